Context: an optimization exercise on an open-source flow, tuned for small area, a short achievable clock period and few clock cycles. The choices shown serve that exercise and are no tape-out recipe.
Only simulation tests tie the RTL to the original design; equivalence was not proved.
Runs are listed by start time; runs that overlapped did not see each other's results, and the first one shown may already differ from the original design.
Some runs may be left out. An edit can pass the tests and still lose a function that they never use.
No activity file was given, so power comes from the tool's default toggle rates.

`flow/run.sh`:
```
#!/bin/bash
# synth_recipe.tcl (not shown) runs the flow's synth.tcl, then flattens the netlist and writes it again
# the make line also repeats each setting of config.mk as NAME=value (left out here)
make -C /OpenROAD-flow-scripts/flow DESIGN_CONFIG=/design/flow/config.mk WORK_HOME=/design/flow/orfs CLKGATE_MAP_FILE= SYNTH_SCRIPT=/design/flow/synth_recipe.tcl finish
```
`flow/config.mk`:
```
export PLATFORM = sky130hd
export DESIGN_NAME = ht_probe_core
export DESIGN_NICKNAME = ht_probe_core
export VERILOG_FILES = /design/flow/design.v
export SDC_FILE = /design/flow/constraint.sdc
export NUM_CORES = 4
export LEC_CHECK = 0
export CAP_MARGIN = 20
export CORE_MARGIN = 2
export CORE_UTILIZATION = 40
export PLACE_DENSITY = 0.6
export SLEW_MARGIN = 20
```
`flow/constraint.sdc`:
```
create_clock -name core_clock -period 8.0 [get_ports {clk}]
set_input_delay 1.6000 -clock core_clock [delete_from_list [all_inputs] [get_ports {clk}]]
set_output_delay 1.6000 -clock core_clock [all_outputs]
set_load 0.01 [all_outputs]
```
`flow/design.v`:
```
module ht_home_mod (
    input  wire [5:0]  cap,
    input  wire [63:0] hash,
    output wire [10:0] s_a,
    output wire [10:0] s_b
);
    reg [319:0] res;
    always @(*) begin
        case (cap)
            6'd1: res = 320'h0;
            6'd2: res = 320'h1;
            6'd3: res = 320'h10441104411044110441104411044110441104411044110441104411044110441104411044110441;
            6'd4: res = 320'h41;
            6'd5: res = 320'h19041190411904119041190411904119041190411904119041190411904119041190411904119041;
            6'd6: res = 320'h11044110441104411044110441104411044110441104411044110441104411044110441104411041;
            6'd7: res = 320'h9041208241048209041208241048209041208241048209041208241048209041208241048209041;
            6'd8: res = 320'h1041;
            6'd9: res = 320'h4104129d04104a74104129d04104a74104129d04104a74104129d04104a74104129d04104a741041;
            6'd10: res = 320'h41046410464104641046410464104641046410464104641046410464104641046410464104641041;
            6'd11: res = 320'h4104130ce951504104c33a5454104130ce951504104c33a5454104130ce951504104c33a54541041;
            6'd12: res = 320'h41104411044110441104411044110441104411044110441104411044110441104411044110441041;
            6'd13: res = 320'h410413a8a95b0c3410413a8a95b0c3410413a8a95b0c3410413a8a95b0c3410413a8a95b0c341041;
            6'd14: res = 320'h41048209041208241048209041208241048209041208241048209041208241048209041208241041;
            6'd15: res = 320'h41041410414104141041410414104141041410414104141041410414104141041410414104141041;
            6'd16: res = 320'h41041;
            6'd17: res = 320'h4b5f0410414b5f0410414b5f0410414b5f0410414b5f0410414b5f0410414b5f0410414b5f041041;
            6'd18: res = 320'h4104a74104129d04104a74104129d04104a74104129d04104a74104129d04104a74104129d041041;
            6'd19: res = 320'h925c76c104105456186b7c64971db041041515861adf1925c76c104105456186b7c64971db041041;
            6'd20: res = 320'h41190411904119041190411904119041190411904119041190411904119041190411904119041041;
            6'd21: res = 320'h410415c10410570410415c10410570410415c10410570410415c10410570410415c1041057041041;
            6'd22: res = 320'h4104c33a5454104130ce951504104c33a5454104130ce951504104c33a5454104130ce9515041041;
            6'd23: res = 320'h1b649820820b0c36c930410416186d926082082c30db24c104105861b649820820b0c36c93041041;
            6'd24: res = 320'h44110441104411044110441104411044110441104411044110441104411044110441104411041041;
            6'd25: res = 320'h410416cecb92635be1861b8f0410416cecb92635be1861b8f0410416cecb92635be1861b8f041041;
            6'd26: res = 320'h4104ea2a56c30d04104ea2a56c30d04104ea2a56c30d04104ea2a56c30d04104ea2a56c30d041041;
            6'd27: res = 320'hd368a2c104105c78d973be74da28b04104171e365cef9d368a2c104105c78d973be74da28b041041;
            6'd28: res = 320'h41208241048209041208241048209041208241048209041208241048209041208241048209041041;
            6'd29: res = 320'h61870410417d97451637d36b9df1c79267861870410417d97451637d36b9df1c7926786187041041;
            6'd30: res = 320'h41050410504105041050410504105041050410504105041050410504105041050410504105041041;
            6'd31: res = 320'h41041820820c104106082083041041820820c104106082083041041820820c104106082083041041;
            6'd32: res = 320'h1041041;
            default: res = 320'h0;
        endcase
    end
    wire t1;
    wire t2;
    assign t1 = (hash[0] & res[0]) ^ (hash[1] & res[5]);
    assign t2 = (hash[0] & res[0]) & (hash[1] & res[5]);
    wire t3;
    wire t4;
    assign t3 = (hash[0] & res[1]) ^ (hash[1] & res[6]) ^ (hash[2] & res[11]);
    assign t4 = ((hash[0] & res[1]) & (hash[1] & res[6])) | ((hash[0] & res[1]) & (hash[2] & res[11])) | ((hash[1] & res[6]) & (hash[2] & res[11]));
    wire t5;
    wire t6;
    assign t5 = (hash[0] & res[2]) ^ (hash[1] & res[7]) ^ (hash[2] & res[12]);
    assign t6 = ((hash[0] & res[2]) & (hash[1] & res[7])) | ((hash[0] & res[2]) & (hash[2] & res[12])) | ((hash[1] & res[7]) & (hash[2] & res[12]));
    wire t7;
    wire t8;
    assign t7 = (hash[0] & res[3]) ^ (hash[1] & res[8]) ^ (hash[2] & res[13]);
    assign t8 = ((hash[0] & res[3]) & (hash[1] & res[8])) | ((hash[0] & res[3]) & (hash[2] & res[13])) | ((hash[1] & res[8]) & (hash[2] & res[13]));
    wire t9;
    wire t10;
    assign t9 = (hash[0] & res[4]) ^ (hash[1] & res[9]) ^ (hash[2] & res[14]);
    assign t10 = ((hash[0] & res[4]) & (hash[1] & res[9])) | ((hash[0] & res[4]) & (hash[2] & res[14])) | ((hash[1] & res[9]) & (hash[2] & res[14]));
    wire t11;
    wire t12;
    assign t11 = t1 ^ (hash[2] & res[10]) ^ (hash[3] & res[15]);
    assign t12 = (t1 & (hash[2] & res[10])) | (t1 & (hash[3] & res[15])) | ((hash[2] & res[10]) & (hash[3] & res[15]));
    wire t13;
    wire t14;
    assign t13 = (hash[4] & res[20]) ^ (hash[5] & res[25]) ^ (hash[6] & res[30]);
    assign t14 = ((hash[4] & res[20]) & (hash[5] & res[25])) | ((hash[4] & res[20]) & (hash[6] & res[30])) | ((hash[5] & res[25]) & (hash[6] & res[30]));
    wire t15;
    wire t16;
    assign t15 = (hash[7] & res[35]) ^ (hash[8] & res[40]) ^ (hash[9] & res[45]);
    assign t16 = ((hash[7] & res[35]) & (hash[8] & res[40])) | ((hash[7] & res[35]) & (hash[9] & res[45])) | ((hash[8] & res[40]) & (hash[9] & res[45]));
    wire t17;
    wire t18;
    assign t17 = (hash[10] & res[50]) ^ (hash[11] & res[55]) ^ (hash[12] & res[60]);
    assign t18 = ((hash[10] & res[50]) & (hash[11] & res[55])) | ((hash[10] & res[50]) & (hash[12] & res[60])) | ((hash[11] & res[55]) & (hash[12] & res[60]));
    wire t19;
    wire t20;
    assign t19 = (hash[13] & res[65]) ^ (hash[14] & res[70]) ^ (hash[15] & res[75]);
    assign t20 = ((hash[13] & res[65]) & (hash[14] & res[70])) | ((hash[13] & res[65]) & (hash[15] & res[75])) | ((hash[14] & res[70]) & (hash[15] & res[75]));
    wire t21;
    wire t22;
    assign t21 = (hash[16] & res[80]) ^ (hash[17] & res[85]) ^ (hash[18] & res[90]);
    assign t22 = ((hash[16] & res[80]) & (hash[17] & res[85])) | ((hash[16] & res[80]) & (hash[18] & res[90])) | ((hash[17] & res[85]) & (hash[18] & res[90]));
    wire t23;
    wire t24;
    assign t23 = (hash[19] & res[95]) ^ (hash[20] & res[100]) ^ (hash[21] & res[105]);
    assign t24 = ((hash[19] & res[95]) & (hash[20] & res[100])) | ((hash[19] & res[95]) & (hash[21] & res[105])) | ((hash[20] & res[100]) & (hash[21] & res[105]));
    wire t25;
    wire t26;
    assign t25 = (hash[22] & res[110]) ^ (hash[23] & res[115]) ^ (hash[24] & res[120]);
    assign t26 = ((hash[22] & res[110]) & (hash[23] & res[115])) | ((hash[22] & res[110]) & (hash[24] & res[120])) | ((hash[23] & res[115]) & (hash[24] & res[120]));
    wire t27;
    wire t28;
    assign t27 = (hash[25] & res[125]) ^ (hash[26] & res[130]) ^ (hash[27] & res[135]);
    assign t28 = ((hash[25] & res[125]) & (hash[26] & res[130])) | ((hash[25] & res[125]) & (hash[27] & res[135])) | ((hash[26] & res[130]) & (hash[27] & res[135]));
    wire t29;
    wire t30;
    assign t29 = (hash[28] & res[140]) ^ (hash[29] & res[145]) ^ (hash[30] & res[150]);
    assign t30 = ((hash[28] & res[140]) & (hash[29] & res[145])) | ((hash[28] & res[140]) & (hash[30] & res[150])) | ((hash[29] & res[145]) & (hash[30] & res[150]));
    wire t31;
    wire t32;
    assign t31 = (hash[31] & res[155]) ^ (hash[32] & res[160]);
    assign t32 = (hash[31] & res[155]) & (hash[32] & res[160]);
    wire t33;
    wire t34;
    assign t33 = t2 ^ t3 ^ (hash[3] & res[16]);
    assign t34 = (t2 & t3) | (t2 & (hash[3] & res[16])) | (t3 & (hash[3] & res[16]));
    wire t35;
    wire t36;
    assign t35 = (hash[4] & res[21]) ^ (hash[5] & res[26]) ^ (hash[6] & res[31]);
    assign t36 = ((hash[4] & res[21]) & (hash[5] & res[26])) | ((hash[4] & res[21]) & (hash[6] & res[31])) | ((hash[5] & res[26]) & (hash[6] & res[31]));
    wire t37;
    wire t38;
    assign t37 = (hash[7] & res[36]) ^ (hash[8] & res[41]) ^ (hash[9] & res[46]);
    assign t38 = ((hash[7] & res[36]) & (hash[8] & res[41])) | ((hash[7] & res[36]) & (hash[9] & res[46])) | ((hash[8] & res[41]) & (hash[9] & res[46]));
    wire t39;
    wire t40;
    assign t39 = (hash[10] & res[51]) ^ (hash[11] & res[56]) ^ (hash[12] & res[61]);
    assign t40 = ((hash[10] & res[51]) & (hash[11] & res[56])) | ((hash[10] & res[51]) & (hash[12] & res[61])) | ((hash[11] & res[56]) & (hash[12] & res[61]));
    wire t41;
    wire t42;
    assign t41 = (hash[13] & res[66]) ^ (hash[14] & res[71]) ^ (hash[15] & res[76]);
    assign t42 = ((hash[13] & res[66]) & (hash[14] & res[71])) | ((hash[13] & res[66]) & (hash[15] & res[76])) | ((hash[14] & res[71]) & (hash[15] & res[76]));
    wire t43;
    wire t44;
    assign t43 = (hash[16] & res[81]) ^ (hash[17] & res[86]) ^ (hash[18] & res[91]);
    assign t44 = ((hash[16] & res[81]) & (hash[17] & res[86])) | ((hash[16] & res[81]) & (hash[18] & res[91])) | ((hash[17] & res[86]) & (hash[18] & res[91]));
    wire t45;
    wire t46;
    assign t45 = (hash[19] & res[96]) ^ (hash[20] & res[101]) ^ (hash[21] & res[106]);
    assign t46 = ((hash[19] & res[96]) & (hash[20] & res[101])) | ((hash[19] & res[96]) & (hash[21] & res[106])) | ((hash[20] & res[101]) & (hash[21] & res[106]));
    wire t47;
    wire t48;
    assign t47 = (hash[22] & res[111]) ^ (hash[23] & res[116]) ^ (hash[24] & res[121]);
    assign t48 = ((hash[22] & res[111]) & (hash[23] & res[116])) | ((hash[22] & res[111]) & (hash[24] & res[121])) | ((hash[23] & res[116]) & (hash[24] & res[121]));
    wire t49;
    wire t50;
    assign t49 = (hash[25] & res[126]) ^ (hash[26] & res[131]) ^ (hash[27] & res[136]);
    assign t50 = ((hash[25] & res[126]) & (hash[26] & res[131])) | ((hash[25] & res[126]) & (hash[27] & res[136])) | ((hash[26] & res[131]) & (hash[27] & res[136]));
    wire t51;
    wire t52;
    assign t51 = (hash[28] & res[141]) ^ (hash[29] & res[146]) ^ (hash[30] & res[151]);
    assign t52 = ((hash[28] & res[141]) & (hash[29] & res[146])) | ((hash[28] & res[141]) & (hash[30] & res[151])) | ((hash[29] & res[146]) & (hash[30] & res[151]));
    wire t53;
    wire t54;
    assign t53 = (hash[31] & res[156]) ^ (hash[32] & res[161]) ^ (hash[33] & res[166]);
    assign t54 = ((hash[31] & res[156]) & (hash[32] & res[161])) | ((hash[31] & res[156]) & (hash[33] & res[166])) | ((hash[32] & res[161]) & (hash[33] & res[166]));
    wire t55;
    wire t56;
    assign t55 = (hash[34] & res[171]) ^ (hash[35] & res[176]) ^ (hash[36] & res[181]);
    assign t56 = ((hash[34] & res[171]) & (hash[35] & res[176])) | ((hash[34] & res[171]) & (hash[36] & res[181])) | ((hash[35] & res[176]) & (hash[36] & res[181]));
    wire t57;
    wire t58;
    assign t57 = (hash[37] & res[186]) ^ (hash[38] & res[191]) ^ (hash[39] & res[196]);
    assign t58 = ((hash[37] & res[186]) & (hash[38] & res[191])) | ((hash[37] & res[186]) & (hash[39] & res[196])) | ((hash[38] & res[191]) & (hash[39] & res[196]));
    wire t59;
    wire t60;
    assign t59 = (hash[40] & res[201]) ^ (hash[41] & res[206]) ^ (hash[42] & res[211]);
    assign t60 = ((hash[40] & res[201]) & (hash[41] & res[206])) | ((hash[40] & res[201]) & (hash[42] & res[211])) | ((hash[41] & res[206]) & (hash[42] & res[211]));
    wire t61;
    wire t62;
    assign t61 = (hash[43] & res[216]) ^ (hash[44] & res[221]) ^ (hash[45] & res[226]);
    assign t62 = ((hash[43] & res[216]) & (hash[44] & res[221])) | ((hash[43] & res[216]) & (hash[45] & res[226])) | ((hash[44] & res[221]) & (hash[45] & res[226]));
    wire t63;
    wire t64;
    assign t63 = (hash[46] & res[231]) ^ (hash[47] & res[236]) ^ (hash[48] & res[241]);
    assign t64 = ((hash[46] & res[231]) & (hash[47] & res[236])) | ((hash[46] & res[231]) & (hash[48] & res[241])) | ((hash[47] & res[236]) & (hash[48] & res[241]));
    wire t65;
    wire t66;
    assign t65 = t4 ^ t5 ^ (hash[3] & res[17]);
    assign t66 = (t4 & t5) | (t4 & (hash[3] & res[17])) | (t5 & (hash[3] & res[17]));
    wire t67;
    wire t68;
    assign t67 = (hash[4] & res[22]) ^ (hash[5] & res[27]) ^ (hash[6] & res[32]);
    assign t68 = ((hash[4] & res[22]) & (hash[5] & res[27])) | ((hash[4] & res[22]) & (hash[6] & res[32])) | ((hash[5] & res[27]) & (hash[6] & res[32]));
    wire t69;
    wire t70;
    assign t69 = (hash[7] & res[37]) ^ (hash[8] & res[42]) ^ (hash[9] & res[47]);
    assign t70 = ((hash[7] & res[37]) & (hash[8] & res[42])) | ((hash[7] & res[37]) & (hash[9] & res[47])) | ((hash[8] & res[42]) & (hash[9] & res[47]));
    wire t71;
    wire t72;
    assign t71 = (hash[10] & res[52]) ^ (hash[11] & res[57]) ^ (hash[12] & res[62]);
    assign t72 = ((hash[10] & res[52]) & (hash[11] & res[57])) | ((hash[10] & res[52]) & (hash[12] & res[62])) | ((hash[11] & res[57]) & (hash[12] & res[62]));
    wire t73;
    wire t74;
    assign t73 = (hash[13] & res[67]) ^ (hash[14] & res[72]) ^ (hash[15] & res[77]);
    assign t74 = ((hash[13] & res[67]) & (hash[14] & res[72])) | ((hash[13] & res[67]) & (hash[15] & res[77])) | ((hash[14] & res[72]) & (hash[15] & res[77]));
    wire t75;
    wire t76;
    assign t75 = (hash[16] & res[82]) ^ (hash[17] & res[87]) ^ (hash[18] & res[92]);
    assign t76 = ((hash[16] & res[82]) & (hash[17] & res[87])) | ((hash[16] & res[82]) & (hash[18] & res[92])) | ((hash[17] & res[87]) & (hash[18] & res[92]));
    wire t77;
    wire t78;
    assign t77 = (hash[19] & res[97]) ^ (hash[20] & res[102]) ^ (hash[21] & res[107]);
    assign t78 = ((hash[19] & res[97]) & (hash[20] & res[102])) | ((hash[19] & res[97]) & (hash[21] & res[107])) | ((hash[20] & res[102]) & (hash[21] & res[107]));
    wire t79;
    wire t80;
    assign t79 = (hash[22] & res[112]) ^ (hash[23] & res[117]) ^ (hash[24] & res[122]);
    assign t80 = ((hash[22] & res[112]) & (hash[23] & res[117])) | ((hash[22] & res[112]) & (hash[24] & res[122])) | ((hash[23] & res[117]) & (hash[24] & res[122]));
    wire t81;
    wire t82;
    assign t81 = (hash[25] & res[127]) ^ (hash[26] & res[132]) ^ (hash[27] & res[137]);
    assign t82 = ((hash[25] & res[127]) & (hash[26] & res[132])) | ((hash[25] & res[127]) & (hash[27] & res[137])) | ((hash[26] & res[132]) & (hash[27] & res[137]));
    wire t83;
    wire t84;
    assign t83 = (hash[28] & res[142]) ^ (hash[29] & res[147]) ^ (hash[30] & res[152]);
    assign t84 = ((hash[28] & res[142]) & (hash[29] & res[147])) | ((hash[28] & res[142]) & (hash[30] & res[152])) | ((hash[29] & res[147]) & (hash[30] & res[152]));
    wire t85;
    wire t86;
    assign t85 = (hash[31] & res[157]) ^ (hash[32] & res[162]) ^ (hash[33] & res[167]);
    assign t86 = ((hash[31] & res[157]) & (hash[32] & res[162])) | ((hash[31] & res[157]) & (hash[33] & res[167])) | ((hash[32] & res[162]) & (hash[33] & res[167]));
    wire t87;
    wire t88;
    assign t87 = (hash[34] & res[172]) ^ (hash[35] & res[177]) ^ (hash[36] & res[182]);
    assign t88 = ((hash[34] & res[172]) & (hash[35] & res[177])) | ((hash[34] & res[172]) & (hash[36] & res[182])) | ((hash[35] & res[177]) & (hash[36] & res[182]));
    wire t89;
    wire t90;
    assign t89 = (hash[37] & res[187]) ^ (hash[38] & res[192]) ^ (hash[39] & res[197]);
    assign t90 = ((hash[37] & res[187]) & (hash[38] & res[192])) | ((hash[37] & res[187]) & (hash[39] & res[197])) | ((hash[38] & res[192]) & (hash[39] & res[197]));
    wire t91;
    wire t92;
    assign t91 = (hash[40] & res[202]) ^ (hash[41] & res[207]) ^ (hash[42] & res[212]);
    assign t92 = ((hash[40] & res[202]) & (hash[41] & res[207])) | ((hash[40] & res[202]) & (hash[42] & res[212])) | ((hash[41] & res[207]) & (hash[42] & res[212]));
    wire t93;
    wire t94;
    assign t93 = (hash[43] & res[217]) ^ (hash[44] & res[222]) ^ (hash[45] & res[227]);
    assign t94 = ((hash[43] & res[217]) & (hash[44] & res[222])) | ((hash[43] & res[217]) & (hash[45] & res[227])) | ((hash[44] & res[222]) & (hash[45] & res[227]));
    wire t95;
    wire t96;
    assign t95 = (hash[46] & res[232]) ^ (hash[47] & res[237]) ^ (hash[48] & res[242]);
    assign t96 = ((hash[46] & res[232]) & (hash[47] & res[237])) | ((hash[46] & res[232]) & (hash[48] & res[242])) | ((hash[47] & res[237]) & (hash[48] & res[242]));
    wire t97;
    wire t98;
    assign t97 = (hash[49] & res[247]) ^ (hash[50] & res[252]) ^ (hash[51] & res[257]);
    assign t98 = ((hash[49] & res[247]) & (hash[50] & res[252])) | ((hash[49] & res[247]) & (hash[51] & res[257])) | ((hash[50] & res[252]) & (hash[51] & res[257]));
    wire t99;
    wire t100;
    assign t99 = (hash[52] & res[262]) ^ (hash[53] & res[267]) ^ (hash[54] & res[272]);
    assign t100 = ((hash[52] & res[262]) & (hash[53] & res[267])) | ((hash[52] & res[262]) & (hash[54] & res[272])) | ((hash[53] & res[267]) & (hash[54] & res[272]));
    wire t101;
    wire t102;
    assign t101 = (hash[55] & res[277]) ^ (hash[56] & res[282]);
    assign t102 = (hash[55] & res[277]) & (hash[56] & res[282]);
    wire t103;
    wire t104;
    assign t103 = t6 ^ t7 ^ (hash[3] & res[18]);
    assign t104 = (t6 & t7) | (t6 & (hash[3] & res[18])) | (t7 & (hash[3] & res[18]));
    wire t105;
    wire t106;
    assign t105 = (hash[4] & res[23]) ^ (hash[5] & res[28]) ^ (hash[6] & res[33]);
    assign t106 = ((hash[4] & res[23]) & (hash[5] & res[28])) | ((hash[4] & res[23]) & (hash[6] & res[33])) | ((hash[5] & res[28]) & (hash[6] & res[33]));
    wire t107;
    wire t108;
    assign t107 = (hash[7] & res[38]) ^ (hash[8] & res[43]) ^ (hash[9] & res[48]);
    assign t108 = ((hash[7] & res[38]) & (hash[8] & res[43])) | ((hash[7] & res[38]) & (hash[9] & res[48])) | ((hash[8] & res[43]) & (hash[9] & res[48]));
    wire t109;
    wire t110;
    assign t109 = (hash[10] & res[53]) ^ (hash[11] & res[58]) ^ (hash[12] & res[63]);
    assign t110 = ((hash[10] & res[53]) & (hash[11] & res[58])) | ((hash[10] & res[53]) & (hash[12] & res[63])) | ((hash[11] & res[58]) & (hash[12] & res[63]));
    wire t111;
    wire t112;
    assign t111 = (hash[13] & res[68]) ^ (hash[14] & res[73]) ^ (hash[15] & res[78]);
    assign t112 = ((hash[13] & res[68]) & (hash[14] & res[73])) | ((hash[13] & res[68]) & (hash[15] & res[78])) | ((hash[14] & res[73]) & (hash[15] & res[78]));
    wire t113;
    wire t114;
    assign t113 = (hash[16] & res[83]) ^ (hash[17] & res[88]) ^ (hash[18] & res[93]);
    assign t114 = ((hash[16] & res[83]) & (hash[17] & res[88])) | ((hash[16] & res[83]) & (hash[18] & res[93])) | ((hash[17] & res[88]) & (hash[18] & res[93]));
    wire t115;
    wire t116;
    assign t115 = (hash[19] & res[98]) ^ (hash[20] & res[103]) ^ (hash[21] & res[108]);
    assign t116 = ((hash[19] & res[98]) & (hash[20] & res[103])) | ((hash[19] & res[98]) & (hash[21] & res[108])) | ((hash[20] & res[103]) & (hash[21] & res[108]));
    wire t117;
    wire t118;
    assign t117 = (hash[22] & res[113]) ^ (hash[23] & res[118]) ^ (hash[24] & res[123]);
    assign t118 = ((hash[22] & res[113]) & (hash[23] & res[118])) | ((hash[22] & res[113]) & (hash[24] & res[123])) | ((hash[23] & res[118]) & (hash[24] & res[123]));
    wire t119;
    wire t120;
    assign t119 = (hash[25] & res[128]) ^ (hash[26] & res[133]) ^ (hash[27] & res[138]);
    assign t120 = ((hash[25] & res[128]) & (hash[26] & res[133])) | ((hash[25] & res[128]) & (hash[27] & res[138])) | ((hash[26] & res[133]) & (hash[27] & res[138]));
    wire t121;
    wire t122;
    assign t121 = (hash[28] & res[143]) ^ (hash[29] & res[148]) ^ (hash[30] & res[153]);
    assign t122 = ((hash[28] & res[143]) & (hash[29] & res[148])) | ((hash[28] & res[143]) & (hash[30] & res[153])) | ((hash[29] & res[148]) & (hash[30] & res[153]));
    wire t123;
    wire t124;
    assign t123 = (hash[31] & res[158]) ^ (hash[32] & res[163]) ^ (hash[33] & res[168]);
    assign t124 = ((hash[31] & res[158]) & (hash[32] & res[163])) | ((hash[31] & res[158]) & (hash[33] & res[168])) | ((hash[32] & res[163]) & (hash[33] & res[168]));
    wire t125;
    wire t126;
    assign t125 = (hash[34] & res[173]) ^ (hash[35] & res[178]) ^ (hash[36] & res[183]);
    assign t126 = ((hash[34] & res[173]) & (hash[35] & res[178])) | ((hash[34] & res[173]) & (hash[36] & res[183])) | ((hash[35] & res[178]) & (hash[36] & res[183]));
    wire t127;
    wire t128;
    assign t127 = (hash[37] & res[188]) ^ (hash[38] & res[193]) ^ (hash[39] & res[198]);
    assign t128 = ((hash[37] & res[188]) & (hash[38] & res[193])) | ((hash[37] & res[188]) & (hash[39] & res[198])) | ((hash[38] & res[193]) & (hash[39] & res[198]));
    wire t129;
    wire t130;
    assign t129 = (hash[40] & res[203]) ^ (hash[41] & res[208]) ^ (hash[42] & res[213]);
    assign t130 = ((hash[40] & res[203]) & (hash[41] & res[208])) | ((hash[40] & res[203]) & (hash[42] & res[213])) | ((hash[41] & res[208]) & (hash[42] & res[213]));
    wire t131;
    wire t132;
    assign t131 = (hash[43] & res[218]) ^ (hash[44] & res[223]) ^ (hash[45] & res[228]);
    assign t132 = ((hash[43] & res[218]) & (hash[44] & res[223])) | ((hash[43] & res[218]) & (hash[45] & res[228])) | ((hash[44] & res[223]) & (hash[45] & res[228]));
    wire t133;
    wire t134;
    assign t133 = (hash[46] & res[233]) ^ (hash[47] & res[238]) ^ (hash[48] & res[243]);
    assign t134 = ((hash[46] & res[233]) & (hash[47] & res[238])) | ((hash[46] & res[233]) & (hash[48] & res[243])) | ((hash[47] & res[238]) & (hash[48] & res[243]));
    wire t135;
    wire t136;
    assign t135 = (hash[49] & res[248]) ^ (hash[50] & res[253]) ^ (hash[51] & res[258]);
    assign t136 = ((hash[49] & res[248]) & (hash[50] & res[253])) | ((hash[49] & res[248]) & (hash[51] & res[258])) | ((hash[50] & res[253]) & (hash[51] & res[258]));
    wire t137;
    wire t138;
    assign t137 = (hash[52] & res[263]) ^ (hash[53] & res[268]) ^ (hash[54] & res[273]);
    assign t138 = ((hash[52] & res[263]) & (hash[53] & res[268])) | ((hash[52] & res[263]) & (hash[54] & res[273])) | ((hash[53] & res[268]) & (hash[54] & res[273]));
    wire t139;
    wire t140;
    assign t139 = (hash[55] & res[278]) ^ (hash[56] & res[283]) ^ (hash[57] & res[288]);
    assign t140 = ((hash[55] & res[278]) & (hash[56] & res[283])) | ((hash[55] & res[278]) & (hash[57] & res[288])) | ((hash[56] & res[283]) & (hash[57] & res[288]));
    wire t141;
    wire t142;
    assign t141 = (hash[58] & res[293]) ^ (hash[59] & res[298]) ^ (hash[60] & res[303]);
    assign t142 = ((hash[58] & res[293]) & (hash[59] & res[298])) | ((hash[58] & res[293]) & (hash[60] & res[303])) | ((hash[59] & res[298]) & (hash[60] & res[303]));
    wire t143;
    wire t144;
    assign t143 = t8 ^ t9 ^ (hash[3] & res[19]);
    assign t144 = (t8 & t9) | (t8 & (hash[3] & res[19])) | (t9 & (hash[3] & res[19]));
    wire t145;
    wire t146;
    assign t145 = (hash[4] & res[24]) ^ (hash[5] & res[29]) ^ (hash[6] & res[34]);
    assign t146 = ((hash[4] & res[24]) & (hash[5] & res[29])) | ((hash[4] & res[24]) & (hash[6] & res[34])) | ((hash[5] & res[29]) & (hash[6] & res[34]));
    wire t147;
    wire t148;
    assign t147 = (hash[7] & res[39]) ^ (hash[8] & res[44]) ^ (hash[9] & res[49]);
    assign t148 = ((hash[7] & res[39]) & (hash[8] & res[44])) | ((hash[7] & res[39]) & (hash[9] & res[49])) | ((hash[8] & res[44]) & (hash[9] & res[49]));
    wire t149;
    wire t150;
    assign t149 = (hash[10] & res[54]) ^ (hash[11] & res[59]) ^ (hash[12] & res[64]);
    assign t150 = ((hash[10] & res[54]) & (hash[11] & res[59])) | ((hash[10] & res[54]) & (hash[12] & res[64])) | ((hash[11] & res[59]) & (hash[12] & res[64]));
    wire t151;
    wire t152;
    assign t151 = (hash[13] & res[69]) ^ (hash[14] & res[74]) ^ (hash[15] & res[79]);
    assign t152 = ((hash[13] & res[69]) & (hash[14] & res[74])) | ((hash[13] & res[69]) & (hash[15] & res[79])) | ((hash[14] & res[74]) & (hash[15] & res[79]));
    wire t153;
    wire t154;
    assign t153 = (hash[16] & res[84]) ^ (hash[17] & res[89]) ^ (hash[18] & res[94]);
    assign t154 = ((hash[16] & res[84]) & (hash[17] & res[89])) | ((hash[16] & res[84]) & (hash[18] & res[94])) | ((hash[17] & res[89]) & (hash[18] & res[94]));
    wire t155;
    wire t156;
    assign t155 = (hash[19] & res[99]) ^ (hash[20] & res[104]) ^ (hash[21] & res[109]);
    assign t156 = ((hash[19] & res[99]) & (hash[20] & res[104])) | ((hash[19] & res[99]) & (hash[21] & res[109])) | ((hash[20] & res[104]) & (hash[21] & res[109]));
    wire t157;
    wire t158;
    assign t157 = (hash[22] & res[114]) ^ (hash[23] & res[119]) ^ (hash[24] & res[124]);
    assign t158 = ((hash[22] & res[114]) & (hash[23] & res[119])) | ((hash[22] & res[114]) & (hash[24] & res[124])) | ((hash[23] & res[119]) & (hash[24] & res[124]));
    wire t159;
    wire t160;
    assign t159 = (hash[25] & res[129]) ^ (hash[26] & res[134]) ^ (hash[27] & res[139]);
    assign t160 = ((hash[25] & res[129]) & (hash[26] & res[134])) | ((hash[25] & res[129]) & (hash[27] & res[139])) | ((hash[26] & res[134]) & (hash[27] & res[139]));
    wire t161;
    wire t162;
    assign t161 = (hash[28] & res[144]) ^ (hash[29] & res[149]) ^ (hash[30] & res[154]);
    assign t162 = ((hash[28] & res[144]) & (hash[29] & res[149])) | ((hash[28] & res[144]) & (hash[30] & res[154])) | ((hash[29] & res[149]) & (hash[30] & res[154]));
    wire t163;
    wire t164;
    assign t163 = (hash[31] & res[159]) ^ (hash[32] & res[164]) ^ (hash[33] & res[169]);
    assign t164 = ((hash[31] & res[159]) & (hash[32] & res[164])) | ((hash[31] & res[159]) & (hash[33] & res[169])) | ((hash[32] & res[164]) & (hash[33] & res[169]));
    wire t165;
    wire t166;
    assign t165 = (hash[34] & res[174]) ^ (hash[35] & res[179]) ^ (hash[36] & res[184]);
    assign t166 = ((hash[34] & res[174]) & (hash[35] & res[179])) | ((hash[34] & res[174]) & (hash[36] & res[184])) | ((hash[35] & res[179]) & (hash[36] & res[184]));
    wire t167;
    wire t168;
    assign t167 = (hash[37] & res[189]) ^ (hash[38] & res[194]) ^ (hash[39] & res[199]);
    assign t168 = ((hash[37] & res[189]) & (hash[38] & res[194])) | ((hash[37] & res[189]) & (hash[39] & res[199])) | ((hash[38] & res[194]) & (hash[39] & res[199]));
    wire t169;
    wire t170;
    assign t169 = (hash[40] & res[204]) ^ (hash[41] & res[209]) ^ (hash[42] & res[214]);
    assign t170 = ((hash[40] & res[204]) & (hash[41] & res[209])) | ((hash[40] & res[204]) & (hash[42] & res[214])) | ((hash[41] & res[209]) & (hash[42] & res[214]));
    wire t171;
    wire t172;
    assign t171 = (hash[43] & res[219]) ^ (hash[44] & res[224]) ^ (hash[45] & res[229]);
    assign t172 = ((hash[43] & res[219]) & (hash[44] & res[224])) | ((hash[43] & res[219]) & (hash[45] & res[229])) | ((hash[44] & res[224]) & (hash[45] & res[229]));
    wire t173;
    wire t174;
    assign t173 = (hash[46] & res[234]) ^ (hash[47] & res[239]) ^ (hash[48] & res[244]);
    assign t174 = ((hash[46] & res[234]) & (hash[47] & res[239])) | ((hash[46] & res[234]) & (hash[48] & res[244])) | ((hash[47] & res[239]) & (hash[48] & res[244]));
    wire t175;
    wire t176;
    assign t175 = (hash[49] & res[249]) ^ (hash[50] & res[254]) ^ (hash[51] & res[259]);
    assign t176 = ((hash[49] & res[249]) & (hash[50] & res[254])) | ((hash[49] & res[249]) & (hash[51] & res[259])) | ((hash[50] & res[254]) & (hash[51] & res[259]));
    wire t177;
    wire t178;
    assign t177 = (hash[52] & res[264]) ^ (hash[53] & res[269]) ^ (hash[54] & res[274]);
    assign t178 = ((hash[52] & res[264]) & (hash[53] & res[269])) | ((hash[52] & res[264]) & (hash[54] & res[274])) | ((hash[53] & res[269]) & (hash[54] & res[274]));
    wire t179;
    wire t180;
    assign t179 = (hash[55] & res[279]) ^ (hash[56] & res[284]) ^ (hash[57] & res[289]);
    assign t180 = ((hash[55] & res[279]) & (hash[56] & res[284])) | ((hash[55] & res[279]) & (hash[57] & res[289])) | ((hash[56] & res[284]) & (hash[57] & res[289]));
    wire t181;
    wire t182;
    assign t181 = (hash[58] & res[294]) ^ (hash[59] & res[299]) ^ (hash[60] & res[304]);
    assign t182 = ((hash[58] & res[294]) & (hash[59] & res[299])) | ((hash[58] & res[294]) & (hash[60] & res[304])) | ((hash[59] & res[299]) & (hash[60] & res[304]));
    wire t183;
    wire t184;
    assign t183 = (hash[61] & res[309]) ^ (hash[62] & res[314]);
    assign t184 = (hash[61] & res[309]) & (hash[62] & res[314]);
    wire t185;
    wire t186;
    assign t185 = t11 ^ t13 ^ t15;
    assign t186 = (t11 & t13) | (t11 & t15) | (t13 & t15);
    wire t187;
    wire t188;
    assign t187 = t17 ^ t19 ^ t21;
    assign t188 = (t17 & t19) | (t17 & t21) | (t19 & t21);
    wire t189;
    wire t190;
    assign t189 = t23 ^ t25 ^ t27;
    assign t190 = (t23 & t25) | (t23 & t27) | (t25 & t27);
    wire t191;
    wire t192;
    assign t191 = t29 ^ t31 ^ (hash[33] & res[165]);
    assign t192 = (t29 & t31) | (t29 & (hash[33] & res[165])) | (t31 & (hash[33] & res[165]));
    wire t193;
    wire t194;
    assign t193 = (hash[34] & res[170]) ^ (hash[35] & res[175]) ^ (hash[36] & res[180]);
    assign t194 = ((hash[34] & res[170]) & (hash[35] & res[175])) | ((hash[34] & res[170]) & (hash[36] & res[180])) | ((hash[35] & res[175]) & (hash[36] & res[180]));
    wire t195;
    wire t196;
    assign t195 = (hash[37] & res[185]) ^ (hash[38] & res[190]) ^ (hash[39] & res[195]);
    assign t196 = ((hash[37] & res[185]) & (hash[38] & res[190])) | ((hash[37] & res[185]) & (hash[39] & res[195])) | ((hash[38] & res[190]) & (hash[39] & res[195]));
    wire t197;
    wire t198;
    assign t197 = (hash[40] & res[200]) ^ (hash[41] & res[205]) ^ (hash[42] & res[210]);
    assign t198 = ((hash[40] & res[200]) & (hash[41] & res[205])) | ((hash[40] & res[200]) & (hash[42] & res[210])) | ((hash[41] & res[205]) & (hash[42] & res[210]));
    wire t199;
    wire t200;
    assign t199 = t12 ^ t14 ^ t16;
    assign t200 = (t12 & t14) | (t12 & t16) | (t14 & t16);
    wire t201;
    wire t202;
    assign t201 = t18 ^ t20 ^ t22;
    assign t202 = (t18 & t20) | (t18 & t22) | (t20 & t22);
    wire t203;
    wire t204;
    assign t203 = t24 ^ t26 ^ t28;
    assign t204 = (t24 & t26) | (t24 & t28) | (t26 & t28);
    wire t205;
    wire t206;
    assign t205 = t30 ^ t32 ^ t33;
    assign t206 = (t30 & t32) | (t30 & t33) | (t32 & t33);
    wire t207;
    wire t208;
    assign t207 = t35 ^ t37 ^ t39;
    assign t208 = (t35 & t37) | (t35 & t39) | (t37 & t39);
    wire t209;
    wire t210;
    assign t209 = t41 ^ t43 ^ t45;
    assign t210 = (t41 & t43) | (t41 & t45) | (t43 & t45);
    wire t211;
    wire t212;
    assign t211 = t47 ^ t49 ^ t51;
    assign t212 = (t47 & t49) | (t47 & t51) | (t49 & t51);
    wire t213;
    wire t214;
    assign t213 = t53 ^ t55 ^ t57;
    assign t214 = (t53 & t55) | (t53 & t57) | (t55 & t57);
    wire t215;
    wire t216;
    assign t215 = t59 ^ t61 ^ t63;
    assign t216 = (t59 & t61) | (t59 & t63) | (t61 & t63);
    wire t217;
    wire t218;
    assign t217 = (hash[49] & res[246]) ^ (hash[50] & res[251]) ^ (hash[51] & res[256]);
    assign t218 = ((hash[49] & res[246]) & (hash[50] & res[251])) | ((hash[49] & res[246]) & (hash[51] & res[256])) | ((hash[50] & res[251]) & (hash[51] & res[256]));
    wire t219;
    wire t220;
    assign t219 = (hash[52] & res[261]) ^ (hash[53] & res[266]);
    assign t220 = (hash[52] & res[261]) & (hash[53] & res[266]);
    wire t221;
    wire t222;
    assign t221 = t34 ^ t36 ^ t38;
    assign t222 = (t34 & t36) | (t34 & t38) | (t36 & t38);
    wire t223;
    wire t224;
    assign t223 = t40 ^ t42 ^ t44;
    assign t224 = (t40 & t42) | (t40 & t44) | (t42 & t44);
    wire t225;
    wire t226;
    assign t225 = t46 ^ t48 ^ t50;
    assign t226 = (t46 & t48) | (t46 & t50) | (t48 & t50);
    wire t227;
    wire t228;
    assign t227 = t52 ^ t54 ^ t56;
    assign t228 = (t52 & t54) | (t52 & t56) | (t54 & t56);
    wire t229;
    wire t230;
    assign t229 = t58 ^ t60 ^ t62;
    assign t230 = (t58 & t60) | (t58 & t62) | (t60 & t62);
    wire t231;
    wire t232;
    assign t231 = t64 ^ t65 ^ t67;
    assign t232 = (t64 & t65) | (t64 & t67) | (t65 & t67);
    wire t233;
    wire t234;
    assign t233 = t69 ^ t71 ^ t73;
    assign t234 = (t69 & t71) | (t69 & t73) | (t71 & t73);
    wire t235;
    wire t236;
    assign t235 = t75 ^ t77 ^ t79;
    assign t236 = (t75 & t77) | (t75 & t79) | (t77 & t79);
    wire t237;
    wire t238;
    assign t237 = t81 ^ t83 ^ t85;
    assign t238 = (t81 & t83) | (t81 & t85) | (t83 & t85);
    wire t239;
    wire t240;
    assign t239 = t87 ^ t89 ^ t91;
    assign t240 = (t87 & t89) | (t87 & t91) | (t89 & t91);
    wire t241;
    wire t242;
    assign t241 = t93 ^ t95 ^ t97;
    assign t242 = (t93 & t95) | (t93 & t97) | (t95 & t97);
    wire t243;
    wire t244;
    assign t243 = t99 ^ t101 ^ (hash[57] & res[287]);
    assign t244 = (t99 & t101) | (t99 & (hash[57] & res[287])) | (t101 & (hash[57] & res[287]));
    wire t245;
    wire t246;
    assign t245 = (hash[58] & res[292]) ^ (hash[59] & res[297]);
    assign t246 = (hash[58] & res[292]) & (hash[59] & res[297]);
    wire t247;
    wire t248;
    assign t247 = t66 ^ t68 ^ t70;
    assign t248 = (t66 & t68) | (t66 & t70) | (t68 & t70);
    wire t249;
    wire t250;
    assign t249 = t72 ^ t74 ^ t76;
    assign t250 = (t72 & t74) | (t72 & t76) | (t74 & t76);
    wire t251;
    wire t252;
    assign t251 = t78 ^ t80 ^ t82;
    assign t252 = (t78 & t80) | (t78 & t82) | (t80 & t82);
    wire t253;
    wire t254;
    assign t253 = t84 ^ t86 ^ t88;
    assign t254 = (t84 & t86) | (t84 & t88) | (t86 & t88);
    wire t255;
    wire t256;
    assign t255 = t90 ^ t92 ^ t94;
    assign t256 = (t90 & t92) | (t90 & t94) | (t92 & t94);
    wire t257;
    wire t258;
    assign t257 = t96 ^ t98 ^ t100;
    assign t258 = (t96 & t98) | (t96 & t100) | (t98 & t100);
    wire t259;
    wire t260;
    assign t259 = t102 ^ t103 ^ t105;
    assign t260 = (t102 & t103) | (t102 & t105) | (t103 & t105);
    wire t261;
    wire t262;
    assign t261 = t107 ^ t109 ^ t111;
    assign t262 = (t107 & t109) | (t107 & t111) | (t109 & t111);
    wire t263;
    wire t264;
    assign t263 = t113 ^ t115 ^ t117;
    assign t264 = (t113 & t115) | (t113 & t117) | (t115 & t117);
    wire t265;
    wire t266;
    assign t265 = t119 ^ t121 ^ t123;
    assign t266 = (t119 & t121) | (t119 & t123) | (t121 & t123);
    wire t267;
    wire t268;
    assign t267 = t125 ^ t127 ^ t129;
    assign t268 = (t125 & t127) | (t125 & t129) | (t127 & t129);
    wire t269;
    wire t270;
    assign t269 = t131 ^ t133 ^ t135;
    assign t270 = (t131 & t133) | (t131 & t135) | (t133 & t135);
    wire t271;
    wire t272;
    assign t271 = t137 ^ t139 ^ t141;
    assign t272 = (t137 & t139) | (t137 & t141) | (t139 & t141);
    wire t273;
    wire t274;
    assign t273 = (hash[61] & res[308]) ^ (hash[62] & res[313]);
    assign t274 = (hash[61] & res[308]) & (hash[62] & res[313]);
    wire t275;
    wire t276;
    assign t275 = t104 ^ t106 ^ t108;
    assign t276 = (t104 & t106) | (t104 & t108) | (t106 & t108);
    wire t277;
    wire t278;
    assign t277 = t110 ^ t112 ^ t114;
    assign t278 = (t110 & t112) | (t110 & t114) | (t112 & t114);
    wire t279;
    wire t280;
    assign t279 = t116 ^ t118 ^ t120;
    assign t280 = (t116 & t118) | (t116 & t120) | (t118 & t120);
    wire t281;
    wire t282;
    assign t281 = t122 ^ t124 ^ t126;
    assign t282 = (t122 & t124) | (t122 & t126) | (t124 & t126);
    wire t283;
    wire t284;
    assign t283 = t128 ^ t130 ^ t132;
    assign t284 = (t128 & t130) | (t128 & t132) | (t130 & t132);
    wire t285;
    wire t286;
    assign t285 = t134 ^ t136 ^ t138;
    assign t286 = (t134 & t136) | (t134 & t138) | (t136 & t138);
    wire t287;
    wire t288;
    assign t287 = t140 ^ t142 ^ t143;
    assign t288 = (t140 & t142) | (t140 & t143) | (t142 & t143);
    wire t289;
    wire t290;
    assign t289 = t145 ^ t147 ^ t149;
    assign t290 = (t145 & t147) | (t145 & t149) | (t147 & t149);
    wire t291;
    wire t292;
    assign t291 = t151 ^ t153 ^ t155;
    assign t292 = (t151 & t153) | (t151 & t155) | (t153 & t155);
    wire t293;
    wire t294;
    assign t293 = t157 ^ t159 ^ t161;
    assign t294 = (t157 & t159) | (t157 & t161) | (t159 & t161);
    wire t295;
    wire t296;
    assign t295 = t163 ^ t165 ^ t167;
    assign t296 = (t163 & t165) | (t163 & t167) | (t165 & t167);
    wire t297;
    wire t298;
    assign t297 = t169 ^ t171 ^ t173;
    assign t298 = (t169 & t171) | (t169 & t173) | (t171 & t173);
    wire t299;
    wire t300;
    assign t299 = t175 ^ t177 ^ t179;
    assign t300 = (t175 & t177) | (t175 & t179) | (t177 & t179);
    wire t301;
    wire t302;
    assign t301 = t181 ^ t183 ^ (hash[63] & res[319]);
    assign t302 = (t181 & t183) | (t181 & (hash[63] & res[319])) | (t183 & (hash[63] & res[319]));
    wire t303;
    wire t304;
    assign t303 = t144 ^ t146 ^ t148;
    assign t304 = (t144 & t146) | (t144 & t148) | (t146 & t148);
    wire t305;
    wire t306;
    assign t305 = t150 ^ t152 ^ t154;
    assign t306 = (t150 & t152) | (t150 & t154) | (t152 & t154);
    wire t307;
    wire t308;
    assign t307 = t156 ^ t158 ^ t160;
    assign t308 = (t156 & t158) | (t156 & t160) | (t158 & t160);
    wire t309;
    wire t310;
    assign t309 = t162 ^ t164 ^ t166;
    assign t310 = (t162 & t164) | (t162 & t166) | (t164 & t166);
    wire t311;
    wire t312;
    assign t311 = t185 ^ t187 ^ t189;
    assign t312 = (t185 & t187) | (t185 & t189) | (t187 & t189);
    wire t313;
    wire t314;
    assign t313 = t191 ^ t193 ^ t195;
    assign t314 = (t191 & t193) | (t191 & t195) | (t193 & t195);
    wire t315;
    wire t316;
    assign t315 = t197 ^ (hash[43] & res[215]) ^ (hash[44] & res[220]);
    assign t316 = (t197 & (hash[43] & res[215])) | (t197 & (hash[44] & res[220])) | ((hash[43] & res[215]) & (hash[44] & res[220]));
    wire t317;
    wire t318;
    assign t317 = (hash[45] & res[225]) ^ (hash[46] & res[230]) ^ (hash[47] & res[235]);
    assign t318 = ((hash[45] & res[225]) & (hash[46] & res[230])) | ((hash[45] & res[225]) & (hash[47] & res[235])) | ((hash[46] & res[230]) & (hash[47] & res[235]));
    wire t319;
    wire t320;
    assign t319 = (hash[48] & res[240]) ^ (hash[49] & res[245]);
    assign t320 = (hash[48] & res[240]) & (hash[49] & res[245]);
    wire t321;
    wire t322;
    assign t321 = t186 ^ t188 ^ t190;
    assign t322 = (t186 & t188) | (t186 & t190) | (t188 & t190);
    wire t323;
    wire t324;
    assign t323 = t192 ^ t194 ^ t196;
    assign t324 = (t192 & t194) | (t192 & t196) | (t194 & t196);
    wire t325;
    wire t326;
    assign t325 = t198 ^ t199 ^ t201;
    assign t326 = (t198 & t199) | (t198 & t201) | (t199 & t201);
    wire t327;
    wire t328;
    assign t327 = t203 ^ t205 ^ t207;
    assign t328 = (t203 & t205) | (t203 & t207) | (t205 & t207);
    wire t329;
    wire t330;
    assign t329 = t209 ^ t211 ^ t213;
    assign t330 = (t209 & t211) | (t209 & t213) | (t211 & t213);
    wire t331;
    wire t332;
    assign t331 = t215 ^ t217 ^ t219;
    assign t332 = (t215 & t217) | (t215 & t219) | (t217 & t219);
    wire t333;
    wire t334;
    assign t333 = (hash[54] & res[271]) ^ (hash[55] & res[276]) ^ (hash[56] & res[281]);
    assign t334 = ((hash[54] & res[271]) & (hash[55] & res[276])) | ((hash[54] & res[271]) & (hash[56] & res[281])) | ((hash[55] & res[276]) & (hash[56] & res[281]));
    wire t335;
    wire t336;
    assign t335 = t200 ^ t202 ^ t204;
    assign t336 = (t200 & t202) | (t200 & t204) | (t202 & t204);
    wire t337;
    wire t338;
    assign t337 = t206 ^ t208 ^ t210;
    assign t338 = (t206 & t208) | (t206 & t210) | (t208 & t210);
    wire t339;
    wire t340;
    assign t339 = t212 ^ t214 ^ t216;
    assign t340 = (t212 & t214) | (t212 & t216) | (t214 & t216);
    wire t341;
    wire t342;
    assign t341 = t218 ^ t220 ^ t221;
    assign t342 = (t218 & t220) | (t218 & t221) | (t220 & t221);
    wire t343;
    wire t344;
    assign t343 = t223 ^ t225 ^ t227;
    assign t344 = (t223 & t225) | (t223 & t227) | (t225 & t227);
    wire t345;
    wire t346;
    assign t345 = t229 ^ t231 ^ t233;
    assign t346 = (t229 & t231) | (t229 & t233) | (t231 & t233);
    wire t347;
    wire t348;
    assign t347 = t235 ^ t237 ^ t239;
    assign t348 = (t235 & t237) | (t235 & t239) | (t237 & t239);
    wire t349;
    wire t350;
    assign t349 = t241 ^ t243 ^ t245;
    assign t350 = (t241 & t243) | (t241 & t245) | (t243 & t245);
    wire t351;
    wire t352;
    assign t351 = t222 ^ t224 ^ t226;
    assign t352 = (t222 & t224) | (t222 & t226) | (t224 & t226);
    wire t353;
    wire t354;
    assign t353 = t228 ^ t230 ^ t232;
    assign t354 = (t228 & t230) | (t228 & t232) | (t230 & t232);
    wire t355;
    wire t356;
    assign t355 = t234 ^ t236 ^ t238;
    assign t356 = (t234 & t236) | (t234 & t238) | (t236 & t238);
    wire t357;
    wire t358;
    assign t357 = t240 ^ t242 ^ t244;
    assign t358 = (t240 & t242) | (t240 & t244) | (t242 & t244);
    wire t359;
    wire t360;
    assign t359 = t246 ^ t247 ^ t249;
    assign t360 = (t246 & t247) | (t246 & t249) | (t247 & t249);
    wire t361;
    wire t362;
    assign t361 = t251 ^ t253 ^ t255;
    assign t362 = (t251 & t253) | (t251 & t255) | (t253 & t255);
    wire t363;
    wire t364;
    assign t363 = t257 ^ t259 ^ t261;
    assign t364 = (t257 & t259) | (t257 & t261) | (t259 & t261);
    wire t365;
    wire t366;
    assign t365 = t263 ^ t265 ^ t267;
    assign t366 = (t263 & t265) | (t263 & t267) | (t265 & t267);
    wire t367;
    wire t368;
    assign t367 = t269 ^ t271;
    assign t368 = t269 & t271;
    wire t369;
    wire t370;
    assign t369 = t248 ^ t250 ^ t252;
    assign t370 = (t248 & t250) | (t248 & t252) | (t250 & t252);
    wire t371;
    wire t372;
    assign t371 = t254 ^ t256 ^ t258;
    assign t372 = (t254 & t256) | (t254 & t258) | (t256 & t258);
    wire t373;
    wire t374;
    assign t373 = t260 ^ t262 ^ t264;
    assign t374 = (t260 & t262) | (t260 & t264) | (t262 & t264);
    wire t375;
    wire t376;
    assign t375 = t266 ^ t268 ^ t270;
    assign t376 = (t266 & t268) | (t266 & t270) | (t268 & t270);
    wire t377;
    wire t378;
    assign t377 = t272 ^ t274 ^ t275;
    assign t378 = (t272 & t274) | (t272 & t275) | (t274 & t275);
    wire t379;
    wire t380;
    assign t379 = t277 ^ t279 ^ t281;
    assign t380 = (t277 & t279) | (t277 & t281) | (t279 & t281);
    wire t381;
    wire t382;
    assign t381 = t283 ^ t285 ^ t287;
    assign t382 = (t283 & t285) | (t283 & t287) | (t285 & t287);
    wire t383;
    wire t384;
    assign t383 = t289 ^ t291 ^ t293;
    assign t384 = (t289 & t291) | (t289 & t293) | (t291 & t293);
    wire t385;
    wire t386;
    assign t385 = t295 ^ t297 ^ t299;
    assign t386 = (t295 & t297) | (t295 & t299) | (t297 & t299);
    wire t387;
    wire t388;
    assign t387 = t276 ^ t278 ^ t280;
    assign t388 = (t276 & t278) | (t276 & t280) | (t278 & t280);
    wire t389;
    wire t390;
    assign t389 = t282 ^ t284 ^ t286;
    assign t390 = (t282 & t284) | (t282 & t286) | (t284 & t286);
    wire t391;
    wire t392;
    assign t391 = t288 ^ t290 ^ t292;
    assign t392 = (t288 & t290) | (t288 & t292) | (t290 & t292);
    wire t393;
    wire t394;
    assign t393 = t294 ^ t296 ^ t298;
    assign t394 = (t294 & t296) | (t294 & t298) | (t296 & t298);
    wire t395;
    wire t396;
    assign t395 = t300 ^ t302 ^ t303;
    assign t396 = (t300 & t302) | (t300 & t303) | (t302 & t303);
    wire t397;
    wire t398;
    assign t397 = t305 ^ t307 ^ t309;
    assign t398 = (t305 & t307) | (t305 & t309) | (t307 & t309);
    wire t399;
    wire t400;
    assign t399 = t168 ^ t170 ^ t172;
    assign t400 = (t168 & t170) | (t168 & t172) | (t170 & t172);
    wire t401;
    wire t402;
    assign t401 = t174 ^ t176 ^ t178;
    assign t402 = (t174 & t176) | (t174 & t178) | (t176 & t178);
    wire t403;
    wire t404;
    assign t403 = t180 ^ t182 ^ t184;
    assign t404 = (t180 & t182) | (t180 & t184) | (t182 & t184);
    wire t405;
    wire t406;
    assign t405 = t311 ^ t313 ^ t315;
    assign t406 = (t311 & t313) | (t311 & t315) | (t313 & t315);
    wire t407;
    wire t408;
    assign t407 = t317 ^ t319 ^ (hash[50] & res[250]);
    assign t408 = (t317 & t319) | (t317 & (hash[50] & res[250])) | (t319 & (hash[50] & res[250]));
    wire t409;
    wire t410;
    assign t409 = (hash[51] & res[255]) ^ (hash[52] & res[260]) ^ (hash[53] & res[265]);
    assign t410 = ((hash[51] & res[255]) & (hash[52] & res[260])) | ((hash[51] & res[255]) & (hash[53] & res[265])) | ((hash[52] & res[260]) & (hash[53] & res[265]));
    wire t411;
    wire t412;
    assign t411 = t312 ^ t314 ^ t316;
    assign t412 = (t312 & t314) | (t312 & t316) | (t314 & t316);
    wire t413;
    wire t414;
    assign t413 = t318 ^ t320 ^ t321;
    assign t414 = (t318 & t320) | (t318 & t321) | (t320 & t321);
    wire t415;
    wire t416;
    assign t415 = t323 ^ t325 ^ t327;
    assign t416 = (t323 & t325) | (t323 & t327) | (t325 & t327);
    wire t417;
    wire t418;
    assign t417 = t329 ^ t331 ^ t333;
    assign t418 = (t329 & t331) | (t329 & t333) | (t331 & t333);
    wire t419;
    wire t420;
    assign t419 = (hash[57] & res[286]) ^ (hash[58] & res[291]);
    assign t420 = (hash[57] & res[286]) & (hash[58] & res[291]);
    wire t421;
    wire t422;
    assign t421 = t322 ^ t324 ^ t326;
    assign t422 = (t322 & t324) | (t322 & t326) | (t324 & t326);
    wire t423;
    wire t424;
    assign t423 = t328 ^ t330 ^ t332;
    assign t424 = (t328 & t330) | (t328 & t332) | (t330 & t332);
    wire t425;
    wire t426;
    assign t425 = t334 ^ t335 ^ t337;
    assign t426 = (t334 & t335) | (t334 & t337) | (t335 & t337);
    wire t427;
    wire t428;
    assign t427 = t339 ^ t341 ^ t343;
    assign t428 = (t339 & t341) | (t339 & t343) | (t341 & t343);
    wire t429;
    wire t430;
    assign t429 = t345 ^ t347 ^ t349;
    assign t430 = (t345 & t347) | (t345 & t349) | (t347 & t349);
    wire t431;
    wire t432;
    assign t431 = (hash[60] & res[302]) ^ (hash[61] & res[307]);
    assign t432 = (hash[60] & res[302]) & (hash[61] & res[307]);
    wire t433;
    wire t434;
    assign t433 = t336 ^ t338 ^ t340;
    assign t434 = (t336 & t338) | (t336 & t340) | (t338 & t340);
    wire t435;
    wire t436;
    assign t435 = t342 ^ t344 ^ t346;
    assign t436 = (t342 & t344) | (t342 & t346) | (t344 & t346);
    wire t437;
    wire t438;
    assign t437 = t348 ^ t350 ^ t351;
    assign t438 = (t348 & t350) | (t348 & t351) | (t350 & t351);
    wire t439;
    wire t440;
    assign t439 = t353 ^ t355 ^ t357;
    assign t440 = (t353 & t355) | (t353 & t357) | (t355 & t357);
    wire t441;
    wire t442;
    assign t441 = t359 ^ t361 ^ t363;
    assign t442 = (t359 & t361) | (t359 & t363) | (t361 & t363);
    wire t443;
    wire t444;
    assign t443 = t365 ^ t367 ^ t273;
    assign t444 = (t365 & t367) | (t365 & t273) | (t367 & t273);
    wire t445;
    wire t446;
    assign t445 = t352 ^ t354 ^ t356;
    assign t446 = (t352 & t354) | (t352 & t356) | (t354 & t356);
    wire t447;
    wire t448;
    assign t447 = t358 ^ t360 ^ t362;
    assign t448 = (t358 & t360) | (t358 & t362) | (t360 & t362);
    wire t449;
    wire t450;
    assign t449 = t364 ^ t366 ^ t368;
    assign t450 = (t364 & t366) | (t364 & t368) | (t366 & t368);
    wire t451;
    wire t452;
    assign t451 = t369 ^ t371 ^ t373;
    assign t452 = (t369 & t371) | (t369 & t373) | (t371 & t373);
    wire t453;
    wire t454;
    assign t453 = t375 ^ t377 ^ t379;
    assign t454 = (t375 & t377) | (t375 & t379) | (t377 & t379);
    wire t455;
    wire t456;
    assign t455 = t381 ^ t383 ^ t385;
    assign t456 = (t381 & t383) | (t381 & t385) | (t383 & t385);
    wire t457;
    wire t458;
    assign t457 = t370 ^ t372 ^ t374;
    assign t458 = (t370 & t372) | (t370 & t374) | (t372 & t374);
    wire t459;
    wire t460;
    assign t459 = t376 ^ t378 ^ t380;
    assign t460 = (t376 & t378) | (t376 & t380) | (t378 & t380);
    wire t461;
    wire t462;
    assign t461 = t382 ^ t384 ^ t386;
    assign t462 = (t382 & t384) | (t382 & t386) | (t384 & t386);
    wire t463;
    wire t464;
    assign t463 = t387 ^ t389 ^ t391;
    assign t464 = (t387 & t389) | (t387 & t391) | (t389 & t391);
    wire t465;
    wire t466;
    assign t465 = t393 ^ t395 ^ t397;
    assign t466 = (t393 & t395) | (t393 & t397) | (t395 & t397);
    wire t467;
    wire t468;
    assign t467 = t399 ^ t401 ^ t403;
    assign t468 = (t399 & t401) | (t399 & t403) | (t401 & t403);
    wire t469;
    wire t470;
    assign t469 = t388 ^ t390 ^ t392;
    assign t470 = (t388 & t390) | (t388 & t392) | (t390 & t392);
    wire t471;
    wire t472;
    assign t471 = t394 ^ t396 ^ t398;
    assign t472 = (t394 & t396) | (t394 & t398) | (t396 & t398);
    wire t473;
    wire t474;
    assign t473 = t400 ^ t402 ^ t404;
    assign t474 = (t400 & t402) | (t400 & t404) | (t402 & t404);
    wire t475;
    wire t476;
    assign t475 = t405 ^ t407 ^ t409;
    assign t476 = (t405 & t407) | (t405 & t409) | (t407 & t409);
    wire t477;
    wire t478;
    assign t477 = (hash[54] & res[270]) ^ (hash[55] & res[275]) ^ (hash[56] & res[280]);
    assign t478 = ((hash[54] & res[270]) & (hash[55] & res[275])) | ((hash[54] & res[270]) & (hash[56] & res[280])) | ((hash[55] & res[275]) & (hash[56] & res[280]));
    wire t479;
    wire t480;
    assign t479 = t406 ^ t408 ^ t410;
    assign t480 = (t406 & t408) | (t406 & t410) | (t408 & t410);
    wire t481;
    wire t482;
    assign t481 = t411 ^ t413 ^ t415;
    assign t482 = (t411 & t413) | (t411 & t415) | (t413 & t415);
    wire t483;
    wire t484;
    assign t483 = t417 ^ t419 ^ (hash[59] & res[296]);
    assign t484 = (t417 & t419) | (t417 & (hash[59] & res[296])) | (t419 & (hash[59] & res[296]));
    wire t485;
    wire t486;
    assign t485 = t412 ^ t414 ^ t416;
    assign t486 = (t412 & t414) | (t412 & t416) | (t414 & t416);
    wire t487;
    wire t488;
    assign t487 = t418 ^ t420 ^ t421;
    assign t488 = (t418 & t420) | (t418 & t421) | (t420 & t421);
    wire t489;
    wire t490;
    assign t489 = t423 ^ t425 ^ t427;
    assign t490 = (t423 & t425) | (t423 & t427) | (t425 & t427);
    wire t491;
    wire t492;
    assign t491 = t429 ^ t431;
    assign t492 = t429 & t431;
    wire t493;
    wire t494;
    assign t493 = t422 ^ t424 ^ t426;
    assign t494 = (t422 & t424) | (t422 & t426) | (t424 & t426);
    wire t495;
    wire t496;
    assign t495 = t428 ^ t430 ^ t432;
    assign t496 = (t428 & t430) | (t428 & t432) | (t430 & t432);
    wire t497;
    wire t498;
    assign t497 = t433 ^ t435 ^ t437;
    assign t498 = (t433 & t435) | (t433 & t437) | (t435 & t437);
    wire t499;
    wire t500;
    assign t499 = t439 ^ t441 ^ t443;
    assign t500 = (t439 & t441) | (t439 & t443) | (t441 & t443);
    wire t501;
    wire t502;
    assign t501 = t434 ^ t436 ^ t438;
    assign t502 = (t434 & t436) | (t434 & t438) | (t436 & t438);
    wire t503;
    wire t504;
    assign t503 = t440 ^ t442 ^ t444;
    assign t504 = (t440 & t442) | (t440 & t444) | (t442 & t444);
    wire t505;
    wire t506;
    assign t505 = t445 ^ t447 ^ t449;
    assign t506 = (t445 & t447) | (t445 & t449) | (t447 & t449);
    wire t507;
    wire t508;
    assign t507 = t451 ^ t453 ^ t455;
    assign t508 = (t451 & t453) | (t451 & t455) | (t453 & t455);
    wire t509;
    wire t510;
    assign t509 = t446 ^ t448 ^ t450;
    assign t510 = (t446 & t448) | (t446 & t450) | (t448 & t450);
    wire t511;
    wire t512;
    assign t511 = t452 ^ t454 ^ t456;
    assign t512 = (t452 & t454) | (t452 & t456) | (t454 & t456);
    wire t513;
    wire t514;
    assign t513 = t457 ^ t459 ^ t461;
    assign t514 = (t457 & t459) | (t457 & t461) | (t459 & t461);
    wire t515;
    wire t516;
    assign t515 = t463 ^ t465 ^ t467;
    assign t516 = (t463 & t465) | (t463 & t467) | (t465 & t467);
    wire t517;
    wire t518;
    assign t517 = t458 ^ t460 ^ t462;
    assign t518 = (t458 & t460) | (t458 & t462) | (t460 & t462);
    wire t519;
    wire t520;
    assign t519 = t464 ^ t466 ^ t468;
    assign t520 = (t464 & t466) | (t464 & t468) | (t466 & t468);
    wire t521;
    wire t522;
    assign t521 = t469 ^ t471 ^ t473;
    assign t522 = (t469 & t471) | (t469 & t473) | (t471 & t473);
    wire t523;
    wire t524;
    assign t523 = t304 ^ t306 ^ t308;
    assign t524 = (t304 & t306) | (t304 & t308) | (t306 & t308);
    wire t525;
    wire t526;
    assign t525 = t475 ^ t477 ^ (hash[57] & res[285]);
    assign t526 = (t475 & t477) | (t475 & (hash[57] & res[285])) | (t477 & (hash[57] & res[285]));
    wire t527;
    wire t528;
    assign t527 = (hash[58] & res[290]) ^ (hash[59] & res[295]);
    assign t528 = (hash[58] & res[290]) & (hash[59] & res[295]);
    wire t529;
    wire t530;
    assign t529 = t476 ^ t478 ^ t479;
    assign t530 = (t476 & t478) | (t476 & t479) | (t478 & t479);
    wire t531;
    wire t532;
    assign t531 = t481 ^ t483 ^ (hash[60] & res[301]);
    assign t532 = (t481 & t483) | (t481 & (hash[60] & res[301])) | (t483 & (hash[60] & res[301]));
    wire t533;
    wire t534;
    assign t533 = (hash[61] & res[306]) ^ (hash[62] & res[311]);
    assign t534 = (hash[61] & res[306]) & (hash[62] & res[311]);
    wire t535;
    wire t536;
    assign t535 = t480 ^ t482 ^ t484;
    assign t536 = (t480 & t482) | (t480 & t484) | (t482 & t484);
    wire t537;
    wire t538;
    assign t537 = t485 ^ t487 ^ t489;
    assign t538 = (t485 & t487) | (t485 & t489) | (t487 & t489);
    wire t539;
    wire t540;
    assign t539 = t491 ^ (hash[62] & res[312]) ^ (hash[63] & res[317]);
    assign t540 = (t491 & (hash[62] & res[312])) | (t491 & (hash[63] & res[317])) | ((hash[62] & res[312]) & (hash[63] & res[317]));
    wire t541;
    wire t542;
    assign t541 = t486 ^ t488 ^ t490;
    assign t542 = (t486 & t488) | (t486 & t490) | (t488 & t490);
    wire t543;
    wire t544;
    assign t543 = t492 ^ t493 ^ t495;
    assign t544 = (t492 & t493) | (t492 & t495) | (t493 & t495);
    wire t545;
    wire t546;
    assign t545 = t497 ^ t499 ^ (hash[63] & res[318]);
    assign t546 = (t497 & t499) | (t497 & (hash[63] & res[318])) | (t499 & (hash[63] & res[318]));
    wire t547;
    wire t548;
    assign t547 = t494 ^ t496 ^ t498;
    assign t548 = (t494 & t496) | (t494 & t498) | (t496 & t498);
    wire t549;
    wire t550;
    assign t549 = t500 ^ t501 ^ t503;
    assign t550 = (t500 & t501) | (t500 & t503) | (t501 & t503);
    wire t551;
    wire t552;
    assign t551 = t505 ^ t507 ^ t301;
    assign t552 = (t505 & t507) | (t505 & t301) | (t507 & t301);
    wire t553;
    wire t554;
    assign t553 = t502 ^ t504 ^ t506;
    assign t554 = (t502 & t504) | (t502 & t506) | (t504 & t506);
    wire t555;
    wire t556;
    assign t555 = t508 ^ t509 ^ t511;
    assign t556 = (t508 & t509) | (t508 & t511) | (t509 & t511);
    wire t557;
    wire t558;
    assign t557 = t513 ^ t515 ^ t10;
    assign t558 = (t513 & t515) | (t513 & t10) | (t515 & t10);
    wire t559;
    wire t560;
    assign t559 = t510 ^ t512 ^ t514;
    assign t560 = (t510 & t512) | (t510 & t514) | (t512 & t514);
    wire t561;
    wire t562;
    assign t561 = t516 ^ t517 ^ t519;
    assign t562 = (t516 & t517) | (t516 & t519) | (t517 & t519);
    wire t563;
    wire t564;
    assign t563 = t521 ^ t523 ^ t310;
    assign t564 = (t521 & t523) | (t521 & t310) | (t523 & t310);
    wire t565;
    wire t566;
    assign t565 = t518 ^ t520 ^ t522;
    assign t566 = (t518 & t520) | (t518 & t522) | (t520 & t522);
    wire t567;
    wire t568;
    assign t567 = t524 ^ t470 ^ t472;
    assign t568 = (t524 & t470) | (t524 & t472) | (t470 & t472);
    wire t569;
    wire t570;
    assign t569 = t525 ^ t527 ^ (hash[60] & res[300]);
    assign t570 = (t525 & t527) | (t525 & (hash[60] & res[300])) | (t527 & (hash[60] & res[300]));
    wire t571;
    wire t572;
    assign t571 = t526 ^ t528 ^ t529;
    assign t572 = (t526 & t528) | (t526 & t529) | (t528 & t529);
    wire t573;
    wire t574;
    assign t573 = t531 ^ t533;
    assign t574 = t531 & t533;
    wire t575;
    wire t576;
    assign t575 = t530 ^ t532 ^ t534;
    assign t576 = (t530 & t532) | (t530 & t534) | (t532 & t534);
    wire t577;
    wire t578;
    assign t577 = t535 ^ t537 ^ t539;
    assign t578 = (t535 & t537) | (t535 & t539) | (t537 & t539);
    wire t579;
    wire t580;
    assign t579 = t536 ^ t538 ^ t540;
    assign t580 = (t536 & t538) | (t536 & t540) | (t538 & t540);
    wire t581;
    wire t582;
    assign t581 = t541 ^ t543 ^ t545;
    assign t582 = (t541 & t543) | (t541 & t545) | (t543 & t545);
    wire t583;
    wire t584;
    assign t583 = t542 ^ t544 ^ t546;
    assign t584 = (t542 & t544) | (t542 & t546) | (t544 & t546);
    wire t585;
    wire t586;
    assign t585 = t547 ^ t549 ^ t551;
    assign t586 = (t547 & t549) | (t547 & t551) | (t549 & t551);
    wire t587;
    wire t588;
    assign t587 = t548 ^ t550 ^ t552;
    assign t588 = (t548 & t550) | (t548 & t552) | (t550 & t552);
    wire t589;
    wire t590;
    assign t589 = t553 ^ t555 ^ t557;
    assign t590 = (t553 & t555) | (t553 & t557) | (t555 & t557);
    wire t591;
    wire t592;
    assign t591 = t554 ^ t556 ^ t558;
    assign t592 = (t554 & t556) | (t554 & t558) | (t556 & t558);
    wire t593;
    wire t594;
    assign t593 = t559 ^ t561 ^ t563;
    assign t594 = (t559 & t561) | (t559 & t563) | (t561 & t563);
    wire t595;
    wire t596;
    assign t595 = t560 ^ t562 ^ t564;
    assign t596 = (t560 & t562) | (t560 & t564) | (t562 & t564);
    wire t597;
    wire t598;
    assign t597 = t565 ^ t567 ^ t474;
    assign t598 = (t565 & t567) | (t565 & t474) | (t567 & t474);
    wire t599;
    wire t600;
    assign t599 = t569 ^ (hash[61] & res[305]);
    assign t600 = t569 & (hash[61] & res[305]);
    wire t601;
    wire t602;
    assign t601 = t570 ^ t571 ^ t573;
    assign t602 = (t570 & t571) | (t570 & t573) | (t571 & t573);
    wire t603;
    wire t604;
    assign t603 = t572 ^ t574 ^ t575;
    assign t604 = (t572 & t574) | (t572 & t575) | (t574 & t575);
    wire t605;
    wire t606;
    assign t605 = t576 ^ t578 ^ t579;
    assign t606 = (t576 & t578) | (t576 & t579) | (t578 & t579);
    wire t607;
    wire t608;
    assign t607 = t580 ^ t582 ^ t583;
    assign t608 = (t580 & t582) | (t580 & t583) | (t582 & t583);
    wire t609;
    wire t610;
    assign t609 = t584 ^ t586 ^ t587;
    assign t610 = (t584 & t586) | (t584 & t587) | (t586 & t587);
    wire t611;
    wire t612;
    assign t611 = t588 ^ t590 ^ t591;
    assign t612 = (t588 & t590) | (t588 & t591) | (t590 & t591);
    wire t613;
    wire t614;
    assign t613 = t592 ^ t594 ^ t595;
    assign t614 = (t592 & t594) | (t592 & t595) | (t594 & t595);
    wire t615;
    wire t616;
    assign t615 = t596 ^ t598 ^ t566;
    assign t616 = (t596 & t598) | (t596 & t566) | (t598 & t566);
    wire t617;
    wire t618;
    assign t617 = t599 ^ (hash[62] & res[310]);
    assign t618 = t599 & (hash[62] & res[310]);
    wire t619;
    wire t620;
    assign t619 = t600 ^ t601 ^ (hash[63] & res[316]);
    assign t620 = (t600 & t601) | (t600 & (hash[63] & res[316])) | (t601 & (hash[63] & res[316]));
    wire t621;
    wire t622;
    assign t621 = t602 ^ t603 ^ t577;
    assign t622 = (t602 & t603) | (t602 & t577) | (t603 & t577);
    wire t623;
    wire t624;
    assign t623 = t604 ^ t605 ^ t581;
    assign t624 = (t604 & t605) | (t604 & t581) | (t605 & t581);
    wire t625;
    wire t626;
    assign t625 = t606 ^ t607 ^ t585;
    assign t626 = (t606 & t607) | (t606 & t585) | (t607 & t585);
    wire t627;
    wire t628;
    assign t627 = t608 ^ t609 ^ t589;
    assign t628 = (t608 & t609) | (t608 & t589) | (t609 & t589);
    wire t629;
    wire t630;
    assign t629 = t610 ^ t611 ^ t593;
    assign t630 = (t610 & t611) | (t610 & t593) | (t611 & t593);
    wire t631;
    wire t632;
    assign t631 = t612 ^ t613 ^ t597;
    assign t632 = (t612 & t613) | (t612 & t597) | (t613 & t597);
    wire t633;
    wire t634;
    assign t633 = t614 ^ t615 ^ t568;
    assign t634 = (t614 & t615) | (t614 & t568) | (t615 & t568);
    assign s_a[0] = t617;
    assign s_b[0] = (hash[63] & res[315]);
    assign s_a[1] = t618;
    assign s_b[1] = t619;
    assign s_a[2] = t620;
    assign s_b[2] = t621;
    assign s_a[3] = t622;
    assign s_b[3] = t623;
    assign s_a[4] = t624;
    assign s_b[4] = t625;
    assign s_a[5] = t626;
    assign s_b[5] = t627;
    assign s_a[6] = t628;
    assign s_b[6] = t629;
    assign s_a[7] = t630;
    assign s_b[7] = t631;
    assign s_a[8] = t632;
    assign s_b[8] = t633;
    assign s_a[9] = t634;
    assign s_b[9] = t616;
    assign s_a[10] = 1'b0;
    assign s_b[10] = 1'b0;
endmodule
module ht_probe_core (
    input  wire        clk,
    input  wire        rst,
    input  wire        cfg_valid,
    input  wire [5:0]  cfg_capacity,
    input  wire        cmd_valid,
    output wire        cmd_ready,
    input  wire [1:0]  cmd_op,
    input  wire [63:0] cmd_key,
    input  wire [63:0] cmd_hash,
    output wire        rsp_valid,
    input  wire        rsp_ready,
    output wire [1:0]  rsp_op,
    output wire [1:0]  rsp_status,
    output wire [31:0] rsp_pos,
    output wire [31:0] rsp_home,
    output wire [31:0] rsp_cap,
    output wire [63:0] rsp_hash,
    output wire [63:0] rsp_key
);
    localparam CAP_MAX = 32;
    localparam OP_INSERT = 2'b00;
    localparam OP_REMOVE = 2'b10;
    localparam ST_OK       = 2'b00;
    localparam ST_NOTFOUND = 2'b01;
    localparam ST_ILLEGAL  = 2'b10;
    localparam ST_FULL     = 2'b11;
    reg [CAP_MAX-1:0] emp;
    reg [CAP_MAX-1:0] occ;
    reg [63:0]        keyf [0:CAP_MAX-1];
    reg        busy;           
    reg [5:0]  capacity;
    reg [1:0]  op_q;
    reg [63:0] key_q;
    reg [63:0] hash_q;
    reg [10:0] sa_q, sb_q;     
    wire accept = cmd_valid && !busy;
    wire [10:0] sa, sb;
    ht_home_mod u_mod (
        .cap  (capacity),
        .hash (cmd_hash),
        .s_a  (sa),
        .s_b  (sb)
    );
    wire [10:0] s = sa_q + sb_q;
    reg  [10:0] s1;
    reg  [7:0]  s2;
    reg  [7:0]  mc [0:7];      
    integer j;
    always @(*) begin
        for (j = 0; j < 8; j = j + 1)
            mc[j] = {2'b00, capacity} * j[7:0];
        s1 = s;
        for (j = 1; j < 8; j = j + 1)
            if (s >= {mc[j], 3'b000})
                s1 = s - {mc[j], 3'b000};
        s2 = s1[7:0];
        for (j = 1; j < 8; j = j + 1)
            if (s1[7:0] >= mc[j])
                s2 = s1[7:0] - mc[j];
    end
    wire [4:0] home = s2[4:0];
    reg [CAP_MAX-1:0] match;
    integer k;
    always @(*) begin
        for (k = 0; k < CAP_MAX; k = k + 1)
            match[k] = occ[k] && (keyf[k] == key_q);
    end
    wire [CAP_MAX-1:0] cand = (op_q == OP_INSERT) ? emp : match;
    wire [CAP_MAX-1:0] ge_mask = {CAP_MAX{1'b1}} << home;
    wire [CAP_MAX-1:0] hi      = cand & ge_mask;
    wire [CAP_MAX-1:0] pick    = (|hi) ? hi : cand;
    wire [CAP_MAX-1:0] first   = pick & ~(pick - 1'b1);
    wire               found   = |cand;
    reg  [4:0]         pos;
    always @(*) begin
        pos = 5'd0;
        for (k = 0; k < CAP_MAX; k = k + 1)
            if (first[k]) pos = pos | k[4:0];
    end
    wire illegal = (op_q == 2'b11);
    wire done    = busy && rsp_ready;
    always @(posedge clk) begin
        if (rst) begin
            busy     <= 1'b0;
            capacity <= CAP_MAX[5:0];
            emp      <= {CAP_MAX{1'b1}};
            occ      <= {CAP_MAX{1'b0}};
        end else begin
            if (!busy) begin
                if (cfg_valid) begin
                    capacity <= cfg_capacity;
                    for (k = 0; k < CAP_MAX; k = k + 1)
                        emp[k] <= (k < cfg_capacity);
                    occ <= {CAP_MAX{1'b0}};
                end else if (cmd_valid) begin
                    busy <= 1'b1;
                end
            end else if (rsp_ready) begin
                busy <= 1'b0;
                if (!illegal) begin
                    if (op_q == OP_INSERT) begin
                        emp <= emp & ~first;
                        occ <= occ | first;
                    end else if (op_q == OP_REMOVE) begin
                        occ <= occ & ~first;
                    end
                end
            end
        end
    end
    always @(posedge clk) begin
        if (accept) begin
            op_q   <= cmd_op;
            key_q  <= cmd_key;
            hash_q <= cmd_hash;
            sa_q   <= sa;
            sb_q   <= sb;
        end
    end
    always @(posedge clk) begin
        for (k = 0; k < CAP_MAX; k = k + 1)
            if (done && op_q == OP_INSERT && first[k])
                keyf[k] <= key_q;
    end
    assign cmd_ready  = !busy;
    assign rsp_valid  = busy;
    assign rsp_op     = op_q;
    assign rsp_status = illegal ? ST_ILLEGAL :
                        found   ? ST_OK :
                        (op_q == OP_INSERT) ? ST_FULL : ST_NOTFOUND;
    assign rsp_pos    = (illegal || !found) ? 32'hFFFFFFFF : {27'd0, pos};
    assign rsp_home   = illegal ? 32'd0 : {27'd0, home};
    assign rsp_cap    = {26'd0, capacity};
    assign rsp_hash   = illegal ? 64'd0 : hash_q;
    assign rsp_key    = key_q;
endmodule
```
==> results of run 1 <==
==> qor.yml, run 1 <==
outcome: "stopped before the end"
synth-warning-count: 4
stop_error: "ERROR: TCL interpreter returned an error: Source files actually used in the design:"
stop_stage: "synthesis (1_2_yosys)"
Testbench counts, summed over its fixed seeds: cycles 7,768.
==> run 2: changes to the inputs <==
--- a/flow/design.v
+++ b/flow/design.v
@@ -5,42 +5,358 @@
     output wire [10:0] s_b
 );
-    reg [319:0] res;
-    always @(*) begin
-        case (cap)
-            6'd1: res = 320'h0;
-            6'd2: res = 320'h1;
-            6'd3: res = 320'h10441104411044110441104411044110441104411044110441104411044110441104411044110441;
-            6'd4: res = 320'h41;
-            6'd5: res = 320'h19041190411904119041190411904119041190411904119041190411904119041190411904119041;
-            6'd6: res = 320'h11044110441104411044110441104411044110441104411044110441104411044110441104411041;
-            6'd7: res = 320'h9041208241048209041208241048209041208241048209041208241048209041208241048209041;
-            6'd8: res = 320'h1041;
-            6'd9: res = 320'h4104129d04104a74104129d04104a74104129d04104a74104129d04104a74104129d04104a741041;
-            6'd10: res = 320'h41046410464104641046410464104641046410464104641046410464104641046410464104641041;
-            6'd11: res = 320'h4104130ce951504104c33a5454104130ce951504104c33a5454104130ce951504104c33a54541041;
-            6'd12: res = 320'h41104411044110441104411044110441104411044110441104411044110441104411044110441041;
-            6'd13: res = 320'h410413a8a95b0c3410413a8a95b0c3410413a8a95b0c3410413a8a95b0c3410413a8a95b0c341041;
-            6'd14: res = 320'h41048209041208241048209041208241048209041208241048209041208241048209041208241041;
-            6'd15: res = 320'h41041410414104141041410414104141041410414104141041410414104141041410414104141041;
-            6'd16: res = 320'h41041;
-            6'd17: res = 320'h4b5f0410414b5f0410414b5f0410414b5f0410414b5f0410414b5f0410414b5f0410414b5f041041;
-            6'd18: res = 320'h4104a74104129d04104a74104129d04104a74104129d04104a74104129d04104a74104129d041041;
-            6'd19: res = 320'h925c76c104105456186b7c64971db041041515861adf1925c76c104105456186b7c64971db041041;
-            6'd20: res = 320'h41190411904119041190411904119041190411904119041190411904119041190411904119041041;
-            6'd21: res = 320'h410415c10410570410415c10410570410415c10410570410415c10410570410415c1041057041041;
-            6'd22: res = 320'h4104c33a5454104130ce951504104c33a5454104130ce951504104c33a5454104130ce9515041041;
-            6'd23: res = 320'h1b649820820b0c36c930410416186d926082082c30db24c104105861b649820820b0c36c93041041;
-            6'd24: res = 320'h44110441104411044110441104411044110441104411044110441104411044110441104411041041;
-            6'd25: res = 320'h410416cecb92635be1861b8f0410416cecb92635be1861b8f0410416cecb92635be1861b8f041041;
-            6'd26: res = 320'h4104ea2a56c30d04104ea2a56c30d04104ea2a56c30d04104ea2a56c30d04104ea2a56c30d041041;
-            6'd27: res = 320'hd368a2c104105c78d973be74da28b04104171e365cef9d368a2c104105c78d973be74da28b041041;
-            6'd28: res = 320'h41208241048209041208241048209041208241048209041208241048209041208241048209041041;
-            6'd29: res = 320'h61870410417d97451637d36b9df1c79267861870410417d97451637d36b9df1c7926786187041041;
-            6'd30: res = 320'h41050410504105041050410504105041050410504105041050410504105041050410504105041041;
-            6'd31: res = 320'h41041820820c104106082083041041820820c104106082083041041820820c104106082083041041;
-            6'd32: res = 320'h1041041;
-            default: res = 320'h0;
-        endcase
-    end
+    wire [32:1] dc;
+    assign dc[1] = (cap == 6'd1);
+    assign dc[2] = (cap == 6'd2);
+    assign dc[3] = (cap == 6'd3);
+    assign dc[4] = (cap == 6'd4);
+    assign dc[5] = (cap == 6'd5);
+    assign dc[6] = (cap == 6'd6);
+    assign dc[7] = (cap == 6'd7);
+    assign dc[8] = (cap == 6'd8);
+    assign dc[9] = (cap == 6'd9);
+    assign dc[10] = (cap == 6'd10);
+    assign dc[11] = (cap == 6'd11);
+    assign dc[12] = (cap == 6'd12);
+    assign dc[13] = (cap == 6'd13);
+    assign dc[14] = (cap == 6'd14);
+    assign dc[15] = (cap == 6'd15);
+    assign dc[16] = (cap == 6'd16);
+    assign dc[17] = (cap == 6'd17);
+    assign dc[18] = (cap == 6'd18);
+    assign dc[19] = (cap == 6'd19);
+    assign dc[20] = (cap == 6'd20);
+    assign dc[21] = (cap == 6'd21);
+    assign dc[22] = (cap == 6'd22);
+    assign dc[23] = (cap == 6'd23);
+    assign dc[24] = (cap == 6'd24);
+    assign dc[25] = (cap == 6'd25);
+    assign dc[26] = (cap == 6'd26);
+    assign dc[27] = (cap == 6'd27);
+    assign dc[28] = (cap == 6'd28);
+    assign dc[29] = (cap == 6'd29);
+    assign dc[30] = (cap == 6'd30);
+    assign dc[31] = (cap == 6'd31);
+    assign dc[32] = (cap == 6'd32);
+    wire [319:0] res;
+    assign res[0] = |(dc & 32'hfffffffe);
+    assign res[1] = |(dc & 32'h00000000);
+    assign res[2] = |(dc & 32'h00000000);
+    assign res[3] = |(dc & 32'h00000000);
+    assign res[4] = |(dc & 32'h00000000);
+    assign res[5] = |(dc & 32'h00000000);
+    assign res[6] = |(dc & 32'hfffffffc);
+    assign res[7] = |(dc & 32'h00000000);
+    assign res[8] = |(dc & 32'h00000000);
+    assign res[9] = |(dc & 32'h00000000);
+    assign res[10] = |(dc & 32'h00000004);
+    assign res[11] = |(dc & 32'h00000000);
+    assign res[12] = |(dc & 32'hfffffff0);
+    assign res[13] = |(dc & 32'h00000000);
+    assign res[14] = |(dc & 32'h00000000);
+    assign res[15] = |(dc & 32'h00000050);
+    assign res[16] = |(dc & 32'h00000034);
+    assign res[17] = |(dc & 32'h00000000);
+    assign res[18] = |(dc & 32'hffffff00);
+    assign res[19] = |(dc & 32'h00000000);
+    assign res[20] = |(dc & 32'h00005514);
+    assign res[21] = |(dc & 32'h00003340);
+    assign res[22] = |(dc & 32'h00000f20);
+    assign res[23] = |(dc & 32'h00000000);
+    assign res[24] = |(dc & 32'hffff0000);
+    assign res[25] = |(dc & 32'h55550100);
+    assign res[26] = |(dc & 32'h33335634);
+    assign res[27] = |(dc & 32'h0f0f3140);
+    assign res[28] = |(dc & 32'h00ff0c00);
+    assign res[29] = |(dc & 32'h00000000);
+    assign res[30] = |(dc & 32'h00150544);
+    assign res[31] = |(dc & 32'h55460000);
+    assign res[32] = |(dc & 32'h332d5a30);
+    assign res[33] = |(dc & 32'h0f033400);
+    assign res[34] = |(dc & 32'h00e00000);
+    assign res[35] = |(dc & 32'h01411410);
+    assign res[36] = |(dc & 32'h01363574);
+    assign res[37] = |(dc & 32'h54440400);
+    assign res[38] = |(dc & 32'h32cd5a00);
+    assign res[39] = |(dc & 32'h0e200000);
+    assign res[40] = |(dc & 32'h04455414);
+    assign res[41] = |(dc & 32'h03600600);
+    assign res[42] = |(dc & 32'h0f322b60);
+    assign res[43] = |(dc & 32'h54241000);
+    assign res[44] = |(dc & 32'h32880000);
+    assign res[45] = |(dc & 32'h10001040);
+    assign res[46] = |(dc & 32'h36654634);
+    assign res[47] = |(dc & 32'h01681400);
+    assign res[48] = |(dc & 32'h0d9a2900);
+    assign res[49] = |(dc & 32'h56040000);
+    assign res[50] = |(dc & 32'h54040504);
+    assign res[51] = |(dc & 32'h02003140);
+    assign res[52] = |(dc & 32'h20694b30);
+    assign res[53] = |(dc & 32'h17601000);
+    assign res[54] = |(dc & 32'h0d960000);
+    assign res[55] = |(dc & 32'h05541110);
+    assign res[56] = |(dc & 32'h55361434);
+    assign res[57] = |(dc & 32'h0f063140);
+    assign res[58] = |(dc & 32'h209f4a00);
+    assign res[59] = |(dc & 32'h17000000);
+    assign res[60] = |(dc & 32'h15145154);
+    assign res[61] = |(dc & 32'h16460200);
+    assign res[62] = |(dc & 32'h53200e20);
+    assign res[63] = |(dc & 32'h0a062000);
+    assign res[64] = |(dc & 32'h25890000);
+    assign res[65] = |(dc & 32'h05050000);
+    assign res[66] = |(dc & 32'h36177374);
+    assign res[67] = |(dc & 32'h10490000);
+    assign res[68] = |(dc & 32'h54a90c00);
+    assign res[69] = |(dc & 32'h09000000);
+    assign res[70] = |(dc & 32'h01010404);
+    assign res[71] = |(dc & 32'h04040000);
+    assign res[72] = |(dc & 32'h3e1f7f70);
+    assign res[73] = |(dc & 32'h11410000);
+    assign res[74] = |(dc & 32'h54a00000);
+    assign res[75] = |(dc & 32'h54010050);
+    assign res[76] = |(dc & 32'h11200434);
+    assign res[77] = |(dc & 32'h00040000);
+    assign res[78] = |(dc & 32'h3abf7f00);
+    assign res[79] = |(dc & 32'h15400000);
+    assign res[80] = |(dc & 32'h15455514);
+    assign res[81] = |(dc & 32'h45003340);
+    assign res[82] = |(dc & 32'h04240b20);
+    assign res[83] = |(dc & 32'h11400400);
+    assign res[84] = |(dc & 32'h3aba0000);
+    assign res[85] = |(dc & 32'h10100500);
+    assign res[86] = |(dc & 32'h27775634);
+    assign res[87] = |(dc & 32'h5f0a3540);
+    assign res[88] = |(dc & 32'h049e0800);
+    assign res[89] = |(dc & 32'h11600000);
+    assign res[90] = |(dc & 32'h15540544);
+    assign res[91] = |(dc & 32'h01220400);
+    assign res[92] = |(dc & 32'h32695a30);
+    assign res[93] = |(dc & 32'h5a623000);
+    assign res[94] = |(dc & 32'h01800000);
+    assign res[95] = |(dc & 32'h01401010);
+    assign res[96] = |(dc & 32'h14763574);
+    assign res[97] = |(dc & 32'h01200400);
+    assign res[98] = |(dc & 32'h33895a00);
+    assign res[99] = |(dc & 32'h5a000000);
+    assign res[100] = |(dc & 32'h51005414);
+    assign res[101] = |(dc & 32'h12400200);
+    assign res[102] = |(dc & 32'h1e762b60);
+    assign res[103] = |(dc & 32'h00201000);
+    assign res[104] = |(dc & 32'h32890000);
+    assign res[105] = |(dc & 32'h10011040);
+    assign res[106] = |(dc & 32'h63214634);
+    assign res[107] = |(dc & 32'h00491000);
+    assign res[108] = |(dc & 32'h0cdf2900);
+    assign res[109] = |(dc & 32'h12000000);
+    assign res[110] = |(dc & 32'h10410104);
+    assign res[111] = |(dc & 32'h02003140);
+    assign res[112] = |(dc & 32'h71294f30);
+    assign res[113] = |(dc & 32'h02011000);
+    assign res[114] = |(dc & 32'h0c960000);
+    assign res[115] = |(dc & 32'h04151110);
+    assign res[116] = |(dc & 32'h10521034);
+    assign res[117] = |(dc & 32'h0e063140);
+    assign res[118] = |(dc & 32'h71bf4e00);
+    assign res[119] = |(dc & 32'h02000000);
+    assign res[120] = |(dc & 32'h00155554);
+    assign res[121] = |(dc & 32'h06060200);
+    assign res[122] = |(dc & 32'h12440e20);
+    assign res[123] = |(dc & 32'h0e022000);
+    assign res[124] = |(dc & 32'h71a80000);
+    assign res[125] = |(dc & 32'h51000000);
+    assign res[126] = |(dc & 32'h33377774);
+    assign res[127] = |(dc & 32'h050c0000);
+    assign res[128] = |(dc & 32'h10ec0c00);
+    assign res[129] = |(dc & 32'h0c000000);
+    assign res[130] = |(dc & 32'h04040404);
+    assign res[131] = |(dc & 32'h51000000);
+    assign res[132] = |(dc & 32'h3f3b7b70);
+    assign res[133] = |(dc & 32'h05040400);
+    assign res[134] = |(dc & 32'h10e00000);
+    assign res[135] = |(dc & 32'h11400450);
+    assign res[136] = |(dc & 32'h15240434);
+    assign res[137] = |(dc & 32'h50000400);
+    assign res[138] = |(dc & 32'h3edb7b00);
+    assign res[139] = |(dc & 32'h04240000);
+    assign res[140] = |(dc & 32'h14045514);
+    assign res[141] = |(dc & 32'h01603740);
+    assign res[142] = |(dc & 32'h01200b20);
+    assign res[143] = |(dc & 32'h44200000);
+    assign res[144] = |(dc & 32'h2edf0000);
+    assign res[145] = |(dc & 32'h04550100);
+    assign res[146] = |(dc & 32'h36375634);
+    assign res[147] = |(dc & 32'h0f6f3540);
+    assign res[148] = |(dc & 32'h01df0800);
+    assign res[149] = |(dc & 32'h44000000);
+    assign res[150] = |(dc & 32'h44550544);
+    assign res[151] = |(dc & 32'h04460000);
+    assign res[152] = |(dc & 32'h32295a30);
+    assign res[153] = |(dc & 32'h0b273000);
+    assign res[154] = |(dc & 32'h05800000);
+    assign res[155] = |(dc & 32'h05051010);
+    assign res[156] = |(dc & 32'h45763574);
+    assign res[157] = |(dc & 32'h01400000);
+    assign res[158] = |(dc & 32'h36895a00);
+    assign res[159] = |(dc & 32'h0b000000);
+    assign res[160] = |(dc & 32'h01015014);
+    assign res[161] = |(dc & 32'h06040200);
+    assign res[162] = |(dc & 32'h4f762f60);
+    assign res[163] = |(dc & 32'h00401000);
+    assign res[164] = |(dc & 32'h37880000);
+    assign res[165] = |(dc & 32'h15401040);
+    assign res[166] = |(dc & 32'h32014234);
+    assign res[167] = |(dc & 32'h000c1000);
+    assign res[168] = |(dc & 32'h48be2d00);
+    assign res[169] = |(dc & 32'h07000000);
+    assign res[170] = |(dc & 32'h05040504);
+    assign res[171] = |(dc & 32'h16403140);
+    assign res[172] = |(dc & 32'h340d4f30);
+    assign res[173] = |(dc & 32'h03001000);
+    assign res[174] = |(dc & 32'h48b20000);
+    assign res[175] = |(dc & 32'h40101110);
+    assign res[176] = |(dc & 32'h05361434);
+    assign res[177] = |(dc & 32'h1e423140);
+    assign res[178] = |(dc & 32'h34bf4e00);
+    assign res[179] = |(dc & 32'h03000000);
+    assign res[180] = |(dc & 32'h05145554);
+    assign res[181] = |(dc & 32'h43020200);
+    assign res[182] = |(dc & 32'h02200a20);
+    assign res[183] = |(dc & 32'h1b422400);
+    assign res[184] = |(dc & 32'h30a90000);
+    assign res[185] = |(dc & 32'h10010400);
+    assign res[186] = |(dc & 32'h37377774);
+    assign res[187] = |(dc & 32'h41090400);
+    assign res[188] = |(dc & 32'h00890800);
+    assign res[189] = |(dc & 32'h19600000);
+    assign res[190] = |(dc & 32'h11410404);
+    assign res[191] = |(dc & 32'h01200400);
+    assign res[192] = |(dc & 32'h2e3f7b70);
+    assign res[193] = |(dc & 32'h50610000);
+    assign res[194] = |(dc & 32'h01800000);
+    assign res[195] = |(dc & 32'h01010050);
+    assign res[196] = |(dc & 32'h10600434);
+    assign res[197] = |(dc & 32'h01200400);
+    assign res[198] = |(dc & 32'h2f9f7b00);
+    assign res[199] = |(dc & 32'h50400000);
+    assign res[200] = |(dc & 32'h51415514);
+    assign res[201] = |(dc & 32'h10003340);
+    assign res[202] = |(dc & 32'h10600b20);
+    assign res[203] = |(dc & 32'h00600000);
+    assign res[204] = |(dc & 32'h2e9e0000);
+    assign res[205] = |(dc & 32'h04540100);
+    assign res[206] = |(dc & 32'h73735634);
+    assign res[207] = |(dc & 32'h1e0e3140);
+    assign res[208] = |(dc & 32'h109e0800);
+    assign res[209] = |(dc & 32'h00000000);
+    assign res[210] = |(dc & 32'h00140144);
+    assign res[211] = |(dc & 32'h04460000);
+    assign res[212] = |(dc & 32'h736d5e30);
+    assign res[213] = |(dc & 32'h1e023000);
+    assign res[214] = |(dc & 32'h10800000);
+    assign res[215] = |(dc & 32'h10001010);
+    assign res[216] = |(dc & 32'h10163174);
+    assign res[217] = |(dc & 32'h04440000);
+    assign res[218] = |(dc & 32'h73ed5e00);
+    assign res[219] = |(dc & 32'h1e000000);
+    assign res[220] = |(dc & 32'h14445414);
+    assign res[221] = |(dc & 32'h02000200);
+    assign res[222] = |(dc & 32'h0e122f60);
+    assign res[223] = |(dc & 32'h14041000);
+    assign res[224] = |(dc & 32'h73a90000);
+    assign res[225] = |(dc & 32'h51011040);
+    assign res[226] = |(dc & 32'h27654634);
+    assign res[227] = |(dc & 32'h11091000);
+    assign res[228] = |(dc & 32'h0cbb2d00);
+    assign res[229] = |(dc & 32'h16040000);
+    assign res[230] = |(dc & 32'h14050504);
+    assign res[231] = |(dc & 32'h43003140);
+    assign res[232] = |(dc & 32'h31694b30);
+    assign res[233] = |(dc & 32'h17011400);
+    assign res[234] = |(dc & 32'h0cb60000);
+    assign res[235] = |(dc & 32'h05151510);
+    assign res[236] = |(dc & 32'h15361434);
+    assign res[237] = |(dc & 32'h4e063540);
+    assign res[238] = |(dc & 32'h30df4a00);
+    assign res[239] = |(dc & 32'h16200000);
+    assign res[240] = |(dc & 32'h14155554);
+    assign res[241] = |(dc & 32'h17260600);
+    assign res[242] = |(dc & 32'h13200a20);
+    assign res[243] = |(dc & 32'h4a262000);
+    assign res[244] = |(dc & 32'h34c80000);
+    assign res[245] = |(dc & 32'h14440000);
+    assign res[246] = |(dc & 32'h26377774);
+    assign res[247] = |(dc & 32'h01280400);
+    assign res[248] = |(dc & 32'h05c80800);
+    assign res[249] = |(dc & 32'h58000000);
+    assign res[250] = |(dc & 32'h50000404);
+    assign res[251] = |(dc & 32'h04440000);
+    assign res[252] = |(dc & 32'h3e3f7b70);
+    assign res[253] = |(dc & 32'h01200000);
+    assign res[254] = |(dc & 32'h05c00000);
+    assign res[255] = |(dc & 32'h05400050);
+    assign res[256] = |(dc & 32'h51200434);
+    assign res[257] = |(dc & 32'h01440000);
+    assign res[258] = |(dc & 32'h3adf7b00);
+    assign res[259] = |(dc & 32'h05000000);
+    assign res[260] = |(dc & 32'h05445114);
+    assign res[261] = |(dc & 32'h04403340);
+    assign res[262] = |(dc & 32'h55240f20);
+    assign res[263] = |(dc & 32'h00000000);
+    assign res[264] = |(dc & 32'h3b9b0000);
+    assign res[265] = |(dc & 32'h11110100);
+    assign res[266] = |(dc & 32'h36575234);
+    assign res[267] = |(dc & 32'h0e4b3140);
+    assign res[268] = |(dc & 32'h54bf0c00);
+    assign res[269] = |(dc & 32'h01000000);
+    assign res[270] = |(dc & 32'h05150544);
+    assign res[271] = |(dc & 32'h10020000);
+    assign res[272] = |(dc & 32'h32495e30);
+    assign res[273] = |(dc & 32'h0b433000);
+    assign res[274] = |(dc & 32'h50a00000);
+    assign res[275] = |(dc & 32'h50411010);
+    assign res[276] = |(dc & 32'h15363574);
+    assign res[277] = |(dc & 32'h10000000);
+    assign res[278] = |(dc & 32'h32a95e00);
+    assign res[279] = |(dc & 32'h0b000000);
+    assign res[280] = |(dc & 32'h11015414);
+    assign res[281] = |(dc & 32'h43400200);
+    assign res[282] = |(dc & 32'h0e362b60);
+    assign res[283] = |(dc & 32'h01001400);
+    assign res[284] = |(dc & 32'h22a80000);
+    assign res[285] = |(dc & 32'h00001440);
+    assign res[286] = |(dc & 32'h33214634);
+    assign res[287] = |(dc & 32'h41481400);
+    assign res[288] = |(dc & 32'h0c9e2900);
+    assign res[289] = |(dc & 32'h03200000);
+    assign res[290] = |(dc & 32'h01000504);
+    assign res[291] = |(dc & 32'h03203540);
+    assign res[292] = |(dc & 32'h30294b30);
+    assign res[293] = |(dc & 32'h42601000);
+    assign res[294] = |(dc & 32'h0d960000);
+    assign res[295] = |(dc & 32'h05141110);
+    assign res[296] = |(dc & 32'h00321434);
+    assign res[297] = |(dc & 32'h0f263540);
+    assign res[298] = |(dc & 32'h319f4a00);
+    assign res[299] = |(dc & 32'h42400000);
+    assign res[300] = |(dc & 32'h41545554);
+    assign res[301] = |(dc & 32'h06060200);
+    assign res[302] = |(dc & 32'h02240a20);
+    assign res[303] = |(dc & 32'h0e622000);
+    assign res[304] = |(dc & 32'h30890000);
+    assign res[305] = |(dc & 32'h10010000);
+    assign res[306] = |(dc & 32'h73777774);
+    assign res[307] = |(dc & 32'h040d0000);
+    assign res[308] = |(dc & 32'h008d0800);
+    assign res[309] = |(dc & 32'h0c400000);
+    assign res[310] = |(dc & 32'h04450004);
+    assign res[311] = |(dc & 32'h10000000);
+    assign res[312] = |(dc & 32'h7f7b7f70);
+    assign res[313] = |(dc & 32'h04450000);
+    assign res[314] = |(dc & 32'h00800000);
+    assign res[315] = |(dc & 32'h00410050);
+    assign res[316] = |(dc & 32'h04440034);
+    assign res[317] = |(dc & 32'h10000000);
+    assign res[318] = |(dc & 32'h7fbb7f00);
+    assign res[319] = |(dc & 32'h04040000);
     wire t1;
     wire t2;
@@ -1363,5 +1679,5 @@
     reg [CAP_MAX-1:0] emp;
     reg [CAP_MAX-1:0] occ;
-    reg [63:0]        keyf [0:CAP_MAX-1];
+    reg [64*CAP_MAX-1:0] keyf;    
     reg        busy;           
     reg [5:0]  capacity;
@@ -1400,5 +1716,5 @@
     always @(*) begin
         for (k = 0; k < CAP_MAX; k = k + 1)
-            match[k] = occ[k] && (keyf[k] == key_q);
+            match[k] = occ[k] && (keyf[64*k +: 64] == key_q);
     end
     wire [CAP_MAX-1:0] cand = (op_q == OP_INSERT) ? emp : match;
@@ -1457,5 +1773,5 @@
         for (k = 0; k < CAP_MAX; k = k + 1)
             if (done && op_q == OP_INSERT && first[k])
-                keyf[k] <= key_q;
+                keyf[64*k +: 64] <= key_q;
     end
     assign cmd_ready  = !busy;
==> qor.yml, run 2 <==
r2r.worst_path.cells: 50
chip_width_um: 533
floorplan.initialDensity: 0.401
outcome: "complete, but fails checks"
largest_reg_flops: 2048
critical_path.reg2reg.endpoint: "keyf[1779]"
registers.top_by_ff_count: "keyf"
ios: 371
final_core_utilization: 0.526
synth.avg_cell_area_um2: 13.8
finalHoldViolCount: 0
maximum_number_of_pins_on_one_net_before_global_route_repair: 77
setup_viol: 2138
dr_total_vias: 80418
tightest_slew_ns: 1.08
worst_ep_arrival_time_ns: 10.64
worst_path_most_repeated_cell: "buf_4"
worst-path-max-fanout: 5
grt_setup_unrepaired: "yes"
so.violations: "antenna violations, negative setup slack"
synth_enable_flop_cells: 2198
ys_seq_elements: 2269
cts.sink_count: 2269
drive_above_1_share: 0.250
worst_ep_required_time_ns: 6.40
most_common_library_cell_in_the_layout_ignoring_fill_and_taps: "edfxtp_1"
slew_headroom: 0.270
cellPowerDensity_nw_per_um2: 345
totalWireLength_mm: 492
max-clock-path-buffers: 4
finalWeightedCongestion: 1.06
setup.worst_path.end_class: "primary output"
final_nets: 10902
routed_length_per_placed_instance_um: 34.6
worstReg2RegStart: "sa_q[0]"
path_delay_family: "compound AO/OA/AOI/OAI gates"
filler_cell_count: 23818
core_um2: 279000
synth_sequential_area_ratio: 0.603
detail_route.vias_per_cell: 5.64
ys_top_cells_by_count: "2198 x edfxtp_1, 1143 x xnor2_1, 897 x xor2_1"
final_period_minus_worst_setup_slack_ns: 12.24
synth-main-ff-cell: "edfxtp_1"
max_clock_freq_mhz: 81.7
synthCells: 8116
maxSlewViolCount: 0
synth.top_cell.area_share: 0.591
die-area_um2: 284000
drt-initial-drc-count: 9500
chipHeight_um: 533
r2r_setup_slack_ns: -2.23
timing.hold.worst_endpoint: "emp[5]"
power.leakage_nw: 53.8
area_delta_synth_final_pct: 31.1
peakVddDrop_v: 0.000594
min_path_type: "reg2reg"
detail_route.first_pass.iterations: 5
mappedNetlistArea_um2: 112000
post-synth-top-count-cell: "edfxtp_1"
min_path_cells: 1
antenna_violations_before_repair: 52
setup-tns-final_ns: -3779.99
holdWs_ns: 0.469
synth-warning-count: 2
first_pass_grt_wire_length_mm: 667
clock_network_latency_to_the_later_pin_of_the_worst_skew_pair_ns: 0.95
cp.buffers_inverters: 13
drc: 0
power_mw: 50.5
cts_root_buf: "clkbuf_16"
cts_tree: "built"
overflow: 0
port-buffer-count: 317
delay_of_the_slowest_critical_path_stage_ns: 0.61
cts.clk_slew.worst_paths_ns: 0.06
synth_area_leaders: "edfxtp_1 59%, xnor2_1 9.0%, xor2_1 7.0%"
final_min_period_over_clock_period: 1.53
cts_htree_levels: 4
fin_skew_ns: 0.0906
setup_slack_ns: -4.24
ys_async_sr_fraction: 0
cts-buffers-inserted: 238
grt_pass1_vias: 78830
num_rows: 194
critical_path_class: "reg2out"
critical_path.startpoint_type: "flip-flop"
crit_cells: 48
reg_top3: "keyf (2048), hash_q (64), key_q (64)"
maxCapViolCount: 0
layout_common_cells: "2198 x edfxtp_1, 1694 x buf_4, 1139 x xnor2_1, 897 x xor2_1, 408 x inv_1"
place_ws_ns: -4.27
antenna_violating_nets_post_route: 1
globalRouteTotalUtil: 0.341
crit_slowest_cell: "or4b_4"
min-delay-start: "emp[5]"
dp_hpwl_mm: 377
synth_area_leader_cell: "edfxtp_1"
number_of_distinct_library_cell_variants_in_the_gate_level_netlist_after_synthesis: 104
cts_hold_buf: 0
run 2: cell families after synthesis:
group / after synthesis / share of synthesized area
AO/OA/AOI/OAI: 809 / 0.0510
flip-flops: 2269 / 0.603
other: 1 / 0.0000336
adder cells (fa/ha/maj): 450 / 0.0707
multiplexers: 14 / 0.00139
AND/OR/NAND/NOR: 1648 / 0.0807
XOR/XNOR: 2041 / 0.160
buffers and inverters: 884 / 0.0328
run 2: layout make-up:
cell class / count / area, µm² / area share
well taps: 3724 / 4660 / 0.0318
clock inverters: 126 / 1430 / 0.00978
diodes: 19 / 47.5 / 0.000325
inverters: 426 / 1630 / 0.0111
flip-flops and latches: 2269 / 67400 / 0.460
multi-input cells: 5015 / 42200 / 0.288
clock buffers: 313 / 6400 / 0.0437
repair buffers: 2361 / 22700 / 0.155
run 2: worst reg2reg max path: cells and delay by family, from the launching register on:
kind | cells | cell delay, ns
flops | 1 | 0.38
compound gates | 17 | 3.63
fa+ha+maj | 3 | 0.60
buf+inv | 15 | 2.17
mux | 2 | 0.48
simple gates | 12 | 2.54
xor+xnor | 1 | 0.15
run 2: per-layer routing:
layer | wire [µm] | vias to the layer above | global-route usage
li1 | - | 33588 | -
met1 | 205000 | 41805 | 0.475
met2 | 220000 | 4166 | 0.526
met3 | 42700 | 847 | 0.0600
met4 | 24500 | 12 | 0.140
met5 | 83 | - | 0
run 2: how the worst max path moves through the flow:
stage	slack, ns	endpoint	start
2_1_floorplan	-2.27	rsp_pos[1]	sa_q[0]
3_3_place_gp	-4.38	rsp_pos[4]	sa_q[1]
3_5_place_dp	-4.27	rsp_pos[4]	sb_q[1]
4_1_cts	-4.34	rsp_pos[1]	sa_q[0]
5_1_grt	-4.62	rsp_pos[1]	sa_q[0]
6_report	-4.24	rsp_pos[1]	sa_q[0]
run 2: power breakdown:
part | internal [mW] | switching (mW)
Combinational | 12.2 | 13.6
Sequential | 13.3 | 0.107
Clock | 6.46 | 4.81
run 2: stage by stage:
stage	instance area, µm²	instances
after floorplan	112000	8168
after global routing	146000	14240
after detailed placement	137000	13729
after global placement	137000	13729
final	146000	14253
after CTS	146000	14216
run 2: what timing repair did:
item / 4_1_cts / 5_1_grt
resized for setup: 147 / 90
pin swaps: 61 / 50
setup endpoints to repair: 2164 / 2166
cloned: 3 / 2
setup buffers: 47 / 17
Testbench counts for the RTL of run 2, summed over its fixed seeds: cycles 7,768.
==> run 3: changes to the inputs <==
==> flow/design.v (replaced) <==
module ht_home_rom (
    input  wire [5:0]   cap,
    output wire [479:0] tab
);
    wire [32:1] dc;
    assign dc[1] = (cap == 6'd1);
    assign dc[2] = (cap == 6'd2);
    assign dc[3] = (cap == 6'd3);
    assign dc[4] = (cap == 6'd4);
    assign dc[5] = (cap == 6'd5);
    assign dc[6] = (cap == 6'd6);
    assign dc[7] = (cap == 6'd7);
    assign dc[8] = (cap == 6'd8);
    assign dc[9] = (cap == 6'd9);
    assign dc[10] = (cap == 6'd10);
    assign dc[11] = (cap == 6'd11);
    assign dc[12] = (cap == 6'd12);
    assign dc[13] = (cap == 6'd13);
    assign dc[14] = (cap == 6'd14);
    assign dc[15] = (cap == 6'd15);
    assign dc[16] = (cap == 6'd16);
    assign dc[17] = (cap == 6'd17);
    assign dc[18] = (cap == 6'd18);
    assign dc[19] = (cap == 6'd19);
    assign dc[20] = (cap == 6'd20);
    assign dc[21] = (cap == 6'd21);
    assign dc[22] = (cap == 6'd22);
    assign dc[23] = (cap == 6'd23);
    assign dc[24] = (cap == 6'd24);
    assign dc[25] = (cap == 6'd25);
    assign dc[26] = (cap == 6'd26);
    assign dc[27] = (cap == 6'd27);
    assign dc[28] = (cap == 6'd28);
    assign dc[29] = (cap == 6'd29);
    assign dc[30] = (cap == 6'd30);
    assign dc[31] = (cap == 6'd31);
    assign dc[32] = (cap == 6'd32);
    assign tab[0] = |(dc & 32'hfffffffe);
    assign tab[1] = |(dc & 32'h00000000);
    assign tab[2] = |(dc & 32'h00000000);
    assign tab[3] = |(dc & 32'h00000000);
    assign tab[4] = |(dc & 32'h00000000);
    assign tab[5] = |(dc & 32'h00000000);
    assign tab[6] = |(dc & 32'hfffffffc);
    assign tab[7] = |(dc & 32'h00000000);
    assign tab[8] = |(dc & 32'h00000000);
    assign tab[9] = |(dc & 32'h00000000);
    assign tab[10] = |(dc & 32'hfffffffa);
    assign tab[11] = |(dc & 32'hfffffff8);
    assign tab[12] = |(dc & 32'h00000000);
    assign tab[13] = |(dc & 32'h00000000);
    assign tab[14] = |(dc & 32'h00000000);
    assign tab[15] = |(dc & 32'h00000004);
    assign tab[16] = |(dc & 32'h00000000);
    assign tab[17] = |(dc & 32'hfffffff0);
    assign tab[18] = |(dc & 32'h00000000);
    assign tab[19] = |(dc & 32'h00000000);
    assign tab[20] = |(dc & 32'h00000050);
    assign tab[21] = |(dc & 32'h00000034);
    assign tab[22] = |(dc & 32'h00000000);
    assign tab[23] = |(dc & 32'hffffff00);
    assign tab[24] = |(dc & 32'h00000000);
    assign tab[25] = |(dc & 32'h00000540);
    assign tab[26] = |(dc & 32'h00000310);
    assign tab[27] = |(dc & 32'hfffff0c0);
    assign tab[28] = |(dc & 32'hfffff000);
    assign tab[29] = |(dc & 32'h00000000);
    assign tab[30] = |(dc & 32'h00005514);
    assign tab[31] = |(dc & 32'h00003340);
    assign tab[32] = |(dc & 32'h00000f20);
    assign tab[33] = |(dc & 32'h00000000);
    assign tab[34] = |(dc & 32'hffff0000);
    assign tab[35] = |(dc & 32'h55550100);
    assign tab[36] = |(dc & 32'h33335634);
    assign tab[37] = |(dc & 32'h0f0f3140);
    assign tab[38] = |(dc & 32'h00ff0c00);
    assign tab[39] = |(dc & 32'h00000000);
    assign tab[40] = |(dc & 32'h55005110);
    assign tab[41] = |(dc & 32'h33556150);
    assign tab[42] = |(dc & 32'h0f332440);
    assign tab[43] = |(dc & 32'h000f1200);
    assign tab[44] = |(dc & 32'hff000000);
    assign tab[45] = |(dc & 32'h00150544);
    assign tab[46] = |(dc & 32'h55460000);
    assign tab[47] = |(dc & 32'h332d5a30);
    assign tab[48] = |(dc & 32'h0f033400);
    assign tab[49] = |(dc & 32'h00e00000);
    assign tab[50] = |(dc & 32'h01411410);
    assign tab[51] = |(dc & 32'h01363574);
    assign tab[52] = |(dc & 32'h54440400);
    assign tab[53] = |(dc & 32'h32cd5a00);
    assign tab[54] = |(dc & 32'h0e200000);
    assign tab[55] = |(dc & 32'h05110540);
    assign tab[56] = |(dc & 32'h56143350);
    assign tab[57] = |(dc & 32'h600b4400);
    assign tab[58] = |(dc & 32'h2a4a7000);
    assign tab[59] = |(dc & 32'h19200000);
    assign tab[60] = |(dc & 32'h04455414);
    assign tab[61] = |(dc & 32'h03600600);
    assign tab[62] = |(dc & 32'h0f322b60);
    assign tab[63] = |(dc & 32'h54241000);
    assign tab[64] = |(dc & 32'h32880000);
    assign tab[65] = |(dc & 32'h10001040);
    assign tab[66] = |(dc & 32'h36654634);
    assign tab[67] = |(dc & 32'h01681400);
    assign tab[68] = |(dc & 32'h0d9a2900);
    assign tab[69] = |(dc & 32'h56040000);
    assign tab[70] = |(dc & 32'h00415550);
    assign tab[71] = |(dc & 32'h33014110);
    assign tab[72] = |(dc & 32'h1e322040);
    assign tab[73] = |(dc & 32'h5e5e2600);
    assign tab[74] = |(dc & 32'h61200000);
    assign tab[75] = |(dc & 32'h54040504);
    assign tab[76] = |(dc & 32'h02003140);
    assign tab[77] = |(dc & 32'h20694b30);
    assign tab[78] = |(dc & 32'h17601000);
    assign tab[79] = |(dc & 32'h0d960000);
    assign tab[80] = |(dc & 32'h05541110);
    assign tab[81] = |(dc & 32'h55361434);
    assign tab[82] = |(dc & 32'h0f063140);
    assign tab[83] = |(dc & 32'h209f4a00);
    assign tab[84] = |(dc & 32'h17000000);
    assign tab[85] = |(dc & 32'h54440500);
    assign tab[86] = |(dc & 32'h51302750);
    assign tab[87] = |(dc & 32'h2f7f7040);
    assign tab[88] = |(dc & 32'h306f4000);
    assign tab[89] = |(dc & 32'h1d000000);
    assign tab[90] = |(dc & 32'h15145154);
    assign tab[91] = |(dc & 32'h16460200);
    assign tab[92] = |(dc & 32'h53200e20);
    assign tab[93] = |(dc & 32'h0a062000);
    assign tab[94] = |(dc & 32'h25890000);
    assign tab[95] = |(dc & 32'h05050000);
    assign tab[96] = |(dc & 32'h36177374);
    assign tab[97] = |(dc & 32'h10490000);
    assign tab[98] = |(dc & 32'h54a90c00);
    assign tab[99] = |(dc & 32'h09000000);
    assign tab[100] = |(dc & 32'h15105550);
    assign tab[101] = |(dc & 32'h24557150);
    assign tab[102] = |(dc & 32'h51670000);
    assign tab[103] = |(dc & 32'h492f2200);
    assign tab[104] = |(dc & 32'h3a000000);
    assign tab[105] = |(dc & 32'h01010404);
    assign tab[106] = |(dc & 32'h04040000);
    assign tab[107] = |(dc & 32'h3e1f7f70);
    assign tab[108] = |(dc & 32'h11410000);
    assign tab[109] = |(dc & 32'h54a00000);
    assign tab[110] = |(dc & 32'h54010050);
    assign tab[111] = |(dc & 32'h11200434);
    assign tab[112] = |(dc & 32'h00040000);
    assign tab[113] = |(dc & 32'h3abf7f00);
    assign tab[114] = |(dc & 32'h15400000);
    assign tab[115] = |(dc & 32'h40410140);
    assign tab[116] = |(dc & 32'h11040310);
    assign tab[117] = |(dc & 32'h2e3b7440);
    assign tab[118] = |(dc & 32'h3e1a7000);
    assign tab[119] = |(dc & 32'h50040000);
    assign tab[120] = |(dc & 32'h15455514);
    assign tab[121] = |(dc & 32'h45003340);
    assign tab[122] = |(dc & 32'h04240b20);
    assign tab[123] = |(dc & 32'h11400400);
    assign tab[124] = |(dc & 32'h3aba0000);
    assign tab[125] = |(dc & 32'h10100500);
    assign tab[126] = |(dc & 32'h27775634);
    assign tab[127] = |(dc & 32'h5f0a3540);
    assign tab[128] = |(dc & 32'h049e0800);
    assign tab[129] = |(dc & 32'h11600000);
    assign tab[130] = |(dc & 32'h14055510);
    assign tab[131] = |(dc & 32'h62156150);
    assign tab[132] = |(dc & 32'h4e562440);
    assign tab[133] = |(dc & 32'h010e1200);
    assign tab[134] = |(dc & 32'h3e200000);
    assign tab[135] = |(dc & 32'h15540544);
    assign tab[136] = |(dc & 32'h01220400);
    assign tab[137] = |(dc & 32'h32695a30);
    assign tab[138] = |(dc & 32'h5a623000);
    assign tab[139] = |(dc & 32'h01800000);
    assign tab[140] = |(dc & 32'h01401010);
    assign tab[141] = |(dc & 32'h14763574);
    assign tab[142] = |(dc & 32'h01200400);
    assign tab[143] = |(dc & 32'h33895a00);
    assign tab[144] = |(dc & 32'h5a000000);
    assign tab[145] = |(dc & 32'h05140540);
    assign tab[146] = |(dc & 32'h17143350);
    assign tab[147] = |(dc & 32'h212b4000);
    assign tab[148] = |(dc & 32'h7a0b7400);
    assign tab[149] = |(dc & 32'h48600000);
    assign tab[150] = |(dc & 32'h51005414);
    assign tab[151] = |(dc & 32'h12400200);
    assign tab[152] = |(dc & 32'h1e762b60);
    assign tab[153] = |(dc & 32'h00201000);
    assign tab[154] = |(dc & 32'h32890000);
    assign tab[155] = |(dc & 32'h10011040);
    assign tab[156] = |(dc & 32'h63214634);
    assign tab[157] = |(dc & 32'h00491000);
    assign tab[158] = |(dc & 32'h0cdf2900);
    assign tab[159] = |(dc & 32'h12000000);
    assign tab[160] = |(dc & 32'h51005550);
    assign tab[161] = |(dc & 32'h73614510);
    assign tab[162] = |(dc & 32'h0e372040);
    assign tab[163] = |(dc & 32'h1e3f2200);
    assign tab[164] = |(dc & 32'h20400000);
    assign tab[165] = |(dc & 32'h10410104);
    assign tab[166] = |(dc & 32'h02003140);
    assign tab[167] = |(dc & 32'h71294f30);
    assign tab[168] = |(dc & 32'h02011000);
    assign tab[169] = |(dc & 32'h0c960000);
    assign tab[170] = |(dc & 32'h04151110);
    assign tab[171] = |(dc & 32'h10521034);
    assign tab[172] = |(dc & 32'h0e063140);
    assign tab[173] = |(dc & 32'h71bf4e00);
    assign tab[174] = |(dc & 32'h02000000);
    assign tab[175] = |(dc & 32'h14410500);
    assign tab[176] = |(dc & 32'h10542350);
    assign tab[177] = |(dc & 32'h7f3b7040);
    assign tab[178] = |(dc & 32'h712e4000);
    assign tab[179] = |(dc & 32'h0c000000);
    assign tab[180] = |(dc & 32'h00155554);
    assign tab[181] = |(dc & 32'h06060200);
    assign tab[182] = |(dc & 32'h12440e20);
    assign tab[183] = |(dc & 32'h0e022000);
    assign tab[184] = |(dc & 32'h71a80000);
    assign tab[185] = |(dc & 32'h51000000);
    assign tab[186] = |(dc & 32'h33377774);
    assign tab[187] = |(dc & 32'h050c0000);
    assign tab[188] = |(dc & 32'h10ec0c00);
    assign tab[189] = |(dc & 32'h0c000000);
    assign tab[190] = |(dc & 32'h45115150);
    assign tab[191] = |(dc & 32'h35157150);
    assign tab[192] = |(dc & 32'h01620400);
    assign tab[193] = |(dc & 32'h084a2200);
    assign tab[194] = |(dc & 32'h6b000000);
    assign tab[195] = |(dc & 32'h04040404);
    assign tab[196] = |(dc & 32'h51000000);
    assign tab[197] = |(dc & 32'h3f3b7b70);
    assign tab[198] = |(dc & 32'h05040400);
    assign tab[199] = |(dc & 32'h10e00000);
    assign tab[200] = |(dc & 32'h11400450);
    assign tab[201] = |(dc & 32'h15240434);
    assign tab[202] = |(dc & 32'h50000400);
    assign tab[203] = |(dc & 32'h3edb7b00);
    assign tab[204] = |(dc & 32'h04240000);
    assign tab[205] = |(dc & 32'h01000540);
    assign tab[206] = |(dc & 32'h40400310);
    assign tab[207] = |(dc & 32'h6e1b7440);
    assign tab[208] = |(dc & 32'h3e1f7000);
    assign tab[209] = |(dc & 32'h01200000);
    assign tab[210] = |(dc & 32'h14045514);
    assign tab[211] = |(dc & 32'h01603740);
    assign tab[212] = |(dc & 32'h01200b20);
    assign tab[213] = |(dc & 32'h44200000);
    assign tab[214] = |(dc & 32'h2edf0000);
    assign tab[215] = |(dc & 32'h04550100);
    assign tab[216] = |(dc & 32'h36375634);
    assign tab[217] = |(dc & 32'h0f6f3540);
    assign tab[218] = |(dc & 32'h01df0800);
    assign tab[219] = |(dc & 32'h44000000);
    assign tab[220] = |(dc & 32'h14045510);
    assign tab[221] = |(dc & 32'h33116150);
    assign tab[222] = |(dc & 32'h0e372040);
    assign tab[223] = |(dc & 32'h404f1600);
    assign tab[224] = |(dc & 32'h6f200000);
    assign tab[225] = |(dc & 32'h44550544);
    assign tab[226] = |(dc & 32'h04460000);
    assign tab[227] = |(dc & 32'h32295a30);
    assign tab[228] = |(dc & 32'h0b273000);
    assign tab[229] = |(dc & 32'h05800000);
    assign tab[230] = |(dc & 32'h05051010);
    assign tab[231] = |(dc & 32'h45763574);
    assign tab[232] = |(dc & 32'h01400000);
    assign tab[233] = |(dc & 32'h36895a00);
    assign tab[234] = |(dc & 32'h0b000000);
    assign tab[235] = |(dc & 32'h44510540);
    assign tab[236] = |(dc & 32'h47343750);
    assign tab[237] = |(dc & 32'h312f4000);
    assign tab[238] = |(dc & 32'h3a6e7000);
    assign tab[239] = |(dc & 32'h09000000);
    assign tab[240] = |(dc & 32'h01015014);
    assign tab[241] = |(dc & 32'h06040200);
    assign tab[242] = |(dc & 32'h4f762f60);
    assign tab[243] = |(dc & 32'h00401000);
    assign tab[244] = |(dc & 32'h37880000);
    assign tab[245] = |(dc & 32'h15401040);
    assign tab[246] = |(dc & 32'h32014234);
    assign tab[247] = |(dc & 32'h000c1000);
    assign tab[248] = |(dc & 32'h48be2d00);
    assign tab[249] = |(dc & 32'h07000000);
    assign tab[250] = |(dc & 32'h11415550);
    assign tab[251] = |(dc & 32'h32054110);
    assign tab[252] = |(dc & 32'h4f722040);
    assign tab[253] = |(dc & 32'h4f7a2200);
    assign tab[254] = |(dc & 32'h30040000);
    assign tab[255] = |(dc & 32'h05040504);
    assign tab[256] = |(dc & 32'h16403140);
    assign tab[257] = |(dc & 32'h340d4f30);
    assign tab[258] = |(dc & 32'h03001000);
    assign tab[259] = |(dc & 32'h48b20000);
    assign tab[260] = |(dc & 32'h40101110);
    assign tab[261] = |(dc & 32'h05361434);
    assign tab[262] = |(dc & 32'h1e423140);
    assign tab[263] = |(dc & 32'h34bf4e00);
    assign tab[264] = |(dc & 32'h03000000);
    assign tab[265] = |(dc & 32'h44040100);
    assign tab[266] = |(dc & 32'h11542350);
    assign tab[267] = |(dc & 32'h2e7f7440);
    assign tab[268] = |(dc & 32'h200f4000);
    assign tab[269] = |(dc & 32'h5c000000);
    assign tab[270] = |(dc & 32'h05145554);
    assign tab[271] = |(dc & 32'h43020200);
    assign tab[272] = |(dc & 32'h02200a20);
    assign tab[273] = |(dc & 32'h1b422400);
    assign tab[274] = |(dc & 32'h30a90000);
    assign tab[275] = |(dc & 32'h10010400);
    assign tab[276] = |(dc & 32'h37377774);
    assign tab[277] = |(dc & 32'h41090400);
    assign tab[278] = |(dc & 32'h00890800);
    assign tab[279] = |(dc & 32'h19600000);
    assign tab[280] = |(dc & 32'h04545550);
    assign tab[281] = |(dc & 32'h74157150);
    assign tab[282] = |(dc & 32'h50030400);
    assign tab[283] = |(dc & 32'h190b2200);
    assign tab[284] = |(dc & 32'h2a200000);
    assign tab[285] = |(dc & 32'h11410404);
    assign tab[286] = |(dc & 32'h01200400);
    assign tab[287] = |(dc & 32'h2e3f7b70);
    assign tab[288] = |(dc & 32'h50610000);
    assign tab[289] = |(dc & 32'h01800000);
    assign tab[290] = |(dc & 32'h01010050);
    assign tab[291] = |(dc & 32'h10600434);
    assign tab[292] = |(dc & 32'h01200400);
    assign tab[293] = |(dc & 32'h2f9f7b00);
    assign tab[294] = |(dc & 32'h50400000);
    assign tab[295] = |(dc & 32'h11010540);
    assign tab[296] = |(dc & 32'h11000310);
    assign tab[297] = |(dc & 32'h2f7f7040);
    assign tab[298] = |(dc & 32'h7e1e7400);
    assign tab[299] = |(dc & 32'h50200000);
    assign tab[300] = |(dc & 32'h51415514);
    assign tab[301] = |(dc & 32'h10003340);
    assign tab[302] = |(dc & 32'h10600b20);
    assign tab[303] = |(dc & 32'h00600000);
    assign tab[304] = |(dc & 32'h2e9e0000);
    assign tab[305] = |(dc & 32'h04540100);
    assign tab[306] = |(dc & 32'h73735634);
    assign tab[307] = |(dc & 32'h1e0e3140);
    assign tab[308] = |(dc & 32'h109e0800);
    assign tab[309] = |(dc & 32'h00000000);
    assign tab[310] = |(dc & 32'h55015510);
    assign tab[311] = |(dc & 32'h63356550);
    assign tab[312] = |(dc & 32'h1e322040);
    assign tab[313] = |(dc & 32'h002e1200);
    assign tab[314] = |(dc & 32'h3e400000);
    assign tab[315] = |(dc & 32'h00140144);
    assign tab[316] = |(dc & 32'h04460000);
    assign tab[317] = |(dc & 32'h736d5e30);
    assign tab[318] = |(dc & 32'h1e023000);
    assign tab[319] = |(dc & 32'h10800000);
    assign tab[320] = |(dc & 32'h10001010);
    assign tab[321] = |(dc & 32'h10163174);
    assign tab[322] = |(dc & 32'h04440000);
    assign tab[323] = |(dc & 32'h73ed5e00);
    assign tab[324] = |(dc & 32'h1e000000);
    assign tab[325] = |(dc & 32'h04100540);
    assign tab[326] = |(dc & 32'h16543350);
    assign tab[327] = |(dc & 32'h612b4000);
    assign tab[328] = |(dc & 32'h7b2b7000);
    assign tab[329] = |(dc & 32'h18400000);
    assign tab[330] = |(dc & 32'h14445414);
    assign tab[331] = |(dc & 32'h02000200);
    assign tab[332] = |(dc & 32'h0e122f60);
    assign tab[333] = |(dc & 32'h14041000);
    assign tab[334] = |(dc & 32'h73a90000);
    assign tab[335] = |(dc & 32'h51011040);
    assign tab[336] = |(dc & 32'h27654634);
    assign tab[337] = |(dc & 32'h11091000);
    assign tab[338] = |(dc & 32'h0cbb2d00);
    assign tab[339] = |(dc & 32'h16040000);
    assign tab[340] = |(dc & 32'h51405150);
    assign tab[341] = |(dc & 32'h23414110);
    assign tab[342] = |(dc & 32'h0f332440);
    assign tab[343] = |(dc & 32'h0e1f2200);
    assign tab[344] = |(dc & 32'h71000000);
    assign tab[345] = |(dc & 32'h14050504);
    assign tab[346] = |(dc & 32'h43003140);
    assign tab[347] = |(dc & 32'h31694b30);
    assign tab[348] = |(dc & 32'h17011400);
    assign tab[349] = |(dc & 32'h0cb60000);
    assign tab[350] = |(dc & 32'h05151510);
    assign tab[351] = |(dc & 32'h15361434);
    assign tab[352] = |(dc & 32'h4e063540);
    assign tab[353] = |(dc & 32'h30df4a00);
    assign tab[354] = |(dc & 32'h16200000);
    assign tab[355] = |(dc & 32'h05050500);
    assign tab[356] = |(dc & 32'h50102350);
    assign tab[357] = |(dc & 32'h6e5f7440);
    assign tab[358] = |(dc & 32'h304e4000);
    assign tab[359] = |(dc & 32'h0d200000);
    assign tab[360] = |(dc & 32'h14155554);
    assign tab[361] = |(dc & 32'h17260600);
    assign tab[362] = |(dc & 32'h13200a20);
    assign tab[363] = |(dc & 32'h4a262000);
    assign tab[364] = |(dc & 32'h34c80000);
    assign tab[365] = |(dc & 32'h14440000);
    assign tab[366] = |(dc & 32'h26377774);
    assign tab[367] = |(dc & 32'h01280400);
    assign tab[368] = |(dc & 32'h05c80800);
    assign tab[369] = |(dc & 32'h58000000);
    assign tab[370] = |(dc & 32'h14115550);
    assign tab[371] = |(dc & 32'h35557150);
    assign tab[372] = |(dc & 32'h00260000);
    assign tab[373] = |(dc & 32'h580e2600);
    assign tab[374] = |(dc & 32'h6b200000);
    assign tab[375] = |(dc & 32'h50000404);
    assign tab[376] = |(dc & 32'h04440000);
    assign tab[377] = |(dc & 32'h3e3f7b70);
    assign tab[378] = |(dc & 32'h01200000);
    assign tab[379] = |(dc & 32'h05c00000);
    assign tab[380] = |(dc & 32'h05400050);
    assign tab[381] = |(dc & 32'h51200434);
    assign tab[382] = |(dc & 32'h01440000);
    assign tab[383] = |(dc & 32'h3adf7b00);
    assign tab[384] = |(dc & 32'h05000000);
    assign tab[385] = |(dc & 32'h50000540);
    assign tab[386] = |(dc & 32'h51240710);
    assign tab[387] = |(dc & 32'h3f3b7040);
    assign tab[388] = |(dc & 32'h3e7b7000);
    assign tab[389] = |(dc & 32'h01040000);
    assign tab[390] = |(dc & 32'h05445114);
    assign tab[391] = |(dc & 32'h04403340);
    assign tab[392] = |(dc & 32'h55240f20);
    assign tab[393] = |(dc & 32'h00000000);
    assign tab[394] = |(dc & 32'h3b9b0000);
    assign tab[395] = |(dc & 32'h11110100);
    assign tab[396] = |(dc & 32'h36575234);
    assign tab[397] = |(dc & 32'h0e4b3140);
    assign tab[398] = |(dc & 32'h54bf0c00);
    assign tab[399] = |(dc & 32'h01000000);
    assign tab[400] = |(dc & 32'h05445510);
    assign tab[401] = |(dc & 32'h32156150);
    assign tab[402] = |(dc & 32'h4f372040);
    assign tab[403] = |(dc & 32'h416f1200);
    assign tab[404] = |(dc & 32'h2e000000);
    assign tab[405] = |(dc & 32'h05150544);
    assign tab[406] = |(dc & 32'h10020000);
    assign tab[407] = |(dc & 32'h32495e30);
    assign tab[408] = |(dc & 32'h0b433000);
    assign tab[409] = |(dc & 32'h50a00000);
    assign tab[410] = |(dc & 32'h50411010);
    assign tab[411] = |(dc & 32'h15363574);
    assign tab[412] = |(dc & 32'h10000000);
    assign tab[413] = |(dc & 32'h32a95e00);
    assign tab[414] = |(dc & 32'h0b000000);
    assign tab[415] = |(dc & 32'h44550140);
    assign tab[416] = |(dc & 32'h07143350);
    assign tab[417] = |(dc & 32'h206b4400);
    assign tab[418] = |(dc & 32'h3a4a7000);
    assign tab[419] = |(dc & 32'h48000000);
    assign tab[420] = |(dc & 32'h11015414);
    assign tab[421] = |(dc & 32'h43400200);
    assign tab[422] = |(dc & 32'h0e362b60);
    assign tab[423] = |(dc & 32'h01001400);
    assign tab[424] = |(dc & 32'h22a80000);
    assign tab[425] = |(dc & 32'h00001440);
    assign tab[426] = |(dc & 32'h33214634);
    assign tab[427] = |(dc & 32'h41481400);
    assign tab[428] = |(dc & 32'h0c9e2900);
    assign tab[429] = |(dc & 32'h03200000);
    assign tab[430] = |(dc & 32'h10015550);
    assign tab[431] = |(dc & 32'h72414110);
    assign tab[432] = |(dc & 32'h4e562440);
    assign tab[433] = |(dc & 32'h0f1e2200);
    assign tab[434] = |(dc & 32'h20200000);
    assign tab[435] = |(dc & 32'h01000504);
    assign tab[436] = |(dc & 32'h03203540);
    assign tab[437] = |(dc & 32'h30294b30);
    assign tab[438] = |(dc & 32'h42601000);
    assign tab[439] = |(dc & 32'h0d960000);
    assign tab[440] = |(dc & 32'h05141110);
    assign tab[441] = |(dc & 32'h00321434);
    assign tab[442] = |(dc & 32'h0f263540);
    assign tab[443] = |(dc & 32'h319f4a00);
    assign tab[444] = |(dc & 32'h42400000);
    assign tab[445] = |(dc & 32'h05400500);
    assign tab[446] = |(dc & 32'h01142350);
    assign tab[447] = |(dc & 32'h3f3b7040);
    assign tab[448] = |(dc & 32'h700f4400);
    assign tab[449] = |(dc & 32'h4c200000);
    assign tab[450] = |(dc & 32'h41545554);
    assign tab[451] = |(dc & 32'h06060200);
    assign tab[452] = |(dc & 32'h02240a20);
    assign tab[453] = |(dc & 32'h0e622000);
    assign tab[454] = |(dc & 32'h30890000);
    assign tab[455] = |(dc & 32'h10010000);
    assign tab[456] = |(dc & 32'h73777774);
    assign tab[457] = |(dc & 32'h040d0000);
    assign tab[458] = |(dc & 32'h008d0800);
    assign tab[459] = |(dc & 32'h0c400000);
    assign tab[460] = |(dc & 32'h55105550);
    assign tab[461] = |(dc & 32'h75357550);
    assign tab[462] = |(dc & 32'h00630000);
    assign tab[463] = |(dc & 32'h082b2200);
    assign tab[464] = |(dc & 32'h3a000000);
    assign tab[465] = |(dc & 32'h04450004);
    assign tab[466] = |(dc & 32'h10000000);
    assign tab[467] = |(dc & 32'h7f7b7f70);
    assign tab[468] = |(dc & 32'h04450000);
    assign tab[469] = |(dc & 32'h00800000);
    assign tab[470] = |(dc & 32'h00410050);
    assign tab[471] = |(dc & 32'h04440034);
    assign tab[472] = |(dc & 32'h10000000);
    assign tab[473] = |(dc & 32'h7fbb7f00);
    assign tab[474] = |(dc & 32'h04040000);
    assign tab[475] = |(dc & 32'h00010540);
    assign tab[476] = |(dc & 32'h10000310);
    assign tab[477] = |(dc & 32'h6f3b7040);
    assign tab[478] = |(dc & 32'h6f3e7000);
    assign tab[479] = |(dc & 32'h10400000);
endmodule
module ht_home_mod (
    input  wire [479:0] tab,
    input  wire [63:0]  hash,
    output wire [9:0]   s_a,
    output wire [9:0]   s_b
);
    wire [4:0] r0 = ({5{hash[0] & ~hash[1]}} & tab[0 +: 5])
                  | ({5{~hash[0] & hash[1]}} & tab[5 +: 5])
                  | ({5{hash[0] & hash[1]}} & tab[10 +: 5]);
    wire [4:0] r1 = ({5{hash[2] & ~hash[3]}} & tab[15 +: 5])
                  | ({5{~hash[2] & hash[3]}} & tab[20 +: 5])
                  | ({5{hash[2] & hash[3]}} & tab[25 +: 5]);
    wire [4:0] r2 = ({5{hash[4] & ~hash[5]}} & tab[30 +: 5])
                  | ({5{~hash[4] & hash[5]}} & tab[35 +: 5])
                  | ({5{hash[4] & hash[5]}} & tab[40 +: 5]);
    wire [4:0] r3 = ({5{hash[6] & ~hash[7]}} & tab[45 +: 5])
                  | ({5{~hash[6] & hash[7]}} & tab[50 +: 5])
                  | ({5{hash[6] & hash[7]}} & tab[55 +: 5]);
    wire [4:0] r4 = ({5{hash[8] & ~hash[9]}} & tab[60 +: 5])
                  | ({5{~hash[8] & hash[9]}} & tab[65 +: 5])
                  | ({5{hash[8] & hash[9]}} & tab[70 +: 5]);
    wire [4:0] r5 = ({5{hash[10] & ~hash[11]}} & tab[75 +: 5])
                  | ({5{~hash[10] & hash[11]}} & tab[80 +: 5])
                  | ({5{hash[10] & hash[11]}} & tab[85 +: 5]);
    wire [4:0] r6 = ({5{hash[12] & ~hash[13]}} & tab[90 +: 5])
                  | ({5{~hash[12] & hash[13]}} & tab[95 +: 5])
                  | ({5{hash[12] & hash[13]}} & tab[100 +: 5]);
    wire [4:0] r7 = ({5{hash[14] & ~hash[15]}} & tab[105 +: 5])
                  | ({5{~hash[14] & hash[15]}} & tab[110 +: 5])
                  | ({5{hash[14] & hash[15]}} & tab[115 +: 5]);
    wire [4:0] r8 = ({5{hash[16] & ~hash[17]}} & tab[120 +: 5])
                  | ({5{~hash[16] & hash[17]}} & tab[125 +: 5])
                  | ({5{hash[16] & hash[17]}} & tab[130 +: 5]);
    wire [4:0] r9 = ({5{hash[18] & ~hash[19]}} & tab[135 +: 5])
                  | ({5{~hash[18] & hash[19]}} & tab[140 +: 5])
                  | ({5{hash[18] & hash[19]}} & tab[145 +: 5]);
    wire [4:0] r10 = ({5{hash[20] & ~hash[21]}} & tab[150 +: 5])
                  | ({5{~hash[20] & hash[21]}} & tab[155 +: 5])
                  | ({5{hash[20] & hash[21]}} & tab[160 +: 5]);
    wire [4:0] r11 = ({5{hash[22] & ~hash[23]}} & tab[165 +: 5])
                  | ({5{~hash[22] & hash[23]}} & tab[170 +: 5])
                  | ({5{hash[22] & hash[23]}} & tab[175 +: 5]);
    wire [4:0] r12 = ({5{hash[24] & ~hash[25]}} & tab[180 +: 5])
                  | ({5{~hash[24] & hash[25]}} & tab[185 +: 5])
                  | ({5{hash[24] & hash[25]}} & tab[190 +: 5]);
    wire [4:0] r13 = ({5{hash[26] & ~hash[27]}} & tab[195 +: 5])
                  | ({5{~hash[26] & hash[27]}} & tab[200 +: 5])
                  | ({5{hash[26] & hash[27]}} & tab[205 +: 5]);
    wire [4:0] r14 = ({5{hash[28] & ~hash[29]}} & tab[210 +: 5])
                  | ({5{~hash[28] & hash[29]}} & tab[215 +: 5])
                  | ({5{hash[28] & hash[29]}} & tab[220 +: 5]);
    wire [4:0] r15 = ({5{hash[30] & ~hash[31]}} & tab[225 +: 5])
                  | ({5{~hash[30] & hash[31]}} & tab[230 +: 5])
                  | ({5{hash[30] & hash[31]}} & tab[235 +: 5]);
    wire [4:0] r16 = ({5{hash[32] & ~hash[33]}} & tab[240 +: 5])
                  | ({5{~hash[32] & hash[33]}} & tab[245 +: 5])
                  | ({5{hash[32] & hash[33]}} & tab[250 +: 5]);
    wire [4:0] r17 = ({5{hash[34] & ~hash[35]}} & tab[255 +: 5])
                  | ({5{~hash[34] & hash[35]}} & tab[260 +: 5])
                  | ({5{hash[34] & hash[35]}} & tab[265 +: 5]);
    wire [4:0] r18 = ({5{hash[36] & ~hash[37]}} & tab[270 +: 5])
                  | ({5{~hash[36] & hash[37]}} & tab[275 +: 5])
                  | ({5{hash[36] & hash[37]}} & tab[280 +: 5]);
    wire [4:0] r19 = ({5{hash[38] & ~hash[39]}} & tab[285 +: 5])
                  | ({5{~hash[38] & hash[39]}} & tab[290 +: 5])
                  | ({5{hash[38] & hash[39]}} & tab[295 +: 5]);
    wire [4:0] r20 = ({5{hash[40] & ~hash[41]}} & tab[300 +: 5])
                  | ({5{~hash[40] & hash[41]}} & tab[305 +: 5])
                  | ({5{hash[40] & hash[41]}} & tab[310 +: 5]);
    wire [4:0] r21 = ({5{hash[42] & ~hash[43]}} & tab[315 +: 5])
                  | ({5{~hash[42] & hash[43]}} & tab[320 +: 5])
                  | ({5{hash[42] & hash[43]}} & tab[325 +: 5]);
    wire [4:0] r22 = ({5{hash[44] & ~hash[45]}} & tab[330 +: 5])
                  | ({5{~hash[44] & hash[45]}} & tab[335 +: 5])
                  | ({5{hash[44] & hash[45]}} & tab[340 +: 5]);
    wire [4:0] r23 = ({5{hash[46] & ~hash[47]}} & tab[345 +: 5])
                  | ({5{~hash[46] & hash[47]}} & tab[350 +: 5])
                  | ({5{hash[46] & hash[47]}} & tab[355 +: 5]);
    wire [4:0] r24 = ({5{hash[48] & ~hash[49]}} & tab[360 +: 5])
                  | ({5{~hash[48] & hash[49]}} & tab[365 +: 5])
                  | ({5{hash[48] & hash[49]}} & tab[370 +: 5]);
    wire [4:0] r25 = ({5{hash[50] & ~hash[51]}} & tab[375 +: 5])
                  | ({5{~hash[50] & hash[51]}} & tab[380 +: 5])
                  | ({5{hash[50] & hash[51]}} & tab[385 +: 5]);
    wire [4:0] r26 = ({5{hash[52] & ~hash[53]}} & tab[390 +: 5])
                  | ({5{~hash[52] & hash[53]}} & tab[395 +: 5])
                  | ({5{hash[52] & hash[53]}} & tab[400 +: 5]);
    wire [4:0] r27 = ({5{hash[54] & ~hash[55]}} & tab[405 +: 5])
                  | ({5{~hash[54] & hash[55]}} & tab[410 +: 5])
                  | ({5{hash[54] & hash[55]}} & tab[415 +: 5]);
    wire [4:0] r28 = ({5{hash[56] & ~hash[57]}} & tab[420 +: 5])
                  | ({5{~hash[56] & hash[57]}} & tab[425 +: 5])
                  | ({5{hash[56] & hash[57]}} & tab[430 +: 5]);
    wire [4:0] r29 = ({5{hash[58] & ~hash[59]}} & tab[435 +: 5])
                  | ({5{~hash[58] & hash[59]}} & tab[440 +: 5])
                  | ({5{hash[58] & hash[59]}} & tab[445 +: 5]);
    wire [4:0] r30 = ({5{hash[60] & ~hash[61]}} & tab[450 +: 5])
                  | ({5{~hash[60] & hash[61]}} & tab[455 +: 5])
                  | ({5{hash[60] & hash[61]}} & tab[460 +: 5]);
    wire [4:0] r31 = ({5{hash[62] & ~hash[63]}} & tab[465 +: 5])
                  | ({5{~hash[62] & hash[63]}} & tab[470 +: 5])
                  | ({5{hash[62] & hash[63]}} & tab[475 +: 5]);
    wire t1;
    wire t2;
    wire t3;
    wire t4;
    wire t5;
    wire t6;
    assign t1 = r0[0] ^ r1[0];
    assign t2 = r2[0] ^ r3[0];
    assign t3 = t1 ^ t2;
    assign t4 = t1 ? r2[0] : r0[0];
    assign t5 = t3;
    assign t6 = ~t3 & r3[0];
    wire t7;
    wire t8;
    wire t9;
    wire t10;
    wire t11;
    wire t12;
    assign t7 = r4[0] ^ r5[0];
    assign t8 = r6[0] ^ r7[0];
    assign t9 = t7 ^ t8;
    assign t10 = t7 ? r6[0] : r4[0];
    assign t11 = t9;
    assign t12 = ~t9 & r7[0];
    wire t13;
    wire t14;
    wire t15;
    wire t16;
    wire t17;
    wire t18;
    assign t13 = r8[0] ^ r9[0];
    assign t14 = r10[0] ^ r11[0];
    assign t15 = t13 ^ t14;
    assign t16 = t13 ? r10[0] : r8[0];
    assign t17 = t15;
    assign t18 = ~t15 & r11[0];
    wire t19;
    wire t20;
    wire t21;
    wire t22;
    wire t23;
    wire t24;
    assign t19 = r12[0] ^ r13[0];
    assign t20 = r14[0] ^ r15[0];
    assign t21 = t19 ^ t20;
    assign t22 = t19 ? r14[0] : r12[0];
    assign t23 = t21;
    assign t24 = ~t21 & r15[0];
    wire t25;
    wire t26;
    wire t27;
    wire t28;
    wire t29;
    wire t30;
    assign t25 = r16[0] ^ r17[0];
    assign t26 = r18[0] ^ r19[0];
    assign t27 = t25 ^ t26;
    assign t28 = t25 ? r18[0] : r16[0];
    assign t29 = t27;
    assign t30 = ~t27 & r19[0];
    wire t31;
    wire t32;
    wire t33;
    wire t34;
    wire t35;
    wire t36;
    assign t31 = r20[0] ^ r21[0];
    assign t32 = r22[0] ^ r23[0];
    assign t33 = t31 ^ t32;
    assign t34 = t31 ? r22[0] : r20[0];
    assign t35 = t33;
    assign t36 = ~t33 & r23[0];
    wire t37;
    wire t38;
    wire t39;
    wire t40;
    wire t41;
    wire t42;
    assign t37 = r24[0] ^ r25[0];
    assign t38 = r26[0] ^ r27[0];
    assign t39 = t37 ^ t38;
    assign t40 = t37 ? r26[0] : r24[0];
    assign t41 = t39;
    assign t42 = ~t39 & r27[0];
    wire t43;
    wire t44;
    wire t45;
    wire t46;
    wire t47;
    wire t48;
    assign t43 = r28[0] ^ r29[0];
    assign t44 = r30[0] ^ r31[0];
    assign t45 = t43 ^ t44;
    assign t46 = t43 ? r30[0] : r28[0];
    assign t47 = t45;
    assign t48 = ~t45 & r31[0];
    wire t49;
    wire t50;
    wire t51;
    wire t52;
    wire t53;
    wire t54;
    assign t49 = r0[1] ^ r1[1];
    assign t50 = r2[1] ^ r3[1];
    assign t51 = t49 ^ t50;
    assign t52 = t49 ? r2[1] : r0[1];
    assign t53 = t51 ^ t4;
    assign t54 = t51 ? t4 : r3[1];
    wire t55;
    wire t56;
    wire t57;
    wire t58;
    wire t59;
    wire t60;
    assign t55 = r4[1] ^ r5[1];
    assign t56 = r6[1] ^ r7[1];
    assign t57 = t55 ^ t56;
    assign t58 = t55 ? r6[1] : r4[1];
    assign t59 = t57 ^ t10;
    assign t60 = t57 ? t10 : r7[1];
    wire t61;
    wire t62;
    wire t63;
    wire t64;
    wire t65;
    wire t66;
    assign t61 = r8[1] ^ r9[1];
    assign t62 = r10[1] ^ r11[1];
    assign t63 = t61 ^ t62;
    assign t64 = t61 ? r10[1] : r8[1];
    assign t65 = t63 ^ t16;
    assign t66 = t63 ? t16 : r11[1];
    wire t67;
    wire t68;
    wire t69;
    wire t70;
    wire t71;
    wire t72;
    assign t67 = r12[1] ^ r13[1];
    assign t68 = r14[1] ^ r15[1];
    assign t69 = t67 ^ t68;
    assign t70 = t67 ? r14[1] : r12[1];
    assign t71 = t69 ^ t22;
    assign t72 = t69 ? t22 : r15[1];
    wire t73;
    wire t74;
    wire t75;
    wire t76;
    wire t77;
    wire t78;
    assign t73 = r16[1] ^ r17[1];
    assign t74 = r18[1] ^ r19[1];
    assign t75 = t73 ^ t74;
    assign t76 = t73 ? r18[1] : r16[1];
    assign t77 = t75 ^ t28;
    assign t78 = t75 ? t28 : r19[1];
    wire t79;
    wire t80;
    wire t81;
    wire t82;
    wire t83;
    wire t84;
    assign t79 = r20[1] ^ r21[1];
    assign t80 = r22[1] ^ r23[1];
    assign t81 = t79 ^ t80;
    assign t82 = t79 ? r22[1] : r20[1];
    assign t83 = t81 ^ t34;
    assign t84 = t81 ? t34 : r23[1];
    wire t85;
    wire t86;
    wire t87;
    wire t88;
    wire t89;
    wire t90;
    assign t85 = r24[1] ^ r25[1];
    assign t86 = r26[1] ^ r27[1];
    assign t87 = t85 ^ t86;
    assign t88 = t85 ? r26[1] : r24[1];
    assign t89 = t87 ^ t40;
    assign t90 = t87 ? t40 : r27[1];
    wire t91;
    wire t92;
    wire t93;
    wire t94;
    wire t95;
    wire t96;
    assign t91 = r28[1] ^ r29[1];
    assign t92 = r30[1] ^ r31[1];
    assign t93 = t91 ^ t92;
    assign t94 = t91 ? r30[1] : r28[1];
    assign t95 = t93 ^ t46;
    assign t96 = t93 ? t46 : r31[1];
    wire t97;
    wire t98;
    wire t99;
    wire t100;
    wire t101;
    wire t102;
    assign t97 = r0[2] ^ r1[2];
    assign t98 = r2[2] ^ r3[2];
    assign t99 = t97 ^ t98;
    assign t100 = t97 ? r2[2] : r0[2];
    assign t101 = t99 ^ t52;
    assign t102 = t99 ? t52 : r3[2];
    wire t103;
    wire t104;
    wire t105;
    wire t106;
    wire t107;
    wire t108;
    assign t103 = r4[2] ^ r5[2];
    assign t104 = r6[2] ^ r7[2];
    assign t105 = t103 ^ t104;
    assign t106 = t103 ? r6[2] : r4[2];
    assign t107 = t105 ^ t58;
    assign t108 = t105 ? t58 : r7[2];
    wire t109;
    wire t110;
    wire t111;
    wire t112;
    wire t113;
    wire t114;
    assign t109 = r8[2] ^ r9[2];
    assign t110 = r10[2] ^ r11[2];
    assign t111 = t109 ^ t110;
    assign t112 = t109 ? r10[2] : r8[2];
    assign t113 = t111 ^ t64;
    assign t114 = t111 ? t64 : r11[2];
    wire t115;
    wire t116;
    wire t117;
    wire t118;
    wire t119;
    wire t120;
    assign t115 = r12[2] ^ r13[2];
    assign t116 = r14[2] ^ r15[2];
    assign t117 = t115 ^ t116;
    assign t118 = t115 ? r14[2] : r12[2];
    assign t119 = t117 ^ t70;
    assign t120 = t117 ? t70 : r15[2];
    wire t121;
    wire t122;
    wire t123;
    wire t124;
    wire t125;
    wire t126;
    assign t121 = r16[2] ^ r17[2];
    assign t122 = r18[2] ^ r19[2];
    assign t123 = t121 ^ t122;
    assign t124 = t121 ? r18[2] : r16[2];
    assign t125 = t123 ^ t76;
    assign t126 = t123 ? t76 : r19[2];
    wire t127;
    wire t128;
    wire t129;
    wire t130;
    wire t131;
    wire t132;
    assign t127 = r20[2] ^ r21[2];
    assign t128 = r22[2] ^ r23[2];
    assign t129 = t127 ^ t128;
    assign t130 = t127 ? r22[2] : r20[2];
    assign t131 = t129 ^ t82;
    assign t132 = t129 ? t82 : r23[2];
    wire t133;
    wire t134;
    wire t135;
    wire t136;
    wire t137;
    wire t138;
    assign t133 = r24[2] ^ r25[2];
    assign t134 = r26[2] ^ r27[2];
    assign t135 = t133 ^ t134;
    assign t136 = t133 ? r26[2] : r24[2];
    assign t137 = t135 ^ t88;
    assign t138 = t135 ? t88 : r27[2];
    wire t139;
    wire t140;
    wire t141;
    wire t142;
    wire t143;
    wire t144;
    assign t139 = r28[2] ^ r29[2];
    assign t140 = r30[2] ^ r31[2];
    assign t141 = t139 ^ t140;
    assign t142 = t139 ? r30[2] : r28[2];
    assign t143 = t141 ^ t94;
    assign t144 = t141 ? t94 : r31[2];
    wire t145;
    wire t146;
    wire t147;
    wire t148;
    wire t149;
    wire t150;
    assign t145 = r0[3] ^ r1[3];
    assign t146 = r2[3] ^ r3[3];
    assign t147 = t145 ^ t146;
    assign t148 = t145 ? r2[3] : r0[3];
    assign t149 = t147 ^ t100;
    assign t150 = t147 ? t100 : r3[3];
    wire t151;
    wire t152;
    wire t153;
    wire t154;
    wire t155;
    wire t156;
    assign t151 = r4[3] ^ r5[3];
    assign t152 = r6[3] ^ r7[3];
    assign t153 = t151 ^ t152;
    assign t154 = t151 ? r6[3] : r4[3];
    assign t155 = t153 ^ t106;
    assign t156 = t153 ? t106 : r7[3];
    wire t157;
    wire t158;
    wire t159;
    wire t160;
    wire t161;
    wire t162;
    assign t157 = r8[3] ^ r9[3];
    assign t158 = r10[3] ^ r11[3];
    assign t159 = t157 ^ t158;
    assign t160 = t157 ? r10[3] : r8[3];
    assign t161 = t159 ^ t112;
    assign t162 = t159 ? t112 : r11[3];
    wire t163;
    wire t164;
    wire t165;
    wire t166;
    wire t167;
    wire t168;
    assign t163 = r12[3] ^ r13[3];
    assign t164 = r14[3] ^ r15[3];
    assign t165 = t163 ^ t164;
    assign t166 = t163 ? r14[3] : r12[3];
    assign t167 = t165 ^ t118;
    assign t168 = t165 ? t118 : r15[3];
    wire t169;
    wire t170;
    wire t171;
    wire t172;
    wire t173;
    wire t174;
    assign t169 = r16[3] ^ r17[3];
    assign t170 = r18[3] ^ r19[3];
    assign t171 = t169 ^ t170;
    assign t172 = t169 ? r18[3] : r16[3];
    assign t173 = t171 ^ t124;
    assign t174 = t171 ? t124 : r19[3];
    wire t175;
    wire t176;
    wire t177;
    wire t178;
    wire t179;
    wire t180;
    assign t175 = r20[3] ^ r21[3];
    assign t176 = r22[3] ^ r23[3];
    assign t177 = t175 ^ t176;
    assign t178 = t175 ? r22[3] : r20[3];
    assign t179 = t177 ^ t130;
    assign t180 = t177 ? t130 : r23[3];
    wire t181;
    wire t182;
    wire t183;
    wire t184;
    wire t185;
    wire t186;
    assign t181 = r24[3] ^ r25[3];
    assign t182 = r26[3] ^ r27[3];
    assign t183 = t181 ^ t182;
    assign t184 = t181 ? r26[3] : r24[3];
    assign t185 = t183 ^ t136;
    assign t186 = t183 ? t136 : r27[3];
    wire t187;
    wire t188;
    wire t189;
    wire t190;
    wire t191;
    wire t192;
    assign t187 = r28[3] ^ r29[3];
    assign t188 = r30[3] ^ r31[3];
    assign t189 = t187 ^ t188;
    assign t190 = t187 ? r30[3] : r28[3];
    assign t191 = t189 ^ t142;
    assign t192 = t189 ? t142 : r31[3];
    wire t193;
    wire t194;
    wire t195;
    wire t196;
    wire t197;
    wire t198;
    assign t193 = r0[4] ^ r1[4];
    assign t194 = r2[4] ^ r3[4];
    assign t195 = t193 ^ t194;
    assign t196 = t193 ? r2[4] : r0[4];
    assign t197 = t195 ^ t148;
    assign t198 = t195 ? t148 : r3[4];
    wire t199;
    wire t200;
    wire t201;
    wire t202;
    wire t203;
    wire t204;
    assign t199 = r4[4] ^ r5[4];
    assign t200 = r6[4] ^ r7[4];
    assign t201 = t199 ^ t200;
    assign t202 = t199 ? r6[4] : r4[4];
    assign t203 = t201 ^ t154;
    assign t204 = t201 ? t154 : r7[4];
    wire t205;
    wire t206;
    wire t207;
    wire t208;
    wire t209;
    wire t210;
    assign t205 = r8[4] ^ r9[4];
    assign t206 = r10[4] ^ r11[4];
    assign t207 = t205 ^ t206;
    assign t208 = t205 ? r10[4] : r8[4];
    assign t209 = t207 ^ t160;
    assign t210 = t207 ? t160 : r11[4];
    wire t211;
    wire t212;
    wire t213;
    wire t214;
    wire t215;
    wire t216;
    assign t211 = r12[4] ^ r13[4];
    assign t212 = r14[4] ^ r15[4];
    assign t213 = t211 ^ t212;
    assign t214 = t211 ? r14[4] : r12[4];
    assign t215 = t213 ^ t166;
    assign t216 = t213 ? t166 : r15[4];
    wire t217;
    wire t218;
    wire t219;
    wire t220;
    wire t221;
    wire t222;
    assign t217 = r16[4] ^ r17[4];
    assign t218 = r18[4] ^ r19[4];
    assign t219 = t217 ^ t218;
    assign t220 = t217 ? r18[4] : r16[4];
    assign t221 = t219 ^ t172;
    assign t222 = t219 ? t172 : r19[4];
    wire t223;
    wire t224;
    wire t225;
    wire t226;
    wire t227;
    wire t228;
    assign t223 = r20[4] ^ r21[4];
    assign t224 = r22[4] ^ r23[4];
    assign t225 = t223 ^ t224;
    assign t226 = t223 ? r22[4] : r20[4];
    assign t227 = t225 ^ t178;
    assign t228 = t225 ? t178 : r23[4];
    wire t229;
    wire t230;
    wire t231;
    wire t232;
    wire t233;
    wire t234;
    assign t229 = r24[4] ^ r25[4];
    assign t230 = r26[4] ^ r27[4];
    assign t231 = t229 ^ t230;
    assign t232 = t229 ? r26[4] : r24[4];
    assign t233 = t231 ^ t184;
    assign t234 = t231 ? t184 : r27[4];
    wire t235;
    wire t236;
    wire t237;
    wire t238;
    wire t239;
    wire t240;
    assign t235 = r28[4] ^ r29[4];
    assign t236 = r30[4] ^ r31[4];
    assign t237 = t235 ^ t236;
    assign t238 = t235 ? r30[4] : r28[4];
    assign t239 = t237 ^ t190;
    assign t240 = t237 ? t190 : r31[4];
    wire t241;
    wire t242;
    wire t243;
    wire t244;
    wire t245;
    wire t246;
    assign t241 = t5 ^ t11;
    assign t242 = t17 ^ t23;
    assign t243 = t241 ^ t242;
    assign t244 = t241 ? t17 : t5;
    assign t245 = t243;
    assign t246 = ~t243 & t23;
    wire t247;
    wire t248;
    wire t249;
    wire t250;
    wire t251;
    wire t252;
    assign t247 = t29 ^ t35;
    assign t248 = t41 ^ t47;
    assign t249 = t247 ^ t248;
    assign t250 = t247 ? t41 : t29;
    assign t251 = t249;
    assign t252 = ~t249 & t47;
    wire t253;
    wire t254;
    wire t255;
    wire t256;
    wire t257;
    wire t258;
    assign t253 = t6 ^ t12;
    assign t254 = t18 ^ t24;
    assign t255 = t253 ^ t254;
    assign t256 = t253 ? t18 : t6;
    assign t257 = t255 ^ t244;
    assign t258 = t255 ? t244 : t24;
    wire t259;
    wire t260;
    wire t261;
    wire t262;
    wire t263;
    wire t264;
    assign t259 = t30 ^ t36;
    assign t260 = t42 ^ t48;
    assign t261 = t259 ^ t260;
    assign t262 = t259 ? t42 : t30;
    assign t263 = t261 ^ t250;
    assign t264 = t261 ? t250 : t48;
    wire t265;
    wire t266;
    wire t267;
    wire t268;
    wire t269;
    wire t270;
    assign t265 = t53 ^ t59;
    assign t266 = t65 ^ t71;
    assign t267 = t265 ^ t266;
    assign t268 = t265 ? t65 : t53;
    assign t269 = t267;
    assign t270 = ~t267 & t71;
    wire t271;
    wire t272;
    wire t273;
    wire t274;
    wire t275;
    wire t276;
    assign t271 = t77 ^ t83;
    assign t272 = t89 ^ t95;
    assign t273 = t271 ^ t272;
    assign t274 = t271 ? t89 : t77;
    assign t275 = t273;
    assign t276 = ~t273 & t95;
    wire t277;
    wire t278;
    wire t279;
    wire t280;
    wire t281;
    wire t282;
    assign t277 = t54 ^ t60;
    assign t278 = t66 ^ t72;
    assign t279 = t277 ^ t278;
    assign t280 = t277 ? t66 : t54;
    assign t281 = t279 ^ t256;
    assign t282 = t279 ? t256 : t72;
    wire t283;
    wire t284;
    wire t285;
    wire t286;
    wire t287;
    wire t288;
    assign t283 = t78 ^ t84;
    assign t284 = t90 ^ t96;
    assign t285 = t283 ^ t284;
    assign t286 = t283 ? t90 : t78;
    assign t287 = t285 ^ t262;
    assign t288 = t285 ? t262 : t96;
    wire t289;
    wire t290;
    wire t291;
    wire t292;
    wire t293;
    wire t294;
    assign t289 = t101 ^ t107;
    assign t290 = t113 ^ t119;
    assign t291 = t289 ^ t290;
    assign t292 = t289 ? t113 : t101;
    assign t293 = t291 ^ t268;
    assign t294 = t291 ? t268 : t119;
    wire t295;
    wire t296;
    wire t297;
    wire t298;
    wire t299;
    wire t300;
    assign t295 = t125 ^ t131;
    assign t296 = t137 ^ t143;
    assign t297 = t295 ^ t296;
    assign t298 = t295 ? t137 : t125;
    assign t299 = t297 ^ t274;
    assign t300 = t297 ? t274 : t143;
    wire t301;
    wire t302;
    wire t303;
    wire t304;
    wire t305;
    wire t306;
    assign t301 = t102 ^ t108;
    assign t302 = t114 ^ t120;
    assign t303 = t301 ^ t302;
    assign t304 = t301 ? t114 : t102;
    assign t305 = t303 ^ t280;
    assign t306 = t303 ? t280 : t120;
    wire t307;
    wire t308;
    wire t309;
    wire t310;
    wire t311;
    wire t312;
    assign t307 = t126 ^ t132;
    assign t308 = t138 ^ t144;
    assign t309 = t307 ^ t308;
    assign t310 = t307 ? t138 : t126;
    assign t311 = t309 ^ t286;
    assign t312 = t309 ? t286 : t144;
    wire t313;
    wire t314;
    wire t315;
    wire t316;
    wire t317;
    wire t318;
    assign t313 = t149 ^ t155;
    assign t314 = t161 ^ t167;
    assign t315 = t313 ^ t314;
    assign t316 = t313 ? t161 : t149;
    assign t317 = t315 ^ t292;
    assign t318 = t315 ? t292 : t167;
    wire t319;
    wire t320;
    wire t321;
    wire t322;
    wire t323;
    wire t324;
    assign t319 = t173 ^ t179;
    assign t320 = t185 ^ t191;
    assign t321 = t319 ^ t320;
    assign t322 = t319 ? t185 : t173;
    assign t323 = t321 ^ t298;
    assign t324 = t321 ? t298 : t191;
    wire t325;
    wire t326;
    wire t327;
    wire t328;
    wire t329;
    wire t330;
    assign t325 = t150 ^ t156;
    assign t326 = t162 ^ t168;
    assign t327 = t325 ^ t326;
    assign t328 = t325 ? t162 : t150;
    assign t329 = t327 ^ t304;
    assign t330 = t327 ? t304 : t168;
    wire t331;
    wire t332;
    wire t333;
    wire t334;
    wire t335;
    wire t336;
    assign t331 = t174 ^ t180;
    assign t332 = t186 ^ t192;
    assign t333 = t331 ^ t332;
    assign t334 = t331 ? t186 : t174;
    assign t335 = t333 ^ t310;
    assign t336 = t333 ? t310 : t192;
    wire t337;
    wire t338;
    wire t339;
    wire t340;
    wire t341;
    wire t342;
    assign t337 = t197 ^ t203;
    assign t338 = t209 ^ t215;
    assign t339 = t337 ^ t338;
    assign t340 = t337 ? t209 : t197;
    assign t341 = t339 ^ t316;
    assign t342 = t339 ? t316 : t215;
    wire t343;
    wire t344;
    wire t345;
    wire t346;
    wire t347;
    wire t348;
    assign t343 = t221 ^ t227;
    assign t344 = t233 ^ t239;
    assign t345 = t343 ^ t344;
    assign t346 = t343 ? t233 : t221;
    assign t347 = t345 ^ t322;
    assign t348 = t345 ? t322 : t239;
    wire t349;
    wire t350;
    wire t351;
    wire t352;
    wire t353;
    wire t354;
    assign t349 = t198 ^ t204;
    assign t350 = t210 ^ t216;
    assign t351 = t349 ^ t350;
    assign t352 = t349 ? t210 : t198;
    assign t353 = t351 ^ t328;
    assign t354 = t351 ? t328 : t216;
    wire t355;
    wire t356;
    wire t357;
    wire t358;
    wire t359;
    wire t360;
    assign t355 = t222 ^ t228;
    assign t356 = t234 ^ t240;
    assign t357 = t355 ^ t356;
    assign t358 = t355 ? t234 : t222;
    assign t359 = t357 ^ t334;
    assign t360 = t357 ? t334 : t240;
    wire t361;
    wire t362;
    wire t363;
    wire t364;
    wire t365;
    wire t366;
    assign t361 = t196 ^ t202;
    assign t362 = t208 ^ t214;
    assign t363 = t361 ^ t362;
    assign t364 = t361 ? t208 : t196;
    assign t365 = t363 ^ t340;
    assign t366 = t363 ? t340 : t214;
    wire t367;
    wire t368;
    wire t369;
    wire t370;
    wire t371;
    wire t372;
    assign t367 = t220 ^ t226;
    assign t368 = t232 ^ t238;
    assign t369 = t367 ^ t368;
    assign t370 = t367 ? t232 : t220;
    assign t371 = t369 ^ t346;
    assign t372 = t369 ? t346 : t238;
    wire t373;
    wire t374;
    wire t375;
    wire t376;
    wire t377;
    wire t378;
    assign t373 = t246 ^ t252;
    assign t374 = t257 ^ t263;
    assign t375 = t373 ^ t374;
    assign t376 = t373 ? t257 : t246;
    assign t377 = t375;
    assign t378 = ~t375 & t263;
    wire t379;
    wire t380;
    assign t379 = t269 ^ t275;
    assign t380 = t269 & t275;
    wire t381;
    wire t382;
    wire t383;
    wire t384;
    wire t385;
    wire t386;
    assign t381 = t258 ^ t264;
    assign t382 = t270 ^ t276;
    assign t383 = t381 ^ t382;
    assign t384 = t381 ? t270 : t258;
    assign t385 = t383 ^ t376;
    assign t386 = t383 ? t376 : t276;
    wire t387;
    wire t388;
    wire t389;
    wire t390;
    wire t391;
    wire t392;
    assign t387 = t281 ^ t287;
    assign t388 = t293 ^ t299;
    assign t389 = t387 ^ t388;
    assign t390 = t387 ? t293 : t281;
    assign t391 = t389;
    assign t392 = ~t389 & t299;
    wire t393;
    wire t394;
    wire t395;
    wire t396;
    wire t397;
    wire t398;
    assign t393 = t282 ^ t288;
    assign t394 = t294 ^ t300;
    assign t395 = t393 ^ t394;
    assign t396 = t393 ? t294 : t282;
    assign t397 = t395 ^ t384;
    assign t398 = t395 ? t384 : t300;
    wire t399;
    wire t400;
    wire t401;
    wire t402;
    wire t403;
    wire t404;
    assign t399 = t305 ^ t311;
    assign t400 = t317 ^ t323;
    assign t401 = t399 ^ t400;
    assign t402 = t399 ? t317 : t305;
    assign t403 = t401 ^ t390;
    assign t404 = t401 ? t390 : t323;
    wire t405;
    wire t406;
    wire t407;
    wire t408;
    wire t409;
    wire t410;
    assign t405 = t306 ^ t312;
    assign t406 = t318 ^ t324;
    assign t407 = t405 ^ t406;
    assign t408 = t405 ? t318 : t306;
    assign t409 = t407 ^ t396;
    assign t410 = t407 ? t396 : t324;
    wire t411;
    wire t412;
    wire t413;
    wire t414;
    wire t415;
    wire t416;
    assign t411 = t329 ^ t335;
    assign t412 = t341 ^ t347;
    assign t413 = t411 ^ t412;
    assign t414 = t411 ? t341 : t329;
    assign t415 = t413 ^ t402;
    assign t416 = t413 ? t402 : t347;
    wire t417;
    wire t418;
    wire t419;
    wire t420;
    wire t421;
    wire t422;
    assign t417 = t330 ^ t336;
    assign t418 = t342 ^ t348;
    assign t419 = t417 ^ t418;
    assign t420 = t417 ? t342 : t330;
    assign t421 = t419 ^ t408;
    assign t422 = t419 ? t408 : t348;
    wire t423;
    wire t424;
    wire t425;
    wire t426;
    wire t427;
    wire t428;
    assign t423 = t353 ^ t359;
    assign t424 = t365 ^ t371;
    assign t425 = t423 ^ t424;
    assign t426 = t423 ? t365 : t353;
    assign t427 = t425 ^ t414;
    assign t428 = t425 ? t414 : t371;
    wire t429;
    wire t430;
    wire t431;
    wire t432;
    wire t433;
    wire t434;
    assign t429 = t354 ^ t360;
    assign t430 = t366 ^ t372;
    assign t431 = t429 ^ t430;
    assign t432 = t429 ? t366 : t354;
    assign t433 = t431 ^ t420;
    assign t434 = t431 ? t420 : t372;
    wire t435;
    wire t436;
    wire t437;
    wire t438;
    wire t439;
    wire t440;
    assign t435 = t352 ^ t358;
    assign t436 = t364 ^ t370;
    assign t437 = t435 ^ t436;
    assign t438 = t435 ? t364 : t352;
    assign t439 = t437 ^ t426;
    assign t440 = t437 ? t426 : t370;
    wire t441;
    wire t442;
    wire t443;
    wire t444;
    wire t445;
    wire t446;
    assign t441 = t378 ^ t380;
    assign t442 = t385 ^ t391;
    assign t443 = t441 ^ t442;
    assign t444 = t441 ? t385 : t378;
    assign t445 = t443;
    assign t446 = ~t443 & t391;
    wire t447;
    wire t448;
    wire t449;
    wire t450;
    wire t451;
    wire t452;
    assign t447 = t386 ^ t392;
    assign t448 = t397 ^ t403;
    assign t449 = t447 ^ t448;
    assign t450 = t447 ? t397 : t386;
    assign t451 = t449 ^ t444;
    assign t452 = t449 ? t444 : t403;
    wire t453;
    wire t454;
    wire t455;
    wire t456;
    wire t457;
    wire t458;
    assign t453 = t398 ^ t404;
    assign t454 = t409 ^ t415;
    assign t455 = t453 ^ t454;
    assign t456 = t453 ? t409 : t398;
    assign t457 = t455 ^ t450;
    assign t458 = t455 ? t450 : t415;
    wire t459;
    wire t460;
    wire t461;
    wire t462;
    wire t463;
    wire t464;
    assign t459 = t410 ^ t416;
    assign t460 = t421 ^ t427;
    assign t461 = t459 ^ t460;
    assign t462 = t459 ? t421 : t410;
    assign t463 = t461 ^ t456;
    assign t464 = t461 ? t456 : t427;
    wire t465;
    wire t466;
    wire t467;
    wire t468;
    wire t469;
    wire t470;
    assign t465 = t422 ^ t428;
    assign t466 = t433 ^ t439;
    assign t467 = t465 ^ t466;
    assign t468 = t465 ? t433 : t422;
    assign t469 = t467 ^ t462;
    assign t470 = t467 ? t462 : t439;
    wire t471;
    wire t472;
    wire t473;
    wire t474;
    wire t475;
    wire t476;
    assign t471 = t434 ^ t440;
    assign t472 = t432 ^ t438;
    assign t473 = t471 ^ t472;
    assign t474 = t471 ? t432 : t434;
    assign t475 = t473 ^ t468;
    assign t476 = t473 ? t468 : t438;
    assign s_a[0] = t245;
    assign s_b[0] = t251;
    assign s_a[1] = t377;
    assign s_b[1] = t379;
    assign s_a[2] = t445;
    assign s_b[2] = 1'b0;
    assign s_a[3] = t446;
    assign s_b[3] = t451;
    assign s_a[4] = t452;
    assign s_b[4] = t457;
    assign s_a[5] = t458;
    assign s_b[5] = t463;
    assign s_a[6] = t464;
    assign s_b[6] = t469;
    assign s_a[7] = t470;
    assign s_b[7] = t475;
    assign s_a[8] = t476;
    assign s_b[8] = t474;
    assign s_a[9] = 1'b0;
    assign s_b[9] = 1'b0;
endmodule
module ht_probe_core (
    input  wire        clk,
    input  wire        rst,
    input  wire        cfg_valid,
    input  wire [5:0]  cfg_capacity,
    input  wire        cmd_valid,
    output wire        cmd_ready,
    input  wire [1:0]  cmd_op,
    input  wire [63:0] cmd_key,
    input  wire [63:0] cmd_hash,
    output wire        rsp_valid,
    input  wire        rsp_ready,
    output wire [1:0]  rsp_op,
    output wire [1:0]  rsp_status,
    output wire [31:0] rsp_pos,
    output wire [31:0] rsp_home,
    output wire [31:0] rsp_cap,
    output wire [63:0] rsp_hash,
    output wire [63:0] rsp_key
);
    localparam CAP_MAX = 32;
    localparam TW      = 480;      
    localparam OP_INSERT = 2'b00;
    localparam OP_REMOVE = 2'b10;
    localparam ST_OK       = 2'b00;
    localparam ST_NOTFOUND = 2'b01;
    localparam ST_ILLEGAL  = 2'b10;
    localparam ST_FULL     = 2'b11;
    reg [CAP_MAX-1:0]    emp;
    reg [CAP_MAX-1:0]    occ;
    reg [64*CAP_MAX-1:0] keyf;    
    reg        busy;               
    reg [5:0]  capacity;
    reg [1:0]  op_q;
    reg [63:0] key_q;
    reg [63:0] hash_q;
    reg [4:0]  slo_q;              
    reg [31:1] ge_q;               
    wire [5:0] cap_nx = rst ? CAP_MAX[5:0] :
                        (cfg_valid && !busy) ? cfg_capacity : capacity;
    wire [TW-1:0] tab;
    ht_home_rom u_rom (
        .cap (cap_nx),
        .tab (tab)
    );
    reg [TW-1:0] tab_q;
    reg  [9:0] mc_q [0:31];
    wire [9:0] mc   [0:31];
    integer j;
    always @(posedge clk) begin
        tab_q <= tab;
        for (j = 0; j < 32; j = j + 1)
            mc_q[j] <= {4'd0, cap_nx} * j[9:0];
    end
    genvar gj;
    generate
        for (gj = 0; gj < 32; gj = gj + 1) begin : g_mc
            if (gj == 0)
                assign mc[gj] = 10'd0;
            else if ((gj & (gj - 1)) == 0)
                assign mc[gj] = {4'd0, capacity} * gj;
            else
                assign mc[gj] = mc_q[gj];
        end
    endgenerate
    wire [9:0] sa, sb;
    ht_home_mod u_mod (
        .tab  (tab_q),
        .hash (cmd_hash),
        .s_a  (sa),
        .s_b  (sb)
    );
    wire [9:0] s = sa + sb;
    reg [31:1] ge;
    always @(*) begin
        for (j = 1; j < 32; j = j + 1)
            ge[j] = (s >= mc[j]);
    end
    reg  [4:0] qc;
    always @(*) begin
        qc = 5'd0;
        for (j = 1; j < 32; j = j + 1)
            if (ge_q[j] && (j == 31 || !ge_q[(j + 1) % 32]))
                qc = qc | mc[j][4:0];
    end
    wire [4:0] home = slo_q - qc;
    reg [CAP_MAX-1:0] match;
    integer k;
    always @(*) begin
        for (k = 0; k < CAP_MAX; k = k + 1)
            match[k] = occ[k] && (keyf[64*k +: 64] == key_q);
    end
    wire [CAP_MAX-1:0] cand  = (op_q == OP_INSERT) ? emp : match;
    wire               found = |cand;
    reg  [3:0] gf   [0:31];    
    reg  [3:0] any4;
    reg  [2:0] gfirst [0:3];
    integer g, b, i;
    always @(*) begin
        for (g = 0; g < 4; g = g + 1) begin
            for (b = 0; b < 8; b = b + 1) begin
                gf[8*g + b] = 4'd0;
                for (i = 7; i >= b; i = i - 1)
                    if (cand[8*g + i]) gf[8*g + b] = {1'b1, i[2:0]};
            end
            any4[g]   = gf[8*g][3];
            gfirst[g] = gf[8*g][2:0];
        end
    end
    reg [4:0] first_all;
    reg [4:0] after [0:3];
    always @(*) begin
        first_all = 5'd0;
        for (i = 3; i >= 0; i = i - 1)
            if (any4[i]) first_all = {i[1:0], gfirst[i]};
        for (g = 0; g < 4; g = g + 1) begin
            after[g] = first_all;
            for (i = 3; i > g; i = i - 1)
                if (any4[i]) after[g] = {i[1:0], gfirst[i]};
        end
    end
    wire [1:0] hg = home[4:3];
    wire [2:0] hb = home[2:0];
    wire [3:0] inhg = gf[{hg, hb}];
    wire [4:0] pos  = inhg[3] ? {hg, inhg[2:0]} : after[hg];
    wire illegal = (op_q == 2'b11);
    wire done    = busy && rsp_ready;
    wire [CAP_MAX-1:0] first = found ? (32'd1 << pos) : 32'd0;
    always @(posedge clk) begin
        if (rst) begin
            busy     <= 1'b0;
            capacity <= CAP_MAX[5:0];
            emp      <= {CAP_MAX{1'b1}};
            occ      <= {CAP_MAX{1'b0}};
        end else begin
            if (!busy) begin
                if (cfg_valid) begin
                    capacity <= cfg_capacity;
                    for (k = 0; k < CAP_MAX; k = k + 1)
                        emp[k] <= (k < cfg_capacity);
                    occ <= {CAP_MAX{1'b0}};
                end else if (cmd_valid) begin
                    busy <= 1'b1;
                end
            end else if (rsp_ready) begin
                busy <= 1'b0;
                if (!illegal) begin
                    if (op_q == OP_INSERT) begin
                        emp <= emp & ~first;
                        occ <= occ | first;
                    end else if (op_q == OP_REMOVE) begin
                        occ <= occ & ~first;
                    end
                end
            end
        end
    end
    always @(posedge clk) begin
        if (cmd_valid && !busy) begin
            op_q   <= cmd_op;
            key_q  <= cmd_key;
            hash_q <= cmd_hash;
            slo_q  <= s[4:0];
            ge_q   <= ge;
        end
    end
    always @(posedge clk) begin
        for (k = 0; k < CAP_MAX; k = k + 1)
            if (done && op_q == OP_INSERT && first[k])
                keyf[64*k +: 64] <= key_q;
    end
    assign cmd_ready  = !busy;
    assign rsp_valid  = busy;
    assign rsp_op     = op_q;
    assign rsp_status = illegal ? ST_ILLEGAL :
                        found   ? ST_OK :
                        (op_q == OP_INSERT) ? ST_FULL : ST_NOTFOUND;
    assign rsp_pos    = (illegal || !found) ? 32'hFFFFFFFF : {27'd0, pos};
    assign rsp_home   = illegal ? 32'd0 : {27'd0, home};
    assign rsp_cap    = {26'd0, capacity};
    assign rsp_hash   = illegal ? 64'd0 : hash_q;
    assign rsp_key    = key_q;
endmodule
==> qor.yml, run 3 <==
critical_path.startpoint_type: "flip-flop"
detail_route.vias_per_cell: 5.77
routed_length_per_placed_instance_um: 34.6
outcome: "complete, no violations"
cts-buffers-inserted: 318
internal_power_mw: 28.5
power.switching_mw: 13.1
detail_route.first_pass.iterations: 8
critical_path.startpoint: "key_q[35]"
min_path_type: "reg2reg"
ios: 371
worst_ep_required_time_ns: 6.40
most_common_library_cell_in_the_layout_ignoring_fill_and_taps: "edfxtp_1"
cts_root_buf: "clkbuf_16"
area_delta_synth_final_pct: 23.1
max-clock-path-buffers: 4
setup.worst_path.end_class: "primary output"
maxSlewViolCount: 0
largest_reg_flops: 2048
worst-path-max-fanout: 9
final_period_minus_worst_setup_slack_ns: 7.91
maximum_number_of_pins_on_one_net_before_global_route_repair: 92
globalRouteTotalUtil: 0.327
overflow: 0
clock_network_latency_to_the_later_pin_of_the_worst_skew_pair_ns: 0.95
cellPowerDensity_nw_per_um2: 259
dp_hpwl_mm: 398
synth_enable_flop_cells: 2214
final_min_period_over_clock_period: 0.989
layout_common_cells: "2214 x edfxtp_1, 1147 x xor2_1, 1135 x buf_4, 1121 x xnor2_1, 609 x dfxtp_1"
port-buffer-count: 317
registers.top_by_ff_count: "keyf"
synth-warning-count: 6
critical_path_class: "reg2out"
ys_async_sr_fraction: 0
die-area_um2: 330000
cts.clk_slew.worst_paths_ns: 0.06
power_switching_share: 0.314
reg_top3: "keyf (2048), tab_q (436), mc_q (90)"
dr_total_vias: 92170
power.leakage_nw: 61.0
totalWireLength_mm: 553
synth.avg_cell_area_um2: 13.3
worst_ep_arrival_time_ns: 6.31
slew_headroom: 0.128
fin_skew_ns: 0.0826
synth-main-ff-cell: "edfxtp_1"
tightest_slew_ns: 1.30
drt-initial-drc-count: 12182
postLayoutCellArea_um2: 160000
drc: 0
final_core_utilization: 0.494
stdcell_count: 15981
setup_viol: 0
ys_top_cells_by_count: "2214 x edfxtp_1, 1155 x xor2_1, 1136 x xnor2_1"
maxCapViolCount: 0
chipHeight_um: 575
synth_area_leaders: "edfxtp_1 51%, dfxtp_1 9.4%, xor2_1 7.8%"
cts.sink_count: 2824
cts_htree_levels: 5
finalWeightedCongestion: 1.00
post-place-cells: 15346
clkPwrFrac: 0.350
worstReg2RegStart: "tab_q[312]"
finalHoldViolCount: 0
drive_above_1_share: 0.187
max_clock_freq_mhz: 126
power.share.combinational: 0.254
seqPwrFrac: 0.397
cts_hold_buf: 0
placed_instance_area_um2: 149000
min-delay-start: "occ[27]"
holdWs_ns: 0.464
grt_pass1_vias: 88346
antenna_violations_before_repair: 96
peakVddDrop_v: 0.000449
synth_area_leader_cell: "edfxtp_1"
first_pass_grt_wire_length_mm: 746
core_um2: 324000
final_nets: 11889
synth.top_cell.area_share: 0.510
post-synth-top-count-cell: "edfxtp_1"
cts_tree: "built"
synth_sequential_area_ratio: 0.604
number_of_distinct_library_cell_variants_in_the_gate_level_netlist_after_synthesis: 104
ys_seq_elements: 2824
chip_width_um: 575
floorplan.initialDensity: 0.402
antenna_violating_nets_post_route: 0
mappedNetlistArea_um2: 130000
synthCells: 9788
num_rows: 209
[run 3: cell count changes in the layout (fill, tap and decap cells not counted), moves of 88 or more]
| cell | before | now |
|---|---|---|
| a22o_1 | 10 | 117 |
| clkbuf_16 | 243 | 331 |
| ha_1 | 140 | 332 |
| mux2_2 | 2 | 147 |
| buf_12 | 315 | 214 |
| dfxtp_1 | 68 | 609 |
| maj3_1 | 0 | 101 |
| fa_1 | 300 | 54 |
| nand3_1 | 108 | 276 |
| nor2_1 | 172 | 288 |
| xor2_1 | 897 | 1147 |
| buf_4 | 1694 | 1135 |
[run 3: power by group through the flow]
| stage | clock network, mW | logic (mW) | registers, mW |
|---|---|---|---|
| after floorplan | 0 | 4.52 | 16.8 |
| after global placement | 0 | 9.83 | 16.8 |
| after detailed placement | 0 | 9.84 | 16.8 |
| after CTS | 14.7 | 10.1 | 16.5 |
| after global routing | 15.2 | 11.0 | 16.5 |
| final | 14.5 | 10.5 | 16.5 |
[run 3: routing by layer]
metal	wire, µm	GRT usage	vias up	share of wire
li1	-	-	38527	-
met1	239000	0.471	47448	0.43
met4	22700	0.118	14	0.041
met5	215	0.00488	-	0.00039
met2	236000	0.482	5237	0.43
met3	54400	0.0701	944	0.098
[run 3: final cells by class]
class	count	area (µm²)
inverters	346	1300
well taps	4325	5410
clock inverters	154	1420
multi-input cells	6198	48600
diodes	46	115
flip-flops and latches	2824	78700
repair buffers	1673	16100
clock buffers	415	8750
fillers	28172	164000
[run 3: cells by family (layout without fill, tap and decap cells)]
family                     count (synthesis)  count (layout)  share of synthesized area
AOI/OAI and AO/OA                        876             876                     0.0461
xor gates and xnor gates                2343            2343                      0.163
adders and majority gates                492             492                     0.0484
buffers and inverters                    818            2588                     0.0318
DFF                                     2824            2824                      0.604
muxes                                    162             162                     0.0140
other                                      1              99                  0.0000288
and+or+nand+nor                         2272            2272                     0.0928
[run 3: what timing repair did]
item                                    4_1_cts  5_1_grt
setup buffers                                13        7
cloned                                        0        0
endpoints found under the setup margin       18       33
resized for setup                            31       82
pin swaps                                     9       29
[run 3: final timing paths]
path,endpoint,slack (ns),depth (start not counted)
max reg2reg,ge_q[16],1.00,32
min reg2reg,occ[27],0.46,2
min,occ[27],0.46,2
max,rsp_pos[4],0.09,19
[run 3: critical path: stages (launching register included)]
cell,delay (ns)
edfxtp_1,0.92
buf_12,0.26
xor2_1,0.09
nor4_1,0.35
nand4_1,0.41
nor4_1,0.74
a22o_1,0.27
buf_4,0.20
nor2b_1,0.16
o21ai_0,0.30
a41oi_2,0.20
nand4_1,0.19
buf_4,0.16
o32ai_4,0.08
buf_12,0.17
a32o_2,0.30
nor2_4,0.11
buf_4,0.11
nand2_1,0.05
dlygate4sd2_1,0.31
[run 3: stage by stage]
step / TNS (ns) / setup WS [ns] / total power, mW
after CTS: 0 / 0.0174 / 41.3
after floorplan: -305.21 / -0.292 / 21.3
after global placement: -29.21 / -1.16 / 26.6
final: 0 / 0.0867 / 41.6
after detailed placement: -27.69 / -1.07 / 26.6
after global routing: -0.100 / -0.0491 / 42.7
Testbench counts for the RTL of run 3, summed over its fixed seeds: cycles 7,768.
==> run 4: changes to the inputs <==
--- a/flow/design.v
+++ b/flow/design.v
@@ -1592,4 +1592,131 @@
     assign s_b[9] = 1'b0;
 endmodule
+module ht_cpa10 (
+    input  wire [9:0] a,
+    input  wire [9:0] b,
+    output wire [9:0] s
+);
+    wire [9:0] g = a & b;
+    wire [9:0] p = a ^ b;
+    wire k_g0_1 = g[1] | (p[1] & g[0]);
+    wire k_p0_1 = p[1] & p[0];
+    wire k_g0_2 = g[2] | (p[2] & g[1]);
+    wire k_p0_2 = p[2] & p[1];
+    wire k_g0_3 = g[3] | (p[3] & g[2]);
+    wire k_p0_3 = p[3] & p[2];
+    wire k_g0_4 = g[4] | (p[4] & g[3]);
+    wire k_p0_4 = p[4] & p[3];
+    wire k_g0_5 = g[5] | (p[5] & g[4]);
+    wire k_p0_5 = p[5] & p[4];
+    wire k_g0_6 = g[6] | (p[6] & g[5]);
+    wire k_p0_6 = p[6] & p[5];
+    wire k_g0_7 = g[7] | (p[7] & g[6]);
+    wire k_p0_7 = p[7] & p[6];
+    wire k_g0_8 = g[8] | (p[8] & g[7]);
+    wire k_p0_8 = p[8] & p[7];
+    wire k_g0_9 = g[9] | (p[9] & g[8]);
+    wire k_p0_9 = p[9] & p[8];
+    wire k_g1_2 = k_g0_2 | (k_p0_2 & g[0]);
+    wire k_p1_2 = k_p0_2 & p[0];
+    wire k_g1_3 = k_g0_3 | (k_p0_3 & k_g0_1);
+    wire k_p1_3 = k_p0_3 & k_p0_1;
+    wire k_g1_4 = k_g0_4 | (k_p0_4 & k_g0_2);
+    wire k_p1_4 = k_p0_4 & k_p0_2;
+    wire k_g1_5 = k_g0_5 | (k_p0_5 & k_g0_3);
+    wire k_p1_5 = k_p0_5 & k_p0_3;
+    wire k_g1_6 = k_g0_6 | (k_p0_6 & k_g0_4);
+    wire k_p1_6 = k_p0_6 & k_p0_4;
+    wire k_g1_7 = k_g0_7 | (k_p0_7 & k_g0_5);
+    wire k_p1_7 = k_p0_7 & k_p0_5;
+    wire k_g1_8 = k_g0_8 | (k_p0_8 & k_g0_6);
+    wire k_p1_8 = k_p0_8 & k_p0_6;
+    wire k_g1_9 = k_g0_9 | (k_p0_9 & k_g0_7);
+    wire k_p1_9 = k_p0_9 & k_p0_7;
+    wire k_g2_4 = k_g1_4 | (k_p1_4 & g[0]);
+    wire k_p2_4 = k_p1_4 & p[0];
+    wire k_g2_5 = k_g1_5 | (k_p1_5 & k_g0_1);
+    wire k_p2_5 = k_p1_5 & k_p0_1;
+    wire k_g2_6 = k_g1_6 | (k_p1_6 & k_g1_2);
+    wire k_p2_6 = k_p1_6 & k_p1_2;
+    wire k_g2_7 = k_g1_7 | (k_p1_7 & k_g1_3);
+    wire k_p2_7 = k_p1_7 & k_p1_3;
+    wire k_g2_8 = k_g1_8 | (k_p1_8 & k_g1_4);
+    wire k_p2_8 = k_p1_8 & k_p1_4;
+    wire k_g2_9 = k_g1_9 | (k_p1_9 & k_g1_5);
+    wire k_p2_9 = k_p1_9 & k_p1_5;
+    wire k_g3_8 = k_g2_8 | (k_p2_8 & g[0]);
+    wire k_p3_8 = k_p2_8 & p[0];
+    wire k_g3_9 = k_g2_9 | (k_p2_9 & k_g0_1);
+    wire k_p3_9 = k_p2_9 & k_p0_1;
+    assign s[0] = p[0];
+    assign s[1] = p[1] ^ g[0];
+    assign s[2] = p[2] ^ k_g0_1;
+    assign s[3] = p[3] ^ k_g1_2;
+    assign s[4] = p[4] ^ k_g1_3;
+    assign s[5] = p[5] ^ k_g2_4;
+    assign s[6] = p[6] ^ k_g2_5;
+    assign s[7] = p[7] ^ k_g2_6;
+    assign s[8] = p[8] ^ k_g2_7;
+    assign s[9] = p[9] ^ k_g3_8;
+endmodule
+module ht_ge10 (
+    input  wire [9:0] a,
+    input  wire [9:0] b,
+    output wire       ge
+);
+    wire [9:0] g = a & ~b;
+    wire [9:0] p = a | ~b;
+    wire k_g0_1 = g[1] | (p[1] & g[0]);
+    wire k_p0_1 = p[1] & p[0];
+    wire k_g0_2 = g[2] | (p[2] & g[1]);
+    wire k_p0_2 = p[2] & p[1];
+    wire k_g0_3 = g[3] | (p[3] & g[2]);
+    wire k_p0_3 = p[3] & p[2];
+    wire k_g0_4 = g[4] | (p[4] & g[3]);
+    wire k_p0_4 = p[4] & p[3];
+    wire k_g0_5 = g[5] | (p[5] & g[4]);
+    wire k_p0_5 = p[5] & p[4];
+    wire k_g0_6 = g[6] | (p[6] & g[5]);
+    wire k_p0_6 = p[6] & p[5];
+    wire k_g0_7 = g[7] | (p[7] & g[6]);
+    wire k_p0_7 = p[7] & p[6];
+    wire k_g0_8 = g[8] | (p[8] & g[7]);
+    wire k_p0_8 = p[8] & p[7];
+    wire k_g0_9 = g[9] | (p[9] & g[8]);
+    wire k_p0_9 = p[9] & p[8];
+    wire k_g1_2 = k_g0_2 | (k_p0_2 & g[0]);
+    wire k_p1_2 = k_p0_2 & p[0];
+    wire k_g1_3 = k_g0_3 | (k_p0_3 & k_g0_1);
+    wire k_p1_3 = k_p0_3 & k_p0_1;
+    wire k_g1_4 = k_g0_4 | (k_p0_4 & k_g0_2);
+    wire k_p1_4 = k_p0_4 & k_p0_2;
+    wire k_g1_5 = k_g0_5 | (k_p0_5 & k_g0_3);
+    wire k_p1_5 = k_p0_5 & k_p0_3;
+    wire k_g1_6 = k_g0_6 | (k_p0_6 & k_g0_4);
+    wire k_p1_6 = k_p0_6 & k_p0_4;
+    wire k_g1_7 = k_g0_7 | (k_p0_7 & k_g0_5);
+    wire k_p1_7 = k_p0_7 & k_p0_5;
+    wire k_g1_8 = k_g0_8 | (k_p0_8 & k_g0_6);
+    wire k_p1_8 = k_p0_8 & k_p0_6;
+    wire k_g1_9 = k_g0_9 | (k_p0_9 & k_g0_7);
+    wire k_p1_9 = k_p0_9 & k_p0_7;
+    wire k_g2_4 = k_g1_4 | (k_p1_4 & g[0]);
+    wire k_p2_4 = k_p1_4 & p[0];
+    wire k_g2_5 = k_g1_5 | (k_p1_5 & k_g0_1);
+    wire k_p2_5 = k_p1_5 & k_p0_1;
+    wire k_g2_6 = k_g1_6 | (k_p1_6 & k_g1_2);
+    wire k_p2_6 = k_p1_6 & k_p1_2;
+    wire k_g2_7 = k_g1_7 | (k_p1_7 & k_g1_3);
+    wire k_p2_7 = k_p1_7 & k_p1_3;
+    wire k_g2_8 = k_g1_8 | (k_p1_8 & k_g1_4);
+    wire k_p2_8 = k_p1_8 & k_p1_4;
+    wire k_g2_9 = k_g1_9 | (k_p1_9 & k_g1_5);
+    wire k_p2_9 = k_p1_9 & k_p1_5;
+    wire k_g3_8 = k_g2_8 | (k_p2_8 & g[0]);
+    wire k_p3_8 = k_p2_8 & p[0];
+    wire k_g3_9 = k_g2_9 | (k_p2_9 & k_g0_1);
+    wire k_p3_9 = k_p2_9 & k_p0_1;
+    assign ge = k_g3_9 | k_p3_9;
+endmodule
 module ht_probe_core (
     input  wire        clk,
@@ -1638,21 +1765,23 @@
     );
     reg [TW-1:0] tab_q;
-    reg  [9:0] mc_q [0:31];
-    wire [9:0] mc   [0:31];
+    wire [9:0] mc    [0:31];
+    reg  [4:0] mclo_q [0:7];
+    wire [4:0] mclo  [0:7];
     integer j;
     always @(posedge clk) begin
         tab_q <= tab;
-        for (j = 0; j < 32; j = j + 1)
-            mc_q[j] <= {4'd0, cap_nx} * j[9:0];
+        for (j = 0; j < 8; j = j + 1)
+            mclo_q[j] <= cap_nx[4:0] * j[4:0];
     end
     genvar gj;
     generate
         for (gj = 0; gj < 32; gj = gj + 1) begin : g_mc
-            if (gj == 0)
-                assign mc[gj] = 10'd0;
-            else if ((gj & (gj - 1)) == 0)
-                assign mc[gj] = {4'd0, capacity} * gj;
+            assign mc[gj] = {4'd0, capacity} * gj;
+        end
+        for (gj = 0; gj < 8; gj = gj + 1) begin : g_mclo
+            if ((gj & (gj - 1)) == 0)
+                assign mclo[gj] = mc[gj][4:0];
             else
-                assign mc[gj] = mc_q[gj];
+                assign mclo[gj] = mclo_q[gj];
         end
     endgenerate
@@ -1664,25 +1793,56 @@
         .s_b  (sb)
     );
-    wire [9:0] s = sa + sb;
-    reg [31:1] ge;
-    always @(*) begin
-        for (j = 1; j < 32; j = j + 1)
-            ge[j] = (s >= mc[j]);
-    end
-    reg  [4:0] qc;
+    wire [9:0] s;
+    ht_cpa10 u_cpa (
+        .a (sa),
+        .b (sb),
+        .s (s)
+    );
+    wire [32:1] ge;
+    assign ge[32] = 1'b0;
+    generate
+        for (gj = 1; gj < 32; gj = gj + 1) begin : g_ge
+            ht_ge10 u_ge (
+                .a  (s),
+                .b  (mc[gj]),
+                .ge (ge[gj])
+            );
+        end
+    endgenerate
+    wire [32:0] gt = {1'b0, ge_q, 1'b1};       
+    reg  [31:0] sel;
+    reg  [3:0]  a1h;                           
+    reg  [7:0]  b1h;                           
+    reg  [4:0]  y;                             
+    reg  [1:0]  x;                             
+    reg  [1:0]  kc;
+    integer m;
     always @(*) begin
-        qc = 5'd0;
-        for (j = 1; j < 32; j = j + 1)
-            if (ge_q[j] && (j == 31 || !ge_q[(j + 1) % 32]))
-                qc = qc | mc[j][4:0];
+        for (j = 0; j < 32; j = j + 1)
+            sel[j] = gt[j] && !gt[j + 1];
+        for (m = 0; m < 4; m = m + 1)
+            a1h[m] = gt[8 * m] && !gt[8 * m + 8];
+        for (m = 0; m < 8; m = m + 1)
+            b1h[m] = sel[m] || sel[m + 8] || sel[m + 16] || sel[m + 24];
+        y = 5'd0;
+        for (m = 0; m < 8; m = m + 1)
+            if (b1h[m])
+                y = y | mclo[m];
+        x = 2'd0;
+        for (m = 0; m < 4; m = m + 1) begin
+            kc = capacity[1:0] * m[1:0];
+            if (a1h[m])
+                x = x | kc;
+        end
     end
-    wire [4:0] home = slo_q - qc;
+    wire [4:0] home = slo_q - y - {x, 3'b000};
     reg [CAP_MAX-1:0] match;
     integer k;
     always @(*) begin
         for (k = 0; k < CAP_MAX; k = k + 1)
-            match[k] = occ[k] && (keyf[64*k +: 64] == key_q);
+            match[k] = occ[k] && (keyf[64*k +: 64] == cmd_key);
     end
-    wire [CAP_MAX-1:0] cand  = (op_q == OP_INSERT) ? emp : match;
+    reg  [CAP_MAX-1:0] cand_q;
+    wire [CAP_MAX-1:0] cand  = cand_q;
     wire               found = |cand;
     reg  [3:0] gf   [0:31];    
@@ -1715,5 +1875,10 @@
     wire [1:0] hg = home[4:3];
     wire [2:0] hb = home[2:0];
-    wire [3:0] inhg = gf[{hg, hb}];
+    reg  [3:0] ing [0:3];      
+    always @(*) begin
+        for (g = 0; g < 4; g = g + 1)
+            ing[g] = gf[8*g + hb];
+    end
+    wire [3:0] inhg = ing[hg];
     wire [4:0] pos  = inhg[3] ? {hg, inhg[2:0]} : after[hg];
     wire illegal = (op_q == 2'b11);
@@ -1755,5 +1920,6 @@
             hash_q <= cmd_hash;
             slo_q  <= s[4:0];
-            ge_q   <= ge;
+            ge_q   <= ge[31:1];
+            cand_q <= (cmd_op == OP_INSERT) ? emp : match;
         end
     end
--- a/flow/config.mk
+++ b/flow/config.mk
@@ -8,5 +8,9 @@
 export CAP_MARGIN = 20
 export CORE_MARGIN = 2
-export CORE_UTILIZATION = 40
+export CORE_UTILIZATION = 45
+export CTS_BUF_LIST = sky130_fd_sc_hd__clkbuf_8
+export CTS_CLUSTER_DIAMETER = 50
+export CTS_CLUSTER_SIZE = 12
 export PLACE_DENSITY = 0.6
+export SETUP_SLACK_MARGIN = 0.5
 export SLEW_MARGIN = 20
==> qor.yml, run 4 <==
outcome: "complete, no violations"
maxSlewViolCount: 0
worst-path-max-fanout: 6
area_delta_synth_final_pct: 19.8
cts_htree_levels: 5
chipHeight_um: 535
synthCells: 9612
synth_area_leaders: "edfxtp_1 53%, dfxtp_1 8.2%, xor2_1 8.1%"
cellPowerDensity_nw_per_um2: 238
synth.avg_cell_area_um2: 13.2
core_um2: 280000
maximum_number_of_pins_on_one_net_before_global_route_repair: 85
setup.worst_path.end_class: "primary output"
dr_total_vias: 96840
final_core_utilization: 0.542
max-clock-path-buffers: 4
peakVddDrop_v: 0.000467
first_pass_grt_wire_length_mm: 837
critical_path.startpoint_type: "flip-flop"
antenna_violations_before_repair: 99
ys_async_sr_fraction: 0
dp_hpwl_mm: 443
delay_of_the_slowest_critical_path_stage_ns: 0.60
drt-initial-drc-count: 15743
synth_enable_flop_cells: 2246
drive_above_1_share: 0.213
mappedNetlistArea_um2: 127000
overflow: 0
layout_common_cells: "2246 x edfxtp_1, 1198 x buf_4, 1166 x xor2_1, 1072 x xnor2_1, 518 x dfxtp_1"
grt_pass1_vias: 89430
totalWireLength_mm: 646
drc: 0
grt_setup_unrepaired: "yes"
cts_tree: "built"
number_of_distinct_library_cell_variants_in_the_gate_level_netlist_after_synthesis: 99
chip_width_um: 535
ys_top_cells_by_count: "2246 x edfxtp_1, 1177 x xor2_1, 1120 x xnor2_1"
min_path_type: "reg2reg"
synth-main-ff-cell: "edfxtp_1"
filler_cell_count: 23718
floorplan.initialDensity: 0.453
cts_root_buf: "clkbuf_8"
setup_viol: 0
port-buffer-count: 317
most_common_library_cell_in_the_layout_ignoring_fill_and_taps: "edfxtp_1"
cts.clk_slew.worst_paths_ns: 0.08
slew_headroom: 0.141
routed_length_per_placed_instance_um: 42.8
cp_cell_sequence: "nor2b_1 > or4_4 > or2_2 > o21ai_0 > nand2_1 > ha_1 > inv_1 > fa_2 > nand2b_1 > a21oi_2 > xnor2_1 > xnor2_1 > xnor2_2 > buf_6 > mux2i_4 > a221oi_2 > mux2_4 > o31ai_4 > o22ai_2 > o21ai_2 > nand3_1 > buf_6 > buf_6"
die-area_um2: 286000
registers.top_by_ff_count: "keyf"
maxCapViolCount: 0
synth-warning-count: 11
synth_sequential_area_ratio: 0.614
detail_route.vias_per_cell: 6.41
worst_ep_arrival_time_ns: 5.82
fin_skew_ns: 0.158
r2r_setup_slack_ns: 0.92
setup_slack_ns: 0.580
finalHoldViolCount: 0
largest_reg_flops: 2048
worst_path_most_repeated_cell: "buf_6"
post-synth-top-count-cell: "edfxtp_1"
worst_ep_required_time_ns: 6.40
detail_route.first_pass.iterations: 21
max_clock_freq_mhz: 135
ys_seq_elements: 2765
cts.sink_count: 2765
critical_path_class: "reg2out"
ios: 371
finalWeightedCongestion: 1.06
synth_area_leader_cell: "edfxtp_1"
globalRouteTotalUtil: 0.442
tightest_slew_ns: 1.29
final_min_period_over_clock_period: 0.928
cts-buffers-inserted: 340
crit_slowest_cell: "or4_4"
num_rows: 194
reg_top3: "keyf (2048), tab_q (436)"
antenna_violating_nets_post_route: 0
final_period_minus_worst_setup_slack_ns: 7.42
final_nets: 11383
place_ws_ns: -1.03
clock_network_latency_to_the_later_pin_of_the_worst_skew_pair_ns: 1.18
power.leakage_nw: 57.1
synth.top_cell.area_share: 0.532
run 4: what timing repair did:
item / CTS / global route
pin swaps: 75 / 137
gates cloned: 3 / 1
gates resized for setup: 142 / 222
hold buffers: 0 / 0
setup endpoints to repair: 33 / 33
setup buffers: 30 / 38
run 4: critical path, delay by kind of cell, from the launching register on:
family,cells,cell delay (ns)
AND/OR/NAND/NOR,6,1.44
AO/OA/AOI/OAI,6,0.78
multiplexers,2,0.57
buffers and inverters,4,0.54
XOR/XNOR,3,0.54
adder cells (fa/ha/maj),2,0.44
flip-flops,1,0.41
run 4: metal layers:
layer / global-route usage / up-vias / wire (µm)
li1: - / 37608 / -
met1: 0.542 / 48496 / 224000
met2: 0.665 / 8327 / 280000
met3: 0.101 / 2375 / 76500
met4: 0.367 / 34 / 65900
met5: 0 / - / 255
run 4: worst paths after layout:
kind / cells after the start / from / to
max reg2reg: 28 / ge_q[7] / keyf[764]
min: 1 / emp[9] / emp[9]
max: 23 / ge_q[7] / rsp_pos[1]
min reg2reg: 1 / emp[9] / emp[9]
run 4: final cells by class:
class                      count  area, µm²  area share
sequential                  2765      77800       0.513
multi-input combinational   6079      47400       0.312
timing repair buffer        1567      13600      0.0897
clock buffer                 356       4900      0.0323
tap                         3724       4660      0.0307
clock inverter               230       2050      0.0135
inverter                     301       1130     0.00747
antenna                       84        210     0.00138
run 4: stage by stage:
stage / cell area, µm² / instances / hold slack [ns] / total power [mW] / TNS (ns)
floorplan: 127000 / 9664 / 0.426 / 20.2 / 0
global placement: 143000 / 14359 / 0.447 / 24.4 / -25.33
detailed placement: 143000 / 14364 / 0.452 / 24.4 / -25.89
CTS: 151000 / 14983 / 0.472 / 35.6 / 0
global route: 152000 / 15034 / 0.497 / 36.8 / 0
finish: 152000 / 15106 / 0.472 / 36.1 / 0
run 4: cell families after synthesis:
kind of cell    synth area share
xor+xnor                   0.167
compound gates            0.0476
mux                       0.0155
other cells            0.0000296
flops                      0.614
buf+inv                   0.0268
fa+ha+maj                 0.0372
simple gates              0.0915
run 4: where the power goes:
group	leakage (nW)	internal (mW)	switching, mW
registers	24.5	15.9	0.206
logic	28.9	3.10	6.04
clock network	3.64	5.02	5.92
total	57.1	24.0	12.2
Testbench counts for the RTL of run 4, summed over its fixed seeds: cycles 7,768.
==> run 5: changes to the inputs <==
--- a/flow/config.mk
+++ b/flow/config.mk
@@ -8,9 +8,9 @@
 export CAP_MARGIN = 20
 export CORE_MARGIN = 2
-export CORE_UTILIZATION = 45
+export CORE_UTILIZATION = 50
 export CTS_BUF_LIST = sky130_fd_sc_hd__clkbuf_8
 export CTS_CLUSTER_DIAMETER = 50
 export CTS_CLUSTER_SIZE = 12
-export PLACE_DENSITY = 0.6
+export PLACE_DENSITY = 0.62
 export SETUP_SLACK_MARGIN = 0.5
 export SLEW_MARGIN = 20
==> qor.yml, run 5 <==
cts_htree_levels: 5
area_delta_synth_final_pct: 18.3
ys_async_sr_fraction: 0
setup.worst_path.end_class: "primary output"
cellPowerDensity_nw_per_um2: 236
ys_seq_elements: 2765
power.leakage_nw: 56.4
synth_sequential_area_ratio: 0.614
finalHoldViolCount: 0
layout_common_cells: "2246 x edfxtp_1, 1162 x xor2_1, 1136 x buf_4, 1078 x xnor2_1, 518 x dfxtp_1"
cts.clk_slew.worst_paths_ns: 0.08
final_nets: 11298
port-buffer-count: 317
worst_ep_arrival_time_ns: 5.80
cts_hold_buf: 0
power.switching_mw: 11.6
synth.avg_cell_area_um2: 13.2
max-clock-path-buffers: 4
setup_slack_ns: 0.596
worst_ep_required_time_ns: 6.40
routed_length_per_placed_instance_um: 42.9
maxSlewViolCount: 0
globalRouteTotalUtil: 0.477
antenna_violations_before_repair: 88
largest_reg_flops: 2048
cts_root_buf: "clkbuf_8"
setup_viol: 0
min_path_type: "reg2reg"
cts-buffers-inserted: 334
critical_path_class: "reg2out"
internal_power_mw: 23.8
seqPwrFrac: 0.455
clkPwrFrac: 0.292
post-synth-top-count-cell: "edfxtp_1"
chipHeight_um: 507
power.share.combinational: 0.253
fin_skew_ns: 0.188
mappedNetlistArea_um2: 127000
number_of_distinct_library_cell_variants_in_the_gate_level_netlist_after_synthesis: 99
worst-path-max-fanout: 6
maximum_number_of_pins_on_one_net_before_global_route_repair: 99
synth-main-ff-cell: "edfxtp_1"
grt_setup_unrepaired: "yes"
tightest_slew_ns: 1.27
most_common_library_cell_in_the_layout_ignoring_fill_and_taps: "edfxtp_1"
synth-warning-count: 11
synth.top_cell.area_share: 0.532
synth_area_leader_cell: "edfxtp_1"
finalWeightedCongestion: 1.08
final_min_period_over_clock_period: 0.926
floorplan.initialDensity: 0.504
registers.top_by_ff_count: "keyf"
core_um2: 252000
outcome: "complete, no violations"
maxCapViolCount: 0
clock_network_latency_to_the_later_pin_of_the_worst_skew_pair_ns: 1.18
first_pass_grt_wire_length_mm: 815
totalWireLength_mm: 625
ys_top_cells_by_count: "2246 x edfxtp_1, 1177 x xor2_1, 1120 x xnor2_1"
synthCells: 9612
dp_hpwl_mm: 423
drive_above_1_share: 0.202
dr_total_vias: 96574
synth_area_leaders: "edfxtp_1 53%, dfxtp_1 8.2%, xor2_1 8.1%"
ios: 371
detail_route.first_pass.iterations: 6
chip_width_um: 507
overflow: 0
num_rows: 184
cts_tree: "built"
die-area_um2: 258000
place_ws_ns: -0.967
peakVddDrop_v: 0.000460
slew_headroom: 0.153
grt_pass1_vias: 89382
final_period_minus_worst_setup_slack_ns: 7.40
antenna_violating_nets_post_route: 0
detail_route.vias_per_cell: 6.62
critical_path.startpoint_type: "flip-flop"
max_clock_freq_mhz: 135
drt-initial-drc-count: 17091
cts.sink_count: 2765
power_switching_share: 0.328
drc: 0
reg_top3: "keyf (2048), tab_q (436)"
filler_cell_count: 20046
setup-tns-final_ns: 0
synth_enable_flop_cells: 2246
[run 5: cell counts after synthesis]
Identical to the previous run, type by type.
[run 5: area by class of cell]
type | instances | area, µm² | share of cell area
multi-input combinational | 6078 | 47400 | 0.316
antenna | 77 | 193 | 0.00128
sequential | 2765 | 77800 | 0.519
clock inverter | 183 | 1570 | 0.0104
inverter | 301 | 1130 | 0.00755
tap | 3348 | 4190 | 0.0279
timing repair buffer | 1489 | 12800 | 0.0855
clock buffer | 349 | 4800 | 0.0320
[run 5: stage by stage]
step | hold WS, ns | total power, mW | instances | util | cell area [µm²]
2_1_floorplan | 0.426 | 20.2 | 9664 | - | 127000
3_3_place_gp | 0.439 | 24.1 | 13889 | 0.562 | 141000
3_5_place_dp | 0.443 | 24.1 | 13889 | 0.562 | 141000
4_1_cts | 0.467 | 34.4 | 14449 | 0.589 | 148000
5_1_grt | 0.489 | 36.0 | 14526 | 0.595 | 150000
6_report | 0.464 | 35.4 | 14590 | 0.596 | 150000
[run 5: critical path, stage by stage (launching register included)]
cell and delay [ns]:
edfxtp_1 0.42, nor2b_1 0.16, or4_4 0.57, or2_2 0.33, o21ai_0 0.19, nand2_1 0.10
ha_1 0.18, inv_1 0.09, fa_2 0.24, nand2b_1 0.12, a21oi_2 0.06, xnor2_1 0.13
xnor2_1 0.27, xnor2_2 0.20, buf_4 0.18, mux2i_1 0.22, a221oi_2 0.10, mux2_4 0.34
buf_6 0.13, a311oi_2 0.18, buf_4 0.18, nand3_4 0.12, buf_6 0.21
[run 5: logic make-up (layout without fill, tap and decap cells)]
kind of cell | count (synthesis) | count (layout) | share of synthesized area
buffers and inverters | 821 | 2322 | 0.0268
AOI/OAI and AO/OA | 885 | 885 | 0.0476
DFF | 2765 | 2765 | 0.614
adders and majority gates | 377 | 377 | 0.0372
other | 1 | 130 | 0.0000296
muxes | 174 | 174 | 0.0155
and+or+nand+nor | 2245 | 2245 | 0.0915
xor gates and xnor gates | 2344 | 2344 | 0.167
[run 5: power by group through the flow]
stage	registers (mW)	clock network (mW)	logic, mW
after global routing	16.1	10.8	9.13
final	16.1	10.3	8.96
after CTS	16.1	10.3	8.07
after global placement	16.4	0	7.72
after detailed placement	16.4	0	7.75
after floorplan	16.4	0	3.77
[run 5: worst paths after layout]
kind | startpoint | endpoint | slack, ns | cells after the start
max reg2reg | ge_q[7] | keyf[539] | 0.93 | 31
min | key_q[25] | keyf[793] | 0.46 | 0
min reg2reg | key_q[25] | keyf[793] | 0.46 | 0
max | ge_q[7] | rsp_pos[0] | 0.60 | 22
[run 5: repair_timing]
action                                 4_1_cts  5_1_grt
endpoints found under the hold margin        0        0
setup endpoints to repair                   32       36
gates cloned                                 1        0
setup buffers                               27       63
gates resized for setup                     93      266
pin swaps                                   53      146
[run 5: layer usage]
| metal | part of all wire | vias up | wire length [µm] | global-route usage |
|---|---|---|---|---|
| li1 | - | 37362 | - | - |
| met3 | 0.13 | 2589 | 83000 | 0.131 |
| met4 | 0.11 | 32 | 66500 | 0.397 |
| met5 | 0.00035 | - | 218 | 0 |
| met2 | 0.43 | 8852 | 267000 | 0.707 |
| met1 | 0.33 | 47739 | 208000 | 0.582 |

[re-timing with driven ports]
How much do the figures lean on ideal ports? The routed layouts below were timed once more, with nothing changed but the port constraints. Step 1 assumes that a clkbuf_16 drives the clock port and a buf_2 every other input. Step 2, shift: input delay + t, output delay - t, t = (earliest + latest rising clock arrival at the registers) / 2. This alone moves slack from input paths to output paths. Three values: no drivers, after step 1, after step 2; two values: the first two.
run | t (ns) | slack for setup (ns) | hold WS [ns] | worst register clock-pin slew, ns | worst slew at a driven data input, ns
run 2 | 1.010 | -4.242 / -4.345 / -3.334 | 0.469 / 0.469 / 0.469 | 0.07 / 0.07 | 0.21
run 3 | 1.018 | 0.087 / -0.018 / -0.775 | 0.464 / 0.464 / 0.464 | 0.07 / 0.07 | 0.24
run 4 | 1.217 | 0.580 / 0.469 / -0.537 | 0.472 / 0.472 / 0.472 | 0.09 / 0.09 | 0.11
run 5 | 1.200 | 0.596 / 0.481 / -0.493 | 0.464 / 0.464 / 0.464 | 0.09 / 0.09 | 0.13
Met with ideal ports but missed after step 2: setup timing in run 3, run 4 and run 5. For run 4, which loses most, drivers alone change the setup slack by -0.111 ns; drivers and shift together by -1.117 ns.
